What follows belongs to an exercise in optimizing a design on an open flow for small area, a short achievable clock period and few clock cycles per item; a production flow would make more cautious choices.
Only simulation tests tie the RTL to the original design; equivalence was not proved.
Runs are listed by start time; runs that overlapped did not see each other's results, and the first one shown may already differ from the original design.
Not every run is shown, and edits may drop behaviour that the tests do not exercise.

## flow/design.v

```verilog
module phaser_lfo (
    input  wire [15:0] phase,
    input  wire [1:0]  wave,    
    output reg  signed [17:0] b
);
    function [16:0] sin_q;
        input [6:0] n;
        begin
            case (n)
            7'd0: sin_q = 17'd0;
            7'd1: sin_q = 17'd804;
            7'd2: sin_q = 17'd1608;
            7'd3: sin_q = 17'd2411;
            7'd4: sin_q = 17'd3212;
            7'd5: sin_q = 17'd4011;
            7'd6: sin_q = 17'd4808;
            7'd7: sin_q = 17'd5602;
            7'd8: sin_q = 17'd6393;
            7'd9: sin_q = 17'd7180;
            7'd10: sin_q = 17'd7962;
            7'd11: sin_q = 17'd8740;
            7'd12: sin_q = 17'd9512;
            7'd13: sin_q = 17'd10279;
            7'd14: sin_q = 17'd11039;
            7'd15: sin_q = 17'd11793;
            7'd16: sin_q = 17'd12540;
            7'd17: sin_q = 17'd13279;
            7'd18: sin_q = 17'd14010;
            7'd19: sin_q = 17'd14733;
            7'd20: sin_q = 17'd15447;
            7'd21: sin_q = 17'd16151;
            7'd22: sin_q = 17'd16846;
            7'd23: sin_q = 17'd17531;
            7'd24: sin_q = 17'd18205;
            7'd25: sin_q = 17'd18868;
            7'd26: sin_q = 17'd19520;
            7'd27: sin_q = 17'd20160;
            7'd28: sin_q = 17'd20788;
            7'd29: sin_q = 17'd21403;
            7'd30: sin_q = 17'd22006;
            7'd31: sin_q = 17'd22595;
            7'd32: sin_q = 17'd23170;
            7'd33: sin_q = 17'd23732;
            7'd34: sin_q = 17'd24279;
            7'd35: sin_q = 17'd24812;
            7'd36: sin_q = 17'd25330;
            7'd37: sin_q = 17'd25833;
            7'd38: sin_q = 17'd26320;
            7'd39: sin_q = 17'd26791;
            7'd40: sin_q = 17'd27246;
            7'd41: sin_q = 17'd27684;
            7'd42: sin_q = 17'd28106;
            7'd43: sin_q = 17'd28511;
            7'd44: sin_q = 17'd28899;
            7'd45: sin_q = 17'd29269;
            7'd46: sin_q = 17'd29622;
            7'd47: sin_q = 17'd29957;
            7'd48: sin_q = 17'd30274;
            7'd49: sin_q = 17'd30572;
            7'd50: sin_q = 17'd30853;
            7'd51: sin_q = 17'd31114;
            7'd52: sin_q = 17'd31357;
            7'd53: sin_q = 17'd31581;
            7'd54: sin_q = 17'd31786;
            7'd55: sin_q = 17'd31972;
            7'd56: sin_q = 17'd32138;
            7'd57: sin_q = 17'd32286;
            7'd58: sin_q = 17'd32413;
            7'd59: sin_q = 17'd32522;
            7'd60: sin_q = 17'd32610;
            7'd61: sin_q = 17'd32679;
            7'd62: sin_q = 17'd32729;
            7'd63: sin_q = 17'd32758;
            7'd64: sin_q = 17'd32768;
            default: sin_q = 17'd32768;
            endcase
        end
    endfunction
    wire [1:0]  quadrant = phase[15:14];
    wire [5:0]  j        = phase[13:8];
    wire [16:0] sin_fwd  = sin_q({1'b0, j});
    wire [16:0] sin_bwd  = sin_q(7'd64 - {1'b0, j});
    wire signed [17:0] p_s = {2'b00, phase};
    always @(*) begin
        case (wave)
            2'd0: begin
                case (quadrant)
                    2'd0: b =  $signed({1'b0, sin_fwd});
                    2'd1: b =  $signed({1'b0, sin_bwd});
                    2'd2: b = -$signed({1'b0, sin_fwd});
                    default: b = -$signed({1'b0, sin_bwd});
                endcase
            end
            2'd1: begin
                if (phase < 16'h4000)      b = p_s <<< 1;
                else if (phase < 16'hC000) b = 18'sd65536 - (p_s <<< 1);
                else                       b = (p_s <<< 1) - 18'sd131072;
            end
            2'd2: begin
                if (phase < 16'h8000) b = p_s;
                else                  b = p_s - 18'sd65536;
            end
            default: begin
                if (phase < 16'h8000) b = -p_s;
                else                  b = 18'sd65536 - p_s;
            end
        endcase
    end
endmodule
module phaser_core (
    input  wire        clk,
    input  wire        rst,
    input  wire        cfg_we,
    input  wire [2:0]  cfg_addr,
    input  wire [15:0] cfg_data,
    input  wire        s_valid,
    output wire        s_ready,
    input  wire        s_ch,
    input  wire [15:0] s_x,
    output reg         o_valid,
    output reg  [15:0] o_y
);
    localparam signed [23:0] ONE   = 24'sd1048576;    
    localparam signed [23:0] THIRD = 24'sd349525;     
    localparam signed [23:0] MIX   = 24'sd741343;     
    localparam signed [23:0] TH0   = 24'sd6863;       
    localparam [4:0] S_IDLE = 5'd0,  S_LFO  = 5'd1,  S_MOD  = 5'd2,  S_TH   = 5'd3,
                     S_TH2  = 5'd4,  S_TH3  = 5'd5,  S_TT   = 5'd6,  S_DIV  = 5'd7,
                     S_DEND = 5'd8,  S_G2   = 5'd9,  S_G3   = 5'd10, S_G4   = 5'd11,
                     S_KG   = 5'd12, S_SN0  = 5'd13, S_SN1  = 5'd14, S_SN2  = 5'd15,
                     S_SN3  = 5'd16, S_KSN  = 5'd17, S_U    = 5'd18, S_CY   = 5'd19,
                     S_CS   = 5'd20, S_MIXD = 5'd21, S_MIXW = 5'd22;
    function signed [23:0] sat24;
        input signed [47:0] v;
        begin
            if (v > 48'sd8388607)       sat24 = 24'sd8388607;
            else if (v < -48'sd8388608) sat24 = -24'sd8388608;
            else                        sat24 = v[23:0];
        end
    endfunction
    function signed [23:0] add24;
        input signed [23:0] a;
        input signed [23:0] b;
        begin
            add24 = sat24({{24{a[23]}}, a} + {{24{b[23]}}, b});
        end
    endfunction
    function signed [23:0] sub24;
        input signed [23:0] a;
        input signed [23:0] b;
        begin
            sub24 = sat24({{24{a[23]}}, a} - {{24{b[23]}}, b});
        end
    endfunction
    reg [15:0] p_inc;
    reg [15:0] p_depth;
    reg [15:0] p_inten;
    reg [1:0]  p_wave;
    reg        p_quad;
    reg        p_fbsw;
    reg [15:0]        phase [0:1];
    reg signed [23:0] st    [0:7];      
    reg [4:0]         state;
    reg [1:0]         stg;
    reg               ch;
    reg signed [23:0] x;
    reg signed [17:0] bq;
    reg signed [23:0] m;
    reg signed [23:0] th;
    reg signed [23:0] th2;
    reg signed [23:0] d [0:3];
    reg signed [23:0] g2, g3, g4;
    reg signed [23:0] alpha;
    reg signed [23:0] acc;
    reg signed [23:0] u;
    reg signed [23:0] y;
    reg        dsel;                 
    reg [20:0] dq;
    reg [21:0] drem;
    reg [21:0] dden;
    reg [4:0]  dcnt;
    assign s_ready = (state == S_IDLE);
    wire signed [23:0] depth20 = {3'b000, p_depth, 5'b00000};
    wire signed [23:0] k20     = {3'b000, p_inten, 5'b00000};
    wire signed [23:0] b20     = {bq[17], bq, 5'b00000};
    wire signed [23:0] fac     = add24(ONE, m >>> 1);
    wire signed [23:0] th_i    = TH0 <<< stg;
    wire [2:0] sidx = {stg, ch};
    wire [15:0] phase_next = phase[ch] + p_inc;
    wire [15:0] phase_rd   = p_quad ? (phase_next + 16'h4000) : phase_next;
    wire signed [17:0] lfo_b;
    phaser_lfo u_lfo (
        .phase (phase_rd),
        .wave  (p_wave),
        .b     (lfo_b)
    );
    reg  signed [23:0] mul_a;
    reg  signed [23:0] mul_b;
    wire signed [47:0] mul_full = mul_a * mul_b;
    wire signed [23:0] mul_p    = sat24(mul_full >>> 20);
    always @(*) begin
        mul_a = 24'sd0;
        mul_b = 24'sd0;
        case (state)
            S_MOD:  begin mul_a = depth20; mul_b = b20;          end
            S_TH:   begin mul_a = th_i;    mul_b = fac;          end
            S_TH2:  begin mul_a = th;      mul_b = th;           end
            S_TH3:  begin mul_a = th2;     mul_b = th;           end
            S_TT:   begin mul_a = th2;     mul_b = THIRD;        end
            S_G2:   begin mul_a = d[2];    mul_b = d[3];         end
            S_G3:   begin mul_a = d[1];    mul_b = g2;           end
            S_G4:   begin mul_a = d[0];    mul_b = g3;           end
            S_KG:   begin mul_a = k20;     mul_b = g4;           end
            S_SN0:  begin mul_a = g3;      mul_b = st[{2'd0, ch}]; end
            S_SN1:  begin mul_a = g2;      mul_b = st[{2'd1, ch}]; end
            S_SN2:  begin mul_a = d[3];    mul_b = st[{2'd2, ch}]; end
            S_KSN:  begin mul_a = k20;     mul_b = acc;          end
            S_U:    begin mul_a = alpha;   mul_b = acc;          end
            S_CY:   begin mul_a = d[stg];  mul_b = u;            end
            S_CS:   begin mul_a = d[stg];  mul_b = y;            end
            S_MIXD: begin mul_a = MIX;     mul_b = x;            end
            S_MIXW: begin mul_a = MIX;     mul_b = u;            end
            default: ;
        endcase
    end
    wire signed [23:0] t_val   = add24(th, mul_p);
    wire signed [23:0] t_num   = sub24(ONE, t_val);
    wire signed [23:0] t_den   = add24(ONE, t_val);
    wire signed [23:0] a_den   = add24(ONE, mul_p);
    wire [21:0] drem2 = {drem[20:0], 1'b0};
    wire signed [23:0] out_w   = add24(acc, mul_p);
    wire signed [18:0] out_s   = out_w[23:5];
    wire [15:0]        out_sat = (out_s > 19'sd32767)  ? 16'h7fff :
                                 (out_s < -19'sd32768) ? 16'h8000 : out_s[15:0];
    integer k;
    always @(posedge clk) begin
        if (rst) begin
            state    <= S_IDLE;
            o_valid  <= 1'b0;
            o_y      <= 16'd0;
            p_inc    <= 16'd0;
            p_depth  <= 16'd0;
            p_inten  <= 16'd0;
            p_wave   <= 2'd0;
            p_quad   <= 1'b0;
            p_fbsw   <= 1'b0;
            phase[0] <= 16'd0;
            phase[1] <= 16'd0;
            for (k = 0; k < 8; k = k + 1)
                st[k] <= 24'sd0;
        end else begin
            o_valid <= 1'b0;
            if (cfg_we) begin
                case (cfg_addr)
                    3'd0: p_inc   <= cfg_data;
                    3'd1: p_depth <= (cfg_data > 16'h8000) ? 16'h8000 : cfg_data;
                    3'd2: p_inten <= (cfg_data > 16'h8000) ? 16'h8000 : cfg_data;
                    3'd3: begin
                        p_wave <= cfg_data[1:0];
                        p_quad <= cfg_data[2];
                        p_fbsw <= cfg_data[3];
                    end
                    default: ;
                endcase
            end
            case (state)
                S_IDLE: begin
                    if (s_valid) begin
                        ch    <= s_ch;
                        x     <= {{3{s_x[15]}}, s_x, 5'b00000};
                        state <= S_LFO;
                    end
                end
                S_LFO: begin
                    phase[ch] <= phase_next;
                    bq        <= lfo_b;
                    state     <= S_MOD;
                end
                S_MOD: begin
                    m     <= mul_p;
                    stg   <= 2'd0;
                    state <= S_TH;
                end
                S_TH: begin
                    th    <= mul_p;
                    state <= S_TH2;
                end
                S_TH2: begin
                    th2   <= mul_p;
                    state <= S_TH3;
                end
                S_TH3: begin
                    th2   <= mul_p;
                    state <= S_TT;
                end
                S_TT: begin
                    dsel  <= 1'b0;
                    dden  <= t_den[21:0];
                    drem  <= t_num[21:0];
                    dq    <= 21'd0;
                    dcnt  <= 5'd20;
                    state <= S_DIV;
                end
                S_DIV: begin
                    if (drem2 >= dden) begin
                        drem <= drem2 - dden;
                        dq   <= {dq[19:0], 1'b1};
                    end else begin
                        drem <= drem2;
                        dq   <= {dq[19:0], 1'b0};
                    end
                    dcnt <= dcnt - 5'd1;
                    if (dcnt == 5'd1)
                        state <= S_DEND;
                end
                S_DEND: begin
                    if (!dsel) begin
                        d[stg] <= -$signed({3'b000, dq});
                        if (stg == 2'd3) begin
                            state <= S_G2;
                        end else begin
                            stg   <= stg + 2'd1;
                            state <= S_TH;
                        end
                    end else begin
                        alpha <= $signed({3'b000, dq});
                        state <= S_SN0;
                    end
                end
                S_G2: begin
                    g2    <= mul_p;
                    state <= S_G3;
                end
                S_G3: begin
                    g3    <= mul_p;
                    state <= S_G4;
                end
                S_G4: begin
                    g4    <= mul_p;
                    state <= S_KG;
                end
                S_KG: begin
                    dsel <= 1'b1;
                    dden <= a_den[21:0];
                    if (a_den[21:0] == 22'h100000) begin
                        drem <= 22'd0;
                        dq   <= 21'd1;
                    end else begin
                        drem <= 22'h100000;
                        dq   <= 21'd0;
                    end
                    dcnt  <= 5'd20;
                    state <= S_DIV;
                end
                S_SN0: begin
                    acc   <= mul_p;
                    state <= S_SN1;
                end
                S_SN1: begin
                    acc   <= add24(acc, mul_p);
                    state <= p_fbsw ? S_KSN : S_SN2;
                end
                S_SN2: begin
                    acc   <= add24(acc, mul_p);
                    state <= S_SN3;
                end
                S_SN3: begin
                    acc   <= add24(acc, st[{2'd3, ch}]);
                    state <= S_KSN;
                end
                S_KSN: begin
                    acc   <= add24(x, mul_p);
                    state <= S_U;
                end
                S_U: begin
                    u     <= mul_p;
                    stg   <= 2'd0;
                    state <= S_CY;
                end
                S_CY: begin
                    y     <= add24(st[sidx], mul_p);
                    state <= S_CS;
                end
                S_CS: begin
                    st[sidx] <= sub24(u, mul_p);
                    u        <= y;
                    if (stg == 2'd3) begin
                        state <= S_MIXD;
                    end else begin
                        stg   <= stg + 2'd1;
                        state <= S_CY;
                    end
                end
                S_MIXD: begin
                    acc   <= mul_p;
                    state <= S_MIXW;
                end
                S_MIXW: begin
                    o_y     <= out_sat;
                    o_valid <= 1'b1;
                    state   <= S_IDLE;
                end
                default: state <= S_IDLE;
            endcase
        end
    end
endmodule
```

## flow/run.sh

```bash
#!/bin/bash
# synth_recipe.tcl (not shown) runs the flow's synth.tcl, then flattens the netlist and writes it again
# the make line also repeats each setting of config.mk as NAME=value (left out here)
make -C /OpenROAD-flow-scripts/flow DESIGN_CONFIG=/design/flow/config.mk WORK_HOME=/design/flow/orfs CLKGATE_MAP_FILE= SYNTH_SCRIPT=/design/flow/synth_recipe.tcl finish
```

## flow/config.mk

```make
export PLATFORM = sky130hd
export DESIGN_NAME = phaser_core
export DESIGN_NICKNAME = phaser_core
export VERILOG_FILES = /design/flow/design.v
export SDC_FILE = /design/flow/constraint.sdc
export NUM_CORES = 4
export LEC_CHECK = 0
export CAP_MARGIN = 20
export CORE_MARGIN = 2
export CORE_UTILIZATION = 40
export PLACE_DENSITY = 0.6
export SLEW_MARGIN = 20
```

## flow/constraint.sdc

```tcl
create_clock -name core_clock -period 25.0 [get_ports {clk}]
set_input_delay 5.0000 -clock core_clock [delete_from_list [all_inputs] [get_ports {clk}]]
set_output_delay 5.0000 -clock core_clock [all_outputs]
set_load 0.01 [all_outputs]
```

==> results of run 1 <==
==> sequential cells by signal, summed over array words and instances (netlist names), 21 cells and up, named ones only <==
signal	count
drem	21
m	23
g3	24
y	24
g4	24
st	192
dq	21
d	96
th	24
th2	24
g2	24
phase	32
u	24
alpha	21
dden	22
acc	24
==> area by class of cell <==
type                       count  area [sq um]  area share, %
clock inverter                51           637          0.826
timing repair buffer         234          1910           2.48
sequential                   740         21500           27.8
multi-input combinational   5482         44600           57.8
inverter                     859          3220           4.18
antenna                       13          32.5         0.0422
tap                         2325          2910           3.77
clock buffer                 110          2350           3.04
==> per-layer routing <==
layer  vias to the layer above  global-route usage [%]  share of wire [%]  wire [um]
li1                      26109                       -                  -          -
met1                     30731                    42.4                 39     111000
met2                      3981                    46.1                 43     122000
met3                       666                    8.29                 12      35200
met4                        14                    14.4                5.4      15200
met5                         -                       0              0.033         94
==> cells by family (layout without fill, tap and decap cells) <==
kind of cell	after synthesis	after routing
AO/OA/AOI/OAI	1613	1613
XOR/XNOR	232	232
flip-flops	740	740
buffers and inverters	1264	1254
adder cells (fa/ha/maj)	968	968
AND/OR/NAND/NOR	2474	2474
multiplexers	195	195
other	0	13
==> placed cells by master, fill, tap and decap left out, types with 55 or more instances in the layout <==
cell type / count
a21o_1: 89
a21oi_1: 375
a221oi_1: 106
a22oi_1: 133
and2_1: 107
buf_4: 175
clkbuf_16: 88
clkdlybuf4s50_1: 56
dfxtp_1: 75
edfxtp_1: 663
fa_1: 615
ha_1: 350
inv_1: 851
mux2i_1: 71
mux4_2: 75
nand2_1: 947
nand2b_1: 55
nand3_1: 147
nand4_1: 57
nor2_1: 672
nor2b_1: 69
nor3_1: 123
o21ai_0: 270
xnor2_1: 159
xor2_1: 67
==> worst min path at each step <==
| stage | start | end | slack, ns | cells past startpoint |
|---|---|---|---|---|
| detailed placement | p_inc[11] | p_inc[11] | 0.46 | 2 |
| floorplan | p_depth[6] | p_depth[6] | 0.43 | 2 |
| global placement | p_inc[3] | p_inc[3] | 0.45 | 2 |
| global route | p_depth[11] | p_depth[11] | 0.49 | 2 |
| finish | p_inc[0] | p_inc[0] | 0.46 | 2 |
| CTS | p_inc[0] | p_inc[0] | 0.47 | 2 |
==> through the flow <==
stage / hold WS [ns] / std cells / utilization (%) / setup slack, ns
after floorplan: 0.434 / 7486 / - / 9.09
after global placement: 0.452 / 9637 / 42.4 / 6.09
after detailed placement: 0.458 / 9639 / 42.5 / 5.68
after CTS: 0.466 / 9800 / 44.2 / 5.63
after global routing: 0.488 / 9801 / 44.2 / 4.44
final: 0.463 / 9814 / 44.2 / 5.01
==> worst max-delay path: cells and delay by family (launching register included) <==
kind	cells	cell delay, ns
AOI/OAI and AO/OA	19	5.50
adders and majority gates	10	4.41
buffers and inverters	11	2.61
DFF	1	0.91
and+or+nand+nor	14	6.29
==> summary.txt, run 1 <==
Outcome
  • Status: complete, no violations

STA
  • Final hold vios: 0
  • Setup_tns: 0 ns
  • Max Clock Skew: 0.0428 ns
  • Part of the cycle the worst path needs: 79.9%
  • Maximum clock frequency: 0.0500 GHz
  • Slew headroom: 23.9%
  • Tmin final: 19.99 ns
  • Slew at the pin with the worst max-slew slack: 1.14 ns
  • Setup violators final: 0
  • Unrepaired setup endpoints after global routing: no
  • Slew Viols, Final: 0

Synth
  • Area leader, netlist: edfxtp_1
  • Post-synth top cells: nand2_1 (947), inv_1 (851), nor2_1 (684)
  • Cell with the most instances after synthesis: nand2_1
  • Distinct cells, synth: 110
  • Asr flop ratio synth: 0%
  • Cells after Synth: 7486
  • Synthesized area: 0.0704 sq mm
  • Net Count, Synth: 8491
  • #FFs+latches synth: 740
  • Top FF cell, synth: edfxtp_1
  • Post-synth top area share: 28.3%
  • Fraction of the mapped netlist area in adder cells: 23.8%
  • Syn avg cell area: 9.40 sq um
  • Compound-Gate Fraction of Synth Area: 15.8%
  • Area share of and/or/nand/nor cells after synthesis: 16.0%
  • Xor/xnor share of the synthesized area: 2.96%
  • Post-synthesis mux area share: 4.19%
  • Yosys warns: 2
  • Post-synth EDFFs: 663
  • Area contributors post-synth: edfxtp_1 (28%), fa_1 (17%), ha_1 (6.2%)
  • Largest family of logic cells by synthesized area: adder cells
  • Seq/Total Area, Yosys: 30.5%

Worst setup path
  • RR Endpoint: drem[20]
  • Crit. Startpoint: state[0]
  • Critical path class: register to register
  • Slowest stage delay, CP: 0.91 ns
  • Worst R2R Setup Slack: 5.01 ns
  • CP arrival: 20.54 ns
  • Setup crit end kind: register
  • CP max FO: 34
  • Beginning of the worst register-to-register path: state[0]
  • Slowest-stage cell, CP: dfxtp_1
  • Startpoint types: register
  • Worst Setup EP: drem[20]
  • Required @ worst endpoint: 25.56 ns
  • FF-to-FF path depth: 54

GRT
  • Pin count of the biggest net entering global routing: 54
  • GRT Total Usage: 31.1%
  • Vias in the first global route: 59475
  • First-pass GRT wire length: 413 mm
  • Total gr overflow: 0
  • Antenna violations before repair: 18

Floorplanning
  • Die H: 423 um
  • Site Rows: 153
  • Die Span X: 423 um
  • Initial core utilization: 40.4%
  • Core footprint: 0.174 sq mm
  • Io pins: 58
  • Area of the die: 0.179 sq mm

Hold path
  • Worst hold-check path type: register to register

Layout
  • # fillers: 16792
  • Layout area overhead: 9.52%
  • Post-route cell area: 0.0771 sq mm
  • Fin nets: 8408
  • Share of layout cells above drive strength 1: 7.99%

CTS
  • Setup bufs post-CTS: 0
  • Max H-tree Level: 3
  • CTS Buf Count: 86
  • Post-CTS Resized: 0
  • Clk buf depth: 3
  • Hold Buf Count CTS: 0
  • Sink Count: 740
  • Clk pin slew, worst setup/hold paths: 0.06 ns
  • TritonCTS clock tree: built
  • Root buffer cell: clkbuf_16
  • Clock Latency Late Sink: 0.72 ns

Drt
  • Vias per cell: 6.27
  • 1st-pass router iterations: 6
  • Initial drt markers: 8171
  • Avg WL per Cell: 28.9 um
  • Number of nets with antenna violations after routing: 0
  • DRC viols: 0
  • Final WL: 283 mm
  • Via count: 61501

Placed design
  • HPWL after DPL: 212 mm
  • Gpl congestion: 1.00
  • Dpl cell area: 0.0741 sq mm
  • I/O Buffers: 57

Flow run
  • Max-capacitance violation count: 0
Testbench counts, summed over its fixed seeds: cycles 230,008, items 1,600.
Power of run 1 is not shown: default switching activity piles up to over one toggle a cycle in this logic, so the estimate is an artifact.
==> run 2: too many edits to list; what changed since run 1 <==
flow/design.v: 407 -> 6208 lines; modules unchanged: 1
  pc_mul2224: new, 2906 lines, shown in part
  pc_mul2218: new, 2146 lines, not shown
  pc_sq17: new, 697 lines
  phaser_core: edited, 298 -> 350 lines
==> module pc_mul2224 as of run 2, first 141 of 2906 lines <==
module pc_mul2224 (input wire [21:0] a, input wire [23:0] b, output wire [45:0] p);
  wire p1;
  wire p2;
  wire p3;
  wire p4;
  wire p5;
  wire p6;
  wire p7;
  wire p8;
  wire p9;
  wire p10;
  wire p11;
  wire p12;
  wire p13;
  wire p14;
  wire p15;
  wire p16;
  wire p17;
  wire p18;
  wire p19;
  wire p20;
  wire p21;
  wire p22;
  wire p23;
  wire p24;
  wire p25;
  wire p26;
  wire p27;
  wire p28;
  wire p29;
  wire p30;
  wire p31;
  wire p32;
  wire p33;
  wire p34;
  wire p35;
  wire p36;
  wire p37;
  wire p38;
  wire p39;
  wire p40;
  wire p41;
  wire p42;
  wire p43;
  wire p44;
  wire p45;
  wire p46;
  wire p47;
  wire p48;
  wire p49;
  wire p50;
  wire p51;
  wire p52;
  wire p53;
  wire p54;
  wire p55;
  wire p56;
  wire p57;
  wire p58;
  wire p59;
  wire p60;
  wire p61;
  wire p62;
  wire p63;
  wire p64;
  wire p65;
  wire p66;
  wire p67;
  wire p68;
  wire p69;
  wire p70;
  wire p71;
  wire p72;
  wire p73;
  wire p74;
  wire p75;
  wire p76;
  wire p77;
  wire p78;
  wire p79;
  wire p80;
  wire p81;
  wire p82;
  wire p83;
  wire p84;
  wire p85;
  wire p86;
  wire p87;
  wire p88;
  wire p89;
  wire p90;
  wire p91;
  wire p92;
  wire p93;
  wire p94;
  wire p95;
  wire p96;
  wire p97;
  wire p98;
  wire p99;
  wire p100;
  wire p101;
  wire p102;
  wire p103;
  wire p104;
  wire p105;
  wire p106;
  wire p107;
  wire p108;
  wire p109;
  wire p110;
  wire p111;
  wire p112;
  wire p113;
  wire p114;
  wire p115;
  wire p116;
  wire p117;
  wire p118;
  wire p119;
  wire p120;
  wire p121;
  wire p122;
  wire p123;
  wire p124;
  wire p125;
  wire p126;
  wire p127;
  wire p128;
  wire p129;
  wire p130;
  wire p131;
  wire p132;
  wire p133;
  wire p134;
  wire p135;
  wire p136;
  wire p137;
  wire p138;
  wire p139;
  wire p140;
==> module pc_sq17 as of run 2 <==
module pc_sq17 (input wire [16:0] a, output wire [33:0] p);
  wire p1;
  wire p2;
  wire p3;
  wire p4;
  wire p5;
  wire p6;
  wire p7;
  wire p8;
  wire p9;
  wire p10;
  wire p11;
  wire p12;
  wire p13;
  wire p14;
  wire p15;
  wire p16;
  wire p17;
  wire p18;
  wire p19;
  wire p20;
  wire p21;
  wire p22;
  wire p23;
  wire p24;
  wire p25;
  wire p26;
  wire p27;
  wire p28;
  wire p29;
  wire p30;
  wire p31;
  wire p32;
  wire p33;
  wire p34;
  wire p35;
  wire p36;
  wire p37;
  wire p38;
  wire p39;
  wire p40;
  wire p41;
  wire p42;
  wire p43;
  wire p44;
  wire p45;
  wire p46;
  wire p47;
  wire p48;
  wire p49;
  wire p50;
  wire p51;
  wire p52;
  wire p53;
  wire p54;
  wire p55;
  wire p56;
  wire p57;
  wire p58;
  wire p59;
  wire p60;
  wire p61;
  wire p62;
  wire p63;
  wire p64;
  wire p65;
  wire p66;
  wire p67;
  wire p68;
  wire p69;
  wire p70;
  wire p71;
  wire p72;
  wire p73;
  wire p74;
  wire p75;
  wire p76;
  wire p77;
  wire p78;
  wire p79;
  wire p80;
  wire p81;
  wire p82;
  wire p83;
  wire p84;
  wire p85;
  wire p86;
  wire p87;
  wire p88;
  wire p89;
  wire p90;
  wire p91;
  wire p92;
  wire p93;
  wire p94;
  wire p95;
  wire p96;
  wire p97;
  wire p98;
  wire p99;
  wire p100;
  wire p101;
  wire p102;
  wire p103;
  wire p104;
  wire p105;
  wire p106;
  wire p107;
  wire p108;
  wire p109;
  wire p110;
  wire p111;
  wire p112;
  wire p113;
  wire p114;
  wire p115;
  wire p116;
  wire p117;
  wire p118;
  wire p119;
  wire p120;
  wire p121;
  wire p122;
  wire p123;
  wire p124;
  wire p125;
  wire p126;
  wire p127;
  wire p128;
  wire p129;
  wire p130;
  wire p131;
  wire p132;
  wire p133;
  wire p134;
  wire p135;
  wire p136;
  wire s137;
  wire c138;
  wire s139;
  wire c140;
  wire s141;
  wire c142;
  wire s143;
  wire c144;
  wire s145;
  wire c146;
  wire s147;
  wire c148;
  wire s149;
  wire c150;
  wire s151;
  wire c152;
  wire s153;
  wire c154;
  wire s155;
  wire c156;
  wire s157;
  wire c158;
  wire s159;
  wire c160;
  wire s161;
  wire c162;
  wire s163;
  wire c164;
  wire s165;
  wire c166;
  wire s167;
  wire c168;
  wire s169;
  wire c170;
  wire s171;
  wire c172;
  wire s173;
  wire c174;
  wire s175;
  wire c176;
  wire s177;
  wire c178;
  wire s179;
  wire c180;
  wire s181;
  wire c182;
  wire s183;
  wire c184;
  wire s185;
  wire c186;
  wire s187;
  wire c188;
  wire s189;
  wire c190;
  wire s191;
  wire c192;
  wire s193;
  wire c194;
  wire s195;
  wire c196;
  wire s197;
  wire c198;
  wire s199;
  wire c200;
  wire s201;
  wire c202;
  wire s203;
  wire c204;
  wire s205;
  wire c206;
  wire s207;
  wire c208;
  wire s209;
  wire c210;
  wire s211;
  wire c212;
  wire s213;
  wire c214;
  wire s215;
  wire c216;
  wire s217;
  wire c218;
  wire s219;
  wire c220;
  wire s221;
  wire c222;
  wire s223;
  wire c224;
  wire s225;
  wire c226;
  wire s227;
  wire c228;
  wire s229;
  wire c230;
  wire s231;
  wire c232;
  wire s233;
  wire c234;
  wire s235;
  wire c236;
  wire s237;
  wire c238;
  wire s239;
  wire c240;
  wire s241;
  wire c242;
  wire s243;
  wire c244;
  wire s245;
  wire c246;
  wire s247;
  wire c248;
  wire s249;
  wire c250;
  wire s251;
  wire c252;
  wire s253;
  wire c254;
  wire s255;
  wire c256;
  wire s257;
  wire c258;
  wire s259;
  wire c260;
  wire s261;
  wire c262;
  wire s263;
  wire c264;
  wire s265;
  wire c266;
  wire s267;
  wire c268;
  wire s269;
  wire c270;
  wire s271;
  wire c272;
  wire s273;
  wire c274;
  wire s275;
  wire c276;
  wire s277;
  wire c278;
  wire s279;
  wire c280;
  wire s281;
  wire c282;
  wire s283;
  wire c284;
  wire s285;
  wire c286;
  wire s287;
  wire c288;
  wire s289;
  wire c290;
  wire s291;
  wire c292;
  wire s293;
  wire c294;
  wire s295;
  wire c296;
  wire s297;
  wire c298;
  wire s299;
  wire c300;
  wire s301;
  wire c302;
  wire s303;
  wire c304;
  wire s305;
  wire c306;
  wire s307;
  wire c308;
  wire s309;
  wire c310;
  wire s311;
  wire c312;
  wire s313;
  wire c314;
  wire s315;
  wire c316;
  wire s317;
  wire c318;
  wire s319;
  wire c320;
  wire s321;
  wire c322;
  wire s323;
  wire c324;
  wire s325;
  wire c326;
  wire s327;
  wire c328;
  wire s329;
  wire c330;
  wire s331;
  wire c332;
  wire s333;
  wire c334;
  wire s335;
  wire c336;
  wire s337;
  wire c338;
  wire s339;
  wire c340;
  wire s341;
  wire c342;
  wire s343;
  wire c344;
  wire s345;
  wire c346;
  assign p1 = a[0] & a[1];
  assign p2 = a[0] & a[2];
  assign p3 = a[0] & a[3];
  assign p4 = a[0] & a[4];
  assign p5 = a[0] & a[5];
  assign p6 = a[0] & a[6];
  assign p7 = a[0] & a[7];
  assign p8 = a[0] & a[8];
  assign p9 = a[0] & a[9];
  assign p10 = a[0] & a[10];
  assign p11 = a[0] & a[11];
  assign p12 = a[0] & a[12];
  assign p13 = a[0] & a[13];
  assign p14 = a[0] & a[14];
  assign p15 = a[0] & a[15];
  assign p16 = a[0] & a[16];
  assign p17 = a[1] & a[2];
  assign p18 = a[1] & a[3];
  assign p19 = a[1] & a[4];
  assign p20 = a[1] & a[5];
  assign p21 = a[1] & a[6];
  assign p22 = a[1] & a[7];
  assign p23 = a[1] & a[8];
  assign p24 = a[1] & a[9];
  assign p25 = a[1] & a[10];
  assign p26 = a[1] & a[11];
  assign p27 = a[1] & a[12];
  assign p28 = a[1] & a[13];
  assign p29 = a[1] & a[14];
  assign p30 = a[1] & a[15];
  assign p31 = a[1] & a[16];
  assign p32 = a[2] & a[3];
  assign p33 = a[2] & a[4];
  assign p34 = a[2] & a[5];
  assign p35 = a[2] & a[6];
  assign p36 = a[2] & a[7];
  assign p37 = a[2] & a[8];
  assign p38 = a[2] & a[9];
  assign p39 = a[2] & a[10];
  assign p40 = a[2] & a[11];
  assign p41 = a[2] & a[12];
  assign p42 = a[2] & a[13];
  assign p43 = a[2] & a[14];
  assign p44 = a[2] & a[15];
  assign p45 = a[2] & a[16];
  assign p46 = a[3] & a[4];
  assign p47 = a[3] & a[5];
  assign p48 = a[3] & a[6];
  assign p49 = a[3] & a[7];
  assign p50 = a[3] & a[8];
  assign p51 = a[3] & a[9];
  assign p52 = a[3] & a[10];
  assign p53 = a[3] & a[11];
  assign p54 = a[3] & a[12];
  assign p55 = a[3] & a[13];
  assign p56 = a[3] & a[14];
  assign p57 = a[3] & a[15];
  assign p58 = a[3] & a[16];
  assign p59 = a[4] & a[5];
  assign p60 = a[4] & a[6];
  assign p61 = a[4] & a[7];
  assign p62 = a[4] & a[8];
  assign p63 = a[4] & a[9];
  assign p64 = a[4] & a[10];
  assign p65 = a[4] & a[11];
  assign p66 = a[4] & a[12];
  assign p67 = a[4] & a[13];
  assign p68 = a[4] & a[14];
  assign p69 = a[4] & a[15];
  assign p70 = a[4] & a[16];
  assign p71 = a[5] & a[6];
  assign p72 = a[5] & a[7];
  assign p73 = a[5] & a[8];
  assign p74 = a[5] & a[9];
  assign p75 = a[5] & a[10];
  assign p76 = a[5] & a[11];
  assign p77 = a[5] & a[12];
  assign p78 = a[5] & a[13];
  assign p79 = a[5] & a[14];
  assign p80 = a[5] & a[15];
  assign p81 = a[5] & a[16];
  assign p82 = a[6] & a[7];
  assign p83 = a[6] & a[8];
  assign p84 = a[6] & a[9];
  assign p85 = a[6] & a[10];
  assign p86 = a[6] & a[11];
  assign p87 = a[6] & a[12];
  assign p88 = a[6] & a[13];
  assign p89 = a[6] & a[14];
  assign p90 = a[6] & a[15];
  assign p91 = a[6] & a[16];
  assign p92 = a[7] & a[8];
  assign p93 = a[7] & a[9];
  assign p94 = a[7] & a[10];
  assign p95 = a[7] & a[11];
  assign p96 = a[7] & a[12];
  assign p97 = a[7] & a[13];
  assign p98 = a[7] & a[14];
  assign p99 = a[7] & a[15];
  assign p100 = a[7] & a[16];
  assign p101 = a[8] & a[9];
  assign p102 = a[8] & a[10];
  assign p103 = a[8] & a[11];
  assign p104 = a[8] & a[12];
  assign p105 = a[8] & a[13];
  assign p106 = a[8] & a[14];
  assign p107 = a[8] & a[15];
  assign p108 = a[8] & a[16];
  assign p109 = a[9] & a[10];
  assign p110 = a[9] & a[11];
  assign p111 = a[9] & a[12];
  assign p112 = a[9] & a[13];
  assign p113 = a[9] & a[14];
  assign p114 = a[9] & a[15];
  assign p115 = a[9] & a[16];
  assign p116 = a[10] & a[11];
  assign p117 = a[10] & a[12];
  assign p118 = a[10] & a[13];
  assign p119 = a[10] & a[14];
  assign p120 = a[10] & a[15];
  assign p121 = a[10] & a[16];
  assign p122 = a[11] & a[12];
  assign p123 = a[11] & a[13];
  assign p124 = a[11] & a[14];
  assign p125 = a[11] & a[15];
  assign p126 = a[11] & a[16];
  assign p127 = a[12] & a[13];
  assign p128 = a[12] & a[14];
  assign p129 = a[12] & a[15];
  assign p130 = a[12] & a[16];
  assign p131 = a[13] & a[14];
  assign p132 = a[13] & a[15];
  assign p133 = a[13] & a[16];
  assign p134 = a[14] & a[15];
  assign p135 = a[14] & a[16];
  assign p136 = a[15] & a[16];
  assign s137 = a[6] ^ p71;
  assign c138 = a[6] & p71;
  assign s139 = p72 ^ p62;
  assign c140 = p72 & p62;
  assign s141 = a[7] ^ p82 ^ p73;
  assign c142 = (a[7] & p82) | (a[7] & p73) | (p82 & p73);
  assign s143 = p63 ^ p52;
  assign c144 = p63 & p52;
  assign s145 = p83 ^ p74 ^ p64;
  assign c146 = (p83 & p74) | (p83 & p64) | (p74 & p64);
  assign s147 = p53 ^ p41;
  assign c148 = p53 & p41;
  assign s149 = a[8] ^ p92 ^ p84;
  assign c150 = (a[8] & p92) | (a[8] & p84) | (p92 & p84);
  assign s151 = p75 ^ p65 ^ p54;
  assign c152 = (p75 & p65) | (p75 & p54) | (p65 & p54);
  assign s153 = p42 ^ p29;
  assign c154 = p42 & p29;
  assign s155 = p93 ^ p85 ^ p76;
  assign c156 = (p93 & p85) | (p93 & p76) | (p85 & p76);
  assign s157 = p66 ^ p55 ^ p43;
  assign c158 = (p66 & p55) | (p66 & p43) | (p55 & p43);
  assign s159 = p30 ^ p16;
  assign c160 = p30 & p16;
  assign s161 = a[9] ^ p101 ^ p94;
  assign c162 = (a[9] & p101) | (a[9] & p94) | (p101 & p94);
  assign s163 = p86 ^ p77 ^ p67;
  assign c164 = (p86 & p77) | (p86 & p67) | (p77 & p67);
  assign s165 = p56 ^ p44 ^ p31;
  assign c166 = (p56 & p44) | (p56 & p31) | (p44 & p31);
  assign s167 = p102 ^ p95 ^ p87;
  assign c168 = (p102 & p95) | (p102 & p87) | (p95 & p87);
  assign s169 = p78 ^ p68 ^ p57;
  assign c170 = (p78 & p68) | (p78 & p57) | (p68 & p57);
  assign s171 = a[10] ^ p109 ^ p103;
  assign c172 = (a[10] & p109) | (a[10] & p103) | (p109 & p103);
  assign s173 = p96 ^ p88 ^ p79;
  assign c174 = (p96 & p88) | (p96 & p79) | (p88 & p79);
  assign s175 = p110 ^ p104 ^ p97;
  assign c176 = (p110 & p104) | (p110 & p97) | (p104 & p97);
  assign s177 = a[11] ^ p116 ^ p111;
  assign c178 = (a[11] & p116) | (a[11] & p111) | (p116 & p111);
  assign s179 = a[4] ^ p46;
  assign c180 = a[4] & p46;
  assign s181 = p47 ^ p35;
  assign c182 = p47 & p35;
  assign s183 = a[5] ^ p59 ^ p48;
  assign c184 = (a[5] & p59) | (a[5] & p48) | (p59 & p48);
  assign s185 = p36 ^ p23;
  assign c186 = p36 & p23;
  assign s187 = p60 ^ p49 ^ p37;
  assign c188 = (p60 & p49) | (p60 & p37) | (p49 & p37);
  assign s189 = p24 ^ p10;
  assign c190 = p24 & p10;
  assign s191 = s137 ^ p61 ^ p50;
  assign c192 = (s137 & p61) | (s137 & p50) | (p61 & p50);
  assign s193 = p38 ^ p25 ^ p11;
  assign c194 = (p38 & p25) | (p38 & p11) | (p25 & p11);
  assign s195 = c138 ^ s139 ^ p51;
  assign c196 = (c138 & s139) | (c138 & p51) | (s139 & p51);
  assign s197 = p39 ^ p26 ^ p12;
  assign c198 = (p39 & p26) | (p39 & p12) | (p26 & p12);
  assign s199 = c140 ^ s143 ^ s141;
  assign c200 = (c140 & s143) | (c140 & s141) | (s143 & s141);
  assign s201 = p40 ^ p27 ^ p13;
  assign c202 = (p40 & p27) | (p40 & p13) | (p27 & p13);
  assign s203 = c144 ^ c142 ^ s147;
  assign c204 = (c144 & c142) | (c144 & s147) | (c142 & s147);
  assign s205 = s145 ^ p28 ^ p14;
  assign c206 = (s145 & p28) | (s145 & p14) | (p28 & p14);
  assign s207 = c148 ^ c146 ^ s153;
  assign c208 = (c148 & c146) | (c148 & s153) | (c146 & s153);
  assign s209 = s151 ^ s149 ^ p15;
  assign c210 = (s151 & s149) | (s151 & p15) | (s149 & p15);
  assign s211 = c154 ^ c152 ^ c150;
  assign c212 = (c154 & c152) | (c154 & c150) | (c152 & c150);
  assign s213 = s159 ^ s157 ^ s155;
  assign c214 = (s159 & s157) | (s159 & s155) | (s157 & s155);
  assign s215 = c160 ^ c158 ^ c156;
  assign c216 = (c160 & c158) | (c160 & c156) | (c158 & c156);
  assign s217 = s165 ^ s163 ^ s161;
  assign c218 = (s165 & s163) | (s165 & s161) | (s163 & s161);
  assign s219 = c166 ^ c164 ^ c162;
  assign c220 = (c166 & c164) | (c166 & c162) | (c164 & c162);
  assign s221 = s169 ^ s167 ^ p45;
  assign c222 = (s169 & s167) | (s169 & p45) | (s167 & p45);
  assign s223 = c170 ^ c168 ^ s173;
  assign c224 = (c170 & c168) | (c170 & s173) | (c168 & s173);
  assign s225 = s171 ^ p69 ^ p58;
  assign c226 = (s171 & p69) | (s171 & p58) | (p69 & p58);
  assign s227 = c174 ^ c172 ^ s175;
  assign c228 = (c174 & c172) | (c174 & s175) | (c172 & s175);
  assign s229 = p89 ^ p80 ^ p70;
  assign c230 = (p89 & p80) | (p89 & p70) | (p80 & p70);
  assign s231 = c176 ^ s177 ^ p105;
  assign c232 = (c176 & s177) | (c176 & p105) | (s177 & p105);
  assign s233 = p98 ^ p90 ^ p81;
  assign c234 = (p98 & p90) | (p98 & p81) | (p90 & p81);
  assign s235 = c178 ^ p117 ^ p112;
  assign c236 = (c178 & p117) | (c178 & p112) | (p117 & p112);
  assign s237 = p106 ^ p99 ^ p91;
  assign c238 = (p106 & p99) | (p106 & p91) | (p99 & p91);
  assign s239 = a[12] ^ p122 ^ p118;
  assign c240 = (a[12] & p122) | (a[12] & p118) | (p122 & p118);
  assign s241 = p113 ^ p107 ^ p100;
  assign c242 = (p113 & p107) | (p113 & p100) | (p107 & p100);
  assign s243 = p123 ^ p119 ^ p114;
  assign c244 = (p123 & p119) | (p123 & p114) | (p119 & p114);
  assign s245 = a[13] ^ p127 ^ p124;
  assign c246 = (a[13] & p127) | (a[13] & p124) | (p127 & p124);
  assign s247 = a[3] ^ p32;
  assign c248 = a[3] & p32;
  assign s249 = p33 ^ p20;
  assign c250 = p33 & p20;
  assign s251 = s179 ^ p34 ^ p21;
  assign c252 = (s179 & p34) | (s179 & p21) | (p34 & p21);
  assign s253 = c180 ^ s181 ^ p22;
  assign c254 = (c180 & s181) | (c180 & p22) | (s181 & p22);
  assign s255 = c182 ^ s185 ^ s183;
  assign c256 = (c182 & s185) | (c182 & s183) | (s185 & s183);
  assign s257 = c186 ^ c184 ^ s189;
  assign c258 = (c186 & c184) | (c186 & s189) | (c184 & s189);
  assign s259 = c190 ^ c188 ^ s193;
  assign c260 = (c190 & c188) | (c190 & s193) | (c188 & s193);
  assign s261 = c194 ^ c192 ^ s197;
  assign c262 = (c194 & c192) | (c194 & s197) | (c192 & s197);
  assign s263 = c198 ^ c196 ^ s201;
  assign c264 = (c198 & c196) | (c198 & s201) | (c196 & s201);
  assign s265 = c202 ^ c200 ^ s205;
  assign c266 = (c202 & c200) | (c202 & s205) | (c200 & s205);
  assign s267 = c206 ^ c204 ^ s209;
  assign c268 = (c206 & c204) | (c206 & s209) | (c204 & s209);
  assign s269 = c210 ^ c208 ^ s213;
  assign c270 = (c210 & c208) | (c210 & s213) | (c208 & s213);
  assign s271 = c214 ^ c212 ^ s217;
  assign c272 = (c214 & c212) | (c214 & s217) | (c212 & s217);
  assign s273 = c218 ^ c216 ^ s221;
  assign c274 = (c218 & c216) | (c218 & s221) | (c216 & s221);
  assign s275 = c222 ^ c220 ^ s225;
  assign c276 = (c222 & c220) | (c222 & s225) | (c220 & s225);
  assign s277 = c226 ^ c224 ^ s229;
  assign c278 = (c226 & c224) | (c226 & s229) | (c224 & s229);
  assign s279 = c230 ^ c228 ^ s233;
  assign c280 = (c230 & c228) | (c230 & s233) | (c228 & s233);
  assign s281 = c234 ^ c232 ^ s237;
  assign c282 = (c234 & c232) | (c234 & s237) | (c232 & s237);
  assign s283 = c238 ^ c236 ^ s241;
  assign c284 = (c238 & c236) | (c238 & s241) | (c236 & s241);
  assign s285 = c242 ^ c240 ^ s243;
  assign c286 = (c242 & c240) | (c242 & s243) | (c240 & s243);
  assign s287 = c244 ^ s245 ^ p120;
  assign c288 = (c244 & s245) | (c244 & p120) | (s245 & p120);
  assign s289 = c246 ^ p128 ^ p125;
  assign c290 = (c246 & p128) | (c246 & p125) | (p128 & p125);
  assign s291 = a[14] ^ p131 ^ p129;
  assign c292 = (a[14] & p131) | (a[14] & p129) | (p131 & p129);
  assign s293 = a[2] ^ p17;
  assign c294 = a[2] & p17;
  assign s295 = p18 ^ p4;
  assign c296 = p18 & p4;
  assign s297 = s247 ^ p19 ^ p5;
  assign c298 = (s247 & p19) | (s247 & p5) | (p19 & p5);
  assign s299 = c248 ^ s249 ^ p6;
  assign c300 = (c248 & s249) | (c248 & p6) | (s249 & p6);
  assign s301 = c250 ^ s251 ^ p7;
  assign c302 = (c250 & s251) | (c250 & p7) | (s251 & p7);
  assign s303 = c252 ^ s253 ^ p8;
  assign c304 = (c252 & s253) | (c252 & p8) | (s253 & p8);
  assign s305 = c254 ^ s255 ^ p9;
  assign c306 = (c254 & s255) | (c254 & p9) | (s255 & p9);
  assign s307 = c256 ^ s257 ^ s187;
  assign c308 = (c256 & s257) | (c256 & s187) | (s257 & s187);
  assign s309 = c258 ^ s259 ^ s191;
  assign c310 = (c258 & s259) | (c258 & s191) | (s259 & s191);
  assign s311 = c260 ^ s261 ^ s195;
  assign c312 = (c260 & s261) | (c260 & s195) | (s261 & s195);
  assign s313 = c262 ^ s263 ^ s199;
  assign c314 = (c262 & s263) | (c262 & s199) | (s263 & s199);
  assign s315 = c264 ^ s265 ^ s203;
  assign c316 = (c264 & s265) | (c264 & s203) | (s265 & s203);
  assign s317 = c266 ^ s267 ^ s207;
  assign c318 = (c266 & s267) | (c266 & s207) | (s267 & s207);
  assign s319 = c268 ^ s269 ^ s211;
  assign c320 = (c268 & s269) | (c268 & s211) | (s269 & s211);
  assign s321 = c270 ^ s271 ^ s215;
  assign c322 = (c270 & s271) | (c270 & s215) | (s271 & s215);
  assign s323 = c272 ^ s273 ^ s219;
  assign c324 = (c272 & s273) | (c272 & s219) | (s273 & s219);
  assign s325 = c274 ^ s275 ^ s223;
  assign c326 = (c274 & s275) | (c274 & s223) | (s275 & s223);
  assign s327 = c276 ^ s277 ^ s227;
  assign c328 = (c276 & s277) | (c276 & s227) | (s277 & s227);
  assign s329 = c278 ^ s279 ^ s231;
  assign c330 = (c278 & s279) | (c278 & s231) | (s279 & s231);
  assign s331 = c280 ^ s281 ^ s235;
  assign c332 = (c280 & s281) | (c280 & s235) | (s281 & s235);
  assign s333 = c282 ^ s283 ^ s239;
  assign c334 = (c282 & s283) | (c282 & s239) | (s283 & s239);
  assign s335 = c284 ^ s285 ^ p108;
  assign c336 = (c284 & s285) | (c284 & p108) | (s285 & p108);
  assign s337 = c286 ^ s287 ^ p115;
  assign c338 = (c286 & s287) | (c286 & p115) | (s287 & p115);
  assign s339 = c288 ^ s289 ^ p121;
  assign c340 = (c288 & s289) | (c288 & p121) | (s289 & p121);
  assign s341 = c290 ^ s291 ^ p126;
  assign c342 = (c290 & s291) | (c290 & p126) | (s291 & p126);
  assign s343 = c292 ^ p132 ^ p130;
  assign c344 = (c292 & p132) | (c292 & p130) | (p132 & p130);
  assign s345 = a[15] ^ p134 ^ p133;
  assign c346 = (a[15] & p134) | (a[15] & p133) | (p134 & p133);
  wire [33:0] r0 = {1'b0, p136, p135, s345, s343, s341, s339, s337, s335, s333, s331, s329, s327, s325, s323, s321, s319, s317, s315, s313, s311, s309, s307, s305, s303, s301, s299, s297, s295, p3, p2, p1, 1'b0, a[0]};
  wire [33:0] r1 = {1'b0, a[16], c346, c344, c342, c340, c338, c336, c334, c332, c330, c328, c326, c324, c322, c320, c318, c316, c314, c312, c310, c308, c306, c304, c302, c300, c298, c296, c294, s293, 1'b0, a[1], 1'b0, 1'b0};
  assign p = r0 + r1;
endmodule
==> module phaser_core as of run 2 <==
module phaser_core (
    input  wire        clk,
    input  wire        rst,
    input  wire        cfg_we,
    input  wire [2:0]  cfg_addr,
    input  wire [15:0] cfg_data,
    input  wire        s_valid,
    output wire        s_ready,
    input  wire        s_ch,
    input  wire [15:0] s_x,
    output reg         o_valid,
    output reg  [15:0] o_y
);
    localparam signed [21:0] MIX = 22'sd741343;
    localparam signed [17:0] TH0 = 18'sd6863;
    function signed [23:0] add24;
        input signed [23:0] a;
        input signed [23:0] b;
        reg signed [24:0] s;
        begin
            s = {a[23], a} + {b[23], b};
            if (s[24] != s[23]) add24 = s[24] ? 24'sh800000 : 24'sh7fffff;
            else                add24 = s[23:0];
        end
    endfunction
    function signed [23:0] sub24;
        input signed [23:0] a;
        input signed [23:0] b;
        reg signed [24:0] s;
        begin
            s = {a[23], a} - {b[23], b};
            if (s[24] != s[23]) sub24 = s[24] ? 24'sh800000 : 24'sh7fffff;
            else                sub24 = s[23:0];
        end
    endfunction
    function [40:0] dstep;           
        input [20:0] r;
        input [19:0] l;
        input [20:0] d;
        reg   [21:0] r2;
        reg   [22:0] df;
        begin
            r2 = {r, l[19]};
            df = {1'b0, r2} - {2'b00, d};
            if (!df[22]) dstep = {df[20:0], l[18:0], 1'b1};
            else         dstep = {r2[20:0], l[18:0], 1'b0};
        end
    endfunction
    reg [15:0] p_inc;
    reg [15:0] p_depth;
    reg [15:0] p_inten;
    reg [1:0]  p_wave;
    reg        p_quad;
    reg        p_fbsw;
    reg [15:0]        phase0, phase1;
    reg signed [23:0] st00, st01, st10, st11, st20, st21, st30, st31;   
    reg [3:0]  ph;
    reg [8:0]  oh;                    
    reg        rdy;
    reg        v0, v1, v2, vb;        
    reg        ch0, ch1, ch2, chb;
    reg [15:0] x0, x1, xb;
    reg [15:0] pq;                    
    assign s_ready = rdy;
    wire accept = s_valid & rdy;
    reg signed [17:0] br;             
    reg [20:0]        fac_r;
    reg [39:0]        fpr;            
    reg [16:0]        th3r;           
    reg [12:0]        th2r;
    reg [20:0] dr0, dr1, dr2, dr3;
    reg [19:0] dl0, dl1, dl2, dl3;
    reg [16:0] dt0, dt1, dt2, dt3;
    reg [17:0]        cf0, cf1, cf2, cf3;     
    reg signed [23:0] g2, g3, g4;
    reg [20:0]        ar;                     
    reg [20:0]        al;
    reg [20:0]        ad;
    reg [17:0]        cb0, cb1, cb2, cb3;
    reg signed [23:0] acc, uu, yy;
    reg signed [23:0] mx;
    wire signed [21:0] k22 = {1'b0, p_inten, 5'b00000};
    wire [15:0] lfo_q = p_quad ? (pq + 16'h4000) : pq;
    wire signed [17:0] lfo_b;
    phaser_lfo u_lfo (
        .phase (lfo_q),
        .wave  (p_wave),
        .b     (lfo_b)
    );
    reg  signed [21:0] fa;
    reg  signed [17:0] fb;
    wire [39:0]        fp;
    pc_mul2218 u_fmul (.a(fa), .b(fb), .p(fp));
    wire [16:0] th_m = (ph == 4'd5) ? th3r :
                       (ph == 4'd6) ? {1'b0, th3r[16:1]} :
                       (ph == 4'd7) ? {2'b0, th3r[16:2]} :
                                      {3'b0, th3r[16:3]};
    wire [16:0] th_s = (ph == 4'd6) ? th3r :
                       (ph == 4'd7) ? {1'b0, th3r[16:1]} :
                       (ph == 4'd8) ? {2'b0, th3r[16:2]} :
                                      {3'b0, th3r[16:3]};
    wire signed [21:0] m_v = fpr[31:10];
    wire [20:0] fac = 21'd1048576 + {{1{m_v[21]}}, m_v[20:1]};
    always @(*) begin
        fa = ({22{oh[1]}} & {6'd0, p_depth}) | ({22{oh[3]}} & {1'b0, fac_r}) |
             ({22{oh[4]}} & MIX) | ({22{~(oh[1] | oh[3] | oh[4])}} & {5'd0, th_m});
        fb = ({18{oh[1]}} & br) | ({18{oh[3]}} & TH0) | ({18{oh[4]}} & {{2{xb[15]}}, xb}) |
             ({18{~(oh[1] | oh[3] | oh[4])}} & {5'd0, th2r});
    end
    wire [16:0] sq_a = (ph == 4'd4) ? fpr[33:17] :
                       (ph == 4'd5) ? {1'b0, th3r[16:1]} :
                       (ph == 4'd6) ? {2'b0, th3r[16:2]} :
                                      {3'b0, th3r[16:3]};
    wire [33:0] sq_p;
    pc_sq17 u_sq (.a(sq_a), .p(sq_p));
    wire [8:0]  th3v = fpr[28:20];
    wire [8:0]  th3m = (th3v == 9'd0) ? 9'd0 : th3v - 9'd1;
    wire [16:0] th3x = th3m * 8'd171;
    wire [7:0]  tt   = th3x[16:9];
    wire [16:0] t_v  = th_s + {9'd0, tt};
    wire [16:0] t_m1 = th_s + {9'd0, tt} - 17'd1;
    wire [20:0] d_r0 = {3'b000, t_v, 1'b1};       
    wire [19:0] d_l0 = {3'b000, t_m1};            
    reg  signed [21:0] m1a, m2a;
    reg  signed [23:0] m1b, m2b;
    wire [45:0]        m1p, m2p;
    pc_mul2224 u_m1 (.a(m1a), .b(m1b), .p(m1p));
    pc_mul2224 u_m2 (.a(m2a), .b(m2b), .p(m2p));
    wire signed [23:0] m1r = m1p[43:20];
    wire signed [23:0] m2r = m2p[43:20];
    wire signed [23:0] s0c = chb ? st01 : st00;
    wire signed [23:0] s1c = chb ? st11 : st10;
    wire signed [23:0] s2c = chb ? st21 : st20;
    wire signed [23:0] s3c = chb ? st31 : st30;
    function signed [21:0] dco;
        input [17:0] c;
        begin
            dco = {4'b1100, c};
        end
    endfunction
    always @(*) begin
        m1a = ({22{oh[3]}} & g3[21:0])  | ({22{oh[4]}} & dco(cb3)) | ({22{oh[5]}} & k22) |
              ({22{oh[6]}} & {1'b0, al}) | ({22{oh[7] | oh[8]}} & dco(cb0)) |
              ({22{oh[0]}} & dco(cb1))  | ({22{oh[1]}} & dco(cb2)) | ({22{oh[2]}} & dco(cb3));
        m1b = ({24{oh[3]}} & s0c) | ({24{oh[4]}} & s2c) | ({24{oh[5] | oh[6]}} & acc) |
              ({24{oh[7]}} & uu)  | ({24{oh[8] | oh[0] | oh[1] | oh[2]}} & yy);
        m2a = ({22{oh[3]}} & g2[21:0])  | ({22{oh[4]}} & dco(dl2[17:0])) |
              ({22{oh[5]}} & dco(dl1[17:0])) | ({22{oh[6]}} & dco(dl0[17:0])) |
              ({22{oh[7]}} & k22) | ({22{oh[8]}} & dco(cb1)) | ({22{oh[0]}} & dco(cb2)) |
              ({22{oh[1]}} & dco(cb3)) | ({22{oh[2]}} & MIX);
        m2b = ({24{oh[3]}} & s1c) | ({24{oh[4]}} & {{2{1'b1}}, dco(dl3[17:0])}) |
              ({24{oh[5]}} & g2) | ({24{oh[6]}} & g3) | ({24{oh[7]}} & g4) |
              ({24{oh[8] | oh[0] | oh[1] | oh[2]}} & yy);
    end
    wire signed [24:0] sn_e1 = {acc[23], acc} + {m1r[23], m1r};
    wire signed [25:0] sn_e2 = {{2{acc[23]}}, acc} + {{2{m1r[23]}}, m1r} + {{2{s3c[23]}}, s3c};
    wire signed [23:0] sn_hi = add24(24'sh7fffff, s3c);
    wire signed [23:0] sn_lo = add24(24'sh800000, s3c);
    wire signed [23:0] sn_ex = (sn_e2 > 26'sd8388607)  ? 24'sh7fffff :
                               (sn_e2 < -26'sd8388608) ? 24'sh800000 : sn_e2[23:0];
    wire signed [23:0] sn_b  = (sn_e1[24:23] == 2'b01) ? sn_hi :
                               (sn_e1[24:23] == 2'b10) ? sn_lo : sn_ex;
    wire signed [23:0] xw    = {{3{xb[15]}}, xb, 5'b00000};
    wire signed [23:0] out_w   = add24(mx, m2r);
    wire signed [18:0] out_s   = out_w[23:5];
    wire [15:0]        out_sat = (out_s > 19'sd32767)  ? 16'h7fff :
                                 (out_s < -19'sd32768) ? 16'h8000 : out_s[15:0];
    wire [20:0] a_den = 21'd1048576 + m2r[20:0];
    wire [40:0] d3s1 = dstep(dr3, dl3, {4'b1000, dt3});
    wire [40:0] d3s2 = dstep(d3s1[40:20], d3s1[19:0], {4'b1000, dt3});
    wire [40:0] d3s3 = dstep(d3s2[40:20], d3s2[19:0], {4'b1000, dt3});
    wire [40:0] d3s4 = dstep(d3s3[40:20], d3s3[19:0], {4'b1000, dt3});
    wire [40:0] d2s1 = dstep(dr2, dl2, {4'b1000, dt2});
    wire [40:0] d2s2 = dstep(d2s1[40:20], d2s1[19:0], {4'b1000, dt2});
    wire [40:0] d2s3 = dstep(d2s2[40:20], d2s2[19:0], {4'b1000, dt2});
    wire [40:0] d2s4 = dstep(d2s3[40:20], d2s3[19:0], {4'b1000, dt2});
    wire [40:0] d1s1 = dstep(dr1, dl1, {4'b1000, dt1});
    wire [40:0] d1s2 = dstep(d1s1[40:20], d1s1[19:0], {4'b1000, dt1});
    wire [40:0] d1s3 = dstep(d1s2[40:20], d1s2[19:0], {4'b1000, dt1});
    wire [40:0] d1s4 = dstep(d1s3[40:20], d1s3[19:0], {4'b1000, dt1});
    wire [40:0] d0s1 = dstep(dr0, dl0, {4'b1000, dt0});
    wire [40:0] d0s2 = dstep(d0s1[40:20], d0s1[19:0], {4'b1000, dt0});
    wire [40:0] d0s3 = dstep(d0s2[40:20], d0s2[19:0], {4'b1000, dt0});
    wire [40:0] d0s4 = dstep(d0s3[40:20], d0s3[19:0], {4'b1000, dt0});
    wire [41:0] as1 = astep(ar, al, ad);
    wire [41:0] as2 = astep(as1[41:21], as1[20:0], ad);
    wire [41:0] as3 = astep(as2[41:21], as2[20:0], ad);
    function [41:0] astep;           
        input [20:0] r;
        input [20:0] l;
        input [20:0] d;
        reg   [21:0] r2;
        reg   [22:0] df;
        begin
            r2 = {r, l[20]};
            df = {1'b0, r2} - {2'b00, d};
            if (!df[22]) astep = {df[20:0], l[19:0], 1'b1};
            else         astep = {r2[20:0], l[19:0], 1'b0};
        end
    endfunction
    always @(posedge clk) begin
        if (rst) begin
            ph       <= 4'd0;
            oh       <= 9'd1;
            rdy      <= 1'b0;
            v0       <= 1'b0;
            v1       <= 1'b0;
            v2       <= 1'b0;
            vb       <= 1'b0;
            o_valid  <= 1'b0;
            o_y      <= 16'd0;
            p_inc    <= 16'd0;
            p_depth  <= 16'd0;
            p_inten  <= 16'd0;
            p_wave   <= 2'd0;
            p_quad   <= 1'b0;
            p_fbsw   <= 1'b0;
            phase0   <= 16'd0;
            phase1   <= 16'd0;
            st00 <= 24'sd0; st01 <= 24'sd0; st10 <= 24'sd0; st11 <= 24'sd0;
            st20 <= 24'sd0; st21 <= 24'sd0; st30 <= 24'sd0; st31 <= 24'sd0;
        end else begin
            ph  <= (ph == 4'd8) ? 4'd0 : ph + 4'd1;
            oh  <= {oh[7:0], oh[8]};
            rdy <= (ph == 4'd7);
            if (cfg_we) begin
                case (cfg_addr)
                    3'd0: p_inc   <= cfg_data;
                    3'd1: p_depth <= (cfg_data > 16'h8000) ? 16'h8000 : cfg_data;
                    3'd2: p_inten <= (cfg_data > 16'h8000) ? 16'h8000 : cfg_data;
                    3'd3: begin
                        p_wave <= cfg_data[1:0];
                        p_quad <= cfg_data[2];
                        p_fbsw <= cfg_data[3];
                    end
                    default: ;
                endcase
            end
            if (ph == 4'd8) begin
                v0  <= accept;
                v1  <= v0;
                v2  <= v1;
                ch0 <= s_ch;
                ch1 <= ch0;
                ch2 <= ch1;
                x0  <= s_x;
                x1  <= x0;
                xb  <= x1;
                if (accept) begin
                    if (s_ch) begin
                        phase1 <= phase1 + p_inc;
                        pq     <= phase1 + p_inc;
                    end else begin
                        phase0 <= phase0 + p_inc;
                        pq     <= phase0 + p_inc;
                    end
                end
            end
            if (ph == 4'd2) begin
                vb  <= v2;
                chb <= ch2;
                cb0 <= cf0;
                cb1 <= cf1;
                cb2 <= cf2;
                cb3 <= cf3;
            end
            o_valid <= (ph == 4'd2) & vb;
            if (ph == 4'd2) o_y <= out_sat;
            fpr <= fp;
            if (ph == 4'd0) br <= lfo_b;
            if (ph == 4'd2) fac_r <= fac;
            if (ph == 4'd4) th3r <= fpr[33:17];
            th2r <= sq_p[32:20];
            case (ph)
                4'd6: begin dr3 <= d_r0; dl3 <= d_l0; dt3 <= t_v; end
                4'd7: begin dr2 <= d_r0; dl2 <= d_l0; dt2 <= t_v; end
                4'd8: begin dr1 <= d_r0; dl1 <= d_l0; dt1 <= t_v; end
                4'd0: begin dr0 <= d_r0; dl0 <= d_l0; dt0 <= t_v; end
                default: ;
            endcase
            if (ph == 4'd7 || ph == 4'd8 || ph == 4'd0 || ph == 4'd1 || ph == 4'd2) begin
                dr3 <= d3s4[40:20]; dl3 <= d3s4[19:0];
            end
            if (ph == 4'd8 || ph == 4'd0 || ph == 4'd1 || ph == 4'd2 || ph == 4'd3) begin
                dr2 <= d2s4[40:20]; dl2 <= d2s4[19:0];
            end
            if (ph == 4'd0 || ph == 4'd1 || ph == 4'd2 || ph == 4'd3 || ph == 4'd4) begin
                dr1 <= d1s4[40:20]; dl1 <= d1s4[19:0];
            end
            if (ph == 4'd1 || ph == 4'd2 || ph == 4'd3 || ph == 4'd4 || ph == 4'd5) begin
                dr0 <= d0s4[40:20]; dl0 <= d0s4[19:0];
            end
            if (ph == 4'd5) mx <= fpr[38:15];
            if (ph == 4'd6) begin
                cf0 <= dl0[17:0];
                cf1 <= dl1[17:0];
                cf2 <= dl2[17:0];
                cf3 <= dl3[17:0];
            end
            if (ph == 4'd4) g2 <= m2r;
            if (ph == 4'd5) g3 <= m2r;
            if (ph == 4'd6) g4 <= m2r;
            if (ph == 4'd7) begin
                ar <= 21'd524288;
                al <= 21'd0;
                ad <= a_den;
            end else if (ph != 4'd6) begin
                ar <= as3[41:21];
                al <= as3[20:0];
            end
            case (ph)
                4'd3: acc <= add24(m1r, m2r);
                4'd4: acc <= p_fbsw ? acc : sn_b;
                4'd5: acc <= add24(xw, m1r);
                4'd6: uu  <= m1r;
                4'd7: yy  <= add24(s0c, m1r);
                4'd8: begin
                    yy <= add24(s1c, m2r);
                    uu <= yy;
                    if (vb) begin
                        if (chb) st01 <= sub24(uu, m1r);
                        else     st00 <= sub24(uu, m1r);
                    end
                end
                4'd0: begin
                    yy <= add24(s2c, m2r);
                    uu <= yy;
                    if (vb) begin
                        if (chb) st11 <= sub24(uu, m1r);
                        else     st10 <= sub24(uu, m1r);
                    end
                end
                4'd1: begin
                    yy <= add24(s3c, m2r);
                    uu <= yy;
                    if (vb) begin
                        if (chb) st21 <= sub24(uu, m1r);
                        else     st20 <= sub24(uu, m1r);
                    end
                end
                default: begin
                    if (vb) begin
                        if (chb) st31 <= sub24(uu, m1r);
                        else     st30 <= sub24(uu, m1r);
                    end
                end
            endcase
        end
    end
endmodule
==> summary.txt, run 2 <==
CTS
  • Setup bufs post-CTS: 0
  • Hold Buf Count CTS: 0
  • Post-CTS Resized: 0
  • Clock Latency Late Sink: 0.87 ns
  • CTS Buf Count: 139
  • Sink Count: 1083
  • TritonCTS clock tree: built
  • Root buffer cell: clkbuf_16
  • Clk pin slew, worst setup/hold paths: 0.06 ns
  • Max H-tree Level: 4
  • Clk buf depth: 4

Layout
  • Layout area overhead: 8.62%
  • Largest Register: fpr
  • Register area: 0.0294 sq mm
  • Commonest non-fill, non-tap cell in the layout: nand2_1
  • Post-route cell area: 0.138 sq mm
  • # fillers: 31215
  • Largest register FFs: 28
  • Fin nets: 16870
  • Most frequent cells in the layout: nand2_1 (1973), inv_1 (1931), nor2_1 (1500)
  • Footprint of the multi-input gates: 0.0885 sq mm
  • Share of layout cells above drive strength 1: 6.83%

Drt
  • Met2 WL: 200 mm
  • Number of nets with antenna violations after routing: 0
  • Via count: 109702
  • Post-Route M1 WL: 191 mm
  • Avg WL per Cell: 24.6 um
  • Vias per cell: 5.82
  • WL met3: 49.0 mm
  • Top sig layer: met5
  • 1st-pass router iterations: 11
  • Initial drt markers: 12079
  • Final WL: 463 mm
  • DRC viols: 0

Floorplanning
  • Io pins: 58
  • Core footprint: 0.315 sq mm
  • Die Span X: 568 um
  • Die H: 568 um
  • Area of the die: 0.322 sq mm
  • Initial core utilization: 40.3%
  • Site Rows: 206

Synth
  • Post-synth top area share: 20.9%
  • Asr flop ratio synth: 0%
  • Distinct cells, synth: 108
  • Cell with the most instances after synthesis: nand2_1
  • Seq/Total Area, Yosys: 23.2%
  • Net Count, Synth: 16994
  • Syn avg cell area: 8.64 sq um
  • Post-synth top cells: nand2_1 (1974), inv_1 (1932), nor2_1 (1519)
  • Area leader, netlist: fa_1
  • Area contributors post-synth: fa_1 (21%), edfxtp_1 (18%), ha_1 (9.0%)
  • Synthesized area: 0.127 sq mm
  • Top FF cell, synth: edfxtp_1
  • Cells after Synth: 14709
  • #FFs+latches synth: 1083
  • Post-synth EDFFs: 772
  • Yosys warns: 2

Placed design
  • I/O Buffers: 57
  • Dpl cell area: 0.133 sq mm
  • Gpl congestion: 1.00
  • Place WS: 10.72 ns
  • HPWL after DPL: 357 mm

GRT
  • Pin count of the biggest net entering global routing: 101
  • Vias in the first global route: 106765
  • GRT Total Usage: 28.3%
  • First-pass GRT wire length: 691 mm
  • Total gr overflow: 0
  • Antenna violations before repair: 22

Worst setup path
  • Critical path class: register to register
  • Startpoint types: register
  • Setup crit end kind: register
  • Crit-path leading delay family: compound AO/OA/AOI/OAI gates
  • Top cell by count, worst path: fa_1
  • CP bufs+invs: 7
  • Slowest-stage cell, CP: nor2b_2
  • Required @ worst endpoint: 25.67 ns
  • Slowest stage delay, CP: 0.83 ns
  • CP arrival: 15.32 ns
  • CP max FO: 44

STA
  • Final hold vios: 0
  • Slew at the pin with the worst max-slew slack: 1.20 ns
  • Setup_tns: 0 ns
  • Slew Viols, Final: 0
  • Min Hold Slack: 0.370 ns
  • Max Clock Skew: 0.115 ns
  • Maximum clock frequency: 0.0683 GHz
  • Unrepaired setup endpoints after global routing: no
  • Tmin final: 14.64 ns
  • Part of the cycle the worst path needs: 58.6%
  • Worst Setup Slack, final: 10.36 ns
  • Slew headroom: 19.7%
  • Setup violators final: 0

Flow run
  • Max-capacitance violation count: 0

Hold path
  • Worst hold-check path type: register to register

Outcome
  • Status: complete, no violations
run 2: path summary, 6_finish.rpt:
path / from / endpoint / slack, ns / depth (start not counted)
min reg2reg: cf2[3] / cb2[3] / 0.37 / 0
max: oh[0] / yy[5] / 10.36 / 44
max reg2reg: oh[0] / yy[5] / 10.36 / 44
min: cf2[3] / cb2[3] / 0.37 / 0
run 2: metrics by stage:
stage / util, % / instances
floorplan: - / 14709
detailed placement: 42.3 / 18602
global placement: 42.3 / 18601
CTS: 43.7 / 18841
finish: 43.7 / 18854
global route: 43.7 / 18844
run 2: logic make-up after synthesis:
group / synth area share [%]
adders and majority gates: 30.0
muxes: 3.04
DFF: 23.2
and+or+nand+nor: 16.4
AOI/OAI and AO/OA: 15.7
xor gates and xnor gates: 4.09
buffers and inverters: 7.70
run 2: final cells by class:
type	count	area share (%)
clock inverter	66	0.487
inverter	1937	5.27
sequential	1083	21.3
timing repair buffer	390	2.24
tap	4160	3.77
multi-input combinational	11034	64.2
clock buffer	173	2.71
antenna	11	0.0200
run 2: per-layer routing:
metal	GRT usage (%)	up-vias
met2	43.0	5436
met5	0	-
met1	38.2	53847
met3	6.71	1077
li1	-	49328
met4	12.6	14
Testbench counts for the RTL of run 2, summed over its fixed seeds: cycles 14,616, items 1,600.
Power of run 2 is left out for the same reason.
==> run 3: changes to the inputs <==
--- a/flow/design.v
+++ b/flow/design.v
@@ -5891,17 +5891,36 @@
             else                sub24 = s[23:0];
         end
     endfunction
-    function [40:0] dstep;           
+    function [38:0] dstep;           
         input [20:0] r;
-        input [19:0] l;
+        input [17:0] l;
         input [20:0] d;
         reg   [21:0] r2;
         reg   [22:0] df;
         begin
-            r2 = {r, l[19]};
+            r2 = {r, l[17]};
             df = {1'b0, r2} - {2'b00, d};
-            if (!df[22]) dstep = {df[20:0], l[18:0], 1'b1};
-            else         dstep = {r2[20:0], l[18:0], 1'b0};
+            if (!df[22]) dstep = {df[20:0], l[16:0], 1'b1};
+            else         dstep = {r2[20:0], l[16:0], 1'b0};
+        end
+    endfunction
+    function [41:0] astep;           
+        input [20:0] r;
+        input [20:0] l;
+        input [20:0] d;
+        reg   [21:0] r2;
+        reg   [22:0] df;
+        begin
+            r2 = {r, l[20]};
+            df = {1'b0, r2} - {2'b00, d};
+            if (!df[22]) astep = {df[20:0], l[19:0], 1'b1};
+            else         astep = {r2[20:0], l[19:0], 1'b0};
+        end
+    endfunction
+    function signed [21:0] dco;
+        input [17:0] c;
+        begin
+            dco = {4'b1100, c};
         end
     endfunction
     reg [15:0] p_inc;
@@ -5912,7 +5931,6 @@
     reg        p_fbsw;
     reg [15:0]        phase0, phase1;
     reg signed [23:0] st00, st01, st10, st11, st20, st21, st30, st31;   
-    reg [3:0]  ph;
     reg [8:0]  oh;                    
     reg        rdy;
     reg        v0, v1, v2, vb;        
@@ -5926,17 +5944,17 @@
     reg [39:0]        fpr;            
     reg [16:0]        th3r;           
     reg [12:0]        th2r;
-    reg [20:0] dr0, dr1, dr2, dr3;
-    reg [19:0] dl0, dl1, dl2, dl3;
-    reg [16:0] dt0, dt1, dt2, dt3;
-    reg [17:0]        cf0, cf1, cf2, cf3;     
-    reg signed [23:0] g2, g3, g4;
-    reg [20:0]        ar;                     
-    reg [20:0]        al;
-    reg [20:0]        ad;
+    reg [20:0] dr0, dr1, dr2, dr3;    
+    reg [17:0] dl0, dl1, dl2, dl3;    
+    reg [16:0] dt0, dt1, dt2, dt3;    
+    reg [17:0]        cf0, cf1, cf2, cf3;
+    reg signed [21:0] g2, g3, g4;
+    reg [20:0]        ar, al, ad;     
     reg [17:0]        cb0, cb1, cb2, cb3;
     reg signed [23:0] acc, uu, yy;
     reg signed [23:0] mx;
+    reg [3:0]         ssel1;          
+    reg [1:0]         ssel2;          
     wire signed [21:0] k22 = {1'b0, p_inten, 5'b00000};
     wire [15:0] lfo_q = p_quad ? (pq + 16'h4000) : pq;
     wire signed [17:0] lfo_b;
@@ -5945,30 +5963,24 @@
         .wave  (p_wave),
         .b     (lfo_b)
     );
-    reg  signed [21:0] fa;
-    reg  signed [17:0] fb;
-    wire [39:0]        fp;
-    pc_mul2218 u_fmul (.a(fa), .b(fb), .p(fp));
-    wire [16:0] th_m = (ph == 4'd5) ? th3r :
-                       (ph == 4'd6) ? {1'b0, th3r[16:1]} :
-                       (ph == 4'd7) ? {2'b0, th3r[16:2]} :
-                                      {3'b0, th3r[16:3]};
-    wire [16:0] th_s = (ph == 4'd6) ? th3r :
-                       (ph == 4'd7) ? {1'b0, th3r[16:1]} :
-                       (ph == 4'd8) ? {2'b0, th3r[16:2]} :
-                                      {3'b0, th3r[16:3]};
+    wire frest = ~(oh[1] | oh[2] | oh[3]);
+    wire [16:0] th_m = ({17{oh[5]}} & th3r) | ({17{oh[6]}} & {1'b0, th3r[16:1]}) |
+                       ({17{oh[7]}} & {2'b0, th3r[16:2]}) |
+                       ({17{~(oh[5] | oh[6] | oh[7])}} & {3'b0, th3r[16:3]});
+    wire [16:0] th_s = ({17{oh[6]}} & th3r) | ({17{oh[7]}} & {1'b0, th3r[16:1]}) |
+                       ({17{oh[8]}} & {2'b0, th3r[16:2]}) |
+                       ({17{~(oh[6] | oh[7] | oh[8])}} & {3'b0, th3r[16:3]});
     wire signed [21:0] m_v = fpr[31:10];
-    wire [20:0] fac = 21'd1048576 + {{1{m_v[21]}}, m_v[20:1]};
-    always @(*) begin
-        fa = ({22{oh[1]}} & {6'd0, p_depth}) | ({22{oh[3]}} & {1'b0, fac_r}) |
-             ({22{oh[4]}} & MIX) | ({22{~(oh[1] | oh[3] | oh[4])}} & {5'd0, th_m});
-        fb = ({18{oh[1]}} & br) | ({18{oh[3]}} & TH0) | ({18{oh[4]}} & {{2{xb[15]}}, xb}) |
-             ({18{~(oh[1] | oh[3] | oh[4])}} & {5'd0, th2r});
-    end
-    wire [16:0] sq_a = (ph == 4'd4) ? fpr[33:17] :
-                       (ph == 4'd5) ? {1'b0, th3r[16:1]} :
-                       (ph == 4'd6) ? {2'b0, th3r[16:2]} :
-                                      {3'b0, th3r[16:3]};
+    wire [20:0] fac = 21'd1048576 + {m_v[21], m_v[20:1]};
+    wire signed [21:0] fa = ({22{oh[1]}} & {6'd0, p_depth}) | ({22{oh[2]}} & MIX) |
+                            ({22{oh[3]}} & {1'b0, fac_r}) | ({22{frest}} & {5'd0, th_m});
+    wire signed [17:0] fb = ({18{oh[1]}} & br) | ({18{oh[2]}} & {{2{xb[15]}}, xb}) |
+                            ({18{oh[3]}} & TH0) | ({18{frest}} & {5'd0, th2r});
+    wire [39:0] fp;
+    pc_mul2218 u_fmul (.a(fa), .b(fb), .p(fp));
+    wire [16:0] sq_a = ({17{oh[4]}} & fpr[33:17]) | ({17{oh[5]}} & {1'b0, th3r[16:1]}) |
+                       ({17{oh[6]}} & {2'b0, th3r[16:2]}) |
+                       ({17{~(oh[4] | oh[5] | oh[6])}} & {3'b0, th3r[16:3]});
     wire [33:0] sq_p;
     pc_sq17 u_sq (.a(sq_a), .p(sq_p));
     wire [8:0]  th3v = fpr[28:20];
@@ -5977,39 +5989,35 @@
     wire [7:0]  tt   = th3x[16:9];
     wire [16:0] t_v  = th_s + {9'd0, tt};
     wire [16:0] t_m1 = th_s + {9'd0, tt} - 17'd1;
-    wire [20:0] d_r0 = {3'b000, t_v, 1'b1};       
-    wire [19:0] d_l0 = {3'b000, t_m1};            
-    reg  signed [21:0] m1a, m2a;
-    reg  signed [23:0] m1b, m2b;
-    wire [45:0]        m1p, m2p;
-    pc_mul2224 u_m1 (.a(m1a), .b(m1b), .p(m1p));
-    pc_mul2224 u_m2 (.a(m2a), .b(m2b), .p(m2p));
-    wire signed [23:0] m1r = m1p[43:20];
-    wire signed [23:0] m2r = m2p[43:20];
+    wire [20:0] d_r0 = {1'b0, t_v, 3'b100};
+    wire [17:0] d_l0 = {1'b0, t_m1};
     wire signed [23:0] s0c = chb ? st01 : st00;
     wire signed [23:0] s1c = chb ? st11 : st10;
     wire signed [23:0] s2c = chb ? st21 : st20;
     wire signed [23:0] s3c = chb ? st31 : st30;
-    function signed [21:0] dco;
-        input [17:0] c;
-        begin
-            dco = {4'b1100, c};
-        end
-    endfunction
-    always @(*) begin
-        m1a = ({22{oh[3]}} & g3[21:0])  | ({22{oh[4]}} & dco(cb3)) | ({22{oh[5]}} & k22) |
-              ({22{oh[6]}} & {1'b0, al}) | ({22{oh[7] | oh[8]}} & dco(cb0)) |
-              ({22{oh[0]}} & dco(cb1))  | ({22{oh[1]}} & dco(cb2)) | ({22{oh[2]}} & dco(cb3));
-        m1b = ({24{oh[3]}} & s0c) | ({24{oh[4]}} & s2c) | ({24{oh[5] | oh[6]}} & acc) |
-              ({24{oh[7]}} & uu)  | ({24{oh[8] | oh[0] | oh[1] | oh[2]}} & yy);
-        m2a = ({22{oh[3]}} & g2[21:0])  | ({22{oh[4]}} & dco(dl2[17:0])) |
-              ({22{oh[5]}} & dco(dl1[17:0])) | ({22{oh[6]}} & dco(dl0[17:0])) |
-              ({22{oh[7]}} & k22) | ({22{oh[8]}} & dco(cb1)) | ({22{oh[0]}} & dco(cb2)) |
-              ({22{oh[1]}} & dco(cb3)) | ({22{oh[2]}} & MIX);
-        m2b = ({24{oh[3]}} & s1c) | ({24{oh[4]}} & {{2{1'b1}}, dco(dl3[17:0])}) |
-              ({24{oh[5]}} & g2) | ({24{oh[6]}} & g3) | ({24{oh[7]}} & g4) |
-              ({24{oh[8] | oh[0] | oh[1] | oh[2]}} & yy);
-    end
+    wire signed [21:0] m1a = ({22{oh[4]}} & g3) | ({22{oh[5] | oh[3]}} & dco(cb3)) |
+                             ({22{oh[6]}} & k22) | ({22{oh[7]}} & {1'b0, al}) |
+                             ({22{oh[8] | oh[0]}} & dco(cb0)) | ({22{oh[1]}} & dco(cb1)) |
+                             ({22{oh[2]}} & dco(cb2));
+    wire signed [23:0] m1b = ({24{ssel1[0]}} & st00) | ({24{ssel1[1]}} & st01) |
+                             ({24{ssel1[2]}} & st20) | ({24{ssel1[3]}} & st21) |
+                             ({24{oh[6] | oh[7]}} & acc) | ({24{oh[8]}} & uu) |
+                             ({24{oh[0] | oh[1] | oh[2] | oh[3]}} & yy);
+    wire signed [21:0] m2a = ({22{oh[4]}} & g2) | ({22{oh[5]}} & dco(dl2)) |
+                             ({22{oh[6]}} & dco(dl1)) | ({22{oh[7]}} & dco(dl0)) |
+                             ({22{oh[8]}} & k22) | ({22{oh[0]}} & dco(cb1)) |
+                             ({22{oh[1]}} & dco(cb2)) | ({22{oh[2]}} & dco(cb3)) |
+                             ({22{oh[3]}} & MIX);
+    wire signed [23:0] m2b = ({24{ssel2[0]}} & st10) | ({24{ssel2[1]}} & st11) |
+                             ({24{oh[5]}} & {{2{1'b1}}, dco(dl3)}) |
+                             ({24{oh[6]}} & {{2{g2[21]}}, g2}) | ({24{oh[7]}} & {{2{g3[21]}}, g3}) |
+                             ({24{oh[8]}} & {{2{g4[21]}}, g4}) |
+                             ({24{oh[0] | oh[1] | oh[2] | oh[3]}} & yy);
+    wire [45:0] m1p, m2p;
+    pc_mul2224 u_m1 (.a(m1a), .b(m1b), .p(m1p));
+    pc_mul2224 u_m2 (.a(m2a), .b(m2b), .p(m2p));
+    wire signed [23:0] m1r = m1p[43:20];
+    wire signed [23:0] m2r = m2p[43:20];
     wire signed [24:0] sn_e1 = {acc[23], acc} + {m1r[23], m1r};
     wire signed [25:0] sn_e2 = {{2{acc[23]}}, acc} + {{2{m1r[23]}}, m1r} + {{2{s3c[23]}}, s3c};
     wire signed [23:0] sn_hi = add24(24'sh7fffff, s3c);
@@ -6019,46 +6027,38 @@
     wire signed [23:0] sn_b  = (sn_e1[24:23] == 2'b01) ? sn_hi :
                                (sn_e1[24:23] == 2'b10) ? sn_lo : sn_ex;
     wire signed [23:0] xw    = {{3{xb[15]}}, xb, 5'b00000};
+    wire signed [23:0] ys = ({24{oh[8]}} & s0c) | ({24{oh[0]}} & s1c) |
+                            ({24{oh[1]}} & s2c) | ({24{oh[2]}} & s3c);
+    wire signed [23:0] y_new = add24(ys, oh[8] ? m1r : m2r);
+    wire signed [23:0] s_new = sub24(uu, m1r);
     wire signed [23:0] out_w   = add24(mx, m2r);
     wire signed [18:0] out_s   = out_w[23:5];
     wire [15:0]        out_sat = (out_s > 19'sd32767)  ? 16'h7fff :
                                  (out_s < -19'sd32768) ? 16'h8000 : out_s[15:0];
     wire [20:0] a_den = 21'd1048576 + m2r[20:0];
-    wire [40:0] d3s1 = dstep(dr3, dl3, {4'b1000, dt3});
-    wire [40:0] d3s2 = dstep(d3s1[40:20], d3s1[19:0], {4'b1000, dt3});
-    wire [40:0] d3s3 = dstep(d3s2[40:20], d3s2[19:0], {4'b1000, dt3});
-    wire [40:0] d3s4 = dstep(d3s3[40:20], d3s3[19:0], {4'b1000, dt3});
-    wire [40:0] d2s1 = dstep(dr2, dl2, {4'b1000, dt2});
-    wire [40:0] d2s2 = dstep(d2s1[40:20], d2s1[19:0], {4'b1000, dt2});
-    wire [40:0] d2s3 = dstep(d2s2[40:20], d2s2[19:0], {4'b1000, dt2});
-    wire [40:0] d2s4 = dstep(d2s3[40:20], d2s3[19:0], {4'b1000, dt2});
-    wire [40:0] d1s1 = dstep(dr1, dl1, {4'b1000, dt1});
-    wire [40:0] d1s2 = dstep(d1s1[40:20], d1s1[19:0], {4'b1000, dt1});
-    wire [40:0] d1s3 = dstep(d1s2[40:20], d1s2[19:0], {4'b1000, dt1});
-    wire [40:0] d1s4 = dstep(d1s3[40:20], d1s3[19:0], {4'b1000, dt1});
-    wire [40:0] d0s1 = dstep(dr0, dl0, {4'b1000, dt0});
-    wire [40:0] d0s2 = dstep(d0s1[40:20], d0s1[19:0], {4'b1000, dt0});
-    wire [40:0] d0s3 = dstep(d0s2[40:20], d0s2[19:0], {4'b1000, dt0});
-    wire [40:0] d0s4 = dstep(d0s3[40:20], d0s3[19:0], {4'b1000, dt0});
+    wire [20:0] dd3 = {4'b1000, dt3};
+    wire [20:0] dd2 = {4'b1000, dt2};
+    wire [20:0] dd1 = {4'b1000, dt1};
+    wire [20:0] dd0 = {4'b1000, dt0};
+    wire [38:0] d3s1 = dstep(dr3, dl3, dd3);
+    wire [38:0] d3s2 = dstep(d3s1[38:18], d3s1[17:0], dd3);
+    wire [38:0] d3s3 = dstep(d3s2[38:18], d3s2[17:0], dd3);
+    wire [38:0] d2s1 = dstep(dr2, dl2, dd2);
+    wire [38:0] d2s2 = dstep(d2s1[38:18], d2s1[17:0], dd2);
+    wire [38:0] d2s3 = dstep(d2s2[38:18], d2s2[17:0], dd2);
+    wire [38:0] d1s1 = dstep(dr1, dl1, dd1);
+    wire [38:0] d1s2 = dstep(d1s1[38:18], d1s1[17:0], dd1);
+    wire [38:0] d1s3 = dstep(d1s2[38:18], d1s2[17:0], dd1);
+    wire [38:0] d0s1 = dstep(dr0, dl0, dd0);
+    wire [38:0] d0s2 = dstep(d0s1[38:18], d0s1[17:0], dd0);
+    wire [38:0] d0s3 = dstep(d0s2[38:18], d0s2[17:0], dd0);
     wire [41:0] as1 = astep(ar, al, ad);
     wire [41:0] as2 = astep(as1[41:21], as1[20:0], ad);
     wire [41:0] as3 = astep(as2[41:21], as2[20:0], ad);
-    function [41:0] astep;           
-        input [20:0] r;
-        input [20:0] l;
-        input [20:0] d;
-        reg   [21:0] r2;
-        reg   [22:0] df;
-        begin
-            r2 = {r, l[20]};
-            df = {1'b0, r2} - {2'b00, d};
-            if (!df[22]) astep = {df[20:0], l[19:0], 1'b1};
-            else         astep = {r2[20:0], l[19:0], 1'b0};
-        end
-    endfunction
+    wire [8:0] oh_n   = {oh[7:0], oh[8]};
+    wire       chb_n  = oh[3] ? ch2 : chb;
     always @(posedge clk) begin
         if (rst) begin
-            ph       <= 4'd0;
             oh       <= 9'd1;
             rdy      <= 1'b0;
             v0       <= 1'b0;
@@ -6078,9 +6078,8 @@
             st00 <= 24'sd0; st01 <= 24'sd0; st10 <= 24'sd0; st11 <= 24'sd0;
             st20 <= 24'sd0; st21 <= 24'sd0; st30 <= 24'sd0; st31 <= 24'sd0;
         end else begin
-            ph  <= (ph == 4'd8) ? 4'd0 : ph + 4'd1;
-            oh  <= {oh[7:0], oh[8]};
-            rdy <= (ph == 4'd7);
+            oh  <= oh_n;
+            rdy <= oh[7];
             if (cfg_we) begin
                 case (cfg_addr)
                     3'd0: p_inc   <= cfg_data;
@@ -6094,7 +6093,7 @@
                     default: ;
                 endcase
             end
-            if (ph == 4'd8) begin
+            if (oh[8]) begin
                 v0  <= accept;
                 v1  <= v0;
                 v2  <= v1;
@@ -6114,7 +6113,7 @@
                     end
                 end
             end
-            if (ph == 4'd2) begin
+            if (oh[3]) begin
                 vb  <= v2;
                 chb <= ch2;
                 cb0 <= cf0;
@@ -6122,87 +6121,49 @@
                 cb2 <= cf2;
                 cb3 <= cf3;
             end
-            o_valid <= (ph == 4'd2) & vb;
-            if (ph == 4'd2) o_y <= out_sat;
-            fpr <= fp;
-            if (ph == 4'd0) br <= lfo_b;
-            if (ph == 4'd2) fac_r <= fac;
-            if (ph == 4'd4) th3r <= fpr[33:17];
+            ssel1 <= {oh_n[5] & chb_n, oh_n[5] & ~chb_n, oh_n[4] & chb_n, oh_n[4] & ~chb_n};
+            ssel2 <= {oh_n[4] & chb_n, oh_n[4] & ~chb_n};
+            fpr  <= fp;
             th2r <= sq_p[32:20];
-            case (ph)
-                4'd6: begin dr3 <= d_r0; dl3 <= d_l0; dt3 <= t_v; end
-                4'd7: begin dr2 <= d_r0; dl2 <= d_l0; dt2 <= t_v; end
-                4'd8: begin dr1 <= d_r0; dl1 <= d_l0; dt1 <= t_v; end
-                4'd0: begin dr0 <= d_r0; dl0 <= d_l0; dt0 <= t_v; end
-                default: ;
-            endcase
-            if (ph == 4'd7 || ph == 4'd8 || ph == 4'd0 || ph == 4'd1 || ph == 4'd2) begin
-                dr3 <= d3s4[40:20]; dl3 <= d3s4[19:0];
-            end
-            if (ph == 4'd8 || ph == 4'd0 || ph == 4'd1 || ph == 4'd2 || ph == 4'd3) begin
-                dr2 <= d2s4[40:20]; dl2 <= d2s4[19:0];
-            end
-            if (ph == 4'd0 || ph == 4'd1 || ph == 4'd2 || ph == 4'd3 || ph == 4'd4) begin
-                dr1 <= d1s4[40:20]; dl1 <= d1s4[19:0];
-            end
-            if (ph == 4'd1 || ph == 4'd2 || ph == 4'd3 || ph == 4'd4 || ph == 4'd5) begin
-                dr0 <= d0s4[40:20]; dl0 <= d0s4[19:0];
-            end
-            if (ph == 4'd5) mx <= fpr[38:15];
-            if (ph == 4'd6) begin
-                cf0 <= dl0[17:0];
-                cf1 <= dl1[17:0];
-                cf2 <= dl2[17:0];
-                cf3 <= dl3[17:0];
-            end
-            if (ph == 4'd4) g2 <= m2r;
-            if (ph == 4'd5) g3 <= m2r;
-            if (ph == 4'd6) g4 <= m2r;
-            if (ph == 4'd7) begin
+            if (oh[0]) br    <= lfo_b;
+            if (oh[2]) fac_r <= fac;
+            if (oh[4]) th3r  <= fpr[33:17];
+            if (oh[3]) mx    <= fpr[38:15];
+            if (oh[6])                                          begin dr3 <= d_r0; dl3 <= d_l0; dt3 <= t_v; end
+            else if (oh[7] | oh[8] | oh[0] | oh[1] | oh[2] | oh[3]) begin dr3 <= d3s3[38:18]; dl3 <= d3s3[17:0]; end
+            if (oh[7])                                          begin dr2 <= d_r0; dl2 <= d_l0; dt2 <= t_v; end
+            else if (oh[8] | oh[0] | oh[1] | oh[2] | oh[3] | oh[4]) begin dr2 <= d2s3[38:18]; dl2 <= d2s3[17:0]; end
+            if (oh[8])                                          begin dr1 <= d_r0; dl1 <= d_l0; dt1 <= t_v; end
+            else if (oh[0] | oh[1] | oh[2] | oh[3] | oh[4] | oh[5]) begin dr1 <= d1s3[38:18]; dl1 <= d1s3[17:0]; end
+            if (oh[0])                                          begin dr0 <= d_r0; dl0 <= d_l0; dt0 <= t_v; end
+            else if (oh[1] | oh[2] | oh[3] | oh[4] | oh[5] | oh[6]) begin dr0 <= d0s3[38:18]; dl0 <= d0s3[17:0]; end
+            if (oh[6]) begin cf3 <= dl3; cf2 <= dl2; end
+            if (oh[7]) begin cf1 <= dl1; cf0 <= dl0; end
+            if (oh[5]) g2 <= m2r[21:0];
+            if (oh[6]) g3 <= m2r[21:0];
+            if (oh[7]) g4 <= m2r[21:0];
+            if (oh[8]) begin
                 ar <= 21'd524288;
                 al <= 21'd0;
                 ad <= a_den;
-            end else if (ph != 4'd6) begin
+            end else if (~oh[7]) begin
                 ar <= as3[41:21];
                 al <= as3[20:0];
             end
-            case (ph)
-                4'd3: acc <= add24(m1r, m2r);
-                4'd4: acc <= p_fbsw ? acc : sn_b;
-                4'd5: acc <= add24(xw, m1r);
-                4'd6: uu  <= m1r;
-                4'd7: yy  <= add24(s0c, m1r);
-                4'd8: begin
-                    yy <= add24(s1c, m2r);
-                    uu <= yy;
-                    if (vb) begin
-                        if (chb) st01 <= sub24(uu, m1r);
-                        else     st00 <= sub24(uu, m1r);
-                    end
-                end
-                4'd0: begin
-                    yy <= add24(s2c, m2r);
-                    uu <= yy;
-                    if (vb) begin
-                        if (chb) st11 <= sub24(uu, m1r);
-                        else     st10 <= sub24(uu, m1r);
-                    end
-                end
-                4'd1: begin
-                    yy <= add24(s3c, m2r);
-                    uu <= yy;
-                    if (vb) begin
-                        if (chb) st21 <= sub24(uu, m1r);
-                        else     st20 <= sub24(uu, m1r);
-                    end
-                end
-                default: begin
-                    if (vb) begin
-                        if (chb) st31 <= sub24(uu, m1r);
-                        else     st30 <= sub24(uu, m1r);
-                    end
-                end
-            endcase
+            if (oh[4]) acc <= add24(m1r, m2r);
+            if (oh[5]) acc <= p_fbsw ? acc : sn_b;
+            if (oh[6]) acc <= add24(xw, m1r);
+            if (oh[7]) uu  <= m1r;
+            if (oh[8] | oh[0] | oh[1] | oh[2]) yy <= y_new;
+            if (oh[0] | oh[1] | oh[2]) uu <= yy;
+            if (vb) begin
+                if (oh[0]) begin if (chb) st01 <= s_new; else st00 <= s_new; end
+                if (oh[1]) begin if (chb) st11 <= s_new; else st10 <= s_new; end
+                if (oh[2]) begin if (chb) st21 <= s_new; else st20 <= s_new; end
+                if (oh[3]) begin if (chb) st31 <= s_new; else st30 <= s_new; end
+            end
+            o_valid <= oh[3] & vb;
+            if (oh[3]) o_y <= out_sat;
         end
     end
 endmodule
==> summary.txt, run 3 <==
Outcome
  • Status: complete, no violations

Worst setup path
  • Slowest-stage cell, CP: a222oi_1
  • Top cell by count, worst path: fa_1
  • Slowest stage delay, CP: 1.23 ns
  • CP bufs+invs: 8
  • Required @ worst endpoint: 25.49 ns
  • Setup crit end kind: register
  • Critical path class: register to register
  • CP arrival: 15.62 ns
  • Crit-path leading delay family: compound AO/OA/AOI/OAI gates
  • Startpoint types: register
  • CP max FO: 45

STA
  • Max Clock Skew: 0.0950 ns
  • Part of the cycle the worst path needs: 60.5%
  • Slew headroom: 10.1%
  • Setup violators final: 0
  • Setup_tns: 0 ns
  • Tmin final: 15.13 ns
  • Final hold vios: 0
  • Maximum clock frequency: 0.0661 GHz
  • Slew at the pin with the worst max-slew slack: 1.35 ns
  • Slew Viols, Final: 0
  • Unrepaired setup endpoints after global routing: no

Drt
  • Vias per cell: 5.94
  • Final WL: 463 mm
  • 1st-pass router iterations: 10
  • Number of nets with antenna violations after routing: 0
  • DRC viols: 0
  • Avg WL per Cell: 26.6 um
  • Initial drt markers: 12444
  • Via count: 103224

Synth
  • Area leader, netlist: fa_1
  • Yosys warns: 2
  • Top FF cell, synth: edfxtp_1
  • #FFs+latches synth: 1068
  • Syn avg cell area: 8.90 sq um
  • Synthesized area: 0.120 sq mm
  • Net Count, Synth: 15617
  • Area contributors post-synth: fa_1 (22%), edfxtp_1 (19%), ha_1 (8.1%)
  • Asr flop ratio synth: 0%
  • Distinct cells, synth: 116
  • Post-synth top area share: 22.0%
  • Cells after Synth: 13483
  • Post-synth EDFFs: 762
  • Seq/Total Area, Yosys: 24.2%
  • Cell with the most instances after synthesis: inv_1
  • Post-synth top cells: inv_1 (1865), nand2_1 (1566), nor2_1 (1449)

GRT
  • First-pass GRT wire length: 675 mm
  • Total gr overflow: 0
  • Grt met3 use: 8.17%
  • Met1 Use GR: 38.3%
  • Vias in the first global route: 100772
  • Antenna violations before repair: 17
  • GR Layer Usage met2: 45.8%
  • GRT Total Usage: 30.0%
  • Pin count of the biggest net entering global routing: 74
  • Most Crowded Layer GR: met2

CTS
  • Sink Count: 1068
  • Clk pin slew, worst setup/hold paths: 0.06 ns
  • Setup bufs post-CTS: 0
  • Clock Latency Late Sink: 0.86 ns
  • Clk buf depth: 4
  • Hold Buf Count CTS: 0
  • TritonCTS clock tree: built
  • Post-CTS Resized: 0
  • Root buffer cell: clkbuf_16
  • CTS Buf Count: 142
  • Max H-tree Level: 4

Floorplanning
  • Core footprint: 0.299 sq mm
  • Site Rows: 201
  • Area of the die: 0.304 sq mm
  • Die H: 552 um
  • Initial core utilization: 40.1%
  • Io pins: 58
  • Die Span X: 552 um

Layout
  • Fin nets: 15437
  • Largest Register: fpr
  • Commonest non-fill, non-tap cell in the layout: inv_1
  • Largest register FFs: 28
  • Layout area overhead: 8.76%
  • Most frequent cells in the layout: inv_1 (1863), nand2_1 (1565), nor2_1 (1437)
  • Final Util: 43.6%
  • Share of layout cells above drive strength 1: 6.42%

Flow run
  • Max-capacitance violation count: 0

Hold path
  • Worst hold-check path type: register to register

Placed design
  • Gpl congestion: 1.10
  • I/O Buffers: 57
  • HPWL after DPL: 352 mm
==> run 3: routing by layer <==
layer	wire length, um	vias to the layer above	share of wire [%]
met5	314	-	0.068
met4	31600	8	6.8
met3	52200	1275	11
met2	200000	5700	43
met1	179000	50861	39
li1	-	45380	-
==> run 3: worst paths after layout <==
kind         slack [ns]  endpoint  cells past startpoint     from
max                9.87   acc[22]                     40    oh[6]
min                0.38   cb3[11]                      0  cf3[11]
max reg2reg        9.87   acc[22]                     40    oh[6]
min reg2reg        0.38   cb3[11]                      0  cf3[11]
==> run 3: area by class of cell <==
cell class	count	area (sq um)
Antenna cell	12	30.0
Clock buffer	178	3900
Clock inverter	67	539
Fill cell	29431	169000
Inverter	1873	7030
Multi-Input combinational cell	9866	82100
Sequential cell	1068	29000
Tap cell	3958	4950
Timing Repair Buffer	352	2920
==> run 3: cells by family (layout without fill, tap and decap cells) <==
kind of cell    after synthesis  in the layout  synth area share, %
simple gates               4132           4132                 15.1
compound gates             2877           2877                 16.5
buf+inv                    2549           2470                 8.04
fa+ha+maj                  2096           2096                 30.1
flops                      1068           1068                 24.2
xor+xnor                    512            512                 3.75
mux                         249            249                 2.33
other cells                   0             12                    0
==> run 3: per-stage QoR <==
step / hold WS (ns) / cell area, sq um / instances / setup slack (ns)
2_1_floorplan: 0.400 / 120000 / 13483 / 12.61
3_3_place_gp: 0.400 / 126000 / 17111 / 10.12
3_5_place_dp: 0.405 / 126000 / 17113 / 10.24
4_1_cts: 0.398 / 130000 / 17358 / 10.16
5_1_grt: 0.401 / 130000 / 17364 / 9.30
6_report: 0.378 / 131000 / 17374 / 9.87
Testbench counts for the RTL of run 3, summed over its fixed seeds: cycles 14,624, items 1,600.
Power of run 3 is left out for the same reason.
## Run 4: large edit since run 3, in outline
flow/design.v: 6169 -> 6480 lines; modules unchanged: 2
  phaser_lfo: edited, 109 -> 101 lines
  pc_mac: new, 3222 lines, shown in part
  phaser_core: edited, 311 -> 314 lines
  removed: pc_mul2224
==> module phaser_lfo, changes in run 4 <==
@@ -76,21 +76,13 @@
             endcase
         end
     endfunction
-    wire [1:0]  quadrant = phase[15:14];
-    wire [5:0]  j        = phase[13:8];
-    wire [16:0] sin_fwd  = sin_q({1'b0, j});
-    wire [16:0] sin_bwd  = sin_q(7'd64 - {1'b0, j});
+    wire [5:0]  j     = phase[13:8];
+    wire [6:0]  idx   = phase[14] ? (7'd64 - {1'b0, j}) : {1'b0, j};
+    wire [16:0] sin_m = sin_q(idx);
     wire signed [17:0] p_s = {2'b00, phase};
     always @(*) begin
         case (wave)
-            2'd0: begin
-                case (quadrant)
-                    2'd0: b =  $signed({1'b0, sin_fwd});
-                    2'd1: b =  $signed({1'b0, sin_bwd});
-                    2'd2: b = -$signed({1'b0, sin_fwd});
-                    default: b = -$signed({1'b0, sin_bwd});
-                endcase
-            end
+            2'd0: b = phase[15] ? -$signed({1'b0, sin_m}) : $signed({1'b0, sin_m});
             2'd1: begin
                 if (phase < 16'h4000)      b = p_s <<< 1;
                 else if (phase < 16'hC000) b = 18'sd65536 - (p_s <<< 1);
==> module pc_mac as of run 4, first 137 of 3222 lines <==
module pc_mac (input wire [21:0] a, input wire [23:0] b, input wire [24:0] x, input wire n, output wire [46:0] r0, output wire [46:0] r1);
  wire p1;
  wire p2;
  wire p3;
  wire p4;
  wire p5;
  wire p6;
  wire p7;
  wire p8;
  wire p9;
  wire p10;
  wire p11;
  wire p12;
  wire p13;
  wire p14;
  wire p15;
  wire p16;
  wire p17;
  wire p18;
  wire p19;
  wire p20;
  wire p21;
  wire p22;
  wire p23;
  wire p24;
  wire p25;
  wire p26;
  wire p27;
  wire p28;
  wire p29;
  wire p30;
  wire p31;
  wire p32;
  wire p33;
  wire p34;
  wire p35;
  wire p36;
  wire p37;
  wire p38;
  wire p39;
  wire p40;
  wire p41;
  wire p42;
  wire p43;
  wire p44;
  wire p45;
  wire p46;
  wire p47;
  wire p48;
  wire p49;
  wire p50;
  wire p51;
  wire p52;
  wire p53;
  wire p54;
  wire p55;
  wire p56;
  wire p57;
  wire p58;
  wire p59;
  wire p60;
  wire p61;
  wire p62;
  wire p63;
  wire p64;
  wire p65;
  wire p66;
  wire p67;
  wire p68;
  wire p69;
  wire p70;
  wire p71;
  wire p72;
  wire p73;
  wire p74;
  wire p75;
  wire p76;
  wire p77;
  wire p78;
  wire p79;
  wire p80;
  wire p81;
  wire p82;
  wire p83;
  wire p84;
  wire p85;
  wire p86;
  wire p87;
  wire p88;
  wire p89;
  wire p90;
  wire p91;
  wire p92;
  wire p93;
  wire p94;
  wire p95;
  wire p96;
  wire p97;
  wire p98;
  wire p99;
  wire p100;
  wire p101;
  wire p102;
  wire p103;
  wire p104;
  wire p105;
  wire p106;
  wire p107;
  wire p108;
  wire p109;
  wire p110;
  wire p111;
  wire p112;
  wire p113;
  wire p114;
  wire p115;
  wire p116;
  wire p117;
  wire p118;
  wire p119;
  wire p120;
  wire p121;
  wire p122;
  wire p123;
  wire p124;
  wire p125;
  wire p126;
  wire p127;
  wire p128;
  wire p129;
  wire p130;
  wire p131;
  wire p132;
  wire p133;
  wire p134;
  wire p135;
  wire p136;
==> module phaser_core as of run 4 <==
module phaser_core (
    input  wire        clk,
    input  wire        rst,
    input  wire        cfg_we,
    input  wire [2:0]  cfg_addr,
    input  wire [15:0] cfg_data,
    input  wire        s_valid,
    output wire        s_ready,
    input  wire        s_ch,
    input  wire [15:0] s_x,
    output reg         o_valid,
    output reg  [15:0] o_y
);
    localparam signed [21:0] MIX = 22'sd741343;
    localparam signed [17:0] TH0 = 18'sd6863;
    function signed [23:0] add24;
        input signed [23:0] a;
        input signed [23:0] b;
        reg signed [24:0] s;
        begin
            s = {a[23], a} + {b[23], b};
            if (s[24] != s[23]) add24 = s[24] ? 24'sh800000 : 24'sh7fffff;
            else                add24 = s[23:0];
        end
    endfunction
    function signed [23:0] sub24;
        input signed [23:0] a;
        input signed [23:0] b;
        reg signed [24:0] s;
        begin
            s = {a[23], a} - {b[23], b};
            if (s[24] != s[23]) sub24 = s[24] ? 24'sh800000 : 24'sh7fffff;
            else                sub24 = s[23:0];
        end
    endfunction
    function [38:0] dstep;           
        input [20:0] r;
        input [17:0] l;
        input [20:0] d;
        reg   [21:0] r2;
        reg   [22:0] df;
        begin
            r2 = {r, l[17]};
            df = {1'b0, r2} - {2'b00, d};
            if (!df[22]) dstep = {df[20:0], l[16:0], 1'b1};
            else         dstep = {r2[20:0], l[16:0], 1'b0};
        end
    endfunction
    function [41:0] astep;           
        input [20:0] r;
        input [20:0] l;
        input [20:0] d;
        reg   [21:0] r2;
        reg   [22:0] df;
        begin
            r2 = {r, l[20]};
            df = {1'b0, r2} - {2'b00, d};
            if (!df[22]) astep = {df[20:0], l[19:0], 1'b1};
            else         astep = {r2[20:0], l[19:0], 1'b0};
        end
    endfunction
    function signed [21:0] dco;
        input [17:0] c;
        begin
            dco = {4'b1100, c};
        end
    endfunction
    reg [15:0] p_inc;
    reg [15:0] p_depth;
    reg [15:0] p_inten;
    reg [1:0]  p_wave;
    reg        p_quad;
    reg        p_fbsw;
    reg [15:0]        phase0, phase1;
    reg signed [23:0] st00, st01, st10, st11, st20, st21, st30, st31;   
    reg [8:0]  oh;                    
    reg        rdy;
    reg        v0, v1, v2, vb;        
    reg        ch0, ch1, ch2, chb;
    reg [15:0] x0, x1, x2, xb;
    reg [15:0] pq;                    
    assign s_ready = rdy;
    wire accept = s_valid & rdy;
    reg signed [17:0] br;             
    reg [20:0]        fac_r;
    reg [39:0]        fpr;            
    reg [16:0]        th3r;           
    reg [12:0]        th2r;
    reg [20:0] dr0, dr1, dr2, dr3;    
    reg [17:0] dl0, dl1, dl2, dl3;    
    reg [16:0] dt0, dt1, dt2, dt3;    
    reg [17:0]        cf0, cf1, cf2, cf3;
    reg signed [21:0] g2, g3;
    reg [20:0]        ar, al, ad;     
    reg [17:0]        cb0, cb1, cb2, cb3;
    reg signed [23:0] au, acc2, yy;      
    reg signed [23:0] mx;
    reg [3:0]         ssel1;          
    reg [1:0]         ssel2;          
    wire signed [21:0] k22 = {1'b0, p_inten, 5'b00000};
    wire [15:0] lfo_q = p_quad ? (pq + 16'h4000) : pq;
    wire signed [17:0] lfo_b;
    phaser_lfo u_lfo (
        .phase (lfo_q),
        .wave  (p_wave),
        .b     (lfo_b)
    );
    wire frest = ~(oh[0] | oh[1] | oh[3]);
    wire [16:0] th_m = ({17{oh[5]}} & th3r) | ({17{oh[6]}} & {1'b0, th3r[16:1]}) |
                       ({17{oh[7]}} & {2'b0, th3r[16:2]}) |
                       ({17{~(oh[5] | oh[6] | oh[7])}} & {3'b0, th3r[16:3]});
    wire [16:0] th_s = ({17{oh[6]}} & th3r) | ({17{oh[7]}} & {1'b0, th3r[16:1]}) |
                       ({17{oh[8]}} & {2'b0, th3r[16:2]}) |
                       ({17{~(oh[6] | oh[7] | oh[8])}} & {3'b0, th3r[16:3]});
    wire signed [21:0] m_v = fpr[31:10];
    wire [20:0] fac = 21'd1048576 + {m_v[21], m_v[20:1]};
    wire signed [21:0] fa = ({22{oh[1]}} & {6'd0, p_depth}) | ({22{oh[0]}} & MIX) |
                            ({22{oh[3]}} & {1'b0, fac_r}) | ({22{frest}} & {5'd0, th_m});
    wire signed [17:0] fb = ({18{oh[1]}} & br) | ({18{oh[0]}} & {{2{xb[15]}}, xb}) |
                            ({18{oh[3]}} & TH0) | ({18{frest}} & {5'd0, th2r});
    wire [39:0] fp;
    pc_mul2218 u_fmul (.a(fa), .b(fb), .p(fp));
    wire [16:0] sq_a = ({17{oh[4]}} & fpr[33:17]) | ({17{oh[5]}} & {1'b0, th3r[16:1]}) |
                       ({17{oh[6]}} & {2'b0, th3r[16:2]}) |
                       ({17{~(oh[4] | oh[5] | oh[6])}} & {3'b0, th3r[16:3]});
    wire [33:0] sq_p;
    pc_sq17 u_sq (.a(sq_a), .p(sq_p));
    wire [8:0]  th3v = fpr[28:20];
    wire [8:0]  th3m = (th3v == 9'd0) ? 9'd0 : th3v - 9'd1;
    wire [16:0] th3x = th3m * 8'd171;
    wire [7:0]  tt   = th3x[16:9];
    wire [16:0] t_v  = th_s + {9'd0, tt};
    wire [16:0] t_m1 = th_s + {9'd0, tt} - 17'd1;
    wire [20:0] d_r0 = {1'b0, t_v, 3'b100};
    wire [17:0] d_l0 = {1'b0, t_m1};
    wire signed [23:0] s0c = chb ? st01 : st00;
    wire signed [23:0] s1c = chb ? st11 : st10;
    wire signed [23:0] s2c = chb ? st21 : st20;
    wire signed [23:0] s3c = chb ? st31 : st30;
    wire signed [21:0] m1a = ({22{oh[7]}} & g3) | ({22{oh[8] | oh[6]}} & dco(cb3)) |
                             ({22{oh[0]}} & k22) | ({22{oh[1]}} & {1'b0, al}) |
                             ({22{oh[2] | oh[3]}} & dco(cb0)) | ({22{oh[4]}} & dco(cb1)) |
                             ({22{oh[5]}} & dco(cb2));
    wire signed [23:0] m1b = ({24{ssel1[0]}} & st00) | ({24{ssel1[1]}} & st01) |
                             ({24{ssel1[2]}} & st20) | ({24{ssel1[3]}} & st21) |
                             ({24{oh[0] | oh[1] | oh[2]}} & au) |
                             ({24{oh[3] | oh[4] | oh[5] | oh[6]}} & ~yy);
    wire signed [21:0] m2a = ({22{oh[7]}} & g2) | ({22{oh[8]}} & dco(cf2)) |
                             ({22{oh[0]}} & dco(cf1)) | ({22{oh[1]}} & dco(cf0)) |
                             ({22{oh[2]}} & k22) | ({22{oh[3]}} & dco(cb1)) |
                             ({22{oh[4]}} & dco(cb2)) | ({22{oh[5]}} & dco(cb3)) |
                             ({22{oh[6]}} & MIX);
    wire signed [23:0] m2b = ({24{ssel2[0]}} & st10) | ({24{ssel2[1]}} & st11) |
                             ({24{oh[8]}} & {{2{1'b1}}, dco(cf3)}) |
                             ({24{oh[0]}} & {{2{g2[21]}}, g2}) | ({24{oh[1]}} & {{2{g3[21]}}, g3}) |
                             ({24{oh[2]}} & acc2) |
                             ({24{oh[3] | oh[4] | oh[5] | oh[6]}} & yy);
    wire signed [23:0] xw  = {{3{xb[15]}}, xb, 5'b00000};
    wire signed [23:0] s12 = add24(au, acc2);
    wire signed [23:0] m1x = ({24{oh[8]}} & s12) | ({24{oh[0]}} & xw) | ({24{oh[2]}} & s0c) |
                             ({24{oh[3] | oh[4] | oh[5] | oh[6]}} & au);
    wire signed [23:0] m2x = ({24{oh[2]}} & 24'sd1048576) | ({24{oh[3]}} & s1c) |
                             ({24{oh[4]}} & s2c) | ({24{oh[5]}} & s3c) | ({24{oh[6]}} & mx);
    wire        m1n = oh[3] | oh[4] | oh[5] | oh[6];
    wire [46:0] m1r0, m1r1, m2r0, m2r1;
    pc_mac u_m1 (.a(m1a), .b(m1b), .x({m1x[23], m1x}), .n(m1n), .r0(m1r0), .r1(m1r1));
    pc_mac u_m2 (.a(m2a), .b(m2b), .x({m2x[23], m2x}), .n(1'b0), .r0(m2r0), .r1(m2r1));
    wire [46:0] m1sum = m1r0 + m1r1;
    wire [46:0] m2sum = m2r0 + m2r1;
    wire signed [24:0] m1e = m1sum[44:20];
    wire signed [24:0] m2e = m2sum[44:20];
    wire signed [23:0] m1r = (m1e[24] != m1e[23]) ? (m1e[24] ? 24'sh800000 : 24'sh7fffff) : m1e[23:0];
    wire signed [23:0] m2r = (m2e[24] != m2e[23]) ? (m2e[24] ? 24'sh800000 : 24'sh7fffff) : m2e[23:0];
    wire [46:0] s3w  = {{3{s3c[23]}}, s3c, 20'd0};
    wire [46:0] c3s  = m1r0 ^ m1r1 ^ s3w;
    wire [46:0] c3c  = (m1r0 & m1r1) | (m1r0 & s3w) | (m1r1 & s3w);
    wire [46:0] sn_s = c3s + {c3c[45:0], 1'b0};
    wire signed [25:0] sn_e2 = sn_s[45:20];
    wire signed [23:0] sn_hi = add24(24'sh7fffff, s3c);
    wire signed [23:0] sn_lo = add24(24'sh800000, s3c);
    wire signed [23:0] sn_ex = (sn_e2 > 26'sd8388607)  ? 24'sh7fffff :
                               (sn_e2 < -26'sd8388608) ? 24'sh800000 : sn_e2[23:0];
    wire signed [23:0] sn_b  = (m1e[24:23] == 2'b01) ? sn_hi :
                               (m1e[24:23] == 2'b10) ? sn_lo : sn_ex;
    wire signed [23:0] out_w   = m2r;
    wire signed [18:0] out_s   = out_w[23:5];
    wire [15:0]        out_sat = (out_s > 19'sd32767)  ? 16'h7fff :
                                 (out_s < -19'sd32768) ? 16'h8000 : out_s[15:0];
    wire [20:0] a_den = m2r[20:0];
    wire [20:0] dd3 = {4'b1000, dt3};
    wire [20:0] dd2 = {4'b1000, dt2};
    wire [20:0] dd1 = {4'b1000, dt1};
    wire [20:0] dd0 = {4'b1000, dt0};
    wire [38:0] d3s1 = dstep(dr3, dl3, dd3);
    wire [38:0] d3s2 = dstep(d3s1[38:18], d3s1[17:0], dd3);
    wire [38:0] d2s1 = dstep(dr2, dl2, dd2);
    wire [38:0] d2s2 = dstep(d2s1[38:18], d2s1[17:0], dd2);
    wire [38:0] d1s1 = dstep(dr1, dl1, dd1);
    wire [38:0] d1s2 = dstep(d1s1[38:18], d1s1[17:0], dd1);
    wire [38:0] d0s1 = dstep(dr0, dl0, dd0);
    wire [38:0] d0s2 = dstep(d0s1[38:18], d0s1[17:0], dd0);
    wire [41:0] as1 = astep(ar, al, ad);
    wire [41:0] as2 = astep(as1[41:21], as1[20:0], ad);
    wire [41:0] as3 = astep(as2[41:21], as2[20:0], ad);
    wire [8:0] oh_n   = {oh[7:0], oh[8]};
    wire       chb_n  = oh[6] ? ch2 : chb;
    always @(posedge clk) begin
        if (rst) begin
            oh       <= 9'd1;
            rdy      <= 1'b0;
            v0       <= 1'b0;
            v1       <= 1'b0;
            v2       <= 1'b0;
            vb       <= 1'b0;
            o_valid  <= 1'b0;
            o_y      <= 16'd0;
            p_inc    <= 16'd0;
            p_depth  <= 16'd0;
            p_inten  <= 16'd0;
            p_wave   <= 2'd0;
            p_quad   <= 1'b0;
            p_fbsw   <= 1'b0;
            phase0   <= 16'd0;
            phase1   <= 16'd0;
            st00 <= 24'sd0; st01 <= 24'sd0; st10 <= 24'sd0; st11 <= 24'sd0;
            st20 <= 24'sd0; st21 <= 24'sd0; st30 <= 24'sd0; st31 <= 24'sd0;
        end else begin
            oh  <= oh_n;
            rdy <= oh[7];
            if (cfg_we) begin
                case (cfg_addr)
                    3'd0: p_inc   <= cfg_data;
                    3'd1: p_depth <= (cfg_data > 16'h8000) ? 16'h8000 : cfg_data;
                    3'd2: p_inten <= (cfg_data > 16'h8000) ? 16'h8000 : cfg_data;
                    3'd3: begin
                        p_wave <= cfg_data[1:0];
                        p_quad <= cfg_data[2];
                        p_fbsw <= cfg_data[3];
                    end
                    default: ;
                endcase
            end
            if (oh[8]) begin
                v0  <= accept;
                v1  <= v0;
                v2  <= v1;
                ch0 <= s_ch;
                ch1 <= ch0;
                ch2 <= ch1;
                x0  <= s_x;
                x1  <= x0;
                x2  <= x1;
                if (accept) begin
                    if (s_ch) begin
                        phase1 <= phase1 + p_inc;
                        pq     <= phase1 + p_inc;
                    end else begin
                        phase0 <= phase0 + p_inc;
                        pq     <= phase0 + p_inc;
                    end
                end
            end
            if (oh[6]) begin
                vb  <= v2;
                chb <= ch2;
                xb  <= x2;
                cb0 <= cf0;
                cb1 <= cf1;
                cb2 <= cf2;
                cb3 <= cf3;
            end
            ssel1 <= {oh_n[8] & chb_n, oh_n[8] & ~chb_n, oh_n[7] & chb_n, oh_n[7] & ~chb_n};
            ssel2 <= {oh_n[7] & chb_n, oh_n[7] & ~chb_n};
            fpr  <= fp;
            th2r <= sq_p[32:20];
            if (oh[0]) br    <= lfo_b;
            if (oh[2]) fac_r <= fac;
            if (oh[4]) th3r  <= fpr[33:17];
            if (oh[1]) mx    <= fpr[38:15];
            if (oh[6]) begin dr3 <= d_r0; dl3 <= d_l0; dt3 <= t_v; cf3 <= d3s2[17:0]; end
            else       begin dr3 <= d3s2[38:18]; dl3 <= d3s2[17:0]; end
            if (oh[7]) begin dr2 <= d_r0; dl2 <= d_l0; dt2 <= t_v; cf2 <= d2s2[17:0]; end
            else       begin dr2 <= d2s2[38:18]; dl2 <= d2s2[17:0]; end
            if (oh[8]) begin dr1 <= d_r0; dl1 <= d_l0; dt1 <= t_v; cf1 <= d1s2[17:0]; end
            else       begin dr1 <= d1s2[38:18]; dl1 <= d1s2[17:0]; end
            if (oh[0]) begin dr0 <= d_r0; dl0 <= d_l0; dt0 <= t_v; cf0 <= d0s2[17:0]; end
            else       begin dr0 <= d0s2[38:18]; dl0 <= d0s2[17:0]; end
            if (oh[8]) g2 <= m2r[21:0];
            if (oh[0]) g3 <= m2r[21:0];
            if (oh[2]) begin
                ar <= 21'd524288;
                al <= 21'd0;
                ad <= a_den;
            end else if (~oh[1]) begin
                ar <= as3[41:21];
                al <= as3[20:0];
            end
            if (oh[7] | oh[1]) acc2 <= m2r;       
            if (oh[7] | oh[0] | oh[1]) au <= m1r;
            if (oh[8]) au <= p_fbsw ? s12 : sn_b;
            if (oh[3] | oh[4] | oh[5]) au <= yy;
            if (oh[2]) yy  <= m1r;
            if (oh[3] | oh[4] | oh[5]) yy <= m2r;
            if (vb) begin
                if (oh[3]) begin if (chb) st01 <= m1r; else st00 <= m1r; end
                if (oh[4]) begin if (chb) st11 <= m1r; else st10 <= m1r; end
                if (oh[5]) begin if (chb) st21 <= m1r; else st20 <= m1r; end
                if (oh[6]) begin if (chb) st31 <= m1r; else st30 <= m1r; end
            end
            o_valid <= oh[6] & vb;
            if (oh[6]) o_y <= out_sat;
        end
    end
endmodule
==> summary.txt, run 4 <==
Worst setup path
  • CP max FO: 25
  • Startpoint types: register
  • Beginning of the worst register-to-register path: au[1]
  • RR Endpoint: au[6]
  • Worst R2R Setup Slack: 10.98 ns
  • Critical path class: register to register
  • CP arrival: 14.56 ns
  • Top cell by count, worst path: fa_1
  • Required @ worst endpoint: 25.53 ns
  • Slowest-stage cell, CP: a21oi_1
  • FF-to-FF path depth: 45
  • Setup crit end kind: register
  • Slowest stage delay, CP: 0.93 ns

Hold path
  • Hold depth: 0
  • Min-delay src: x2[12]
  • Min-Delay Endpoint: xb[12]
  • Worst hold-check path type: register to register

Synth
  • Cells after Synth: 12432
  • Asr flop ratio synth: 0%
  • Post-synth top cells: inv_1 (1788), nand2_1 (1473), nor2_1 (1441)
  • Distinct cells, synth: 105
  • Net Count, Synth: 14500
  • Top FF cell, synth: edfxtp_1
  • Synthesized area: 0.113 sq mm
  • Area contributors post-synth: fa_1 (25%), edfxtp_1 (20%), ha_1 (6.9%)
  • Syn avg cell area: 9.10 sq um
  • Post-synth EDFFs: 756
  • Yosys warns: 2
  • Area leader, netlist: fa_1
  • #FFs+latches synth: 1062
  • Seq/Total Area, Yosys: 25.5%
  • Post-synth top area share: 24.9%
  • Cell with the most instances after synthesis: inv_1

Floorplanning
  • Die H: 536 um
  • Die Span X: 536 um
  • Initial core utilization: 40.1%
  • Area of the die: 0.287 sq mm
  • Core footprint: 0.282 sq mm
  • Site Rows: 195
  • Io pins: 58

STA
  • Max Clock Skew: 0.0814 ns
  • Tmin final: 14.02 ns
  • Final hold vios: 0
  • Slew at the pin with the worst max-slew slack: 1.27 ns
  • Slew headroom: 15.4%
  • Unrepaired setup endpoints after global routing: no
  • Setup violators final: 0
  • Maximum clock frequency: 0.0713 GHz
  • Part of the cycle the worst path needs: 56.1%
  • Setup_tns: 0 ns
  • Slew Viols, Final: 0

Drt
  • Number of nets with antenna violations after routing: 0
  • 1st-pass router iterations: 10
  • Final WL: 421 mm
  • Avg WL per Cell: 26.1 um
  • DRC viols: 0
  • Vias per cell: 5.84
  • Initial drt markers: 11185
  • Via count: 94167

GRT
  • Antenna violations before repair: 27
  • GRT Total Usage: 29.0%
  • Vias in the first global route: 93569
  • First-pass GRT wire length: 620 mm
  • Pin count of the biggest net entering global routing: 117
  • Total gr overflow: 0

Layout
  • Share of layout cells above drive strength 1: 6.05%
  • Register area: 0.0289 sq mm
  • Largest Register: fpr
  • # fillers: 27554
  • Footprint of the multi-input gates: 0.0754 sq mm
  • Commonest non-fill, non-tap cell in the layout: inv_1
  • Most frequent cells in the layout: inv_1 (1785), nand2_1 (1473), nor2_1 (1433)
  • Post-route cell area: 0.123 sq mm
  • Fin nets: 14346
  • Layout area overhead: 8.73%
  • Largest register FFs: 28

CTS
  • Post-CTS Resized: 0
  • Clk buf depth: 4
  • Clock Latency Late Sink: 0.85 ns
  • Hold Buf Count CTS: 0
  • CTS Buf Count: 138
  • Max H-tree Level: 4
  • Root buffer cell: clkbuf_16
  • TritonCTS clock tree: built
  • Setup bufs post-CTS: 0
  • Clk pin slew, worst setup/hold paths: 0.08 ns
  • Sink Count: 1062

Placed design
  • Gpl congestion: 0.984
  • Dpl cell area: 0.119 sq mm
  • HPWL after DPL: 318 mm
  • I/O Buffers: 57

Flow run
  • Max-capacitance violation count: 0

Outcome
  • Status: complete, no violations
-- run 4: layer usage --
metal	track usage [%]	wire length, um	part of all wire (%)	vias to the layer above
met2	44.2	181000	43	5256
met3	7.10	46400	11	1215
met4	16.9	30700	7.3	10
li1	-	-	-	41359
met5	0	66	0.016	-
met1	37.5	163000	39	46327
-- run 4: critical path: cells and delay by family (launching register included) --
| kind | cells | cell delay [ns] |
|---|---|---|
| buf+inv | 7 | 0.96 |
| fa+ha+maj | 10 | 4.31 |
| simple gates | 6 | 1.35 |
| compound gates | 20 | 6.29 |
| xor+xnor | 2 | 0.34 |
| flops | 1 | 0.46 |
-- run 4: through the flow --
stage,hold slack [ns],utilization (%),std cells,setup slack [ns]
global placement,0.403,42.1,15879,11.38
global route,0.424,43.6,16124,10.26
CTS,0.417,43.6,16119,11.21
floorplan,0.400,-,12432,13.34
detailed placement,0.405,42.1,15880,11.24
finish,0.412,43.6,16127,10.98
-- run 4: worst max-delay path by stage --
stage / startpoint / end / slack, ns / depth (start not counted)
2_1_floorplan: rst / st00[21] / 13.34 / 4
3_5_place_dp: au[0] / au[6] / 11.24 / 46
3_3_place_gp: au[1] / au[1] / 11.38 / 46
6_report: au[1] / au[6] / 10.98 / 45
4_1_cts: au[0] / au[1] / 11.21 / 47
5_1_grt: au[1] / au[1] / 10.26 / 46
-- run 4: cell type report --
type,count,area share (%)
inverter,1798,5.50
tap,3743,3.81
timing repair buffer,361,2.35
sequential,1062,23.5
multi-input combinational,8917,61.3
antenna,7,0.0142
clock inverter,61,0.474
clock buffer,178,3.06
-- run 4: cell families (layout without fill, tap and decap cells) --
kind of cell | after synthesis | after routing | synth area share (%)
XOR/XNOR | 404 | 404 | 3.14
adder cells (fa/ha/maj) | 2030 | 2030 | 31.8
multiplexers | 210 | 210 | 2.01
AND/OR/NAND/NOR | 3824 | 3824 | 14.6
other | 0 | 7 | 0
AO/OA/AOI/OAI | 2449 | 2449 | 14.8
buffers and inverters | 2453 | 2398 | 8.18
flip-flops | 1062 | 1062 | 25.5
Testbench counts for the RTL of run 4, summed over its fixed seeds: cycles 14,648, items 1,600.
Power of run 4 is left out for the same reason.
==> run 5: changes to the inputs <==
--- a/flow/design.v
+++ b/flow/design.v
@@ -6247,8 +6247,7 @@
     reg [15:0] pq;                    
     assign s_ready = rdy;
     wire accept = s_valid & rdy;
-    reg signed [17:0] br;             
-    reg [20:0]        fac_r;
+    reg [20:0]        fr;             
     reg [39:0]        fpr;            
     reg [16:0]        th3r;           
     reg [12:0]        th2r;
@@ -6259,7 +6258,7 @@
     reg signed [21:0] g2, g3;
     reg [20:0]        ar, al, ad;     
     reg [17:0]        cb0, cb1, cb2, cb3;
-    reg signed [23:0] au, acc2, yy;      
+    reg signed [23:0] au, yy;          
     reg signed [23:0] mx;
     reg [3:0]         ssel1;          
     reg [1:0]         ssel2;          
@@ -6281,8 +6280,8 @@
     wire signed [21:0] m_v = fpr[31:10];
     wire [20:0] fac = 21'd1048576 + {m_v[21], m_v[20:1]};
     wire signed [21:0] fa = ({22{oh[1]}} & {6'd0, p_depth}) | ({22{oh[0]}} & MIX) |
-                            ({22{oh[3]}} & {1'b0, fac_r}) | ({22{frest}} & {5'd0, th_m});
-    wire signed [17:0] fb = ({18{oh[1]}} & br) | ({18{oh[0]}} & {{2{xb[15]}}, xb}) |
+                            ({22{oh[3]}} & {1'b0, fr}) | ({22{frest}} & {5'd0, th_m});
+    wire signed [17:0] fb = ({18{oh[1]}} & fr[17:0]) | ({18{oh[0]}} & {{2{xb[15]}}, xb}) |
                             ({18{oh[3]}} & TH0) | ({18{frest}} & {5'd0, th2r});
     wire [39:0] fp;
     pc_mul2218 u_fmul (.a(fa), .b(fb), .p(fp));
@@ -6319,10 +6318,10 @@
     wire signed [23:0] m2b = ({24{ssel2[0]}} & st10) | ({24{ssel2[1]}} & st11) |
                              ({24{oh[8]}} & {{2{1'b1}}, dco(cf3)}) |
                              ({24{oh[0]}} & {{2{g2[21]}}, g2}) | ({24{oh[1]}} & {{2{g3[21]}}, g3}) |
-                             ({24{oh[2]}} & acc2) |
+                             ({24{oh[2]}} & yy) |
                              ({24{oh[3] | oh[4] | oh[5] | oh[6]}} & yy);
     wire signed [23:0] xw  = {{3{xb[15]}}, xb, 5'b00000};
-    wire signed [23:0] s12 = add24(au, acc2);
+    wire signed [23:0] s12 = add24(au, yy);
     wire signed [23:0] m1x = ({24{oh[8]}} & s12) | ({24{oh[0]}} & xw) | ({24{oh[2]}} & s0c) |
                              ({24{oh[3] | oh[4] | oh[5] | oh[6]}} & au);
     wire signed [23:0] m2x = ({24{oh[2]}} & 24'sd1048576) | ({24{oh[3]}} & s1c) |
@@ -6439,8 +6438,8 @@
             ssel2 <= {oh_n[7] & chb_n, oh_n[7] & ~chb_n};
             fpr  <= fp;
             th2r <= sq_p[32:20];
-            if (oh[0]) br    <= lfo_b;
-            if (oh[2]) fac_r <= fac;
+            if (oh[0]) fr    <= {{3{lfo_b[17]}}, lfo_b};
+            if (oh[2]) fr    <= fac;
             if (oh[4]) th3r  <= fpr[33:17];
             if (oh[1]) mx    <= fpr[38:15];
             if (oh[6]) begin dr3 <= d_r0; dl3 <= d_l0; dt3 <= t_v; cf3 <= d3s2[17:0]; end
@@ -6461,12 +6460,11 @@
                 ar <= as3[41:21];
                 al <= as3[20:0];
             end
-            if (oh[7] | oh[1]) acc2 <= m2r;       
             if (oh[7] | oh[0] | oh[1]) au <= m1r;
             if (oh[8]) au <= p_fbsw ? s12 : sn_b;
             if (oh[3] | oh[4] | oh[5]) au <= yy;
             if (oh[2]) yy  <= m1r;
-            if (oh[3] | oh[4] | oh[5]) yy <= m2r;
+            if (oh[7] | oh[1] | oh[3] | oh[4] | oh[5]) yy <= m2r;
             if (vb) begin
                 if (oh[3]) begin if (chb) st01 <= m1r; else st00 <= m1r; end
                 if (oh[4]) begin if (chb) st11 <= m1r; else st10 <= m1r; end
--- a/flow/config.mk
+++ b/flow/config.mk
@@ -7,6 +7,7 @@
 export LEC_CHECK = 0
 export CAP_MARGIN = 20
 export CORE_MARGIN = 2
-export CORE_UTILIZATION = 40
-export PLACE_DENSITY = 0.6
+export CORE_UTILIZATION = 55
+export CTS_BUF_LIST = sky130_fd_sc_hd__clkbuf_8
+export PLACE_DENSITY = 0.7
 export SLEW_MARGIN = 20
==> summary.txt, run 5 <==
CTS
  • TritonCTS clock tree: built
  • Setup bufs post-CTS: 0
  • Clock Latency Late Sink: 0.97 ns
  • Clk buf depth: 3
  • Post-CTS Resized: 0
  • Root buffer cell: clkbuf_8
  • Hold Buf Count CTS: 0
  • Sink Count: 1020
  • Clk pin slew, worst setup/hold paths: 0.06 ns
  • Max H-tree Level: 4
  • CTS Buf Count: 180

Synth
  • Post-synth EDFFs: 714
  • Seq/Total Area, Yosys: 24.5%
  • #FFs+latches synth: 1020
  • Synthesized area: 0.112 sq mm
  • Top FF cell, synth: edfxtp_1
  • Cells after Synth: 12506
  • Syn avg cell area: 8.98 sq um
  • Cell with the most instances after synthesis: inv_1
  • Area leader, netlist: fa_1
  • Asr flop ratio synth: 0%
  • Net Count, Synth: 14572
  • Distinct cells, synth: 119
  • Yosys warns: 2
  • Area contributors post-synth: fa_1 (25%), edfxtp_1 (19%), ha_1 (6.9%)
  • Post-synth top cells: inv_1 (1799), nand2_1 (1526), nor2_1 (1468)
  • Post-synth top area share: 25.0%

Layout
  • Most frequent cells in the layout: inv_1 (1854), nand2_1 (1525), nor2_1 (1460)
  • Commonest non-fill, non-tap cell in the layout: inv_1
  • Layout area overhead: 6.60%
  • Largest register FFs: 28
  • Largest Register: fpr
  • Share of layout cells above drive strength 1: 6.15%
  • Final non-filler cell total: 15178
  • Fin nets: 14399

Placed design
  • Gpl congestion: 1.03
  • Dpl cells: 14819
  • HPWL after DPL: 336 mm
  • I/O Buffers: 57

GRT
  • GRT Total Usage: 42.1%
  • Total gr overflow: 0
  • Antenna violations before repair: 34
  • Pin count of the biggest net entering global routing: 107
  • Vias in the first global route: 98134
  • First-pass GRT wire length: 646 mm

Drt
  • 1st-pass router iterations: 10
  • Avg WL per Cell: 29.1 um
  • DRC viols: 0
  • Initial drt markers: 12309
  • Vias per cell: 6.42
  • Final WL: 441 mm
  • Number of nets with antenna violations after routing: 0
  • Via count: 97501

Worst setup path
  • Required @ worst endpoint: 25.74 ns
  • Worst R2R Setup Slack: 11.40 ns
  • Crit-path leading delay family: compound AO/OA/AOI/OAI gates
  • Slowest stage delay, CP: 0.91 ns
  • Startpoint types: register
  • Top cell by count, worst path: fa_1
  • CP arrival: 14.35 ns
  • FF-to-FF path depth: 43
  • Critical path class: register to register
  • RR Endpoint: au[3]
  • Setup crit end kind: register
  • Slowest-stage cell, CP: a21oi_1
  • Beginning of the worst register-to-register path: yy[1]
  • CP max FO: 26
  • CP bufs+invs: 9

STA
  • Part of the cycle the worst path needs: 54.4%
  • Unrepaired setup endpoints after global routing: no
  • Slew Viols, Final: 0
  • Max Clock Skew: 0.0753 ns
  • Slew at the pin with the worst max-slew slack: 1.22 ns
  • Setup violators final: 0
  • Setup_tns: 0 ns
  • Maximum clock frequency: 0.0735 GHz
  • Final hold vios: 0
  • Tmin final: 13.60 ns
  • Slew headroom: 17.8%

Floorplanning
  • Initial core utilization: 55.5%
  • Area of the die: 0.208 sq mm
  • Core footprint: 0.203 sq mm
  • Die H: 456 um
  • Io pins: 58
  • Site Rows: 165
  • Die Span X: 456 um

Hold path
  • Hold depth: 0
  • Min-Delay Endpoint: xb[12]
  • Min-delay src: x2[12]
  • Worst hold-check path type: register to register

Flow run
  • Max-capacitance violation count: 0

Outcome
  • Status: complete, no violations
[run 5: changes by cell type after synthesis, sizes merged, moves of 26 or more]
cell    change
a22oi      -58
nand2      +54
nor2       +27
o21a       +32
clkbuf     -37
edfxtp     -42
buf        +41
a21oi     +111
o21ai      -26
[run 5: per-stage QoR]
step / hold slack (ns) / worst slack, ns / cell area (sq um) / utilization, %
finish: 0.406 / 11.40 / 120000 / 59.1
global route: 0.409 / 10.91 / 120000 / 59.1
CTS: 0.413 / 11.63 / 120000 / 59.1
global placement: 0.402 / 11.68 / 116000 / 57.2
detailed placement: 0.406 / 11.63 / 116000 / 57.2
floorplan: 0.400 / 13.32 / 112000 / -
[run 5: worst max path at each step]
stage	startpoint	end	slack [ns]	depth (start not counted)
floorplan	rst	st10[10]	13.32	4
global placement	yy[1]	au[3]	11.68	45
detailed placement	yy[1]	au[3]	11.63	45
CTS	yy[1]	au[3]	11.63	45
global route	yy[0]	au[3]	10.91	44
finish	yy[1]	au[3]	11.40	43
[run 5: routing by layer]
metal / vias to the layer above / GRT usage [%] / routed length [um]
met1: 48250 / 51.0 / 157000
met4: 16 / 30.9 / 39900
li1: 41408 / - / -
met5: - / 0 / 109
met3: 1639 / 11.1 / 48900
met2: 6188 / 64.9 / 195000
[run 5: cell families (layout without fill, tap and decap cells)]
family,count (synthesis),after routing,synth area share [%]
fa+ha+maj,2029,2029,32.0
buf+inv,2469,2448,8.39
xor+xnor,417,417,3.27
other cells,0,21,0
simple gates,3866,3866,14.7
mux,217,217,2.04
compound gates,2488,2488,15.1
flops,1020,1020,24.5
[run 5: worst register-to-register path, delay by kind of cell, from the launching register on]
| family | cells | cell delay, ns |
|---|---|---|
| AO/OA/AOI/OAI | 17 | 5.08 |
| XOR/XNOR | 1 | 0.23 |
| buffers and inverters | 9 | 1.30 |
| flip-flops | 1 | 0.61 |
| AND/OR/NAND/NOR | 5 | 1.12 |
| multiplexers | 1 | 0.43 |
| adder cells (fa/ha/maj) | 10 | 4.54 |
[run 5: cell type report]
cell class,count,area [sq um]
well taps,2672,3340
fillers,17851,82800
flip-flops and latches,1020,27600
repair buffers,305,2470
diodes,21,52.6
inverters,1809,6810
multi-input cells,9017,75800
clock buffers,194,2670
clock inverters,140,997
Testbench counts for the RTL of run 5, summed over its fixed seeds: cycles 14,648, items 1,600.
Power of run 5 is left out for the same reason.
==> run 6: changes to the inputs <==
==> flow/flow/run.sh (new file) <==
#!/bin/bash
# The standard layout, with ORFS's timing repair asked to leave 15 ns of setup
# slack at the design's 25 ns clock, so that it sizes the datapath for speed.
# The clock, the constraints and every other setting are the standard flow's own.
set -euo pipefail
bash standard.sh SETUP_SLACK_MARGIN=15 finish > standard_flow.log 2>&1
==> flow/standard.sh (new file) <==
#!/bin/bash
# synth_recipe.tcl (not shown) runs the flow's synth.tcl, then flattens the netlist and writes it again
# the make line also repeats each setting of config.mk as NAME=value (left out here)
make -C /OpenROAD-flow-scripts/flow DESIGN_CONFIG=/design/flow/config.mk WORK_HOME=/design/flow/orfs CLKGATE_MAP_FILE= SYNTH_SCRIPT=/design/flow/synth_recipe.tcl "${@:-finish}"
--- a/flow/config.mk
+++ b/flow/config.mk
@@ -7,7 +7,6 @@
 export LEC_CHECK = 0
 export CAP_MARGIN = 20
 export CORE_MARGIN = 2
-export CORE_UTILIZATION = 55
-export CTS_BUF_LIST = sky130_fd_sc_hd__clkbuf_8
-export PLACE_DENSITY = 0.7
+export CORE_UTILIZATION = 40
+export PLACE_DENSITY = 0.6
 export SLEW_MARGIN = 20
removed: flow/run.sh
==> summary.txt, run 6 <==
Floorplanning
  • Core footprint: 0.279 sq mm
  • Initial core utilization: 40.2%
  • Io pins: 58
  • Area of the die: 0.285 sq mm
  • Site Rows: 194
  • Die H: 534 um
  • Die Span X: 534 um

Drt
  • 1st-pass router iterations: 8
  • Via count: 95600
  • DRC viols: 0
  • Avg WL per Cell: 26.2 um
  • Final WL: 427 mm
  • Initial drt markers: 11770
  • Number of nets with antenna violations after routing: 0
  • Vias per cell: 5.86

Placed design
  • Gpl congestion: 1.03
  • Dpl cell area: 0.118 sq mm
  • I/O Buffers: 57
  • HPWL after DPL: 319 mm

Synth
  • Top FF cell, synth: edfxtp_1
  • Distinct cells, synth: 119
  • Syn avg cell area: 8.98 sq um
  • Area contributors post-synth: fa_1 (25%), edfxtp_1 (19%), ha_1 (6.9%)
  • Asr flop ratio synth: 0%
  • Cells after Synth: 12506
  • Yosys warns: 2
  • Cell with the most instances after synthesis: inv_1
  • Post-synth top cells: inv_1 (1799), nand2_1 (1526), nor2_1 (1468)
  • Post-synth top area share: 25.0%
  • Synthesized area: 0.112 sq mm
  • #FFs+latches synth: 1020
  • Post-synth EDFFs: 714
  • Seq/Total Area, Yosys: 24.5%
  • Net Count, Synth: 14572
  • Area leader, netlist: fa_1

CTS
  • CTS Buf Count: 114
  • Sink Count: 1020
  • Root buffer cell: clkbuf_16
  • Max H-tree Level: 3
  • TritonCTS clock tree: built
  • Clock Latency Late Sink: 0.81 ns
  • Clk pin slew, worst setup/hold paths: 0.08 ns
  • Clk buf depth: 3

GRT
  • First-pass GRT wire length: 625 mm
  • GRT Total Usage: 29.4%
  • Total gr overflow: 0
  • Vias in the first global route: 94365
  • Pin count of the biggest net entering global routing: 150
  • Antenna violations before repair: 25

STA
  • Slew Viols, Final: 0
  • Slew at the pin with the worst max-slew slack: 1.28 ns
  • Setup_tns: 0 ns
  • Unrepaired setup endpoints after global routing: yes
  • Maximum clock frequency: 0.0925 GHz
  • Final hold vios: 0
  • Tmin final: 10.81 ns
  • Slew headroom: 14.8%
  • Setup violators final: 0
  • Min Hold Slack: 0.310 ns
  • Max Clock Skew: 0.140 ns
  • Part of the cycle the worst path needs: 43.2%

Layout
  • Layout area overhead: 12.2%
  • Largest Register: fpr
  • Fin nets: 14541
  • Largest register FFs: 28
  • Final Util: 45.1%
  • Commonest non-fill, non-tap cell in the layout: inv_1
  • Most frequent cells in the layout: inv_1 (1779), nand2_1 (1509), nor2_1 (1452)
  • Share of layout cells above drive strength 1: 10.4%
  • Post-route cell area: 0.126 sq mm

Flow run
  • Max-capacitance violation count: 0

Worst setup path
  • CP arrival: 11.44 ns
  • Setup crit end kind: register
  • Slowest stage delay, CP: 0.56 ns
  • Required @ worst endpoint: 25.63 ns
  • Beginning of the worst register-to-register path: yy[19]
  • Startpoint types: register
  • CP max FO: 6
  • Crit. Startpoint: yy[19]
  • Top cell by count, worst path: buf_6
  • Slowest-stage cell, CP: fa_1
  • Critical path class: register to register

Hold path
  • Worst hold-check path type: register to register
  • Min-delay src: fpr[36]

Outcome
  • Status: complete, no violations
[run 6: cell counts after synthesis]
Identical to the previous run, type by type.
[run 6: worst max-delay path, delay by kind of cell (launching register included)]
family                   cells  cell delay [ns]
AND/OR/NAND/NOR              6             1.01
AO/OA/AOI/OAI               11             2.43
buffers and inverters       22             2.26
multiplexers                 1             0.34
adder cells (fa/ha/maj)      9             4.03
flip-flops                   1             0.54
[run 6: repair_timing]
item	4_1_cts	5_1_grt
setup buffers	120	59
pin swaps	89	80
endpoints found under the setup margin	341	335
hold buffers	0	0
resized for setup	327	293
cloned	9	6
[run 6: final timing paths]
check	end	slack, ns	cells past startpoint
worst max-delay path	au[21]	14.19	49
worst min-delay path	mx[21]	0.31	0
worst max register to register	au[21]	14.19	49
worst min register to register	mx[21]	0.31	0
[run 6: final cells by class]
class | instances | area (sq um)
repair inverters | 2 | 20.0
repair buffers | 508 | 4820
fillers | 27025 | 153000
well taps | 3724 | 4660
diodes | 9 | 22.5
multi-input cells | 9020 | 78200
clock inverters | 78 | 747
flip-flops and latches | 1020 | 27600
inverters | 1809 | 6850
clock buffers | 139 | 3040
[run 6: stage by stage]
stage / instances / worst slack, ns
floorplan: 12506 / 14.88
global placement: 15888 / 12.64
detailed placement: 15888 / 12.47
CTS: 16234 / 14.38
global route: 16301 / 13.97
finish: 16309 / 14.19
[run 6: cells by family (layout without fill, tap and decap cells)]
logic type | count (synthesis) | after routing | synth area share [%]
AO/OA/AOI/OAI | 2488 | 2489 | 15.1
XOR/XNOR | 417 | 417 | 3.27
adder cells (fa/ha/maj) | 2029 | 2029 | 32.0
buffers and inverters | 2469 | 2536 | 8.39
flip-flops | 1020 | 1020 | 24.5
multiplexers | 217 | 217 | 2.04
other | 0 | 9 | 0
AND/OR/NAND/NOR | 3866 | 3868 | 14.7
[run 6: routing by layer]
metal | wire (um) | share of wire, % | vias to the layer above | global-route usage, %
met5 | 118 | 0.028 | - | 0
met4 | 33400 | 7.8 | 12 | 18.4
met3 | 46000 | 11 | 1322 | 7.33
met2 | 184000 | 43 | 5325 | 44.8
met1 | 163000 | 38 | 47271 | 37.4
li1 | - | - | 41670 | -
Power of run 6 is left out for the same reason.
==> run 7: changes to the inputs <==
--- a/flow/design.v
+++ b/flow/design.v
@@ -6302,7 +6302,7 @@
     wire signed [23:0] s1c = chb ? st11 : st10;
     wire signed [23:0] s2c = chb ? st21 : st20;
     wire signed [23:0] s3c = chb ? st31 : st30;
-    wire signed [21:0] m1a = ({22{oh[7]}} & g3) | ({22{oh[8] | oh[6]}} & dco(cb3)) |
+    wire signed [21:0] m1a = ({22{oh[7]}} & g3) | ({22{(oh[8] & ~p_fbsw) | oh[6]}} & dco(cb3)) |
                              ({22{oh[0]}} & k22) | ({22{oh[1]}} & {1'b0, al}) |
                              ({22{oh[2] | oh[3]}} & dco(cb0)) | ({22{oh[4]}} & dco(cb1)) |
                              ({22{oh[5]}} & dco(cb2));
@@ -6336,13 +6336,14 @@
     wire signed [24:0] m2e = m2sum[44:20];
     wire signed [23:0] m1r = (m1e[24] != m1e[23]) ? (m1e[24] ? 24'sh800000 : 24'sh7fffff) : m1e[23:0];
     wire signed [23:0] m2r = (m2e[24] != m2e[23]) ? (m2e[24] ? 24'sh800000 : 24'sh7fffff) : m2e[23:0];
-    wire [46:0] s3w  = {{3{s3c[23]}}, s3c, 20'd0};
+    wire signed [23:0] s3m = p_fbsw ? 24'sd0 : s3c;
+    wire [46:0] s3w  = {{3{s3m[23]}}, s3m, 20'd0};
     wire [46:0] c3s  = m1r0 ^ m1r1 ^ s3w;
     wire [46:0] c3c  = (m1r0 & m1r1) | (m1r0 & s3w) | (m1r1 & s3w);
     wire [46:0] sn_s = c3s + {c3c[45:0], 1'b0};
     wire signed [25:0] sn_e2 = sn_s[45:20];
-    wire signed [23:0] sn_hi = add24(24'sh7fffff, s3c);
-    wire signed [23:0] sn_lo = add24(24'sh800000, s3c);
+    wire signed [23:0] sn_hi = add24(24'sh7fffff, s3m);
+    wire signed [23:0] sn_lo = add24(24'sh800000, s3m);
     wire signed [23:0] sn_ex = (sn_e2 > 26'sd8388607)  ? 24'sh7fffff :
                                (sn_e2 < -26'sd8388608) ? 24'sh800000 : sn_e2[23:0];
     wire signed [23:0] sn_b  = (m1e[24:23] == 2'b01) ? sn_hi :
@@ -6461,7 +6462,7 @@
                 al <= as3[20:0];
             end
             if (oh[7] | oh[0] | oh[1]) au <= m1r;
-            if (oh[8]) au <= p_fbsw ? s12 : sn_b;
+            if (oh[8]) au <= sn_b;
             if (oh[3] | oh[4] | oh[5]) au <= yy;
             if (oh[2]) yy  <= m1r;
             if (oh[7] | oh[1] | oh[3] | oh[4] | oh[5]) yy <= m2r;
--- a/flow/config.mk
+++ b/flow/config.mk
@@ -7,6 +7,7 @@
 export LEC_CHECK = 0
 export CAP_MARGIN = 20
 export CORE_MARGIN = 2
-export CORE_UTILIZATION = 40
-export PLACE_DENSITY = 0.6
+export CORE_UTILIZATION = 55
+export CTS_BUF_LIST = sky130_fd_sc_hd__clkbuf_8
+export PLACE_DENSITY = 0.7
 export SLEW_MARGIN = 20
==> summary.txt, run 7 <==
CTS
  • Clock Latency Late Sink: 1.01 ns
  • Clk pin slew, worst setup/hold paths: 0.08 ns
  • Hold Buf Count CTS: 0
  • Clk buf depth: 3
  • Sink Count: 1020
  • Max H-tree Level: 4
  • TritonCTS clock tree: built
  • CTS Buf Count: 179
  • Root buffer cell: clkbuf_8

Placed design
  • Dpl cells: 15005
  • HPWL after DPL: 327 mm
  • I/O Buffers: 57
  • Gpl congestion: 1.05

Hold path
  • Worst hold-check path type: register to register

Layout
  • # fillers: 17563
  • Final non-filler cell total: 15546
  • Share of layout cells above drive strength 1: 10.5%
  • Fin nets: 14761
  • Commonest non-fill, non-tap cell in the layout: inv_1
  • Layout area overhead: 10.4%
  • Final Util: 61.3%
  • Largest Register: fpr
  • Most frequent cells in the layout: inv_1 (1935), nand2_1 (1522), nor2_1 (1427)
  • Largest register FFs: 28

STA
  • Slew Viols, Final: 0
  • Setup violators final: 0
  • Final hold vios: 0
  • Slew headroom: 12.9%
  • Max Clock Skew: 0.0931 ns
  • Tmin final: 11.11 ns
  • Slew at the pin with the worst max-slew slack: 1.31 ns
  • Min Hold Slack: 0.404 ns
  • Setup_tns: 0 ns
  • Unrepaired setup endpoints after global routing: yes
  • Maximum clock frequency: 0.0900 GHz
  • Part of the cycle the worst path needs: 44.4%

Synth
  • Asr flop ratio synth: 0%
  • Yosys warns: 2
  • Top FF cell, synth: edfxtp_1
  • Cells after Synth: 12688
  • Post-synth top area share: 24.7%
  • Syn avg cell area: 8.96 sq um
  • Synthesized area: 0.114 sq mm
  • Area contributors post-synth: fa_1 (25%), edfxtp_1 (19%), ha_1 (6.8%)
  • #FFs+latches synth: 1020
  • Area leader, netlist: fa_1
  • Distinct cells, synth: 122
  • Post-synth top cells: inv_1 (1891), nand2_1 (1530), nor2_1 (1447)
  • Cell with the most instances after synthesis: inv_1
  • Net Count, Synth: 14754
  • Post-synth EDFFs: 714
  • Seq/Total Area, Yosys: 24.2%

Floorplanning
  • Die H: 459 um
  • Site Rows: 166
  • Core footprint: 0.205 sq mm
  • Die Span X: 459 um
  • Initial core utilization: 55.5%
  • Area of the die: 0.210 sq mm
  • Io pins: 58

Worst setup path
  • Top cell by count, worst path: fa_1
  • Slowest-stage cell, CP: a222oi_1
  • Setup crit end kind: register
  • Slowest stage delay, CP: 0.73 ns
  • Required @ worst endpoint: 25.70 ns
  • CP arrival: 11.81 ns
  • Startpoint types: register
  • CP max FO: 6
  • Critical path class: register to register

GRT
  • Total gr overflow: 0
  • First-pass GRT wire length: 645 mm
  • Vias in the first global route: 100183
  • Antenna violations before repair: 19
  • Pin count of the biggest net entering global routing: 177
  • GRT Total Usage: 41.3%

Drt
  • 1st-pass router iterations: 10
  • Number of nets with antenna violations after routing: 0
  • Via count: 99786
  • Vias per cell: 6.42
  • Avg WL per Cell: 28.1 um
  • DRC viols: 0
  • Initial drt markers: 12371
  • Final WL: 437 mm

Outcome
  • Status: complete, no violations

Flow run
  • Max-capacitance violation count: 0
## run 7: layout make-up
cell class / count / area (sq um) / area share [%]
multi-input combinational: 9102 / 79100 / 62.9
tap: 2688 / 3360 / 2.68
timing repair buffer: 493 / 4620 / 3.68
inverter: 1899 / 7160 / 5.70
clock inverter: 138 / 1090 / 0.868
sequential: 1020 / 27600 / 22.0
antenna: 11 / 27.5 / 0.0219
clock buffer: 195 / 2680 / 2.14
## run 7: logic make-up after synthesis
kind of cell | count (synthesis) | synth area share (%)
adder cells (fa/ha/maj) | 2050 | 31.8
XOR/XNOR | 414 | 3.20
buffers and inverters | 2569 | 8.56
AND/OR/NAND/NOR | 3910 | 14.8
AO/OA/AOI/OAI | 2499 | 15.3
multiplexers | 226 | 2.14
flip-flops | 1020 | 24.2
## run 7: stage by stage
step                      instance area (sq um)  worst slack (ns)
final                                    126000             13.89
after global routing                     126000             13.62
after CTS                                125000             13.92
after detailed placement                 118000             11.94
after global placement                   118000             12.08
after floorplan                          114000             14.81
## run 7: path summary, 6_finish.rpt
| check | from | to | slack (ns) | cells past startpoint |
|---|---|---|---|---|
| max reg2reg | yy[0] | au[14] | 13.89 | 44 |
| min | x0[0] | x1[0] | 0.40 | 0 |
| max | yy[0] | au[14] | 13.89 | 44 |
| min reg2reg | x0[0] | x1[0] | 0.40 | 0 |
## run 7: metal layers
| layer | wire length (um) | track usage, % |
|---|---|---|
| met5 | 120 | 0 |
| met3 | 52300 | 11.6 |
| met1 | 163000 | 52.9 |
| met4 | 36000 | 28.1 |
| met2 | 185000 | 60.8 |
## run 7: timing repair
action / in CTS / in global routing
gates cloned: 4 / 1
pin swaps: 120 / 61
gates resized for setup: 400 / 116
setup buffers: 156 / 31
setup endpoints to repair: 341 / 341
## run 7: critical path, delay by kind of cell, from the launching register on
kind	cells	cell delay, ns
fa+ha+maj	12	4.37
flops	1	0.46
buf+inv	8	0.68
simple gates	6	0.62
mux	1	0.32
xor+xnor	1	0.17
compound gates	16	4.24
Testbench counts for the RTL of run 7, summed over its fixed seeds: cycles 14,648, items 1,600.
Power of run 7 is left out for the same reason.
==> run 8: changes to the inputs <==
--- a/flow/config.mk
+++ b/flow/config.mk
@@ -7,7 +7,7 @@
 export LEC_CHECK = 0
 export CAP_MARGIN = 20
 export CORE_MARGIN = 2
-export CORE_UTILIZATION = 55
+export CORE_UTILIZATION = 40
 export CTS_BUF_LIST = sky130_fd_sc_hd__clkbuf_8
-export PLACE_DENSITY = 0.7
+export PLACE_DENSITY = 0.6
 export SLEW_MARGIN = 20
==> summary.txt, run 8 <==
Layout
  • Register area: 0.0276 sq mm
  • Commonest non-fill, non-tap cell in the layout: inv_1
  • # fillers: 27563
  • Most frequent cells in the layout: inv_1 (1916), nand2_1 (1527), nor2_1 (1430)
  • Footprint of the multi-input gates: 0.0791 sq mm
  • Fin nets: 14705
  • Largest register FFs: 28
  • Largest Register: fpr
  • Share of layout cells above drive strength 1: 10.2%
  • Layout area overhead: 11.2%

Worst setup path
  • Critical path class: register to register
  • Slowest-stage cell, CP: a222oi_1
  • Required @ worst endpoint: 25.65 ns
  • CP max FO: 6
  • CP arrival: 11.64 ns
  • Slowest stage delay, CP: 0.66 ns
  • Startpoint types: register
  • Setup crit end kind: register

Placed design
  • Place WS: 12.01 ns
  • HPWL after DPL: 325 mm
  • I/O Buffers: 57
  • Gpl congestion: 1.02

Drt
  • Avg WL per Cell: 26.0 um
  • Vias per cell: 5.87
  • DRC viols: 0
  • Initial drt markers: 11443
  • Final WL: 431 mm
  • 1st-pass router iterations: 10
  • Number of nets with antenna violations after routing: 0
  • Via count: 97153

CTS
  • Sink Count: 1020
  • CTS Buf Count: 180
  • Max H-tree Level: 4
  • Root buffer cell: clkbuf_8
  • Hold Buf Count CTS: 0
  • Clock Latency Late Sink: 0.93 ns
  • TritonCTS clock tree: built
  • Clk buf depth: 4
  • Clk pin slew, worst setup/hold paths: 0.07 ns

Synth
  • Seq/Total Area, Yosys: 24.2%
  • Post-synth top cells: inv_1 (1891), nand2_1 (1530), nor2_1 (1447)
  • Area contributors post-synth: fa_1 (25%), edfxtp_1 (19%), ha_1 (6.8%)
  • Xor/xnor share of the synthesized area: 3.20%
  • Distinct cells, synth: 122
  • Synthesized area: 0.114 sq mm
  • Fraction of the mapped netlist area in adder cells: 31.8%
  • #FFs+latches synth: 1020
  • Asr flop ratio synth: 0%
  • Cells after Synth: 12688
  • Top FF cell, synth: edfxtp_1
  • Cell with the most instances after synthesis: inv_1
  • Post-synth top area share: 24.7%
  • Compound-Gate Fraction of Synth Area: 15.3%
  • Yosys warns: 2
  • Area share of and/or/nand/nor cells after synthesis: 14.8%
  • Net Count, Synth: 14754
  • Largest family of logic cells by synthesized area: adder cells
  • Syn avg cell area: 8.96 sq um
  • Area leader, netlist: fa_1
  • Post-synth EDFFs: 714
  • Post-synthesis mux area share: 2.14%

Floorplanning
  • Area of the die: 0.289 sq mm
  • Initial core utilization: 40.3%
  • Site Rows: 195
  • Die Span X: 537 um
  • Die H: 537 um
  • Io pins: 58
  • Core footprint: 0.283 sq mm

GRT
  • Antenna violations before repair: 19
  • Pin count of the biggest net entering global routing: 134
  • Total gr overflow: 0
  • First-pass GRT wire length: 633 mm
  • GRT Total Usage: 29.4%
  • Vias in the first global route: 95334

STA
  • Part of the cycle the worst path needs: 43.9%
  • Slew headroom: 17.7%
  • Setup_tns: 0 ns
  • Final hold vios: 0
  • Setup violators final: 0
  • Unrepaired setup endpoints after global routing: yes
  • Maximum clock frequency: 0.0910 GHz
  • Worst Setup Slack, final: 14.01 ns
  • Slew Viols, Final: 0
  • Tmin final: 10.99 ns
  • Slew at the pin with the worst max-slew slack: 1.23 ns
  • Max Clock Skew: 0.0801 ns
  • Min Hold Slack: 0.408 ns

Flow run
  • Max-capacitance violation count: 0

Hold path
  • Worst hold-check path type: register to register

Outcome
  • Status: complete, no violations
run 8: cell count changes in the layout (fill, tap and decap cells not counted), moves of 6 or more:
cell	previous run	this run
inv_1	1935	1916
o2111a_1	16	9
a211oi_2	152	172
buf_6	71	58
o2111a_2	4	11
clkbuf_8	195	201
clkinv_1	20	29
buf_4	316	268
inv_16	6	0
a211oi_1	101	80
run 8: logic make-up after synthesis:
| group | after synthesis |
|---|---|
| flip-flops | 1020 |
| AO/OA/AOI/OAI | 2499 |
| XOR/XNOR | 414 |
| adder cells (fa/ha/maj) | 2050 |
| multiplexers | 226 |
| buffers and inverters | 2569 |
| AND/OR/NAND/NOR | 3910 |
run 8: worst max-delay path: cells and delay by family, from the launching register on:
kind	cells	cell delay, ns
adder cells (fa/ha/maj)	11	4.63
AO/OA/AOI/OAI	17	4.02
buffers and inverters	9	0.62
flip-flops	1	0.53
AND/OR/NAND/NOR	4	0.40
multiplexers	1	0.31
XOR/XNOR	1	0.19
run 8: repair_timing:
item                                    4_1_cts  5_1_grt
gates cloned                                  6        4
setup buffers                               115       33
endpoints found under the setup margin      342      341
gates resized for setup                     360      136
pin swaps                                   106       47
run 8: final timing paths:
kind,startpoint,endpoint,slack [ns],cells past startpoint
setup / recovery,yy[10],au[22],14.01,43
hold / removal,x1[8],x2[8],0.41,0
setup reg to reg,yy[10],au[22],14.01,43
hold reg to reg,x1[8],x2[8],0.41,0
run 8: layout make-up:
type	count	share of cell area (%)
sequential	1020	21.8
multi-input combinational	9105	62.6
tap	3743	3.70
inverter	1899	5.66
antenna	15	0.0297
clock inverter	124	0.718
timing repair buffer	433	3.31
clock buffer	200	2.18
run 8: metrics by stage:
stage                     area [sq um]  util (%)  std cells
final                           126000      44.8      16539
after global routing            126000      44.7      16527
after CTS                       125000      44.4      16484
after detailed placement        119000      42.1      16039
after global placement          119000      42.1      16036
after floorplan                 114000         -      12688
run 8: layer usage:
layer | part of all wire, % | vias to the layer above | track usage [%] | wire [um]
li1 | - | 42362 | - | -
met2 | 43 | 5578 | 44.3 | 185000
met5 | 0.053 | - | 0 | 230
met1 | 39 | 47928 | 38.2 | 167000
met3 | 12 | 1267 | 8.37 | 51200
met4 | 6.5 | 18 | 15.8 | 27900
Power of run 8 is left out for the same reason.

-- static timing again, ports no longer ideal --
Ports are ideal in the flow. The routed layouts listed here were re-timed in OpenROAD. Step 1 assumes that a clkbuf_16 drives the clock port and a buf_2 every other input. Step 2 moves the port delays by t, midway between the first and last clock arrival at a register: inputs arrive t later, outputs are due t later. That takes back most of the time a late clock gives input paths. a / b / c = ideal / step 1 / step 2; a / b = the first two.
run	shift t [ns]	setup WS [ns]	worst register clock-pin slew, ns	pins driven straight from the clock port
run 1	0.780	5.015 / 5.015 / 5.015	0.08 / 0.08	1
run 2	0.926	10.358 / 10.358 / 10.358	0.07 / 0.07	1
run 3	0.905	9.868 / 9.868 / 9.868	0.08 / 0.08	1
run 4	0.894	10.976 / 10.976 / 10.976	0.08 / 0.08	1
run 5	1.034	11.396 / 11.396 / 11.396	0.08 / 0.08	1
run 6	0.831	14.190 / 14.190 / 14.190	0.08 / 0.08	1
run 7	1.043	13.892 / 13.892 / 13.892	0.08 / 0.08	1
run 8	0.964	14.013 / 14.013 / 14.013	0.08 / 0.08	1
After both steps setup and hold are still met in every run listed.
